From an optimization exercise on the open Yosys and OpenROAD flow, aimed at small area, a short achievable clock period and few clock cycles; shortcuts taken in it are not production practice. The RTL was checked by simulation tests, not by an equivalence proof against the original design. Order is by start time. A run may have started before the one above it ended, and the first run may already hold edits. Some runs may be left out. An edit can pass the tests and still lose a function that they never use.

### design/flow/run.sh
#!/bin/bash
# synth_recipe.tcl (not shown) runs the flow's synth.tcl, then flattens the netlist and writes it again
# the make line also repeats each setting of config.mk as NAME=value (left out here)
make -C /OpenROAD-flow-scripts/flow DESIGN_CONFIG=/design/flow/config.mk WORK_HOME=/design/flow/orfs CLKGATE_MAP_FILE= SYNTH_SCRIPT=/design/flow/synth_recipe.tcl finish
### design/flow/config.mk
export PLATFORM = sky130hd
export DESIGN_NAME = gf2m_block
export DESIGN_NICKNAME = gf2m_block
export VERILOG_FILES = /design/flow/design.v
export SDC_FILE = /design/flow/constraint.sdc
export NUM_CORES = 4
export LEC_CHECK = 0
export CAP_MARGIN = 20
export CORE_MARGIN = 2
export CORE_UTILIZATION = 40
export SLEW_MARGIN = 20
### design/flow/constraint.sdc
create_clock -name core_clock -period 9.0 [get_ports {clk}]
set_input_delay 1.8000 -clock core_clock [delete_from_list [all_inputs] [get_ports {clk}]]
set_output_delay 1.8000 -clock core_clock [all_outputs]
set_load 0.01 [all_outputs]
### design/flow/design.v
module gf2m_block #(
    parameter integer M        = 8,
    parameter integer W        = 32,
    parameter [M-1:0] MOD_INIT = 8'h1B
) (
    input  wire         clk,
    input  wire         rst,
    input  wire         sel,
    input  wire         we,
    input  wire [3:0]   addr,
    input  wire [W-1:0] wdata,
    output reg  [W-1:0] rdata
);
    localparam [3:0] A_CMD = 4'h0, A_STATUS = 4'h1, A_OPA = 4'h2, A_OPB = 4'h3,
                     A_MOD = 4'h4, A_RES0 = 4'h5, A_RES1 = 4'h6, A_RES2 = 4'h7,
                     A_PARAM = 4'h8;
    localparam [1:0] OP_DEG = 2'd0, OP_FMUL = 2'd1, OP_EEA = 2'd2, OP_INV = 2'd3;
    localparam integer DW = $clog2(W) + 1;   
    reg [W-1:0] opa, opb;
    reg [M-1:0] modlo;
    reg [W-1:0] res0, res1, res2;
    reg         busy, done, noinv, zero, err_op, err_busy;
    reg [1:0]   op;
    reg [7:0]   width;
    reg [W-1:0] u, v, g1, g2, h1, h2;
    wire [W-1:0] mod_full = {{(W-M-1){1'b0}}, 1'b1, modlo};
    function automatic [DW-1:0] deg_of(input [W-1:0] p);
        integer i;
        begin
            deg_of = {DW{1'b0}};
            for (i = 0; i < W; i = i + 1)
                if (p[i]) deg_of = i[DW-1:0];
        end
    endfunction
    reg [W-1:0] deg_mask;
    integer k;
    always @* begin
        for (k = 0; k < W; k = k + 1)
            deg_mask[k] = (width == 8'd0) || (k < width);
    end
    wire [W-1:0]  deg_scan   = opa & deg_mask;
    wire [DW-1:0] deg_result = deg_of(deg_scan);
    function automatic [M-1:0] xtime(input [M-1:0] x);
        begin
            xtime = x[M-1] ? ({x[M-2:0], 1'b0} ^ modlo) : {x[M-2:0], 1'b0};
        end
    endfunction
    reg [M-1:0] ftab [0:M-1];
    reg [M-1:0] fmul_result;
    integer t;
    always @* begin
        ftab[0] = opa[M-1:0];
        for (t = 1; t < M; t = t + 1)
            ftab[t] = xtime(ftab[t-1]);
        fmul_result = {M{1'b0}};
        for (t = 0; t < M; t = t + 1)
            if (opb[t]) fmul_result = fmul_result ^ ftab[t];
    end
    wire [DW-1:0] du = deg_of(u);
    wire [DW-1:0] dv = deg_of(v);
    wire [DW-1:0] j_raw = du - dv;
    wire          do_swap = j_raw[DW-1];
    wire [DW-1:0] j_abs = do_swap ? (dv - du) : j_raw;
    wire [W-1:0] su  = do_swap ? v  : u;
    wire [W-1:0] sv  = do_swap ? u  : v;
    wire [W-1:0] sg1 = do_swap ? g2 : g1;
    wire [W-1:0] sg2 = do_swap ? g1 : g2;
    wire [W-1:0] sh1 = do_swap ? h2 : h1;
    wire [W-1:0] sh2 = do_swap ? h1 : h2;
    wire [W-1:0] u_next  = su  ^ (sv  << j_abs);
    wire [W-1:0] g1_next = sg1 ^ (sg2 << j_abs);
    wire [W-1:0] h1_next = sh1 ^ (sh2 << j_abs);
    wire wr = sel & we;
    wire [3:0] cmd_op = wdata[3:0];
    wire cmd_legal = (cmd_op >= 4'h1) && (cmd_op <= 4'h4);
    always @(posedge clk) begin
        if (rst) begin
            opa      <= {W{1'b0}};
            opb      <= {W{1'b0}};
            modlo    <= MOD_INIT;
            res0     <= {W{1'b0}};
            res1     <= {W{1'b0}};
            res2     <= {W{1'b0}};
            busy     <= 1'b0;
            done     <= 1'b0;
            noinv    <= 1'b0;
            zero     <= 1'b0;
            err_op   <= 1'b0;
            err_busy <= 1'b0;
            op       <= OP_DEG;
            width    <= 8'd0;
        end else begin
            if (wr) begin
                case (addr)
                    A_CMD, A_OPA, A_OPB, A_MOD: begin
                        if (busy) begin
                            err_busy <= 1'b1;
                        end else begin
                            case (addr)
                                A_OPA: opa <= wdata;
                                A_OPB: opb <= wdata;
                                A_MOD: modlo <= wdata[M-1:0];
                                default: begin   
                                    noinv  <= 1'b0;
                                    zero   <= 1'b0;
                                    if (cmd_legal) begin
                                        done   <= 1'b0;
                                        err_op <= 1'b0;
                                        busy   <= 1'b1;
                                        op     <= cmd_op[1:0] - 2'd1;
                                        width  <= wdata[15:8];
                                    end else begin
                                        done   <= 1'b1;
                                        err_op <= 1'b1;
                                    end
                                end
                            endcase
                        end
                    end
                    A_STATUS: if (wdata[5]) err_busy <= 1'b0;
                    default: ;
                endcase
            end
            if (busy) begin
                case (op)
                    OP_DEG: begin
                        res0  <= {{(W-DW){1'b0}}, deg_result};
                        res1  <= {W{1'b0}};
                        res2  <= {W{1'b0}};
                        zero  <= (deg_scan == {W{1'b0}});
                        busy  <= 1'b0;
                        done  <= 1'b1;
                    end
                    OP_FMUL: begin
                        res0  <= {{(W-M){1'b0}}, fmul_result};
                        res1  <= {W{1'b0}};
                        res2  <= {W{1'b0}};
                        busy  <= 1'b0;
                        done  <= 1'b1;
                    end
                    default: begin   
                        if (u == {W{1'b0}}) begin
                            if (op == OP_INV) begin
                                if (v == {{(W-1){1'b0}}, 1'b1}) begin
                                    res0  <= g2;
                                    noinv <= 1'b0;
                                end else begin
                                    res0  <= {W{1'b0}};
                                    noinv <= 1'b1;
                                end
                            end else begin
                                res0 <= v;
                            end
                            res1 <= (op == OP_INV) ? v : g2;
                            res2 <= h2;
                            busy <= 1'b0;
                            done <= 1'b1;
                        end
                    end
                endcase
            end
        end
    end
    wire start = wr && (addr == A_CMD) && !busy && cmd_legal;
    wire [W-1:0] eea_b = (cmd_op == 4'h4) ? mod_full : opb;
    always @(posedge clk) begin
        if (start) begin
            if (eea_b == {W{1'b0}} && opa != {W{1'b0}}) begin
                u  <= {W{1'b0}};
                v  <= opa;
                g1 <= {W{1'b0}};
                g2 <= {{(W-1){1'b0}}, 1'b1};
                h1 <= {W{1'b0}};
                h2 <= {W{1'b0}};
            end else begin
                u  <= opa;
                v  <= eea_b;
                g1 <= {{(W-1){1'b0}}, 1'b1};
                g2 <= {W{1'b0}};
                h1 <= {W{1'b0}};
                h2 <= {{(W-1){1'b0}}, 1'b1};
            end
        end else if (busy && (op == OP_EEA || op == OP_INV) && u != {W{1'b0}}) begin
            u  <= u_next;
            v  <= sv;
            g1 <= g1_next;
            g2 <= sg2;
            h1 <= h1_next;
            h2 <= sh2;
        end
    end
    always @* begin
        case (addr)
            A_STATUS: rdata = {{(W-6){1'b0}}, err_busy, err_op, zero, noinv, done, busy};
            A_OPA:    rdata = opa;
            A_OPB:    rdata = opb;
            A_MOD:    rdata = mod_full;
            A_RES0:   rdata = res0;
            A_RES1:   rdata = res1;
            A_RES2:   rdata = res2;
            A_PARAM:  rdata = {{(W-16){1'b0}}, W[7:0], M[7:0]};
            default:  rdata = {W{1'b0}};
        endcase
    end
endmodule
==> results of run 1 <==
[layout make-up]
type	instances	area [um^2]
diodes	2	5.00
clock buffers	64	1390
clock inverters	20	240
fillers	7599	42200
inverters	74	283
multi-input cells	3099	20000
flip-flops and latches	376	9130
well taps	978	1220
repair buffers	147	1350
[worst max path at each step]
stage	from	depth (start not counted)	endpoint
5_1_grt	v[3]	26	g1[29]
4_1_cts	v[1]	25	g1[19]
6_report	v[3]	26	g1[29]
3_5_place_dp	v[1]	25	g1[19]
2_1_floorplan	wdata[1]	12	h1[27]
3_3_place_gp	u[4]	22	h1[19]
[synthesized netlist by cell type, types with 8 or more instances]
cell / count / area share [%]
sky130_fd_sc_hd__nand4_1: 27 / 0.55
sky130_fd_sc_hd__a211oi_1: 35 / 0.86
sky130_fd_sc_hd__clkbuf_1: 276 / 3.4
sky130_fd_sc_hd__nor2b_1: 29 / 0.59
sky130_fd_sc_hd__xnor2_1: 99 / 2.8
sky130_fd_sc_hd__a21oi_1: 370 / 6.1
sky130_fd_sc_hd__nor2_1: 331 / 4.1
sky130_fd_sc_hd__mux2i_1: 281 / 9.2
sky130_fd_sc_hd__edfxtp_1: 160 / 16
sky130_fd_sc_hd__o211ai_1: 29 / 0.71
sky130_fd_sc_hd__a311oi_1: 9 / 0.26
sky130_fd_sc_hd__a21o_1: 13 / 0.32
sky130_fd_sc_hd__and2_1: 32 / 0.66
sky130_fd_sc_hd__o221ai_1: 10 / 0.29
sky130_fd_sc_hd__a221oi_1: 40 / 1.1
sky130_fd_sc_hd__inv_1: 73 / 0.90
sky130_fd_sc_hd__o21a_1: 17 / 0.42
sky130_fd_sc_hd__xor2_1: 68 / 1.9
sky130_fd_sc_hd__nand2_1: 672 / 8.3
sky130_fd_sc_hd__o21bai_1: 13 / 0.32
sky130_fd_sc_hd__nor4_1: 34 / 0.70
sky130_fd_sc_hd__buf_2: 33 / 0.54
sky130_fd_sc_hd__nand2b_1: 19 / 0.39
sky130_fd_sc_hd__a222oi_1: 25 / 0.82
sky130_fd_sc_hd__mux4_2: 54 / 4.0
sky130_fd_sc_hd__a31oi_1: 46 / 0.94
sky130_fd_sc_hd__or4_1: 8 / 0.20
sky130_fd_sc_hd__nand3_1: 112 / 1.8
sky130_fd_sc_hd__a21boi_0: 11 / 0.27
sky130_fd_sc_hd__buf_1: 37 / 0.45
sky130_fd_sc_hd__o22ai_1: 39 / 0.80
sky130_fd_sc_hd__or3_1: 14 / 0.29
sky130_fd_sc_hd__nor3_1: 64 / 1.0
sky130_fd_sc_hd__and3_1: 34 / 0.70
sky130_fd_sc_hd__a32oi_1: 9 / 0.26
sky130_fd_sc_hd__mux2_2: 82 / 3.0
sky130_fd_sc_hd__a22oi_1: 90 / 2.2
sky130_fd_sc_hd__o31ai_1: 11 / 0.27
sky130_fd_sc_hd__dfxtp_1: 216 / 14
sky130_fd_sc_hd__a211o_1: 17 / 0.49
sky130_fd_sc_hd__ha_1: 13 / 0.53
sky130_fd_sc_hd__o21ai_0: 230 / 3.8
[worst register-to-register path: cells and delay by family (launching register included)]
family	cells	cell delay, ns
AO/OA/AOI/OAI	8	2.18
AND/OR/NAND/NOR	12	2.05
buffers and inverters	2	0.98
multiplexers	2	0.61
flip-flops	1	0.51
adder cells (fa/ha/maj)	1	0.32
XOR/XNOR	1	0.20
[stage by stage]
step / area [um^2] / utilization [%]
floorplan: 30600 / -
global placement: 31900 / 42.1
detailed placement: 31900 / 42.1
CTS: 33600 / 44.3
global route: 33600 / 44.3
finish: 33600 / 44.3
[routing by layer]
| metal | wire (um) | up-vias | part of all wire [%] | track usage [%] |
|---|---|---|---|---|
| li1 | - | 13900 | - | - |
| met1 | 52900 | 15000 | 42 | 43.7 |
| met2 | 54500 | 1816 | 44 | 47.4 |
| met3 | 11900 | 268 | 9.5 | 4.47 |
| met4 | 5890 | 0 | 4.7 | 13.4 |
| met5 | 0 | - | 0 | 0 |
[cells by family (layout without fill, tap and decap cells)]
logic type,after synthesis,count (layout),share of synthesized area (%)
buffers and inverters,421,305,5.33
muxes,417,417,16.2
other,0,2,0
and+or+nand+nor,1398,1398,19.9
xor gates and xnor gates,177,177,5.51
adders and majority gates,15,15,0.663
DFF,376,376,29.9
AOI/OAI and AO/OA,1092,1092,22.5
==> impl_metrics.xml, run 1 <==
<?xml version="1.0" encoding="UTF-8"?>
<metrics>
  <group name="hold_path">
    <metric name="hold_crit_depth" unit="">2</metric>
    <metric name="worstHoldPathType" unit="">reg -&gt; reg</metric>
    <metric name="whs_endpoint" unit="">res1[7]</metric>
    <metric name="hold_start" unit="">res1[7]</metric>
  </group>
  <group name="cts">
    <metric name="clockBufferDepth" unit="">3</metric>
    <metric name="clock_sinks" unit="">376</metric>
    <metric name="clock-root-buffer" unit="">sky130_fd_sc_hd__clkbuf_16</metric>
    <metric name="cts-buffers-inserted" unit="">45</metric>
    <metric name="clock_tree.htree_level_count" unit="">2</metric>
    <metric name="post_cts_resize_count" unit="">0</metric>
    <metric name="tritoncts" unit="">built</metric>
    <metric name="clock_latency_at_the_later_pin_of_the_worst_skew_pair" unit="ns">0.60</metric>
    <metric name="post-cts-setup-buffer-count" unit="">0</metric>
    <metric name="cts_hold_repair.buffers" unit="">0</metric>
    <metric name="clkTransAtPathRegs" unit="ns">0.06</metric>
  </group>
  <group name="grt">
    <metric name="grt_pass1_wl" unit="um">188000</metric>
    <metric name="antenna_found_initial" unit="">2</metric>
    <metric name="grt_max_degree" unit="">146</metric>
    <metric name="grt.overflow.total" unit="">0</metric>
    <metric name="gr_util_all_layers" unit="%">31.1</metric>
    <metric name="via_count_of_the_first_global_routing_pass" unit="">28300</metric>
  </group>
  <group name="floorplan">
    <metric name="die-area" unit="um^2">78600</metric>
    <metric name="dieWidth" unit="um">280</metric>
    <metric name="core_region_area" unit="um^2">75800</metric>
    <metric name="die_h" unit="um">280</metric>
    <metric name="io_pins" unit="">72</metric>
    <metric name="rows" unit="">101</metric>
    <metric name="floorplan.initialDensity" unit="%">40.3</metric>
  </group>
  <group name="timing">
    <metric name="report.final.setup_viol" unit="">0</metric>
    <metric name="max_freq" unit="MHz">141</metric>
    <metric name="hold_slack" unit="ns">0.457</metric>
    <metric name="fin_ws" unit="ns">1.90</metric>
    <metric name="setup_total_negative_slack" unit="ns">0</metric>
    <metric name="setup_repair_after_global_routing_missed_its_margin" unit="">false</metric>
    <metric name="worst-slew-pin-transition" unit="ns">1.11</metric>
    <metric name="clock_skew" unit="ns">0.0242</metric>
    <metric name="final_hold_violating_endpoints" unit="">0</metric>
    <metric name="max_slew_margin" unit="%">25.3</metric>
    <metric name="slew_violations" unit="">0</metric>
    <metric name="finalWorstPathRequiredPeriod" unit="ns">7.10</metric>
    <metric name="min_period_over_period" unit="%">78.9</metric>
  </group>
  <group name="logic_synthesis">
    <metric name="synth_sequential_area_ratio" unit="%">29.9</metric>
    <metric name="share_of_flip_flops_with_an_asynchronous_set_or_reset" unit="%">0</metric>
    <metric name="synthesis.nets" unit="">3951</metric>
    <metric name="synth-seq-cells" unit="">376</metric>
    <metric name="synthesis.area_per_instance" unit="um^2">7.84</metric>
    <metric name="ys_types" unit="">87</metric>
    <metric name="synth.yosys.warnings" unit="">2</metric>
    <metric name="postSynthCellCount" unit="">3896</metric>
    <metric name="ys.flop_type" unit="">sky130_fd_sc_hd__dfxtp_1</metric>
    <metric name="synth_edf_count" unit="">160</metric>
    <metric name="synth_area" unit="um^2">30600</metric>
  </group>
  <group name="finish">
    <metric name="nets" unit="">3798</metric>
    <metric name="layout.cells.most_common" unit="">sky130_fd_sc_hd__nand2_1</metric>
    <metric name="highest_count_cells_in_the_layout_ignoring_fill_and_taps" unit="">sky130_fd_sc_hd__nand2_1, sky130_fd_sc_hd__a21oi_1, sky130_fd_sc_hd__nor2_1</metric>
    <metric name="layout-drive-gt1-share" unit="%">8.99</metric>
    <metric name="post_layout_nonfiller_instances" unit="">4760</metric>
    <metric name="areaGrowthSynthToFinish" unit="%">9.89</metric>
  </group>
  <group name="worst_setup_path">
    <metric name="crit_family" unit="">compound AO/OA/AOI/OAI gates</metric>
    <metric name="path_class" unit="">reg -&gt; reg</metric>
    <metric name="critical_path.n_buffers_inverters" unit="">2</metric>
    <metric name="crit_path_frequent_cell" unit="">sky130_fd_sc_hd__nor3_1</metric>
    <metric name="critPathMaxStageDelay" unit="ns">0.73</metric>
    <metric name="crit-reg2reg-launch" unit="">v[3]</metric>
    <metric name="rr_endpoint" unit="">g1[29]</metric>
    <metric name="number_of_cell_instances_on_the_worst_register_to_register_path" unit="">26</metric>
    <metric name="timing.critical_path.required" unit="ns">9.32</metric>
    <metric name="critical_path.slowest_cell" unit="">sky130_fd_sc_hd__nor2_4</metric>
    <metric name="timing.reg2reg.setup_slack" unit="ns">1.90</metric>
    <metric name="cp-start-kind" unit="">flip-flop</metric>
    <metric name="worst_setup_path_end_kind" unit="">flip-flop</metric>
    <metric name="cp_max_fanout" unit="">41</metric>
    <metric name="arrival" unit="ns">7.41</metric>
  </group>
  <group name="routing">
    <metric name="postRouteAntennaNets" unit="">0</metric>
    <metric name="route.vias.total" unit="">31000</metric>
    <metric name="drtIter0Drc" unit="">4259</metric>
    <metric name="avgRoutedWirePerCell" unit="um">26.3</metric>
    <metric name="per_cell_via_count_in_the_routed_design" unit="">6.50</metric>
    <metric name="first_pass_iters" unit="">6</metric>
    <metric name="total_wire_length_after_detailed_routing" unit="um">125000</metric>
    <metric name="route.detailed.drc" unit="">0</metric>
  </group>
  <group name="place">
    <metric name="portbufs" unit="">71</metric>
    <metric name="detailed_place_hpwl" unit="um">85800</metric>
    <metric name="dp.cells" unit="">4674</metric>
    <metric name="place_ws" unit="ns">2.08</metric>
    <metric name="gp_congestion" unit="">0.959</metric>
  </group>
  <group name="run_status">
    <metric name="status" unit="">timing/DRC/antenna clean</metric>
  </group>
  <group name="flow_run">
    <metric name="timing.max_cap.violations" unit="">0</metric>
  </group>
</metrics>
Testbench counts, summed over its fixed seeds: cycles 30,431.
Power of run 1 is not shown: the default activity estimate is doubtful for this run.
==> run 2, diff against run 1 <==
==> design/flow/design.v (replaced) <==
module gf2m_block #(
    parameter integer M        = 8,
    parameter integer W        = 32,
    parameter [M-1:0] MOD_INIT = 8'h1B
) (
    input  wire         clk,
    input  wire         rst,
    input  wire         sel,
    input  wire         we,
    input  wire [3:0]   addr,
    input  wire [W-1:0] wdata,
    output reg  [W-1:0] rdata
);
    localparam [3:0] A_CMD = 4'h0, A_STATUS = 4'h1, A_OPA = 4'h2, A_OPB = 4'h3,
                     A_MOD = 4'h4, A_RES0 = 4'h5, A_RES1 = 4'h6, A_RES2 = 4'h7,
                     A_PARAM = 4'h8;
    reg [W-1:0] opa, opb;
    reg [M-1:0] modlo;
    reg [W-1:0] res0, res1, res2;
    reg         busy, done, noinv, zero, err_op, err_busy;
    reg         is_inv;
    reg [W-1:0] x, y, gx, gy, hx, hy;
    reg         xu;           
    wire [W-1:0] mod_full = {{(W-M-1){1'b0}}, 1'b1, modlo};
    function automatic [4:0] pe32(input [31:0] p);
        reg [15:0] a16; reg [7:0] a8; reg [3:0] a4; reg [1:0] a2;
        reg b4, b3, b2, b1, b0;
        begin
            b4  = |p[31:16];
            a16 = b4 ? p[31:16] : p[15:0];
            b3  = |a16[15:8];
            a8  = b3 ? a16[15:8] : a16[7:0];
            b2  = |a8[7:4];
            a4  = b2 ? a8[7:4] : a8[3:0];
            b1  = |a4[3:2];
            a2  = b1 ? a4[3:2] : a4[1:0];
            b0  = a2[1];
            pe32 = {b4, b3, b2, b1, b0};
        end
    endfunction
    wire [7:0] cmd_width = wdata[15:8];
    reg [W-1:0] deg_mask;
    integer k;
    always @* begin
        for (k = 0; k < W; k = k + 1)
            deg_mask[k] = (cmd_width == 8'd0) || (k < cmd_width);
    end
    wire [W-1:0] deg_scan   = opa & deg_mask;
    wire [4:0]   deg_result = pe32(deg_scan);
    function automatic [M-1:0] xtime(input [M-1:0] xx);
        begin
            xtime = xx[M-1] ? ({xx[M-2:0], 1'b0} ^ modlo) : {xx[M-2:0], 1'b0};
        end
    endfunction
    reg [M-1:0] ftab [0:M-1];
    reg [M-1:0] fmul_result;
    integer t;
    always @* begin
        ftab[0] = opa[M-1:0];
        for (t = 1; t < M; t = t + 1)
            ftab[t] = xtime(ftab[t-1]);
        fmul_result = {M{1'b0}};
        for (t = 0; t < M; t = t + 1)
            if (opb[t]) fmul_result = fmul_result ^ ftab[t];
    end
    wire [4:0] dx = pe32(x);
    wire [4:0] dy = pe32(y);
    wire [5:0] dxy = {1'b0, dx} - {1'b0, dy};
    wire [5:0] dyx = {1'b0, dy} - {1'b0, dx};
    wire       rx  = (dxy[5] == 1'b0) && ((dxy[4:0] != 5'd0) || xu);
    wire [4:0] j   = rx ? dxy[4:0] : dyx[4:0];
    wire [W-1:0] dvp = rx ? y  : x;     
    wire [W-1:0] dvg = rx ? gy : gx;
    wire [W-1:0] dvh = rx ? hy : hx;
    wire [W-1:0] rmp = rx ? x  : y;     
    wire [4:0]   dr  = rx ? dx : dy;    
    wire [4:0]   dd  = rx ? dy : dx;    
    wire ub1 = (dr != 5'd0) ? rmp[dr - 5'd1] : 1'b0;
    wire vb1 = (dd != 5'd0) ? dvp[dd - 5'd1] : 1'b0;
    wire q1  = (j != 5'd0) && (ub1 ^ vb1);
    wire [W:0] sp = {1'b0, dvp} << j;
    wire [W:0] sg = {1'b0, dvg} << j;
    wire [W:0] sh = {1'b0, dvh} << j;
    wire [W-1:0] tp = sp[W-1:0] ^ (q1 ? sp[W:1] : {W{1'b0}});
    wire [W-1:0] tg = sg[W-1:0] ^ (q1 ? sg[W:1] : {W{1'b0}});
    wire [W-1:0] th = sh[W-1:0] ^ (q1 ? sh[W:1] : {W{1'b0}});
    wire [W-1:0] nx  = x  ^ tp;
    wire [W-1:0] ny  = y  ^ tp;
    wire [W-1:0] ngx = gx ^ tg;
    wire [W-1:0] ngy = gy ^ tg;
    wire [W-1:0] nhx = hx ^ th;
    wire [W-1:0] nhy = hy ^ th;
    wire [W-1:0] nu  = rmp ^ tp;
    wire         fin = (nu == {W{1'b0}});
    wire         gcd1 = (dvp == {{(W-1){1'b0}}, 1'b1});
    wire wr = sel & we;
    wire [3:0] cmd_op = wdata[3:0];
    wire cmd_legal = (cmd_op >= 4'h1) && (cmd_op <= 4'h4);
    wire cmd_acc = wr && (addr == A_CMD) && !busy;    
    wire c_deg  = (cmd_op == 4'h1);
    wire c_fmul = (cmd_op == 4'h2);
    wire c_eea  = (cmd_op == 4'h3);
    wire c_inv  = (cmd_op == 4'h4);
    wire opa_z = (opa == {W{1'b0}});
    wire opb_z = (opb == {W{1'b0}});
    wire eea_now = opa_z || opb_z;
    always @(posedge clk) begin
        if (rst) begin
            opa      <= {W{1'b0}};
            opb      <= {W{1'b0}};
            modlo    <= MOD_INIT;
            res0     <= {W{1'b0}};
            res1     <= {W{1'b0}};
            res2     <= {W{1'b0}};
            busy     <= 1'b0;
            done     <= 1'b0;
            noinv    <= 1'b0;
            zero     <= 1'b0;
            err_op   <= 1'b0;
            err_busy <= 1'b0;
            is_inv   <= 1'b0;
        end else begin
            if (wr) begin
                case (addr)
                    A_CMD, A_OPA, A_OPB, A_MOD: begin
                        if (busy) begin
                            err_busy <= 1'b1;
                        end else begin
                            case (addr)
                                A_OPA: opa <= wdata;
                                A_OPB: opb <= wdata;
                                A_MOD: modlo <= wdata[M-1:0];
                                default: begin   
                                    noinv  <= 1'b0;
                                    zero   <= 1'b0;
                                    done   <= 1'b1;
                                    err_op <= !cmd_legal;
                                    is_inv <= c_inv;
                                    if (c_deg) begin
                                        res0 <= {{(W-5){1'b0}}, deg_result};
                                        res1 <= {W{1'b0}};
                                        res2 <= {W{1'b0}};
                                        zero <= (deg_scan == {W{1'b0}});
                                    end
                                    if (c_fmul) begin
                                        res0 <= {{(W-M){1'b0}}, fmul_result};
                                        res1 <= {W{1'b0}};
                                        res2 <= {W{1'b0}};
                                    end
                                    if (c_eea) begin
                                        if (eea_now) begin
                                            res0 <= opa_z ? opb : opa;
                                            res1 <= {{(W-1){1'b0}}, !opa_z};
                                            res2 <= {{(W-1){1'b0}}, opa_z};
                                        end else begin
                                            done <= 1'b0;
                                            busy <= 1'b1;
                                        end
                                    end
                                    if (c_inv) begin
                                        if (opa_z) begin
                                            res0  <= {W{1'b0}};
                                            res1  <= mod_full;
                                            res2  <= {{(W-1){1'b0}}, 1'b1};
                                            noinv <= 1'b1;
                                        end else begin
                                            done <= 1'b0;
                                            busy <= 1'b1;
                                        end
                                    end
                                end
                            endcase
                        end
                    end
                    A_STATUS: if (wdata[5]) err_busy <= 1'b0;
                    default: ;
                endcase
            end
            if (busy && fin) begin
                if (is_inv) begin
                    res0  <= gcd1 ? dvg : {W{1'b0}};
                    noinv <= !gcd1;
                    res1  <= dvp;
                end else begin
                    res0  <= dvp;
                    res1  <= dvg;
                end
                res2 <= dvh;
                busy <= 1'b0;
                done <= 1'b1;
            end
        end
    end
    wire load = cmd_acc;
    always @(posedge clk) begin
        if (load) begin
            x  <= opa;
            y  <= c_inv ? mod_full : opb;
            gx <= {{(W-1){1'b0}}, 1'b1};
            gy <= {W{1'b0}};
            hx <= {W{1'b0}};
            hy <= {{(W-1){1'b0}}, 1'b1};
            xu <= 1'b1;
        end else if (busy) begin
            if (rx) begin
                x  <= nx;
                gx <= ngx;
                hx <= nhx;
            end else begin
                y  <= ny;
                gy <= ngy;
                hy <= nhy;
            end
            xu <= rx;
        end
    end
    always @* begin
        case (addr)
            A_STATUS: rdata = {{(W-6){1'b0}}, err_busy, err_op, zero, noinv, done, busy};
            A_OPA:    rdata = opa;
            A_OPB:    rdata = opb;
            A_MOD:    rdata = mod_full;
            A_RES0:   rdata = res0;
            A_RES1:   rdata = res1;
            A_RES2:   rdata = res2;
            A_PARAM:  rdata = {{(W-16){1'b0}}, W[7:0], M[7:0]};
            default:  rdata = {W{1'b0}};
        endcase
    end
endmodule
==> run 2 against run 1 <==
Net effect: wire length up 29%; die area increased by 8.8%; final area rose by 16%; worst setup slack lost 1.7 ns; sequential share of layout area down 6.7 points; first-iteration DRC count rose by 26%; cell count is 20% higher; global-route usage grew 5.0 points; clock skew shrank 0.011 ns; maximum frequency shrank 19%; critical endpoint is now res0[24].
==> impl_metrics.xml, run 2 <==
<?xml version="1.0" encoding="UTF-8"?>
<metrics>
  <group name="finish">
    <metric name="layout.cells.most_common" unit="">sky130_fd_sc_hd__nand2_1</metric>
    <metric name="areaGrowthSynthToFinish" unit="%">17.3</metric>
    <metric name="finish.utilization" unit="%">47.5</metric>
    <metric name="highest_count_cells_in_the_layout_ignoring_fill_and_taps" unit="">sky130_fd_sc_hd__nand2_1, sky130_fd_sc_hd__nor2_1, sky130_fd_sc_hd__buf_4</metric>
    <metric name="layout_fillers" unit="">8271</metric>
    <metric name="nets" unit="">4671</metric>
    <metric name="post_layout_nonfiller_instances" unit="">5727</metric>
    <metric name="layout-drive-gt1-share" unit="%">16.1</metric>
  </group>
  <group name="routing">
    <metric name="per_cell_via_count_in_the_routed_design" unit="">6.36</metric>
    <metric name="total_wire_length_after_detailed_routing" unit="um">162000</metric>
    <metric name="postRouteAntennaNets" unit="">0</metric>
    <metric name="avgRoutedWirePerCell" unit="um">28.2</metric>
    <metric name="first_pass_iters" unit="">10</metric>
    <metric name="route.vias.total" unit="">36400</metric>
    <metric name="route.detailed.drc" unit="">0</metric>
    <metric name="drtIter0Drc" unit="">5384</metric>
  </group>
  <group name="logic_synthesis">
    <metric name="ys.flop_type" unit="">sky130_fd_sc_hd__dfxtp_1</metric>
    <metric name="synth.yosys.warnings" unit="">2</metric>
    <metric name="synth_compound_area_share" unit="%">20.3</metric>
    <metric name="post_synthesis_share_of_cell_area_spent_on_and_or_nand_and_nor_gates" unit="%">24.4</metric>
    <metric name="synth_edf_count" unit="">64</metric>
    <metric name="post_synth_fa_ha_maj_area_fraction" unit="%">0.489</metric>
    <metric name="synth_area" unit="um^2">33300</metric>
    <metric name="most_common_cell_in_the_netlist" unit="">sky130_fd_sc_hd__nand2_1</metric>
    <metric name="ys_types" unit="">106</metric>
    <metric name="share_of_flip_flops_with_an_asynchronous_set_or_reset" unit="%">0</metric>
    <metric name="postSynthCellCount" unit="">4470</metric>
    <metric name="synth_area_leader_cell" unit="">sky130_fd_sc_hd__dfxtp_1</metric>
    <metric name="commonest_cells_in_the_synthesized_netlist" unit="">sky130_fd_sc_hd__nand2_1, sky130_fd_sc_hd__nor2_1, sky130_fd_sc_hd__mux2i_1</metric>
    <metric name="synth_sequential_area_ratio" unit="%">24.1</metric>
    <metric name="synth_mux_area_share" unit="%">17.1</metric>
    <metric name="synth.area.top_cells" unit="">sky130_fd_sc_hd__dfxtp_1, sky130_fd_sc_hd__mux2i_1, sky130_fd_sc_hd__nand2_1</metric>
    <metric name="synth-seq-cells" unit="">368</metric>
    <metric name="post_synth_xor_area_fraction" unit="%">8.49</metric>
    <metric name="synthDominantCellAreaShare" unit="%">18.3</metric>
    <metric name="synth_comb_area_leader" unit="">simple AND/OR/NAND/NOR gates</metric>
    <metric name="synthesis.area_per_instance" unit="um^2">7.45</metric>
    <metric name="synthesis.nets" unit="">4521</metric>
  </group>
  <group name="timing">
    <metric name="report.final.setup_viol" unit="">0</metric>
    <metric name="min_period_over_period" unit="%">97.4</metric>
    <metric name="max_freq" unit="MHz">114</metric>
    <metric name="clock_skew" unit="ns">0.0137</metric>
    <metric name="slew_violations" unit="">0</metric>
    <metric name="hold_slack" unit="ns">0.455</metric>
    <metric name="worst-slew-pin-transition" unit="ns">1.26</metric>
    <metric name="fin_ws" unit="ns">0.236</metric>
    <metric name="final_hold_violating_endpoints" unit="">0</metric>
    <metric name="finalWorstPathRequiredPeriod" unit="ns">8.76</metric>
    <metric name="max_slew_margin" unit="%">15.4</metric>
  </group>
  <group name="floorplan">
    <metric name="rows" unit="">105</metric>
    <metric name="core_region_area" unit="um^2">82200</metric>
    <metric name="die_h" unit="um">293</metric>
    <metric name="io_pins" unit="">72</metric>
    <metric name="floorplan.initialDensity" unit="%">40.5</metric>
    <metric name="die-area" unit="um^2">85600</metric>
    <metric name="dieWidth" unit="um">293</metric>
  </group>
  <group name="grt">
    <metric name="antenna_found_initial" unit="">4</metric>
    <metric name="via_count_of_the_first_global_routing_pass" unit="">33200</metric>
    <metric name="grt_max_degree" unit="">173</metric>
    <metric name="grt.overflow.total" unit="">0</metric>
    <metric name="grt_pass1_wl" unit="um">231000</metric>
    <metric name="gr_util_all_layers" unit="%">36.1</metric>
  </group>
  <group name="flow_run">
    <metric name="timing.max_cap.violations" unit="">0</metric>
  </group>
  <group name="worst_setup_path">
    <metric name="rr_endpoint" unit="">res0[24]</metric>
    <metric name="crit_family" unit="">simple AND/OR/NAND/NOR gates</metric>
    <metric name="timing.critical_path.required" unit="ns">9.47</metric>
    <metric name="crit_path_frequent_cell" unit="">sky130_fd_sc_hd__buf_4</metric>
    <metric name="arrival" unit="ns">9.23</metric>
    <metric name="path_class" unit="">reg -&gt; reg</metric>
    <metric name="timing.reg2reg.setup_slack" unit="ns">0.24</metric>
    <metric name="timing.critical_path.to" unit="">res0[24]</metric>
    <metric name="cp_max_fanout" unit="">18</metric>
    <metric name="cp-start-kind" unit="">flip-flop</metric>
    <metric name="crit-reg2reg-launch" unit="">x[20]</metric>
    <metric name="critPathMaxStageDelay" unit="ns">0.61</metric>
    <metric name="critical_path.n_buffers_inverters" unit="">11</metric>
    <metric name="setup.worst_path.start" unit="">x[20]</metric>
    <metric name="number_of_logic_stages_on_the_critical_path_including_buffering" unit="">37</metric>
    <metric name="worst_setup_path_end_kind" unit="">flip-flop</metric>
    <metric name="critical_path.slowest_cell" unit="">sky130_fd_sc_hd__or4_4</metric>
    <metric name="number_of_cell_instances_on_the_worst_register_to_register_path" unit="">37</metric>
  </group>
  <group name="place">
    <metric name="detailed_place_hpwl" unit="um">120000</metric>
    <metric name="gp_congestion" unit="">1.06</metric>
    <metric name="place_ws" unit="ns">0.130</metric>
    <metric name="dp.cells" unit="">5632</metric>
    <metric name="portbufs" unit="">71</metric>
  </group>
  <group name="hold_path">
    <metric name="worstHoldPathType" unit="">reg -&gt; reg</metric>
  </group>
  <group name="cts">
    <metric name="cts-buffers-inserted" unit="">42</metric>
    <metric name="clkTransAtPathRegs" unit="ns">0.06</metric>
    <metric name="clockBufferDepth" unit="">3</metric>
    <metric name="clock_latency_at_the_later_pin_of_the_worst_skew_pair" unit="ns">0.58</metric>
    <metric name="clock-root-buffer" unit="">sky130_fd_sc_hd__clkbuf_16</metric>
    <metric name="clock_sinks" unit="">368</metric>
    <metric name="tritoncts" unit="">built</metric>
    <metric name="clock_tree.htree_level_count" unit="">2</metric>
    <metric name="cts_hold_repair.buffers" unit="">0</metric>
  </group>
  <group name="run_status">
    <metric name="status" unit="">timing/DRC/antenna clean</metric>
  </group>
</metrics>
[run 2: changes by cell type after synthesis, sizes merged, moves of 40 or more]
cell	before	now
mux2i	281	360
edfxtp	160	64
nand2	672	723
xor2	68	157
dfxtp	216	304
nor2	331	469
mux2	82	134
xnor2	100	158
or3	14	95
a22oi	90	50
[run 2: metal layers]
| layer | share of wire, % | routed length [um] | up-vias | GRT usage (%) |
|---|---|---|---|---|
| li1 | - | - | 16300 | - |
| met1 | 42 | 68300 | 17500 | 50.7 |
| met2 | 41 | 66400 | 2189 | 52.5 |
| met3 | 12 | 18900 | 400 | 8.75 |
| met4 | 4.9 | 7920 | 0 | 14.5 |
| met5 | 0 | 0 | - | 0 |
[run 2: stage by stage]
step / setup TNS [ns] / instance area [um^2]
global route: -0.157 / 39000
detailed placement: 0 / 37200
floorplan: 0 / 33300
finish: 0 / 39100
CTS: 0 / 38600
global placement: 0 / 37200
[run 2: kinds of logic (layout without fill, tap and decap cells)]
kind of cell / count (synthesis) / after routing
flip-flops: 368 / 368
buffers and inverters: 432 / 613
AO/OA/AOI/OAI: 1061 / 1062
multiplexers: 513 / 513
XOR/XNOR: 318 / 318
AND/OR/NAND/NOR: 1766 / 1766
adder cells (fa/ha/maj): 12 / 12
other: 0 / 5
[run 2: layout make-up]
type	count	area (um^2)	share of cell area (%)
diodes	5	12.5	0.0320
clock buffers	56	1160	2.98
clock inverters	20	235	0.602
inverters	36	141	0.362
multi-input cells	3671	23900	61.3
flip-flops and latches	368	8010	20.5
well taps	1070	1340	3.43
repair buffers	501	4200	10.8
[run 2: tightest hold or removal path, delay by kind of cell (launching register included)]
| family | cells | cell delay [ns] |
|---|---|---|
| and+or+nand+nor | 1 | 0.05 |
| DFF | 1 | 0.30 |
| AOI/OAI and AO/OA | 1 | 0.05 |
[run 2: worst min-delay path by stage]
stage | startpoint | depth (start not counted) | to
after floorplan | zero | 2 | zero
after global placement | err_busy | 2 | err_busy
after detailed placement | err_busy | 2 | err_busy
after CTS | err_busy | 2 | err_busy
after global routing | err_busy | 2 | err_busy
final | err_busy | 2 | err_busy
[run 2: timing repair]
item,4_1_cts,5_1_grt
setup buffers,0,8
resized for setup,0,47
setup endpoints to repair,0,100
Testbench counts for the RTL of run 2, summed over its fixed seeds: cycles 24,364.
Power of run 2 is not shown: the default activity estimate is doubtful for this run.
==> run 3, diff against run 2 <==
--- a/design/flow/design.v
+++ b/design/flow/design.v
@@ -22,20 +22,40 @@
     reg [W-1:0] x, y, gx, gy, hx, hy;
     reg         xu;           
     wire [W-1:0] mod_full = {{(W-M-1){1'b0}}, 1'b1, modlo};
-    function automatic [4:0] pe32(input [31:0] p);
-        reg [15:0] a16; reg [7:0] a8; reg [3:0] a4; reg [1:0] a2;
-        reg b4, b3, b2, b1, b0;
-        begin
-            b4  = |p[31:16];
-            a16 = b4 ? p[31:16] : p[15:0];
-            b3  = |a16[15:8];
-            a8  = b3 ? a16[15:8] : a16[7:0];
-            b2  = |a8[7:4];
-            a4  = b2 ? a8[7:4] : a8[3:0];
-            b1  = |a4[3:2];
-            a2  = b1 ? a4[3:2] : a4[1:0];
-            b0  = a2[1];
-            pe32 = {b4, b3, b2, b1, b0};
+    function automatic [31:0] smear(input [31:0] p);
+        reg [31:0] s;
+        begin
+            s = p;
+            s = s | {1'b0, s[31:1]};
+            s = s | {2'b0, s[31:2]};
+            s = s | {4'b0, s[31:4]};
+            s = s | {8'b0, s[31:8]};
+            s = s | {16'b0, s[31:16]};
+            smear = s;
+        end
+    endfunction
+    function automatic [4:0] sdeg(input [31:0] s);
+        integer i;
+        reg [4:0] d;
+        reg [32:0] se;
+        begin
+            d = 5'd0;
+            se = {1'b0, s};
+            for (i = 1; i < 32; i = i + 1)
+                if (se[i] && !se[i+1]) d = d | i[4:0];
+            sdeg = d;
+        end
+    endfunction
+    function automatic sbit(input [31:0] p, input [31:0] s);
+        integer i;
+        reg b;
+        reg [32:0] se;
+        begin
+            b = 1'b0;
+            se = {1'b0, s};
+            for (i = 0; i < 31; i = i + 1)
+                b = b | (p[i] & se[i+1] & !se[i+2]);
+            sbit = b;
         end
     endfunction
     wire [7:0] cmd_width = wdata[15:8];
@@ -46,7 +66,7 @@
             deg_mask[k] = (cmd_width == 8'd0) || (k < cmd_width);
     end
     wire [W-1:0] deg_scan   = opa & deg_mask;
-    wire [4:0]   deg_result = pe32(deg_scan);
+    wire [4:0]   deg_result = sdeg(smear(deg_scan));
     function automatic [M-1:0] xtime(input [M-1:0] xx);
         begin
             xtime = xx[M-1] ? ({xx[M-2:0], 1'b0} ^ modlo) : {xx[M-2:0], 1'b0};
@@ -63,40 +83,55 @@
         for (t = 0; t < M; t = t + 1)
             if (opb[t]) fmul_result = fmul_result ^ ftab[t];
     end
-    wire [4:0] dx = pe32(x);
-    wire [4:0] dy = pe32(y);
-    wire [5:0] dxy = {1'b0, dx} - {1'b0, dy};
-    wire [5:0] dyx = {1'b0, dy} - {1'b0, dx};
-    wire       rx  = (dxy[5] == 1'b0) && ((dxy[4:0] != 5'd0) || xu);
-    wire [4:0] j   = rx ? dxy[4:0] : dyx[4:0];
+    wire [31:0] sx = smear(x);
+    wire [31:0] sy = smear(y);
+    wire [4:0]  dx = sdeg(sx);
+    wire [4:0]  dy = sdeg(sy);
+    wire        x_gt = |(sx & ~sy);           
+    wire        y_gt = |(sy & ~sx);           
+    wire        rx   = x_gt | (xu & ~y_gt);
+    wire [4:0]  jxy  = dx - dy;
+    wire [4:0]  jyx  = dy - dx;
+    wire [4:0]  j    = rx ? jxy : jyx;        
     wire [W-1:0] dvp = rx ? y  : x;     
     wire [W-1:0] dvg = rx ? gy : gx;
     wire [W-1:0] dvh = rx ? hy : hx;
-    wire [W-1:0] rmp = rx ? x  : y;     
-    wire [4:0]   dr  = rx ? dx : dy;    
-    wire [4:0]   dd  = rx ? dy : dx;    
-    wire ub1 = (dr != 5'd0) ? rmp[dr - 5'd1] : 1'b0;
-    wire vb1 = (dd != 5'd0) ? dvp[dd - 5'd1] : 1'b0;
-    wire q1  = (j != 5'd0) && (ub1 ^ vb1);
-    wire [W:0] sp = {1'b0, dvp} << j;
-    wire [W:0] sg = {1'b0, dvg} << j;
-    wire [W:0] sh = {1'b0, dvh} << j;
+    wire xb1 = sbit(x, sx);
+    wire yb1 = sbit(y, sy);
+    wire q1  = (x_gt | y_gt) & (xb1 ^ yb1);
+    function automatic [W:0] shl(input [W-1:0] p, input [4:0] n);
+        reg [W:0] s;
+        begin
+            s = {1'b0, p};
+            if (n[0]) s = {s[W-1:0], 1'b0};
+            if (n[1]) s = {s[W-2:0], 2'b0};
+            if (n[2]) s = {s[W-4:0], 4'b0};
+            if (n[3]) s = {s[W-8:0], 8'b0};
+            if (n[4]) s = {s[W-16:0], 16'b0};
+            shl = s;
+        end
+    endfunction
+    wire [W:0] sp = shl(dvp, j);
+    wire [W:0] sg = shl(dvg, j);
+    wire [W:0] sh = shl(dvh, j);
     wire [W-1:0] tp = sp[W-1:0] ^ (q1 ? sp[W:1] : {W{1'b0}});
     wire [W-1:0] tg = sg[W-1:0] ^ (q1 ? sg[W:1] : {W{1'b0}});
     wire [W-1:0] th = sh[W-1:0] ^ (q1 ? sh[W:1] : {W{1'b0}});
-    wire [W-1:0] nx  = x  ^ tp;
-    wire [W-1:0] ny  = y  ^ tp;
-    wire [W-1:0] ngx = gx ^ tg;
-    wire [W-1:0] ngy = gy ^ tg;
-    wire [W-1:0] nhx = hx ^ th;
-    wire [W-1:0] nhy = hy ^ th;
-    wire [W-1:0] nu  = rmp ^ tp;
-    wire         fin = (nu == {W{1'b0}});
-    wire         gcd1 = (dvp == {{(W-1){1'b0}}, 1'b1});
+    wire         u_z  = xu ? (x == {W{1'b0}}) : (y == {W{1'b0}});
+    wire [W-1:0] fv   = xu ? y  : x;
+    wire [W-1:0] fg   = xu ? gy : gx;
+    wire [W-1:0] fh   = xu ? hy : hx;
+    wire         gcd1 = (fv == {{(W-1){1'b0}}, 1'b1});
+    wire [W-1:0] r0n  = is_inv ? (gcd1 ? fg : {W{1'b0}}) : fv;
+    wire [W-1:0] r1n  = is_inv ? fv : fg;
+    wire [W-1:0] r2n  = fh;
+    wire pend     = busy & u_z;             
+    wire busy_eff = busy & ~u_z;
+    wire step     = busy & ~u_z;
     wire wr = sel & we;
     wire [3:0] cmd_op = wdata[3:0];
     wire cmd_legal = (cmd_op >= 4'h1) && (cmd_op <= 4'h4);
-    wire cmd_acc = wr && (addr == A_CMD) && !busy;    
+    wire cmd_acc = wr && (addr == A_CMD) && !busy_eff;    
     wire c_deg  = (cmd_op == 4'h1);
     wire c_fmul = (cmd_op == 4'h2);
     wire c_eea  = (cmd_op == 4'h3);
@@ -120,10 +155,18 @@
             err_busy <= 1'b0;
             is_inv   <= 1'b0;
         end else begin
+            if (pend) begin
+                res0  <= r0n;
+                res1  <= r1n;
+                res2  <= r2n;
+                noinv <= is_inv & ~gcd1;
+                busy  <= 1'b0;
+                done  <= 1'b1;
+            end
             if (wr) begin
                 case (addr)
                     A_CMD, A_OPA, A_OPB, A_MOD: begin
-                        if (busy) begin
+                        if (busy_eff) begin
                             err_busy <= 1'b1;
                         end else begin
                             case (addr)
@@ -176,24 +219,10 @@
                     default: ;
                 endcase
             end
-            if (busy && fin) begin
-                if (is_inv) begin
-                    res0  <= gcd1 ? dvg : {W{1'b0}};
-                    noinv <= !gcd1;
-                    res1  <= dvp;
-                end else begin
-                    res0  <= dvp;
-                    res1  <= dvg;
-                end
-                res2 <= dvh;
-                busy <= 1'b0;
-                done <= 1'b1;
-            end
-        end
-    end
-    wire load = cmd_acc;
+        end
+    end
     always @(posedge clk) begin
-        if (load) begin
+        if (cmd_acc) begin
             x  <= opa;
             y  <= c_inv ? mod_full : opb;
             gx <= {{(W-1){1'b0}}, 1'b1};
@@ -201,28 +230,33 @@
             hx <= {W{1'b0}};
             hy <= {{(W-1){1'b0}}, 1'b1};
             xu <= 1'b1;
-        end else if (busy) begin
+        end else if (step) begin
             if (rx) begin
-                x  <= nx;
-                gx <= ngx;
-                hx <= nhx;
+                x  <= x  ^ tp;
+                gx <= gx ^ tg;
+                hx <= hx ^ th;
             end else begin
-                y  <= ny;
-                gy <= ngy;
-                hy <= nhy;
+                y  <= y  ^ tp;
+                gy <= gy ^ tg;
+                hy <= hy ^ th;
             end
             xu <= rx;
         end
     end
+    wire [W-1:0] rd_res0 = pend ? r0n : res0;
+    wire [W-1:0] rd_res1 = pend ? r1n : res1;
+    wire [W-1:0] rd_res2 = pend ? r2n : res2;
+    wire         rd_noinv = pend ? (is_inv & ~gcd1) : noinv;
     always @* begin
         case (addr)
-            A_STATUS: rdata = {{(W-6){1'b0}}, err_busy, err_op, zero, noinv, done, busy};
+            A_STATUS: rdata = {{(W-6){1'b0}}, err_busy, err_op, zero, rd_noinv,
+                               done | pend, busy_eff};
             A_OPA:    rdata = opa;
             A_OPB:    rdata = opb;
             A_MOD:    rdata = mod_full;
-            A_RES0:   rdata = res0;
-            A_RES1:   rdata = res1;
-            A_RES2:   rdata = res2;
+            A_RES0:   rdata = rd_res0;
+            A_RES1:   rdata = rd_res1;
+            A_RES2:   rdata = rd_res2;
             A_PARAM:  rdata = {{(W-16){1'b0}}, W[7:0], M[7:0]};
             default:  rdata = {W{1'b0}};
         endcase
--- a/design/flow/config.mk
+++ b/design/flow/config.mk
@@ -5,7 +5,9 @@
 export SDC_FILE = /design/flow/constraint.sdc
 export NUM_CORES = 4
 export LEC_CHECK = 0
+export ABC_AREA = 1
 export CAP_MARGIN = 20
 export CORE_MARGIN = 2
 export CORE_UTILIZATION = 40
+export SETUP_SLACK_MARGIN = 3.5
 export SLEW_MARGIN = 20
==> run 3 against run 2 <==
Net effect: highest routed layer is now met5; flip-flop and latch count unchanged; largest cell class unchanged; synthesized cell count up 42%; cell count up 34%; first-iteration DRC count up 34%; worst hold slack better by 0.017 ns; global-route usage up 4.0 points; sequential share of layout area down 2.5 points; final area up 14%; clock skew up 0.018 ns.
==> impl_metrics.xml, run 3 <==
<?xml version="1.0" encoding="UTF-8"?>
<metrics>
  <group name="place">
    <metric name="gp_congestion" unit="">1.07</metric>
    <metric name="portbufs" unit="">71</metric>
    <metric name="detailed_place_hpwl" unit="um">126000</metric>
    <metric name="dp.cells" unit="">7254</metric>
    <metric name="place_ws" unit="ns">2.08</metric>
  </group>
  <group name="worst_setup_path">
    <metric name="worst_setup_path_end_kind" unit="">primary output</metric>
    <metric name="critPathMaxStageDelay" unit="ns">0.58</metric>
    <metric name="cp_max_fanout" unit="">8</metric>
    <metric name="path_cells" unit="">nor2_4, nand2_1, nor2_1, nand2_2, nor2_4, nand2_1, o21ai_2, buf_6, nand2_4, buf_12, clkinv_16, buf_4, o211ai_1, o21ai_1, nor2_2, nor2_4, o221ai_4, buf_6</metric>
    <metric name="path_class" unit="">reg -&gt; out</metric>
    <metric name="crit_family" unit="">simple AND/OR/NAND/NOR gates</metric>
    <metric name="crit_path_frequent_cell" unit="">sky130_fd_sc_hd__nor2_4</metric>
    <metric name="timing.critical_path.required" unit="ns">7.20</metric>
    <metric name="setup.worst_path.start" unit="">x[5]</metric>
    <metric name="crit-reg2reg-launch" unit="">x[17]</metric>
    <metric name="critical_path.slowest_cell" unit="">sky130_fd_sc_hd__edfxtp_1</metric>
    <metric name="cp-start-kind" unit="">flip-flop</metric>
    <metric name="arrival" unit="ns">3.79</metric>
    <metric name="critical_path.n_buffers_inverters" unit="">5</metric>
  </group>
  <group name="floorplan">
    <metric name="dieWidth" unit="um">301</metric>
    <metric name="die_h" unit="um">301</metric>
    <metric name="rows" unit="">108</metric>
    <metric name="io_pins" unit="">72</metric>
    <metric name="floorplan.initialDensity" unit="%">40.5</metric>
    <metric name="core_region_area" unit="um^2">87000</metric>
    <metric name="die-area" unit="um^2">90600</metric>
  </group>
  <group name="logic_synthesis">
    <metric name="synth.yosys.warnings" unit="">2</metric>
    <metric name="synth_area_leader_cell" unit="">sky130_fd_sc_hd__nand3_1</metric>
    <metric name="synthesis.nets" unit="">6397</metric>
    <metric name="post_synth_fa_ha_maj_area_fraction" unit="%">0.397</metric>
    <metric name="synthDominantCellAreaShare" unit="%">21.5</metric>
    <metric name="synth_sequential_area_ratio" unit="%">22.7</metric>
    <metric name="commonest_cells_in_the_synthesized_netlist" unit="">sky130_fd_sc_hd__nand2_1, sky130_fd_sc_hd__nand3_1, sky130_fd_sc_hd__nor2_1</metric>
    <metric name="ys.flop_type" unit="">sky130_fd_sc_hd__dfxtp_1</metric>
    <metric name="synth_area" unit="um^2">35300</metric>
    <metric name="synth-seq-cells" unit="">368</metric>
    <metric name="ys_types" unit="">58</metric>
    <metric name="synth_comb_area_leader" unit="">simple AND/OR/NAND/NOR gates</metric>
    <metric name="most_common_cell_in_the_netlist" unit="">sky130_fd_sc_hd__nand2_1</metric>
    <metric name="synth_edf_count" unit="">64</metric>
    <metric name="post_synthesis_share_of_cell_area_spent_on_and_or_nand_and_nor_gates" unit="%">50.1</metric>
    <metric name="synth_mux_area_share" unit="%">0</metric>
    <metric name="synthesis.area_per_instance" unit="um^2">5.56</metric>
    <metric name="postSynthCellCount" unit="">6347</metric>
    <metric name="share_of_flip_flops_with_an_asynchronous_set_or_reset" unit="%">0</metric>
    <metric name="post_synth_xor_area_fraction" unit="%">2.36</metric>
    <metric name="synth_compound_area_share" unit="%">13.4</metric>
    <metric name="synth.area.top_cells" unit="">sky130_fd_sc_hd__nand3_1, sky130_fd_sc_hd__nand2_1, sky130_fd_sc_hd__dfxtp_1</metric>
  </group>
  <group name="timing">
    <metric name="clock_skew" unit="ns">0.0315</metric>
    <metric name="setup_total_negative_slack" unit="ns">0</metric>
    <metric name="setup_repair_after_global_routing_missed_its_margin" unit="">true</metric>
    <metric name="slew_violations" unit="">0</metric>
    <metric name="finalWorstPathRequiredPeriod" unit="ns">5.59</metric>
    <metric name="fin_ws" unit="ns">3.41</metric>
    <metric name="report.final.setup_viol" unit="">0</metric>
    <metric name="min_period_over_period" unit="%">62.1</metric>
    <metric name="max_freq" unit="MHz">179</metric>
    <metric name="max_slew_margin" unit="%">16.2</metric>
    <metric name="final_hold_violating_endpoints" unit="">0</metric>
    <metric name="worst-slew-pin-transition" unit="ns">1.24</metric>
  </group>
  <group name="routing">
    <metric name="per_cell_via_count_in_the_routed_design" unit="">6.26</metric>
    <metric name="drtIter0Drc" unit="">7225</metric>
    <metric name="total_wire_length_after_detailed_routing" unit="um">196000</metric>
    <metric name="route.detailed.drc" unit="">0</metric>
    <metric name="first_pass_iters" unit="">7</metric>
    <metric name="avgRoutedWirePerCell" unit="um">25.4</metric>
    <metric name="postRouteAntennaNets" unit="">0</metric>
    <metric name="route.vias.total" unit="">48100</metric>
  </group>
  <group name="grt">
    <metric name="via_count_of_the_first_global_routing_pass" unit="">42300</metric>
    <metric name="gr_util_all_layers" unit="%">40.0</metric>
    <metric name="grt_max_degree" unit="">151</metric>
    <metric name="antenna_found_initial" unit="">3</metric>
    <metric name="grt.overflow.total" unit="">0</metric>
    <metric name="grt_pass1_wl" unit="um">275000</metric>
  </group>
  <group name="run_status">
    <metric name="status" unit="">timing/DRC/antenna clean</metric>
  </group>
  <group name="finish">
    <metric name="layout-drive-gt1-share" unit="%">15.4</metric>
    <metric name="post_layout_nonfiller_instances" unit="">7690</metric>
    <metric name="finish.utilization" unit="%">51.1</metric>
    <metric name="nets" unit="">6542</metric>
    <metric name="highest_count_cells_in_the_layout_ignoring_fill_and_taps" unit="">sky130_fd_sc_hd__nand2_1, sky130_fd_sc_hd__nand3_1, sky130_fd_sc_hd__inv_1</metric>
    <metric name="areaGrowthSynthToFinish" unit="%">26.1</metric>
    <metric name="layout.cells.most_common" unit="">sky130_fd_sc_hd__nand2_1</metric>
  </group>
  <group name="flow_run">
    <metric name="timing.max_cap.violations" unit="">0</metric>
  </group>
  <group name="cts">
    <metric name="clock_tree.htree_level_count" unit="">2</metric>
    <metric name="clock-root-buffer" unit="">sky130_fd_sc_hd__clkbuf_16</metric>
    <metric name="cts-buffers-inserted" unit="">49</metric>
    <metric name="clkTransAtPathRegs" unit="ns">0.06</metric>
    <metric name="clock_latency_at_the_later_pin_of_the_worst_skew_pair" unit="ns">0.64</metric>
    <metric name="cts_hold_repair.buffers" unit="">0</metric>
    <metric name="clock_sinks" unit="">368</metric>
    <metric name="clockBufferDepth" unit="">3</metric>
    <metric name="tritoncts" unit="">built</metric>
  </group>
  <group name="hold_path">
    <metric name="hold_start" unit="">err_op</metric>
    <metric name="worstHoldPathType" unit="">reg -&gt; reg</metric>
  </group>
</metrics>
## run 3: final timing paths
kind	cells past startpoint	to	slack [ns]
hold reg to reg	2	err_op	0.47
hold / removal	2	err_op	0.47
setup reg to reg	39	res0[25]	3.45
setup / recovery	18	rdata[20]	3.41
## run 3: worst min-delay path, stage by stage, from the launching register on
cell	delay, ns
sky130_fd_sc_hd__dfxtp_1	0.31
sky130_fd_sc_hd__nand2_1	0.06
sky130_fd_sc_hd__a21oi_1	0.06
## run 3: logic make-up (layout without fill, tap and decap cells)
logic type                 after synthesis  in the layout
AOI/OAI and AO/OA                      812            812
xor gates and xnor gates                95             95
adders and majority gates               10             10
buffers and inverters                  987           1166
DFF                                    368            368
other                                    0              3
and+or+nand+nor                       4075           4081
## run 3: metal layers
metal / share of wire (%) / vias to the layer above / routed length, um / track usage (%)
met5: 0.054 / - / 106 / 0
met4: 8.8 / 8 / 17100 / 25.9
met3: 13 / 889 / 25500 / 9.79
met2: 41 / 3417 / 79400 / 59.4
met1: 38 / 22200 / 73400 / 51.6
li1: - / 21600 / - / -
## run 3: layout make-up
type / instances / area, um^2
fillers: 9056 / 42500
multi-input cells: 4998 / 25800
flip-flops and latches: 368 / 8010
repair buffers: 453 / 4840
inverters: 612 / 2440
well taps: 1155 / 1450
clock buffers: 57 / 1380
clock inverters: 34 / 475
repair inverters: 10 / 116
diodes: 3 / 7.51
## run 3: per-stage QoR
step | instance area [um^2] | hold WS, ns
5_1_grt | 44500 | 0.504
3_3_place_gp | 36500 | 0.454
6_report | 44500 | 0.471
4_1_cts | 42200 | 0.467
3_5_place_dp | 36500 | 0.457
2_1_floorplan | 35300 | 0.445
## run 3: timing repair
item / 4_1_cts / 5_1_grt
setup endpoints to repair: 276 / 298
pin swaps: 60 / 88
setup buffers: 201 / 92
cloned: 33 / 16
resized for setup: 496 / 369
Testbench counts for the RTL of run 3, summed over its fixed seeds: cycles 24,364.
Power of run 3 is not shown: the default activity estimate is doubtful for this run.
==> run 4, diff against run 3 <==
--- a/design/flow/design.v
+++ b/design/flow/design.v
@@ -21,6 +21,7 @@
     reg         is_inv;
     reg [W-1:0] x, y, gx, gy, hx, hy;
     reg         xu;           
+    reg         v1;           
     wire [W-1:0] mod_full = {{(W-M-1){1'b0}}, 1'b1, modlo};
     function automatic [31:0] smear(input [31:0] p);
         reg [31:0] s;
@@ -58,6 +59,35 @@
             sbit = b;
         end
     endfunction
+    function automatic [5:0] pe8(input [7:0] p);   
+        begin
+            pe8[5] = |p;
+            pe8[4:3] = 2'b00;
+            if (|p[7:4]) begin
+                pe8[2] = 1'b1;
+                pe8[1] = |p[7:6];
+                pe8[0] = p[7] | (~p[6] & p[5]);
+            end else begin
+                pe8[2] = 1'b0;
+                pe8[1] = |p[3:2];
+                pe8[0] = p[3] | (~p[2] & p[1]);
+            end
+        end
+    endfunction
+    function automatic [4:0] pe32(input [31:0] p);
+        reg [5:0] a3, a2, a1, a0;
+        reg h1, h0;
+        reg [2:0] l1, l0;
+        begin
+            a3 = pe8(p[31:24]); a2 = pe8(p[23:16]); a1 = pe8(p[15:8]); a0 = pe8(p[7:0]);
+            h1 = a3[5] | a2[5];
+            l1 = a3[5] ? a3[2:0] : a2[2:0];
+            l0 = a1[5] ? a1[2:0] : a0[2:0];
+            pe32[4] = h1;
+            pe32[3] = h1 ? a3[5] : a1[5];
+            pe32[2:0] = h1 ? l1 : l0;
+        end
+    endfunction
     wire [7:0] cmd_width = wdata[15:8];
     reg [W-1:0] deg_mask;
     integer k;
@@ -66,7 +96,7 @@
             deg_mask[k] = (cmd_width == 8'd0) || (k < cmd_width);
     end
     wire [W-1:0] deg_scan   = opa & deg_mask;
-    wire [4:0]   deg_result = sdeg(smear(deg_scan));
+    wire [4:0]   deg_result = pe32(deg_scan);
     function automatic [M-1:0] xtime(input [M-1:0] xx);
         begin
             xtime = xx[M-1] ? ({xx[M-2:0], 1'b0} ^ modlo) : {xx[M-2:0], 1'b0};
@@ -85,14 +115,14 @@
     end
     wire [31:0] sx = smear(x);
     wire [31:0] sy = smear(y);
-    wire [4:0]  dx = sdeg(sx);
-    wire [4:0]  dy = sdeg(sy);
-    wire        x_gt = |(sx & ~sy);           
-    wire        y_gt = |(sy & ~sx);           
+    wire [4:0]  dx = pe32(x);
+    wire [4:0]  dy = pe32(y);
+    wire [5:0]  jxy  = {1'b0, dx} - {1'b0, dy};
+    wire [5:0]  jyx  = {1'b0, dy} - {1'b0, dx};
+    wire        x_gt = jyx[5];                 
+    wire        y_gt = jxy[5];                 
     wire        rx   = x_gt | (xu & ~y_gt);
-    wire [4:0]  jxy  = dx - dy;
-    wire [4:0]  jyx  = dy - dx;
-    wire [4:0]  j    = rx ? jxy : jyx;        
+    wire [4:0]  j    = rx ? jxy[4:0] : jyx[4:0];    
     wire [W-1:0] dvp = rx ? y  : x;     
     wire [W-1:0] dvg = rx ? gy : gx;
     wire [W-1:0] dvh = rx ? hy : hx;
@@ -121,7 +151,7 @@
     wire [W-1:0] fv   = xu ? y  : x;
     wire [W-1:0] fg   = xu ? gy : gx;
     wire [W-1:0] fh   = xu ? hy : hx;
-    wire         gcd1 = (fv == {{(W-1){1'b0}}, 1'b1});
+    wire         gcd1 = v1;                 
     wire [W-1:0] r0n  = is_inv ? (gcd1 ? fg : {W{1'b0}}) : fv;
     wire [W-1:0] r1n  = is_inv ? fv : fg;
     wire [W-1:0] r2n  = fh;
@@ -241,6 +271,7 @@
                 hy <= hy ^ th;
             end
             xu <= rx;
+            v1 <= (dvp == {{(W-1){1'b0}}, 1'b1});
         end
     end
     wire [W-1:0] rd_res0 = pend ? r0n : res0;
--- a/design/flow/config.mk
+++ b/design/flow/config.mk
@@ -5,9 +5,9 @@
 export SDC_FILE = /design/flow/constraint.sdc
 export NUM_CORES = 4
 export LEC_CHECK = 0
-export ABC_AREA = 1
 export CAP_MARGIN = 20
+export CELL_PAD_IN_SITES_DETAIL_PLACEMENT = 1
 export CORE_MARGIN = 2
 export CORE_UTILIZATION = 40
-export SETUP_SLACK_MARGIN = 3.5
+export SETUP_SLACK_MARGIN = 2.5
 export SLEW_MARGIN = 20
==> run 4 against run 3 <==
Net effect: count of clock-buffer cells in the layout up 8; non-clock buffer count decreased by 161; still clean on timing, DRC and antenna; critical path depth down 8; via count is 27% lower; cell count fell by 31%; global-route usage down 6.5 points; largest cell class unchanged.
==> impl_metrics.xml, run 4 <==
<?xml version="1.0" encoding="UTF-8"?>
<metrics>
  <group name="floorplan">
    <metric name="die-area" unit="um^2">83500</metric>
    <metric name="floorplan.initialDensity" unit="%">40.4</metric>
    <metric name="die_h" unit="um">289</metric>
    <metric name="dieWidth" unit="um">289</metric>
    <metric name="io_pins" unit="">72</metric>
    <metric name="core_region_area" unit="um^2">80400</metric>
    <metric name="rows" unit="">104</metric>
  </group>
  <group name="cts">
    <metric name="clock_latency_at_the_later_pin_of_the_worst_skew_pair" unit="ns">0.63</metric>
    <metric name="cts-buffers-inserted" unit="">44</metric>
    <metric name="tritoncts" unit="">built</metric>
    <metric name="clock-root-buffer" unit="">sky130_fd_sc_hd__clkbuf_16</metric>
    <metric name="clockBufferDepth" unit="">3</metric>
    <metric name="clock_tree.htree_level_count" unit="">2</metric>
    <metric name="clock_sinks" unit="">369</metric>
    <metric name="clkTransAtPathRegs" unit="ns">0.06</metric>
    <metric name="cts_hold_repair.buffers" unit="">0</metric>
  </group>
  <group name="worst_setup_path">
    <metric name="crit-reg2reg-launch" unit="">y[2]</metric>
    <metric name="rr_endpoint" unit="">y[17]</metric>
    <metric name="cp_max_fanout" unit="">12</metric>
    <metric name="number_of_cell_instances_on_the_worst_register_to_register_path" unit="">26</metric>
    <metric name="path_class" unit="">reg -&gt; out</metric>
    <metric name="timing.reg2reg.setup_slack" unit="ns">2.39</metric>
    <metric name="cp-start-kind" unit="">flip-flop</metric>
    <metric name="arrival" unit="ns">4.82</metric>
    <metric name="worst_setup_path_end_kind" unit="">primary output</metric>
    <metric name="timing.critical_path.required" unit="ns">7.20</metric>
  </group>
  <group name="place">
    <metric name="placement.cell_area" unit="um^2">33800</metric>
    <metric name="portbufs" unit="">71</metric>
    <metric name="gp_congestion" unit="">0.976</metric>
    <metric name="detailed_place_hpwl" unit="um">98200</metric>
  </group>
  <group name="hold_path">
    <metric name="whs_endpoint" unit="">zero</metric>
    <metric name="hold_crit_depth" unit="">2</metric>
    <metric name="worstHoldPathType" unit="">reg -&gt; reg</metric>
    <metric name="hold_start" unit="">zero</metric>
  </group>
  <group name="logic_synthesis">
    <metric name="synth_sequential_area_ratio" unit="%">24.7</metric>
    <metric name="commonest_cells_in_the_synthesized_netlist" unit="">sky130_fd_sc_hd__nand2_1, sky130_fd_sc_hd__nor2_1, sky130_fd_sc_hd__mux2i_1</metric>
    <metric name="synth_area_leader_cell" unit="">sky130_fd_sc_hd__dfxtp_1</metric>
    <metric name="synth_area" unit="um^2">32500</metric>
    <metric name="most_common_cell_in_the_netlist" unit="">sky130_fd_sc_hd__nand2_1</metric>
    <metric name="synth.yosys.warnings" unit="">2</metric>
    <metric name="ys_types" unit="">97</metric>
    <metric name="synthesis.nets" unit="">4327</metric>
    <metric name="share_of_flip_flops_with_an_asynchronous_set_or_reset" unit="%">0</metric>
    <metric name="synthesis.area_per_instance" unit="um^2">7.60</metric>
    <metric name="synthDominantCellAreaShare" unit="%">18.7</metric>
    <metric name="ys.flop_type" unit="">sky130_fd_sc_hd__dfxtp_1</metric>
    <metric name="synth.area.top_cells" unit="">sky130_fd_sc_hd__dfxtp_1, sky130_fd_sc_hd__mux2i_1, sky130_fd_sc_hd__nand2_1</metric>
    <metric name="synth_edf_count" unit="">65</metric>
    <metric name="synth-seq-cells" unit="">369</metric>
    <metric name="postSynthCellCount" unit="">4275</metric>
  </group>
  <group name="finish">
    <metric name="layout-drive-gt1-share" unit="%">15.3</metric>
    <metric name="areaGrowthSynthToFinish" unit="%">15.8</metric>
    <metric name="layout.cell_area.non_filler" unit="um^2">37600</metric>
    <metric name="layout_fillers" unit="">9702</metric>
    <metric name="nets" unit="">4285</metric>
    <metric name="antenna_cells" unit="">0</metric>
    <metric name="highest_count_cells_in_the_layout_ignoring_fill_and_taps" unit="">sky130_fd_sc_hd__nand2_1, sky130_fd_sc_hd__nor2_1, sky130_fd_sc_hd__mux2i_1</metric>
    <metric name="layout.cells.most_common" unit="">sky130_fd_sc_hd__nand2_1</metric>
  </group>
  <group name="grt">
    <metric name="antenna_found_initial" unit="">3</metric>
    <metric name="grt.overflow.total" unit="">0</metric>
    <metric name="grt_pass1_wl" unit="um">215000</metric>
    <metric name="gr_util_all_layers" unit="%">33.5</metric>
    <metric name="via_count_of_the_first_global_routing_pass" unit="">34200</metric>
    <metric name="grt_max_degree" unit="">96</metric>
  </group>
  <group name="timing">
    <metric name="min_period_over_period" unit="%">73.6</metric>
    <metric name="finalWorstPathRequiredPeriod" unit="ns">6.62</metric>
    <metric name="max_freq" unit="MHz">151</metric>
    <metric name="worst-slew-pin-transition" unit="ns">1.12</metric>
    <metric name="final_hold_violating_endpoints" unit="">0</metric>
    <metric name="clock_skew" unit="ns">0.0346</metric>
    <metric name="report.final.setup_viol" unit="">0</metric>
    <metric name="max_slew_margin" unit="%">25.2</metric>
    <metric name="setup_total_negative_slack" unit="ns">0</metric>
    <metric name="setup_repair_after_global_routing_missed_its_margin" unit="">true</metric>
    <metric name="slew_violations" unit="">0</metric>
  </group>
  <group name="routing">
    <metric name="route.vias.total" unit="">35100</metric>
    <metric name="total_wire_length_after_detailed_routing" unit="um">148000</metric>
    <metric name="postRouteAntennaNets" unit="">0</metric>
    <metric name="avgRoutedWirePerCell" unit="um">27.8</metric>
    <metric name="route.detailed.drc" unit="">0</metric>
    <metric name="per_cell_via_count_in_the_routed_design" unit="">6.58</metric>
    <metric name="first_pass_iters" unit="">6</metric>
    <metric name="drtIter0Drc" unit="">3974</metric>
  </group>
  <group name="run_status">
    <metric name="status" unit="">timing/DRC/antenna clean</metric>
  </group>
  <group name="flow_run">
    <metric name="timing.max_cap.violations" unit="">0</metric>
  </group>
</metrics>
==> run 4: logic make-up (layout without fill, tap and decap cells) <==
logic type,after synthesis,in the layout,synth area share [%]
AND/OR/NAND/NOR,1611,1616,21.9
AO/OA/AOI/OAI,983,983,19.1
XOR/XNOR,310,311,8.67
adder cells (fa/ha/maj),12,12,0.509
multiplexers,512,513,19.2
flip-flops,369,369,24.7
buffers and inverters,478,464,5.91
==> run 4: timing repair <==
action / 4_1_cts / 5_1_grt
gates cloned: 10 / 5
setup buffers: 53 / 77
pin swaps: 13 / 24
gates resized for setup: 89 / 109
endpoints found under the setup margin: 253 / 256
==> run 4: how the worst max path moves through the flow <==
stage | startpoint | end | slack (ns) | cells after the start
floorplan | y[3] | y[0] | 3.12 | 28
detailed placement | y[3] | y[24] | 1.47 | 30
global placement | y[3] | x[28] | 1.66 | 30
CTS | x[3] | x[30] | 2.45 | 27
global route | y[2] | y[16] | 2.21 | 30
finish | y[13] | rdata[19] | 2.38 | 10
==> run 4: final cells by class <==
class	count	area, um^2	area share (%)
multi-input cells	3435	23600	62.7
flip-flops and latches	369	8040	21.4
repair buffers	292	2800	7.44
well taps	1060	1330	3.53
clock buffers	65	1320	3.52
inverters	91	345	0.919
clock inverters	16	175	0.466
==> run 4: per-layer routing <==
| layer | vias to the layer above | track usage [%] | part of all wire [%] |
|---|---|---|---|
| met5 | - | 0 | 0.015 |
| met4 | 4 | 17.3 | 6.0 |
| li1 | 15100 | - | - |
| met3 | 555 | 9.39 | 12 |
| met2 | 1978 | 51.2 | 44 |
| met1 | 17400 | 43.1 | 39 |
==> run 4: critical path, cell delays in order (launching register included) <==
cell,delay (ns)
sky130_fd_sc_hd__edfxtp_1,0.51
sky130_fd_sc_hd__nor4_1,0.46
sky130_fd_sc_hd__nand2_1,0.26
sky130_fd_sc_hd__nor4_4,0.30
sky130_fd_sc_hd__buf_4,0.19
sky130_fd_sc_hd__nor3b_2,0.23
sky130_fd_sc_hd__a31oi_4,0.10
sky130_fd_sc_hd__nand2b_2,0.52
sky130_fd_sc_hd__a21oi_1,0.72
sky130_fd_sc_hd__o221ai_1,0.34
sky130_fd_sc_hd__clkdlybuf4s50_1,0.57
==> run 4: per-stage QoR <==
stage	std cells	hold WS [ns]	util (%)	setup slack, ns
finish	5328	0.490	46.8	2.38
global route	5328	0.516	46.8	2.21
CTS	5246	0.491	45.2	2.45
detailed placement	5102	0.485	42.0	1.47
global placement	5102	0.447	42.0	1.66
floorplan	4275	0.432	-	3.12
Testbench counts for the RTL of run 4, summed over its fixed seeds: cycles 24,364.
Power of run 4 is not shown: the default activity estimate is doubtful for this run.
==> run 5, diff against run 4 <==
--- a/design/flow/config.mk
+++ b/design/flow/config.mk
@@ -9,5 +9,6 @@
 export CELL_PAD_IN_SITES_DETAIL_PLACEMENT = 1
 export CORE_MARGIN = 2
 export CORE_UTILIZATION = 40
-export SETUP_SLACK_MARGIN = 2.5
+export SETUP_SLACK_MARGIN = 3.5
 export SLEW_MARGIN = 20
+export TNS_END_PERCENT = 0
==> run 5 against run 4 <==
Net effect: still clean; die area unchanged; sequential share of layout area is 0.38 points lower; core utilization increased by 0.85 points; area after synthesis stayed put; final area increased by 1.8%; worst hold slack got worse by 0.028 ns; via count up 3.2%; flip-flop and latch count did not move; count of clock-buffer cells in the layout down 6; critical path type is now reg -> reg; critical endpoint is now gx[7].
==> impl_metrics.xml, run 5 <==
<?xml version="1.0" encoding="UTF-8"?>
<metrics>
  <group name="run_status">
    <metric name="status" unit="">timing/DRC/antenna clean</metric>
  </group>
  <group name="floorplan">
    <metric name="rows" unit="">104</metric>
    <metric name="die-area" unit="um^2">83500</metric>
    <metric name="die_h" unit="um">289</metric>
    <metric name="dieWidth" unit="um">289</metric>
    <metric name="core_region_area" unit="um^2">80400</metric>
    <metric name="floorplan.initialDensity" unit="%">40.4</metric>
    <metric name="io_pins" unit="">72</metric>
  </group>
  <group name="routing">
    <metric name="route.vias.total" unit="">36200</metric>
    <metric name="avgRoutedWirePerCell" unit="um">29.4</metric>
    <metric name="postRouteAntennaNets" unit="">0</metric>
    <metric name="drtIter0Drc" unit="">4656</metric>
    <metric name="first_pass_iters" unit="">8</metric>
    <metric name="per_cell_via_count_in_the_routed_design" unit="">6.77</metric>
    <metric name="total_wire_length_after_detailed_routing" unit="um">157000</metric>
    <metric name="route.detailed.drc" unit="">0</metric>
  </group>
  <group name="finish">
    <metric name="layout-drive-gt1-share" unit="%">16.7</metric>
    <metric name="layout.cells.most_common" unit="">sky130_fd_sc_hd__nand2_1</metric>
    <metric name="nets" unit="">4301</metric>
    <metric name="areaGrowthSynthToFinish" unit="%">17.9</metric>
    <metric name="layout_fillers" unit="">9657</metric>
    <metric name="highest_count_cells_in_the_layout_ignoring_fill_and_taps" unit="">sky130_fd_sc_hd__nand2_1, sky130_fd_sc_hd__nor2_1, sky130_fd_sc_hd__mux2i_1</metric>
  </group>
  <group name="worst_setup_path">
    <metric name="cp_max_fanout" unit="">10</metric>
    <metric name="worst_setup_path_end_kind" unit="">flip-flop</metric>
    <metric name="timing.critical_path.required" unit="ns">9.45</metric>
    <metric name="cp-start-kind" unit="">flip-flop</metric>
    <metric name="arrival" unit="ns">7.00</metric>
    <metric name="critical_path.slowest_cell" unit="">sky130_fd_sc_hd__nor2_1</metric>
    <metric name="crit_path_frequent_cell" unit="">sky130_fd_sc_hd__nor3_1</metric>
    <metric name="critical_path.n_buffers_inverters" unit="">4</metric>
    <metric name="critPathMaxStageDelay" unit="ns">0.82</metric>
    <metric name="setup.worst_path.start" unit="">y[6]</metric>
    <metric name="crit_family" unit="">simple AND/OR/NAND/NOR gates</metric>
    <metric name="crit-reg2reg-launch" unit="">y[6]</metric>
    <metric name="path_class" unit="">reg -&gt; reg</metric>
  </group>
  <group name="hold_path">
    <metric name="worstHoldPathType" unit="">reg -&gt; reg</metric>
    <metric name="hold_start" unit="">opa[4]</metric>
  </group>
  <group name="cts">
    <metric name="cts_hold_repair.buffers" unit="">0</metric>
    <metric name="clockBufferDepth" unit="">3</metric>
    <metric name="clock_latency_at_the_later_pin_of_the_worst_skew_pair" unit="ns">0.65</metric>
    <metric name="clock-root-buffer" unit="">sky130_fd_sc_hd__clkbuf_16</metric>
    <metric name="clock_tree.htree_level_count" unit="">2</metric>
    <metric name="clkTransAtPathRegs" unit="ns">0.06</metric>
    <metric name="cts-buffers-inserted" unit="">46</metric>
    <metric name="clock_sinks" unit="">369</metric>
    <metric name="tritoncts" unit="">built</metric>
  </group>
  <group name="logic_synthesis">
    <metric name="most_common_cell_in_the_netlist" unit="">sky130_fd_sc_hd__nand2_1</metric>
    <metric name="synth_sequential_area_ratio" unit="%">24.7</metric>
    <metric name="synth.yosys.warnings" unit="">2</metric>
    <metric name="synthesis.nets" unit="">4327</metric>
    <metric name="synth_area" unit="um^2">32500</metric>
    <metric name="synth_edf_count" unit="">65</metric>
    <metric name="commonest_cells_in_the_synthesized_netlist" unit="">sky130_fd_sc_hd__nand2_1, sky130_fd_sc_hd__nor2_1, sky130_fd_sc_hd__mux2i_1</metric>
    <metric name="share_of_flip_flops_with_an_asynchronous_set_or_reset" unit="%">0</metric>
    <metric name="synth-seq-cells" unit="">369</metric>
    <metric name="synthDominantCellAreaShare" unit="%">18.7</metric>
    <metric name="ys.flop_type" unit="">sky130_fd_sc_hd__dfxtp_1</metric>
    <metric name="synth_area_leader_cell" unit="">sky130_fd_sc_hd__dfxtp_1</metric>
    <metric name="synthesis.area_per_instance" unit="um^2">7.60</metric>
    <metric name="ys_types" unit="">97</metric>
    <metric name="synth.area.top_cells" unit="">sky130_fd_sc_hd__dfxtp_1, sky130_fd_sc_hd__mux2i_1, sky130_fd_sc_hd__nand2_1</metric>
    <metric name="postSynthCellCount" unit="">4275</metric>
  </group>
  <group name="timing">
    <metric name="max_freq" unit="MHz">153</metric>
    <metric name="finalWorstPathRequiredPeriod" unit="ns">6.55</metric>
    <metric name="slew_violations" unit="">0</metric>
    <metric name="setup_total_negative_slack" unit="ns">0</metric>
    <metric name="max_slew_margin" unit="%">16.6</metric>
    <metric name="min_period_over_period" unit="%">72.8</metric>
    <metric name="clock_skew" unit="ns">0.0443</metric>
    <metric name="setup_repair_after_global_routing_missed_its_margin" unit="">true</metric>
    <metric name="worst-slew-pin-transition" unit="ns">1.24</metric>
    <metric name="report.final.setup_viol" unit="">0</metric>
    <metric name="final_hold_violating_endpoints" unit="">0</metric>
  </group>
  <group name="grt">
    <metric name="grt_pass1_wl" unit="um">232000</metric>
    <metric name="grt.overflow.total" unit="">0</metric>
    <metric name="antenna_found_initial" unit="">2</metric>
    <metric name="grt_max_degree" unit="">97</metric>
    <metric name="gr_util_all_layers" unit="%">36.5</metric>
    <metric name="via_count_of_the_first_global_routing_pass" unit="">36000</metric>
  </group>
  <group name="place">
    <metric name="detailed_place_hpwl" unit="um">100000</metric>
    <metric name="gp_congestion" unit="">0.997</metric>
    <metric name="portbufs" unit="">71</metric>
  </group>
  <group name="flow_run">
    <metric name="timing.max_cap.violations" unit="">0</metric>
  </group>
</metrics>
[run 5: cell count changes in the layout (fill, tap and decap cells not counted), moves of 7 or more]
| cell | delta |
|---|---|
| sky130_fd_sc_hd__o21ai_0 | -7 |
| sky130_fd_sc_hd__mux2i_1 | -19 |
| sky130_fd_sc_hd__o221ai_2 | +8 |
| sky130_fd_sc_hd__nor2_4 | +7 |
| sky130_fd_sc_hd__mux2i_2 | +16 |
| sky130_fd_sc_hd__clkbuf_8 | -7 |
| sky130_fd_sc_hd__nand2_1 | -7 |
| sky130_fd_sc_hd__buf_12 | +16 |
| sky130_fd_sc_hd__dlygate4sd2_1 | +9 |
| sky130_fd_sc_hd__o221ai_1 | -9 |
[run 5: cells by family (layout without fill, tap and decap cells)]
| group | count (synthesis) | after routing | synth area share [%] |
|---|---|---|---|
| adders and majority gates | 12 | 12 | 0.509 |
| other | 0 | 2 | 0 |
| DFF | 369 | 369 | 24.7 |
| muxes | 512 | 513 | 19.2 |
| AOI/OAI and AO/OA | 983 | 983 | 19.1 |
| buffers and inverters | 478 | 476 | 5.91 |
| xor gates and xnor gates | 310 | 310 | 8.67 |
| and+or+nand+nor | 1611 | 1620 | 21.9 |
[run 5: path summary, 6_finish.rpt]
check                              end  slack, ns  cells after the start
worst max-delay path             gx[7]       2.45                     27
worst min-delay path            opa[4]       0.46                      2
worst max register to register   gx[7]       2.45                     27
worst min register to register  opa[4]       0.46                      2
[run 5: layout make-up]
cell class | count | area [um^2] | share of cell area [%]
diodes | 2 | 5.00 | 0.0131
clock buffers | 59 | 1270 | 3.32
clock inverters | 23 | 253 | 0.660
inverters | 91 | 347 | 0.905
multi-input cells | 3438 | 23900 | 62.5
flip-flops and latches | 369 | 8040 | 21.0
well taps | 1060 | 1330 | 3.46
repair buffers | 303 | 3110 | 8.11
[run 5: worst register-to-register path, delay by kind of cell (launching register included)]
family	cells	cell delay, ns
AOI/OAI and AO/OA	4	0.71
xor gates and xnor gates	2	0.32
adders and majority gates	1	0.56
buffers and inverters	4	0.83
DFF	1	0.56
muxes	1	0.41
and+or+nand+nor	15	2.97
[run 5: stage by stage]
| step | hold slack [ns] | std cells | util (%) | setup WS (ns) | cell area, um^2 |
|---|---|---|---|---|---|
| floorplan | 0.432 | 4275 | - | 3.34 | 32500 |
| global placement | 0.443 | 5100 | 42.0 | 1.29 | 33800 |
| detailed placement | 0.452 | 5101 | 42.0 | 1.21 | 33800 |
| CTS | 0.460 | 5332 | 47.2 | 2.87 | 37900 |
| global route | 0.474 | 5344 | 47.6 | 2.25 | 38300 |
| finish | 0.461 | 5345 | 47.6 | 2.45 | 38300 |
[run 5: metal layers]
metal  global-route usage [%]  vias up  routed length [um]
li1                         -    15200                   -
met1                     45.4    17800               59100
met2                     56.5     2483               68400
met3                     10.3      740               18500
met4                     21.2        2               11200
met5                        0        -                  37
[run 5: timing repair]
action | in CTS | in global routing
gates cloned | 17 | 1
setup endpoints to repair | 382 | 359
pin swaps | 42 | 15
setup buffers | 132 | 10
resized for setup | 254 | 45
Power of run 5 is not shown: the default activity estimate is doubtful for this run.
==> run 6, diff against run 5 <==
--- a/design/flow/design.v
+++ b/design/flow/design.v
@@ -22,43 +22,9 @@
     reg [W-1:0] x, y, gx, gy, hx, hy;
     reg         xu;           
     reg         v1;           
+    reg [4:0]   dx, dy;       
+    reg         uz;           
     wire [W-1:0] mod_full = {{(W-M-1){1'b0}}, 1'b1, modlo};
-    function automatic [31:0] smear(input [31:0] p);
-        reg [31:0] s;
-        begin
-            s = p;
-            s = s | {1'b0, s[31:1]};
-            s = s | {2'b0, s[31:2]};
-            s = s | {4'b0, s[31:4]};
-            s = s | {8'b0, s[31:8]};
-            s = s | {16'b0, s[31:16]};
-            smear = s;
-        end
-    endfunction
-    function automatic [4:0] sdeg(input [31:0] s);
-        integer i;
-        reg [4:0] d;
-        reg [32:0] se;
-        begin
-            d = 5'd0;
-            se = {1'b0, s};
-            for (i = 1; i < 32; i = i + 1)
-                if (se[i] && !se[i+1]) d = d | i[4:0];
-            sdeg = d;
-        end
-    endfunction
-    function automatic sbit(input [31:0] p, input [31:0] s);
-        integer i;
-        reg b;
-        reg [32:0] se;
-        begin
-            b = 1'b0;
-            se = {1'b0, s};
-            for (i = 0; i < 31; i = i + 1)
-                b = b | (p[i] & se[i+1] & !se[i+2]);
-            sbit = b;
-        end
-    endfunction
     function automatic [5:0] pe8(input [7:0] p);   
         begin
             pe8[5] = |p;
@@ -113,22 +79,19 @@
         for (t = 0; t < M; t = t + 1)
             if (opb[t]) fmul_result = fmul_result ^ ftab[t];
     end
-    wire [31:0] sx = smear(x);
-    wire [31:0] sy = smear(y);
-    wire [4:0]  dx = pe32(x);
-    wire [4:0]  dy = pe32(y);
-    wire [5:0]  jxy  = {1'b0, dx} - {1'b0, dy};
-    wire [5:0]  jyx  = {1'b0, dy} - {1'b0, dx};
-    wire        x_gt = jyx[5];                 
-    wire        y_gt = jxy[5];                 
-    wire        rx   = x_gt | (xu & ~y_gt);
-    wire [4:0]  j    = rx ? jxy[4:0] : jyx[4:0];    
+    wire        rx   = (dx > dy) || ((dx == dy) && xu);
+    wire [4:0]  jxy  = dx - dy;
+    wire [4:0]  jyx  = dy - dx;
+    wire [4:0]  j    = rx ? jxy : jyx;        
     wire [W-1:0] dvp = rx ? y  : x;     
     wire [W-1:0] dvg = rx ? gy : gx;
     wire [W-1:0] dvh = rx ? hy : hx;
-    wire xb1 = sbit(x, sx);
-    wire yb1 = sbit(y, sy);
-    wire q1  = (x_gt | y_gt) & (xb1 ^ yb1);
+    wire [W-1:0] rmp = rx ? x  : y;     
+    wire [W-1:0] xs1 = {x[W-2:0], 1'b0};
+    wire [W-1:0] ys1 = {y[W-2:0], 1'b0};
+    wire xb1 = xs1[dx];                 
+    wire yb1 = ys1[dy];
+    wire q1  = (dx != dy) && (xb1 ^ yb1);
     function automatic [W:0] shl(input [W-1:0] p, input [4:0] n);
         reg [W:0] s;
         begin
@@ -147,7 +110,10 @@
     wire [W-1:0] tp = sp[W-1:0] ^ (q1 ? sp[W:1] : {W{1'b0}});
     wire [W-1:0] tg = sg[W-1:0] ^ (q1 ? sg[W:1] : {W{1'b0}});
     wire [W-1:0] th = sh[W-1:0] ^ (q1 ? sh[W:1] : {W{1'b0}});
-    wire         u_z  = xu ? (x == {W{1'b0}}) : (y == {W{1'b0}});
+    wire [W-1:0] nu  = rmp ^ tp;        
+    wire [4:0]   dnu = pe32(nu);        
+    wire         nuz = (nu == {W{1'b0}});
+    wire         u_z  = uz;
     wire [W-1:0] fv   = xu ? y  : x;
     wire [W-1:0] fg   = xu ? gy : gx;
     wire [W-1:0] fh   = xu ? hy : hx;
@@ -255,6 +221,9 @@
         if (cmd_acc) begin
             x  <= opa;
             y  <= c_inv ? mod_full : opb;
+            dx <= pe32(opa);
+            dy <= c_inv ? M[4:0] : pe32(opb);
+            uz <= 1'b0;
             gx <= {{(W-1){1'b0}}, 1'b1};
             gy <= {W{1'b0}};
             hx <= {W{1'b0}};
@@ -262,14 +231,17 @@
             xu <= 1'b1;
         end else if (step) begin
             if (rx) begin
-                x  <= x  ^ tp;
+                x  <= nu;
+                dx <= dnu;
                 gx <= gx ^ tg;
                 hx <= hx ^ th;
             end else begin
-                y  <= y  ^ tp;
+                y  <= nu;
+                dy <= dnu;
                 gy <= gy ^ tg;
                 hy <= hy ^ th;
             end
+            uz <= nuz;
             xu <= rx;
             v1 <= (dvp == {{(W-1){1'b0}}, 1'b1});
         end
==> run 6 against run 5 <==
Net effect: via count is 3.9% lower; clock skew down 0.021 ns; flip-flop and latch count is 11 higher; final area fell by 4.3%; still clean; count of clock-buffer cells in the layout decreased by 2; highest routed layer unchanged; die area shrank 1.4%; sequential share of layout area grew 1.8 points; worst hold slack better by 0.059 ns.
==> impl_metrics.xml, run 6 <==
<?xml version="1.0" encoding="UTF-8"?>
<metrics>
  <group name="worst_setup_path">
    <metric name="timing.critical_path.required" unit="ns">9.32</metric>
    <metric name="path_cells" unit="">inv_2, ha_4, buf_4, a221o_4, o31a_4, o221ai_4, buf_12, mux2i_1, mux2_2, mux2_4, a211o_1, a221oi_4, and4b_1, o2111ai_2, or4b_4, nor3_2, a21oi_1</metric>
    <metric name="cp_max_fanout" unit="">10</metric>
    <metric name="worst_setup_path_end_kind" unit="">flip-flop</metric>
    <metric name="critical_path.n_buffers_inverters" unit="">3</metric>
    <metric name="crit_family" unit="">compound AO/OA/AOI/OAI gates</metric>
    <metric name="arrival" unit="ns">6.01</metric>
    <metric name="cp-start-kind" unit="">flip-flop</metric>
    <metric name="critical_path.slowest_cell" unit="">sky130_fd_sc_hd__or4b_4</metric>
    <metric name="path_class" unit="">reg -&gt; reg</metric>
    <metric name="critPathMaxStageDelay" unit="ns">0.62</metric>
  </group>
  <group name="cts">
    <metric name="tritoncts" unit="">built</metric>
    <metric name="clock_tree.htree_level_count" unit="">2</metric>
    <metric name="clock-root-buffer" unit="">sky130_fd_sc_hd__clkbuf_16</metric>
    <metric name="clockBufferDepth" unit="">3</metric>
    <metric name="clock_sinks" unit="">380</metric>
    <metric name="clkTransAtPathRegs" unit="ns">0.07</metric>
    <metric name="clock_latency_at_the_later_pin_of_the_worst_skew_pair" unit="ns">0.62</metric>
    <metric name="cts-buffers-inserted" unit="">47</metric>
  </group>
  <group name="timing">
    <metric name="finalWorstPathRequiredPeriod" unit="ns">5.68</metric>
    <metric name="clock_skew" unit="ns">0.0228</metric>
    <metric name="max_freq" unit="MHz">176</metric>
    <metric name="min_period_over_period" unit="%">63.1</metric>
    <metric name="report.final.setup_viol" unit="">0</metric>
    <metric name="setup_repair_after_global_routing_missed_its_margin" unit="">true</metric>
    <metric name="worst-slew-pin-transition" unit="ns">1.16</metric>
    <metric name="setup_total_negative_slack" unit="ns">0</metric>
    <metric name="final_hold_violating_endpoints" unit="">0</metric>
    <metric name="slew_violations" unit="">0</metric>
    <metric name="max_slew_margin" unit="%">22.7</metric>
  </group>
  <group name="grt">
    <metric name="gr_util_all_layers" unit="%">34.9</metric>
    <metric name="grt_max_degree" unit="">84</metric>
    <metric name="antenna_found_initial" unit="">6</metric>
    <metric name="via_count_of_the_first_global_routing_pass" unit="">33400</metric>
    <metric name="grt_pass1_wl" unit="um">220000</metric>
    <metric name="grt.overflow.total" unit="">0</metric>
  </group>
  <group name="logic_synthesis">
    <metric name="share_of_flip_flops_with_an_asynchronous_set_or_reset" unit="%">0</metric>
    <metric name="synthesis.area_per_instance" unit="um^2">7.74</metric>
    <metric name="synthesis.nets" unit="">4189</metric>
    <metric name="ys.flop_type" unit="">sky130_fd_sc_hd__dfxtp_1</metric>
    <metric name="most_common_cell_in_the_netlist" unit="">sky130_fd_sc_hd__nand2_1</metric>
    <metric name="synth_edf_count" unit="">75</metric>
    <metric name="synth_area" unit="um^2">32000</metric>
    <metric name="postSynthCellCount" unit="">4138</metric>
    <metric name="synthDominantCellAreaShare" unit="%">19.1</metric>
    <metric name="synth.yosys.warnings" unit="">2</metric>
    <metric name="synth-seq-cells" unit="">380</metric>
    <metric name="synth_area_leader_cell" unit="">sky130_fd_sc_hd__dfxtp_1</metric>
    <metric name="commonest_cells_in_the_synthesized_netlist" unit="">sky130_fd_sc_hd__nand2_1, sky130_fd_sc_hd__dfxtp_1, sky130_fd_sc_hd__nor2_1</metric>
    <metric name="ys_types" unit="">99</metric>
    <metric name="synth.area.top_cells" unit="">sky130_fd_sc_hd__dfxtp_1, sky130_fd_sc_hd__mux2i_1, sky130_fd_sc_hd__nand2_1</metric>
    <metric name="synth_sequential_area_ratio" unit="%">26.1</metric>
  </group>
  <group name="floorplan">
    <metric name="core_region_area" unit="um^2">79100</metric>
    <metric name="dieWidth" unit="um">287</metric>
    <metric name="rows" unit="">103</metric>
    <metric name="floorplan.initialDensity" unit="%">40.5</metric>
    <metric name="die-area" unit="um^2">82300</metric>
    <metric name="io_pins" unit="">72</metric>
    <metric name="die_h" unit="um">287</metric>
  </group>
  <group name="routing">
    <metric name="per_cell_via_count_in_the_routed_design" unit="">6.75</metric>
    <metric name="total_wire_length_after_detailed_routing" unit="um">149000</metric>
    <metric name="route.vias.total" unit="">34800</metric>
    <metric name="wl_met2" unit="um">64400</metric>
    <metric name="topRoutingLayerUsed" unit="">met5</metric>
    <metric name="wl_met3" unit="um">15300</metric>
    <metric name="postRouteAntennaNets" unit="">0</metric>
    <metric name="drt-met1-wl" unit="um">60200</metric>
    <metric name="first_pass_iters" unit="">8</metric>
    <metric name="drtIter0Drc" unit="">4349</metric>
    <metric name="avgRoutedWirePerCell" unit="um">28.9</metric>
    <metric name="route.detailed.drc" unit="">0</metric>
  </group>
  <group name="place">
    <metric name="portbufs" unit="">71</metric>
    <metric name="dp.cells" unit="">4978</metric>
    <metric name="gp_congestion" unit="">1.01</metric>
    <metric name="detailed_place_hpwl" unit="um">104000</metric>
  </group>
  <group name="hold_path">
    <metric name="worstHoldPathType" unit="">reg -&gt; reg</metric>
  </group>
  <group name="finish">
    <metric name="nets" unit="">4103</metric>
    <metric name="layout.cells.most_common" unit="">sky130_fd_sc_hd__nand2_1</metric>
    <metric name="final-seq-area" unit="um^2">8360</metric>
    <metric name="layout-drive-gt1-share" unit="%">12.6</metric>
    <metric name="layout_fillers" unit="">9566</metric>
    <metric name="post_layout_nonfiller_instances" unit="">5147</metric>
    <metric name="highest_count_cells_in_the_layout_ignoring_fill_and_taps" unit="">sky130_fd_sc_hd__nand2_1, sky130_fd_sc_hd__dfxtp_1, sky130_fd_sc_hd__nor2_1</metric>
    <metric name="multi_input_area" unit="um^2">22900</metric>
    <metric name="areaGrowthSynthToFinish" unit="%">14.4</metric>
  </group>
  <group name="run_status">
    <metric name="status" unit="">timing/DRC/antenna clean</metric>
  </group>
  <group name="flow_run">
    <metric name="timing.max_cap.violations" unit="">0</metric>
  </group>
</metrics>
==> run 6: worst paths after layout <==
path              start  endpoint  slack (ns)  cells after the start
setup / recovery  dy[4]     dx[4]        3.32                     17
setup reg to reg  dy[4]     dx[4]        3.32                     17
hold / removal    hx[8]     hx[8]        0.52                      2
hold reg to reg   hx[8]     hx[8]        0.52                      2
==> run 6: cells by family after synthesis <==
logic type	synth area share, %
AND/OR/NAND/NOR	22.2
AO/OA/AOI/OAI	22.4
buffers and inverters	5.09
multiplexers	16.1
flip-flops	26.1
XOR/XNOR	7.75
adder cells (fa/ha/maj)	0.477
==> run 6: layout make-up <==
cell class	count	area share, %
multi-input combinational	3357	62.6
tap	1050	3.59
clock buffer	57	3.39
sequential	380	22.8
antenna	6	0.0410
inverter	39	0.410
clock inverter	31	1.26
timing repair buffer	227	5.92
==> run 6: timing repair <==
item                                    CTS  global route
hold buffers                              0             0
setup buffers                            56            10
pin swaps                                26            12
endpoints found under the setup margin  229            84
resized for setup                       139            55
cloned                                    8             1
==> run 6: stage by stage <==
stage	util, %	cell area (um^2)	hold slack, ns	setup slack (ns)
after floorplan	-	32000	0.450	3.65
after global placement	42.2	33400	0.481	1.92
after detailed placement	42.2	33400	0.511	1.82
after CTS	45.9	36300	0.523	3.34
after global routing	46.3	36600	0.542	3.27
final	46.3	36600	0.520	3.32
==> run 6: per-layer routing <==
layer	vias up	global-route usage, %
met5	-	0
met4	4	17.1
met3	502	6.40
met2	2018	53.6
met1	17300	47.0
li1	15000	-
==> run 6: worst register-to-register path, delay by kind of cell, from the launching register on <==
kind	cells	cell delay, ns
AO/OA/AOI/OAI	7	2.24
AND/OR/NAND/NOR	3	1.26
multiplexers	3	0.75
buffers and inverters	3	0.49
flip-flops	1	0.44
adder cells (fa/ha/maj)	1	0.23
Testbench counts for the RTL of run 6, summed over its fixed seeds: cycles 24,364.
Power of run 6 is not shown: the default activity estimate is doubtful for this run.
==> run 7, diff against run 6 <==
--- a/design/flow/config.mk
+++ b/design/flow/config.mk
@@ -8,7 +8,7 @@
 export CAP_MARGIN = 20
 export CELL_PAD_IN_SITES_DETAIL_PLACEMENT = 1
 export CORE_MARGIN = 2
-export CORE_UTILIZATION = 40
-export SETUP_SLACK_MARGIN = 3.5
+export CORE_UTILIZATION = 50
+export SETUP_SLACK_MARGIN = 4.0
 export SLEW_MARGIN = 20
 export TNS_END_PERCENT = 0
==> run 7 against run 6 <==
Net effect: maximum frequency is 1.6% higher; core utilization is 12 points higher; critical endpoint is now dx[0]; critical path type unchanged; final area is 0.21% lower; highest routed layer unchanged.
==> impl_metrics.xml, run 7 <==
<?xml version="1.0" encoding="UTF-8"?>
<metrics>
  <group name="hold_path">
    <metric name="worstHoldPathType" unit="">reg -&gt; reg</metric>
  </group>
  <group name="place">
    <metric name="dp.cells" unit="">4767</metric>
    <metric name="portbufs" unit="">71</metric>
    <metric name="gp_congestion" unit="">1.01</metric>
    <metric name="detailed_place_hpwl" unit="um">104000</metric>
  </group>
  <group name="finish">
    <metric name="layout-drive-gt1-share" unit="%">13.8</metric>
    <metric name="multi_input_area" unit="um^2">23100</metric>
    <metric name="nets" unit="">4114</metric>
    <metric name="layout_fillers" unit="">7608</metric>
    <metric name="areaGrowthSynthToFinish" unit="%">14.2</metric>
    <metric name="layout.cells.most_common" unit="">sky130_fd_sc_hd__nand2_1</metric>
    <metric name="post_layout_nonfiller_instances" unit="">4949</metric>
    <metric name="finish.utilization" unit="%">57.9</metric>
    <metric name="final-seq-area" unit="um^2">8360</metric>
    <metric name="highest_count_cells_in_the_layout_ignoring_fill_and_taps" unit="">sky130_fd_sc_hd__nand2_1, sky130_fd_sc_hd__dfxtp_1, sky130_fd_sc_hd__nor2_1</metric>
  </group>
  <group name="timing">
    <metric name="hold_slack" unit="ns">0.514</metric>
    <metric name="worst-slew-pin-transition" unit="ns">1.16</metric>
    <metric name="final_hold_violating_endpoints" unit="">0</metric>
    <metric name="report.final.setup_viol" unit="">0</metric>
    <metric name="clock_skew" unit="ns">0.0206</metric>
    <metric name="setup_repair_after_global_routing_missed_its_margin" unit="">true</metric>
    <metric name="max_freq" unit="MHz">179</metric>
    <metric name="min_period_over_period" unit="%">62.1</metric>
    <metric name="setup_total_negative_slack" unit="ns">0</metric>
    <metric name="finalWorstPathRequiredPeriod" unit="ns">5.59</metric>
    <metric name="max_slew_margin" unit="%">22.2</metric>
    <metric name="slew_violations" unit="">0</metric>
  </group>
  <group name="cts">
    <metric name="cts_hold_repair.buffers" unit="">0</metric>
    <metric name="clkTransAtPathRegs" unit="ns">0.07</metric>
    <metric name="clock-root-buffer" unit="">sky130_fd_sc_hd__clkbuf_16</metric>
    <metric name="clock_latency_at_the_later_pin_of_the_worst_skew_pair" unit="ns">0.61</metric>
    <metric name="clock_sinks" unit="">380</metric>
    <metric name="clockBufferDepth" unit="">3</metric>
    <metric name="cts-buffers-inserted" unit="">46</metric>
    <metric name="clock_tree.htree_level_count" unit="">2</metric>
    <metric name="tritoncts" unit="">built</metric>
  </group>
  <group name="routing">
    <metric name="postRouteAntennaNets" unit="">0</metric>
    <metric name="avgRoutedWirePerCell" unit="um">30.5</metric>
    <metric name="route.vias.total" unit="">35100</metric>
    <metric name="total_wire_length_after_detailed_routing" unit="um">151000</metric>
    <metric name="drtIter0Drc" unit="">4633</metric>
    <metric name="route.detailed.drc" unit="">0</metric>
    <metric name="first_pass_iters" unit="">8</metric>
    <metric name="per_cell_via_count_in_the_routed_design" unit="">7.09</metric>
  </group>
  <group name="floorplan">
    <metric name="core_region_area" unit="um^2">63200</metric>
    <metric name="floorplan.initialDensity" unit="%">50.7</metric>
    <metric name="io_pins" unit="">72</metric>
    <metric name="die_h" unit="um">257</metric>
    <metric name="die-area" unit="um^2">66100</metric>
    <metric name="rows" unit="">92</metric>
    <metric name="dieWidth" unit="um">257</metric>
  </group>
  <group name="logic_synthesis">
    <metric name="postSynthCellCount" unit="">4138</metric>
    <metric name="synthDominantCellAreaShare" unit="%">19.1</metric>
    <metric name="synth-seq-cells" unit="">380</metric>
    <metric name="commonest_cells_in_the_synthesized_netlist" unit="">sky130_fd_sc_hd__nand2_1, sky130_fd_sc_hd__dfxtp_1, sky130_fd_sc_hd__nor2_1</metric>
    <metric name="synth_area" unit="um^2">32000</metric>
    <metric name="synth.area.top_cells" unit="">sky130_fd_sc_hd__dfxtp_1, sky130_fd_sc_hd__mux2i_1, sky130_fd_sc_hd__nand2_1</metric>
    <metric name="ys_types" unit="">99</metric>
    <metric name="share_of_flip_flops_with_an_asynchronous_set_or_reset" unit="%">0</metric>
    <metric name="most_common_cell_in_the_netlist" unit="">sky130_fd_sc_hd__nand2_1</metric>
    <metric name="synth_area_leader_cell" unit="">sky130_fd_sc_hd__dfxtp_1</metric>
    <metric name="ys.flop_type" unit="">sky130_fd_sc_hd__dfxtp_1</metric>
    <metric name="synth_edf_count" unit="">75</metric>
    <metric name="synthesis.nets" unit="">4189</metric>
    <metric name="synth_sequential_area_ratio" unit="%">26.1</metric>
    <metric name="synth.yosys.warnings" unit="">2</metric>
    <metric name="synthesis.area_per_instance" unit="um^2">7.74</metric>
  </group>
  <group name="grt">
    <metric name="grt_max_degree" unit="">144</metric>
    <metric name="antenna_found_initial" unit="">9</metric>
    <metric name="via_count_of_the_first_global_routing_pass" unit="">33900</metric>
    <metric name="grt.overflow.total" unit="">0</metric>
    <metric name="grt_pass1_wl" unit="um">223000</metric>
    <metric name="gr_util_all_layers" unit="%">44.2</metric>
  </group>
  <group name="worst_setup_path">
    <metric name="cp-start-kind" unit="">flip-flop</metric>
    <metric name="cp_max_fanout" unit="">15</metric>
    <metric name="timing.critical_path.required" unit="ns">9.39</metric>
    <metric name="arrival" unit="ns">5.99</metric>
    <metric name="path_class" unit="">reg -&gt; reg</metric>
    <metric name="worst_setup_path_end_kind" unit="">flip-flop</metric>
  </group>
  <group name="run_status">
    <metric name="status" unit="">timing/DRC/antenna clean</metric>
  </group>
  <group name="flow_run">
    <metric name="timing.max_cap.violations" unit="">0</metric>
  </group>
</metrics>
[run 7: stage by stage]
step	instance area [um^2]	setup slack, ns
floorplan	32100	3.95
global placement	33200	1.79
detailed placement	33200	1.67
CTS	36300	3.61
global route	36600	3.39
finish	36600	3.41
[run 7: metal layers]
metal / wire, um / up-vias / share of wire, % / track usage, %
li1: - / 15000 / - / -
met3: 18500 / 503 / 12 / 13.0
met5: 64 / - / 0.042 / 0
met4: 8800 / 10 / 5.8 / 21.3
met2: 64100 / 2241 / 42 / 65.8
met1: 59700 / 17400 / 39 / 58.7
[run 7: repair_timing]
item                                    CTS  global route
endpoints found under the setup margin  245           169
pin swaps                                42            14
setup buffers                            79             4
gates cloned                             10             1
gates resized for setup                 193            49
[run 7: layout make-up]
type / instances / area share, %
Inverter: 39 / 0.411
Timing Repair Buffer: 240 / 6.31
Sequential cell: 380 / 22.9
Clock inverter: 24 / 0.643
Antenna cell: 3 / 0.0205
Clock buffer: 61 / 3.65
Tap cell: 846 / 2.90
Multi-Input combinational cell: 3356 / 63.2
[run 7: worst paths after layout]
path           start      end  slack (ns)  cells after the start
min          res2[7]  res2[7]        0.51                      2
min reg2reg  res2[7]  res2[7]        0.51                      2
max            dy[0]    dx[0]        3.41                     17
max reg2reg    dy[0]    dx[0]        3.41                     17
[run 7: cells by family after synthesis]
group | after synthesis | synth area share, %
AND/OR/NAND/NOR | 1565 | 22.2
XOR/XNOR | 273 | 7.75
flip-flops | 380 | 26.1
AO/OA/AOI/OAI | 1089 | 22.4
buffers and inverters | 410 | 5.09
multiplexers | 410 | 16.1
adder cells (fa/ha/maj) | 11 | 0.477
[run 7: worst max-delay path, stage by stage (launching register included)]
cell,delay [ns]
sky130_fd_sc_hd__edfxtp_1,0.46
sky130_fd_sc_hd__buf_4,0.20
sky130_fd_sc_hd__ha_4,0.43
sky130_fd_sc_hd__clkinvlp_4,0.21
sky130_fd_sc_hd__buf_4,0.26
sky130_fd_sc_hd__nor2_4,0.39
sky130_fd_sc_hd__nand2_1,0.13
sky130_fd_sc_hd__o221ai_1,0.57
sky130_fd_sc_hd__nand3_1,0.41
sky130_fd_sc_hd__nor2_1,0.19
sky130_fd_sc_hd__a21oi_1,0.11
sky130_fd_sc_hd__or2_2,0.30
sky130_fd_sc_hd__mux2i_1,0.19
sky130_fd_sc_hd__xor2_1,0.42
sky130_fd_sc_hd__o21ai_0,0.25
sky130_fd_sc_hd__a221oi_2,0.38
sky130_fd_sc_hd__nor4_4,0.09
sky130_fd_sc_hd__o31ai_2,0.36
Power of run 7 is not shown: the default activity estimate is doubtful for this run.
==> run 8, diff against run 7 <==
--- a/design/flow/design.v
+++ b/design/flow/design.v
@@ -54,6 +54,8 @@
             pe32[2:0] = h1 ? l1 : l0;
         end
     endfunction
+    wire [3:0] cmd_op    = wdata[3:0];
+    wire       c_deg     = (cmd_op == 4'h1);
     wire [7:0] cmd_width = wdata[15:8];
     reg [W-1:0] deg_mask;
     integer k;
@@ -61,7 +63,8 @@
         for (k = 0; k < W; k = k + 1)
             deg_mask[k] = (cmd_width == 8'd0) || (k < cmd_width);
     end
-    wire [W-1:0] deg_scan   = opa & deg_mask;
+    wire [W-1:0] deg_scan   = opa & (c_deg ? deg_mask : {W{1'b1}});
+    wire         scan_z     = (deg_scan == {W{1'b0}});
     wire [4:0]   deg_result = pe32(deg_scan);
     function automatic [M-1:0] xtime(input [M-1:0] xx);
         begin
@@ -125,10 +128,8 @@
     wire busy_eff = busy & ~u_z;
     wire step     = busy & ~u_z;
     wire wr = sel & we;
-    wire [3:0] cmd_op = wdata[3:0];
     wire cmd_legal = (cmd_op >= 4'h1) && (cmd_op <= 4'h4);
     wire cmd_acc = wr && (addr == A_CMD) && !busy_eff;    
-    wire c_deg  = (cmd_op == 4'h1);
     wire c_fmul = (cmd_op == 4'h2);
     wire c_eea  = (cmd_op == 4'h3);
     wire c_inv  = (cmd_op == 4'h4);
@@ -179,7 +180,7 @@
                                         res0 <= {{(W-5){1'b0}}, deg_result};
                                         res1 <= {W{1'b0}};
                                         res2 <= {W{1'b0}};
-                                        zero <= (deg_scan == {W{1'b0}});
+                                        zero <= scan_z;
                                     end
                                     if (c_fmul) begin
                                         res0 <= {{(W-M){1'b0}}, fmul_result};
@@ -221,7 +222,7 @@
         if (cmd_acc) begin
             x  <= opa;
             y  <= c_inv ? mod_full : opb;
-            dx <= pe32(opa);
+            dx <= deg_result;
             dy <= c_inv ? M[4:0] : pe32(opb);
             uz <= 1'b0;
             gx <= {{(W-1){1'b0}}, 1'b1};
==> design/flow/flow/run.sh (new file) <==
#!/bin/bash
# The standard layout (standard.sh: ORFS synthesis through finish), with
# one change: the port buffers that global placement inserts on every input and
# output are sky130_fd_sc_hd__buf_4 cells, where buffer_ports would otherwise
# pick the clkdlybuf4s50_1 delay cell. Synthesis runs first, unchanged.
set -euo pipefail
bash standard.sh synth > synth.log 2>&1
export BUFFER_PORTS_ARGS="-buffer_cell sky130_fd_sc_hd__buf_4"
bash standard.sh > layout.log 2>&1
==> design/flow/standard.sh (new file) <==
#!/bin/bash
# synth_recipe.tcl (not shown) runs the flow's synth.tcl, then flattens the netlist and writes it again
# the make line also repeats each setting of config.mk as NAME=value (left out here)
make -C /OpenROAD-flow-scripts/flow DESIGN_CONFIG=/design/flow/config.mk WORK_HOME=/design/flow/orfs CLKGATE_MAP_FILE= SYNTH_SCRIPT=/design/flow/synth_recipe.tcl "${@:-finish}"
removed: design/flow/run.sh
==> run 8 against run 7 <==
Net effect: still clean; worst hold slack got worse by 0.014 ns; clock skew rose by 0.034 ns; cell count decreased by 0.14%; critical path type unchanged; largest cell class unchanged.
==> impl_metrics.xml, run 8 <==
<?xml version="1.0" encoding="UTF-8"?>
<metrics>
  <group name="routing">
    <metric name="route.detailed.drc" unit="">0</metric>
    <metric name="first_pass_iters" unit="">7</metric>
    <metric name="total_wire_length_after_detailed_routing" unit="um">152000</metric>
    <metric name="postRouteAntennaNets" unit="">0</metric>
    <metric name="avgRoutedWirePerCell" unit="um">30.9</metric>
    <metric name="drtIter0Drc" unit="">4259</metric>
    <metric name="per_cell_via_count_in_the_routed_design" unit="">7.05</metric>
    <metric name="route.vias.total" unit="">34800</metric>
  </group>
  <group name="logic_synthesis">
    <metric name="postSynthCellCount" unit="">4076</metric>
    <metric name="synth-seq-cells" unit="">380</metric>
    <metric name="share_of_flip_flops_with_an_asynchronous_set_or_reset" unit="%">0</metric>
    <metric name="synth_sequential_area_ratio" unit="%">26.3</metric>
    <metric name="synth.yosys.warnings" unit="">2</metric>
    <metric name="synthesis.nets" unit="">4127</metric>
    <metric name="commonest_cells_in_the_synthesized_netlist" unit="">sky130_fd_sc_hd__nand2_1, sky130_fd_sc_hd__mux2i_1, sky130_fd_sc_hd__a21oi_1</metric>
    <metric name="ys_types" unit="">122</metric>
    <metric name="synth_edf_count" unit="">75</metric>
    <metric name="synth.area.top_cells" unit="">sky130_fd_sc_hd__dfxtp_1, sky130_fd_sc_hd__mux2i_1, sky130_fd_sc_hd__nand2_1</metric>
    <metric name="synth_area_leader_cell" unit="">sky130_fd_sc_hd__dfxtp_1</metric>
    <metric name="ys.flop_type" unit="">sky130_fd_sc_hd__dfxtp_1</metric>
    <metric name="synth_area" unit="um^2">31700</metric>
    <metric name="synthDominantCellAreaShare" unit="%">19.2</metric>
    <metric name="most_common_cell_in_the_netlist" unit="">sky130_fd_sc_hd__nand2_1</metric>
    <metric name="synthesis.area_per_instance" unit="um^2">7.79</metric>
  </group>
  <group name="worst_setup_path">
    <metric name="worst_setup_path_end_kind" unit="">flip-flop</metric>
    <metric name="critPathMaxStageDelay" unit="ns">0.50</metric>
    <metric name="rr_endpoint" unit="">dx[2]</metric>
    <metric name="path_class" unit="">reg -&gt; reg</metric>
    <metric name="cp_max_fanout" unit="">7</metric>
    <metric name="arrival" unit="ns">5.67</metric>
    <metric name="crit-reg2reg-launch" unit="">dy[3]</metric>
    <metric name="crit_family" unit="">compound AO/OA/AOI/OAI gates</metric>
    <metric name="cp-start-kind" unit="">flip-flop</metric>
    <metric name="critical_path.n_buffers_inverters" unit="">6</metric>
    <metric name="timing.reg2reg.setup_slack" unit="ns">3.68</metric>
    <metric name="crit_path_frequent_cell" unit="">sky130_fd_sc_hd__buf_4</metric>
    <metric name="timing.critical_path.required" unit="ns">9.35</metric>
    <metric name="path_cells" unit="">ha_4, buf_4, nand4_1, buf_4, nor3_4, a31oi_4, buf_16, and3b_1, nor2_4, buf_12, buf_12, buf_4, mux2_2, o22ai_1, a21oi_1, o31a_1, mux2_2, nand3_1, a31oi_2, a211o_1, a311oi_2, nor2_1</metric>
    <metric name="number_of_cell_instances_on_the_worst_register_to_register_path" unit="">22</metric>
    <metric name="critical_path.slowest_cell" unit="">sky130_fd_sc_hd__edfxtp_1</metric>
  </group>
  <group name="timing">
    <metric name="setup_total_negative_slack" unit="ns">0</metric>
    <metric name="max_freq" unit="MHz">188</metric>
    <metric name="setup_repair_after_global_routing_missed_its_margin" unit="">true</metric>
    <metric name="final_hold_violating_endpoints" unit="">0</metric>
    <metric name="worst-slew-pin-transition" unit="ns">1.20</metric>
    <metric name="finalWorstPathRequiredPeriod" unit="ns">5.32</metric>
    <metric name="clock_skew" unit="ns">0.0550</metric>
    <metric name="max_slew_margin" unit="%">19.4</metric>
    <metric name="slew_violations" unit="">0</metric>
    <metric name="report.final.setup_viol" unit="">0</metric>
    <metric name="min_period_over_period" unit="%">59.1</metric>
  </group>
  <group name="hold_path">
    <metric name="hold_crit_depth" unit="">2</metric>
    <metric name="whs_endpoint" unit="">err_busy</metric>
    <metric name="worstHoldPathType" unit="">reg -&gt; reg</metric>
    <metric name="hold_start" unit="">err_busy</metric>
  </group>
  <group name="grt">
    <metric name="grt_pass1_wl" unit="um">221000</metric>
    <metric name="grt_busiest_layer" unit="">met2</metric>
    <metric name="grtUsageMet2" unit="%">69.0</metric>
    <metric name="grt_max_degree" unit="">94</metric>
    <metric name="gr_util_all_layers" unit="%">44.2</metric>
    <metric name="via_count_of_the_first_global_routing_pass" unit="">33700</metric>
    <metric name="grt_util_met1" unit="%">56.9</metric>
    <metric name="antenna_found_initial" unit="">7</metric>
    <metric name="global_route.usage.met3" unit="%">10.5</metric>
    <metric name="grt.overflow.total" unit="">0</metric>
  </group>
  <group name="finish">
    <metric name="layout.cells.most_common" unit="">sky130_fd_sc_hd__nand2_1</metric>
    <metric name="final-seq-area" unit="um^2">8360</metric>
    <metric name="highest_count_cells_in_the_layout_ignoring_fill_and_taps" unit="">sky130_fd_sc_hd__nand2_1, sky130_fd_sc_hd__mux2i_1, sky130_fd_sc_hd__a21oi_1</metric>
    <metric name="layout_fillers" unit="">7573</metric>
    <metric name="areaGrowthSynthToFinish" unit="%">16.0</metric>
    <metric name="layout-drive-gt1-share" unit="%">15.6</metric>
    <metric name="post_layout_nonfiller_instances" unit="">4942</metric>
    <metric name="multi_input_area" unit="um^2">23000</metric>
    <metric name="nets" unit="">4109</metric>
  </group>
  <group name="place">
    <metric name="dp.cells" unit="">4736</metric>
    <metric name="gp_congestion" unit="">1.01</metric>
    <metric name="detailed_place_hpwl" unit="um">105000</metric>
    <metric name="portbufs" unit="">71</metric>
  </group>
  <group name="floorplan">
    <metric name="io_pins" unit="">72</metric>
    <metric name="rows" unit="">92</metric>
    <metric name="dieWidth" unit="um">256</metric>
    <metric name="die-area" unit="um^2">65500</metric>
    <metric name="floorplan.initialDensity" unit="%">50.4</metric>
    <metric name="die_h" unit="um">256</metric>
    <metric name="core_region_area" unit="um^2">63000</metric>
  </group>
  <group name="cts">
    <metric name="clock_tree.htree_level_count" unit="">2</metric>
    <metric name="clockBufferDepth" unit="">3</metric>
    <metric name="clock-root-buffer" unit="">sky130_fd_sc_hd__clkbuf_16</metric>
    <metric name="tritoncts" unit="">built</metric>
    <metric name="clock_latency_at_the_later_pin_of_the_worst_skew_pair" unit="ns">0.63</metric>
    <metric name="clkTransAtPathRegs" unit="ns">0.06</metric>
    <metric name="cts-buffers-inserted" unit="">46</metric>
    <metric name="clock_sinks" unit="">380</metric>
  </group>
  <group name="flow_run">
    <metric name="timing.max_cap.violations" unit="">0</metric>
  </group>
  <group name="run_status">
    <metric name="status" unit="">timing/DRC/antenna clean</metric>
  </group>
</metrics>
-- run 8: worst max path at each step --
stage / start / endpoint / slack, ns / cells past startpoint
after floorplan: wdata[1] / res0[1] / 3.94 / 16
after global placement: dx[1] / dy[1] / 2.00 / 19
after detailed placement: dx[1] / dy[1] / 1.85 / 19
after CTS: dy[2] / dx[3] / 3.91 / 20
after global routing: dy[3] / dx[2] / 3.60 / 22
final: dy[3] / dx[2] / 3.68 / 22
-- run 8: timing repair --
item,CTS,global route
hold buffers,0,0
gates resized for setup,215,53
hold endpoints to repair,0,0
setup endpoints to repair,239,122
cloned,15,3
setup buffers,63,38
pin swaps,38,28
-- run 8: layer usage --
metal  wire length, um  up-vias
met3             16700      582
met1             59700    17100
li1                  -    14900
met2             66700     2222
met5                55        -
met4              9310        8
-- run 8: worst reg2reg max path: stages, from the launching register on --
cell and delay [ns]:
sky130_fd_sc_hd__edfxtp_1 0.50, sky130_fd_sc_hd__ha_4 0.34, sky130_fd_sc_hd__buf_4 0.12, sky130_fd_sc_hd__nand4_1 0.12, sky130_fd_sc_hd__buf_4 0.21, sky130_fd_sc_hd__nor3_4 0.20
sky130_fd_sc_hd__a31oi_4 0.10, sky130_fd_sc_hd__buf_16 0.18, sky130_fd_sc_hd__and3b_1 0.22, sky130_fd_sc_hd__nor2_4 0.13, sky130_fd_sc_hd__buf_12 0.14, sky130_fd_sc_hd__buf_12 0.13
sky130_fd_sc_hd__buf_4 0.13, sky130_fd_sc_hd__mux2_2 0.38, sky130_fd_sc_hd__o22ai_1 0.34, sky130_fd_sc_hd__a21oi_1 0.15, sky130_fd_sc_hd__o31a_1 0.34, sky130_fd_sc_hd__mux2_2 0.30
sky130_fd_sc_hd__nand3_1 0.13, sky130_fd_sc_hd__a31oi_2 0.14, sky130_fd_sc_hd__a211o_1 0.29, sky130_fd_sc_hd__a311oi_2 0.35, sky130_fd_sc_hd__nor2_1 0.10
-- run 8: cells by family (layout without fill, tap and decap cells) --
kind of cell | count (synthesis) | count (layout) | synth area share [%]
AOI/OAI and AO/OA | 1135 | 1135 | 23.8
xor gates and xnor gates | 253 | 253 | 7.19
adders and majority gates | 11 | 11 | 0.481
buffers and inverters | 376 | 391 | 5.06
DFF | 380 | 380 | 26.3
muxes | 470 | 470 | 16.0
other | 0 | 1 | 0
and+or+nand+nor | 1451 | 1455 | 21.1
-- run 8: stage by stage --
| step | setup WS (ns) | hold WS, ns | cell area, um^2 | utilization, % |
|---|---|---|---|---|
| floorplan | 3.94 | 0.453 | 31700 | - |
| global placement | 2.00 | 0.466 | 32600 | 51.8 |
| detailed placement | 1.85 | 0.476 | 32700 | 51.9 |
| CTS | 3.91 | 0.485 | 36200 | 57.4 |
| global route | 3.60 | 0.516 | 36800 | 58.5 |
| finish | 3.68 | 0.500 | 36800 | 58.5 |
-- run 8: final cells by class --
| type | instances | share of cell area (%) |
|---|---|---|
| clock buffers | 62 | 3.57 |
| multi-input cells | 3324 | 62.4 |
| repair buffers | 267 | 7.42 |
| flip-flops and latches | 380 | 22.7 |
| clock inverters | 23 | 0.595 |
| inverters | 39 | 0.398 |
| diodes | 1 | 0.00680 |
| well taps | 846 | 2.88 |
Testbench counts for the RTL of run 8, summed over its fixed seeds: cycles 24,364.
Power of run 8 is not shown: the default activity estimate is doubtful for this run.
==> run 9, diff against run 8 <==
--- a/design/flow/config.mk
+++ b/design/flow/config.mk
@@ -9,6 +9,6 @@
 export CELL_PAD_IN_SITES_DETAIL_PLACEMENT = 1
 export CORE_MARGIN = 2
 export CORE_UTILIZATION = 50
-export SETUP_SLACK_MARGIN = 4.0
+export SETUP_SLACK_MARGIN = 4.6
 export SLEW_MARGIN = 20
 export TNS_END_PERCENT = 0
==> run 9 against run 8 <==
Net effect: critical path type unchanged; clock skew down 0.031 ns; count of clock-buffer cells in the layout up 6; area after synthesis unchanged; worst hold slack better by 0.0014 ns; maximum frequency down 9.6%; largest cell class unchanged.
==> impl_metrics.xml, run 9 <==
<?xml version="1.0" encoding="UTF-8"?>
<metrics>
  <group name="run_status">
    <metric name="status" unit="">timing/DRC/antenna clean</metric>
  </group>
  <group name="logic_synthesis">
    <metric name="synth_area_leader_cell" unit="">sky130_fd_sc_hd__dfxtp_1</metric>
    <metric name="postSynthCellCount" unit="">4076</metric>
    <metric name="synth.area.top_cells" unit="">sky130_fd_sc_hd__dfxtp_1, sky130_fd_sc_hd__mux2i_1, sky130_fd_sc_hd__nand2_1</metric>
    <metric name="synth.yosys.warnings" unit="">2</metric>
    <metric name="synthesis.nets" unit="">4127</metric>
    <metric name="synth_sequential_area_ratio" unit="%">26.3</metric>
    <metric name="synth-seq-cells" unit="">380</metric>
    <metric name="most_common_cell_in_the_netlist" unit="">sky130_fd_sc_hd__nand2_1</metric>
    <metric name="synth_area" unit="um^2">31700</metric>
    <metric name="synthDominantCellAreaShare" unit="%">19.2</metric>
    <metric name="synth_edf_count" unit="">75</metric>
    <metric name="share_of_flip_flops_with_an_asynchronous_set_or_reset" unit="%">0</metric>
    <metric name="ys_types" unit="">122</metric>
    <metric name="synthesis.area_per_instance" unit="um^2">7.79</metric>
    <metric name="commonest_cells_in_the_synthesized_netlist" unit="">sky130_fd_sc_hd__nand2_1, sky130_fd_sc_hd__mux2i_1, sky130_fd_sc_hd__a21oi_1</metric>
    <metric name="ys.flop_type" unit="">sky130_fd_sc_hd__dfxtp_1</metric>
  </group>
  <group name="hold_path">
    <metric name="worstHoldPathType" unit="">reg -&gt; reg</metric>
    <metric name="hold_crit_depth" unit="">2</metric>
    <metric name="hold_start" unit="">res2[6]</metric>
    <metric name="whs_endpoint" unit="">res2[6]</metric>
  </group>
  <group name="worst_setup_path">
    <metric name="setup.worst_path.start" unit="">dy[4]</metric>
    <metric name="crit-reg2reg-launch" unit="">dy[4]</metric>
    <metric name="path_class" unit="">reg -&gt; reg</metric>
    <metric name="critPathMaxStageDelay" unit="ns">0.80</metric>
    <metric name="rr_endpoint" unit="">dx[0]</metric>
    <metric name="timing.critical_path.required" unit="ns">9.33</metric>
    <metric name="path_cells" unit="">inv_2, ha_4, and2_4, a221oi_4, buf_12, a31oi_4, buf_6, and3b_2, nor2_4, buf_12, buf_8, a31oi_4, buf_4, a211o_1, a21oi_1, xnor2_1, a21oi_1, o21bai_1, a21boi_1, a31oi_1, nand4_1, o211ai_1</metric>
    <metric name="worst_setup_path_end_kind" unit="">flip-flop</metric>
    <metric name="cp_max_fanout" unit="">25</metric>
    <metric name="arrival" unit="ns">6.21</metric>
    <metric name="critical_path.slowest_cell" unit="">sky130_fd_sc_hd__a21boi_1</metric>
    <metric name="timing.reg2reg.setup_slack" unit="ns">3.11</metric>
    <metric name="cp-start-kind" unit="">flip-flop</metric>
    <metric name="number_of_cell_instances_on_the_worst_register_to_register_path" unit="">22</metric>
  </group>
  <group name="place">
    <metric name="placement.cell_area" unit="um^2">32900</metric>
    <metric name="detailed_place_hpwl" unit="um">104000</metric>
    <metric name="gp_congestion" unit="">1.04</metric>
    <metric name="portbufs" unit="">71</metric>
  </group>
  <group name="grt">
    <metric name="gr_util_all_layers" unit="%">44.8</metric>
    <metric name="grt_max_degree" unit="">94</metric>
    <metric name="via_count_of_the_first_global_routing_pass" unit="">34400</metric>
    <metric name="grt.overflow.total" unit="">0</metric>
    <metric name="grt_pass1_wl" unit="um">225000</metric>
    <metric name="antenna_found_initial" unit="">9</metric>
  </group>
  <group name="finish">
    <metric name="layout-drive-gt1-share" unit="%">19.1</metric>
    <metric name="areaGrowthSynthToFinish" unit="%">19.6</metric>
    <metric name="layout.cell_area.non_filler" unit="um^2">38000</metric>
    <metric name="nets" unit="">4176</metric>
    <metric name="highest_count_cells_in_the_layout_ignoring_fill_and_taps" unit="">sky130_fd_sc_hd__nand2_1, sky130_fd_sc_hd__mux2i_1, sky130_fd_sc_hd__a21oi_1</metric>
    <metric name="finish.utilization" unit="%">60.3</metric>
    <metric name="layout.cells.most_common" unit="">sky130_fd_sc_hd__nand2_1</metric>
  </group>
  <group name="cts">
    <metric name="cts-buffers-inserted" unit="">46</metric>
    <metric name="clock_tree.htree_level_count" unit="">2</metric>
    <metric name="clockBufferDepth" unit="">3</metric>
    <metric name="clock_sinks" unit="">380</metric>
    <metric name="tritoncts" unit="">built</metric>
    <metric name="cts_hold_repair.buffers" unit="">0</metric>
    <metric name="clock-root-buffer" unit="">sky130_fd_sc_hd__clkbuf_16</metric>
    <metric name="clock_latency_at_the_later_pin_of_the_worst_skew_pair" unit="ns">0.62</metric>
    <metric name="clkTransAtPathRegs" unit="ns">0.06</metric>
  </group>
  <group name="routing">
    <metric name="wl_met2" unit="um">68700</metric>
    <metric name="route.detailed.drc" unit="">0</metric>
    <metric name="drtIter0Drc" unit="">4661</metric>
    <metric name="avgRoutedWirePerCell" unit="um">32.4</metric>
    <metric name="per_cell_via_count_in_the_routed_design" unit="">7.18</metric>
    <metric name="first_pass_iters" unit="">7</metric>
    <metric name="wl_met3" unit="um">20100</metric>
    <metric name="drt-met1-wl" unit="um">60500</metric>
    <metric name="route.vias.total" unit="">36000</metric>
    <metric name="total_wire_length_after_detailed_routing" unit="um">162000</metric>
    <metric name="postRouteAntennaNets" unit="">0</metric>
    <metric name="topRoutingLayerUsed" unit="">met5</metric>
  </group>
  <group name="timing">
    <metric name="max_slew_margin" unit="%">17.6</metric>
    <metric name="finalWorstPathRequiredPeriod" unit="ns">5.89</metric>
    <metric name="slew_violations" unit="">0</metric>
    <metric name="max_freq" unit="MHz">170</metric>
    <metric name="setup_repair_after_global_routing_missed_its_margin" unit="">true</metric>
    <metric name="worst-slew-pin-transition" unit="ns">1.22</metric>
    <metric name="clock_skew" unit="ns">0.0238</metric>
    <metric name="report.final.setup_viol" unit="">0</metric>
    <metric name="final_hold_violating_endpoints" unit="">0</metric>
    <metric name="min_period_over_period" unit="%">65.4</metric>
    <metric name="setup_total_negative_slack" unit="ns">0</metric>
  </group>
  <group name="floorplan">
    <metric name="die_h" unit="um">256</metric>
    <metric name="rows" unit="">92</metric>
    <metric name="core_region_area" unit="um^2">63000</metric>
    <metric name="dieWidth" unit="um">256</metric>
    <metric name="die-area" unit="um^2">65500</metric>
    <metric name="floorplan.initialDensity" unit="%">50.4</metric>
    <metric name="io_pins" unit="">72</metric>
  </group>
  <group name="flow_run">
    <metric name="timing.max_cap.violations" unit="">0</metric>
  </group>
</metrics>
==> run 9: repair_timing <==
action | 4_1_cts | 5_1_grt
setup buffers | 91 | 82
endpoints found under the setup margin | 293 | 281
cloned | 13 | 5
pin swaps | 39 | 68
gates resized for setup | 196 | 128
==> run 9: critical path: cells and delay by family, from the launching register on <==
family	cells	cell delay, ns
adder cells (fa/ha/maj)	1	0.25
buffers and inverters	6	1.11
XOR/XNOR	1	0.18
flip-flops	1	0.41
AND/OR/NAND/NOR	4	1.01
AO/OA/AOI/OAI	10	2.62
==> run 9: kinds of logic after synthesis <==
group,after synthesis,share of synthesized area [%]
xor gates and xnor gates,253,7.19
adders and majority gates,11,0.481
and+or+nand+nor,1451,21.1
DFF,380,26.3
muxes,470,16.0
AOI/OAI and AO/OA,1135,23.8
buffers and inverters,376,5.06
==> run 9: stage by stage <==
step / worst slack (ns) / cells / hold WS, ns
detailed placement: 2.03 / 4732 / 0.478
finish: 3.11 / 5010 / 0.502
global placement: 2.16 / 4731 / 0.463
CTS: 3.92 / 4920 / 0.505
global route: 3.28 / 5007 / 0.539
floorplan: 4.36 / 4076 / 0.453
==> run 9: worst max path at each step <==
| stage | endpoint | slack [ns] | depth (start not counted) |
|---|---|---|---|
| finish | dx[0] | 3.11 | 22 |
| detailed placement | dx[2] | 2.03 | 17 |
| global route | dx[0] | 3.28 | 22 |
| floorplan | rdata[2] | 4.36 | 8 |
| global placement | dy[2] | 2.16 | 17 |
| CTS | rdata[3] | 3.92 | 10 |
==> run 9: area by class of cell <==
class,count,area [um^2]
clock inverters,16,145
inverters,39,149
flip-flops and latches,380,8360
well taps,846,1060
diodes,3,7.51
fillers,7451,25000
multi-input cells,3328,23700
repair buffers,330,3160
clock buffers,68,1400
==> run 9: routing by layer <==
metal	up-vias	track usage, %
met5	-	0
met4	14	24.7
li1	15000	-
met1	17500	56.3
met3	886	13.2
met2	2554	68.9
Power of run 9 is not shown: the default activity estimate is doubtful for this run.
==> run 10, diff against run 9 <==
--- a/design/flow/config.mk
+++ b/design/flow/config.mk
@@ -5,10 +5,11 @@
 export SDC_FILE = /design/flow/constraint.sdc
 export NUM_CORES = 4
 export LEC_CHECK = 0
+export ABC_AREA = 1
 export CAP_MARGIN = 20
 export CELL_PAD_IN_SITES_DETAIL_PLACEMENT = 1
 export CORE_MARGIN = 2
 export CORE_UTILIZATION = 50
-export SETUP_SLACK_MARGIN = 4.6
+export SETUP_SLACK_MARGIN = 4.0
 export SLEW_MARGIN = 20
 export TNS_END_PERCENT = 0
==> run 10 against run 9 <==
Net effect: clock skew rose by 0.030 ns; non-clock buffer count fell by 172; critical path type is now in -> out; via count rose by 10%; flip-flop and latch count did not move; still clean; count of clock-buffer cells in the layout fell by 4; global-route usage rose by 1.9 points.
==> impl_metrics.xml, run 10 <==
<?xml version="1.0" encoding="UTF-8"?>
<metrics>
  <group name="run_status">
    <metric name="status" unit="">timing/DRC/antenna clean</metric>
  </group>
  <group name="place">
    <metric name="portbufs" unit="">71</metric>
    <metric name="placement.cell_area" unit="um^2">32400</metric>
    <metric name="dp.cells" unit="">5982</metric>
    <metric name="detailed_place_hpwl" unit="um">112000</metric>
    <metric name="gp_congestion" unit="">1.08</metric>
  </group>
  <group name="finish">
    <metric name="nets" unit="">5281</metric>
    <metric name="layout_fillers" unit="">8937</metric>
    <metric name="areaGrowthSynthToFinish" unit="%">10.1</metric>
    <metric name="layout.cell_area.non_filler" unit="um^2">35200</metric>
    <metric name="highest_count_cells_in_the_layout_ignoring_fill_and_taps" unit="">sky130_fd_sc_hd__nand2_1, sky130_fd_sc_hd__nand3_1, sky130_fd_sc_hd__o21ai_0</metric>
    <metric name="layout-drive-gt1-share" unit="%">8.32</metric>
    <metric name="layout.cells.most_common" unit="">sky130_fd_sc_hd__nand2_1</metric>
    <metric name="post_layout_nonfiller_instances" unit="">6116</metric>
  </group>
  <group name="worst_setup_path">
    <metric name="timing.critical_path.required" unit="ns">7.20</metric>
    <metric name="worst_setup_path_end_kind" unit="">primary output</metric>
    <metric name="cp_max_fanout" unit="">6</metric>
    <metric name="cp-start-kind" unit="">input pin</metric>
    <metric name="arrival" unit="ns">3.50</metric>
    <metric name="path_class" unit="">in -&gt; out</metric>
  </group>
  <group name="logic_synthesis">
    <metric name="synth_area_leader_cell" unit="">sky130_fd_sc_hd__dfxtp_1</metric>
    <metric name="synth.area.top_cells" unit="">sky130_fd_sc_hd__dfxtp_1, sky130_fd_sc_hd__nand2_1, sky130_fd_sc_hd__nand3_1</metric>
    <metric name="commonest_cells_in_the_synthesized_netlist" unit="">sky130_fd_sc_hd__nand2_1, sky130_fd_sc_hd__nand3_1, sky130_fd_sc_hd__o21ai_0</metric>
    <metric name="postSynthCellCount" unit="">5344</metric>
    <metric name="share_of_flip_flops_with_an_asynchronous_set_or_reset" unit="%">0</metric>
    <metric name="ys.flop_type" unit="">sky130_fd_sc_hd__dfxtp_1</metric>
    <metric name="synthesis.area_per_instance" unit="um^2">5.98</metric>
    <metric name="synth-seq-cells" unit="">380</metric>
    <metric name="most_common_cell_in_the_netlist" unit="">sky130_fd_sc_hd__nand2_1</metric>
    <metric name="synth_area" unit="um^2">31900</metric>
    <metric name="synth_sequential_area_ratio" unit="%">26.2</metric>
    <metric name="ys_types" unit="">69</metric>
    <metric name="synthDominantCellAreaShare" unit="%">19.1</metric>
    <metric name="synth_edf_count" unit="">75</metric>
    <metric name="synth.yosys.warnings" unit="">2</metric>
    <metric name="synthesis.nets" unit="">5395</metric>
  </group>
  <group name="cts">
    <metric name="clock_tree.htree_level_count" unit="">2</metric>
    <metric name="clockBufferDepth" unit="">3</metric>
    <metric name="tritoncts" unit="">built</metric>
    <metric name="cts-buffers-inserted" unit="">46</metric>
    <metric name="clock-root-buffer" unit="">sky130_fd_sc_hd__clkbuf_16</metric>
    <metric name="clock_sinks" unit="">380</metric>
    <metric name="clkTransAtPathRegs" unit="ns">0.05</metric>
    <metric name="clock_latency_at_the_later_pin_of_the_worst_skew_pair" unit="ns">0.63</metric>
    <metric name="cts_hold_repair.buffers" unit="">0</metric>
  </group>
  <group name="hold_path">
    <metric name="worstHoldPathType" unit="">reg -&gt; reg</metric>
  </group>
  <group name="grt">
    <metric name="grt_max_degree" unit="">89</metric>
    <metric name="grt_pass1_wl" unit="um">237000</metric>
    <metric name="antenna_found_initial" unit="">6</metric>
    <metric name="gr_util_all_layers" unit="%">46.6</metric>
    <metric name="grt.overflow.total" unit="">0</metric>
    <metric name="via_count_of_the_first_global_routing_pass" unit="">38100</metric>
  </group>
  <group name="routing">
    <metric name="per_cell_via_count_in_the_routed_design" unit="">6.48</metric>
    <metric name="first_pass_iters" unit="">6</metric>
    <metric name="route.detailed.drc" unit="">0</metric>
    <metric name="avgRoutedWirePerCell" unit="um">26.1</metric>
    <metric name="postRouteAntennaNets" unit="">0</metric>
    <metric name="total_wire_length_after_detailed_routing" unit="um">160000</metric>
    <metric name="route.vias.total" unit="">39600</metric>
    <metric name="drtIter0Drc" unit="">5061</metric>
  </group>
  <group name="floorplan">
    <metric name="dieWidth" unit="um">257</metric>
    <metric name="io_pins" unit="">72</metric>
    <metric name="core_region_area" unit="um^2">63100</metric>
    <metric name="rows" unit="">92</metric>
    <metric name="die-area" unit="um^2">65900</metric>
    <metric name="floorplan.initialDensity" unit="%">50.6</metric>
    <metric name="die_h" unit="um">257</metric>
  </group>
  <group name="timing">
    <metric name="final_hold_violating_endpoints" unit="">0</metric>
    <metric name="report.final.setup_viol" unit="">0</metric>
    <metric name="min_period_over_period" unit="%">58.8</metric>
    <metric name="setup_total_negative_slack" unit="ns">0</metric>
    <metric name="clock_skew" unit="ns">0.0535</metric>
    <metric name="worst-slew-pin-transition" unit="ns">1.12</metric>
    <metric name="max_slew_margin" unit="%">24.6</metric>
    <metric name="finalWorstPathRequiredPeriod" unit="ns">5.30</metric>
    <metric name="slew_violations" unit="">0</metric>
    <metric name="max_freq" unit="MHz">189</metric>
    <metric name="setup_repair_after_global_routing_missed_its_margin" unit="">true</metric>
  </group>
  <group name="flow_run">
    <metric name="timing.max_cap.violations" unit="">0</metric>
  </group>
</metrics>
run 10: worst max-delay path, cell delays in order:
cell and delay, ns:
sky130_fd_sc_hd__buf_12 0.11, sky130_fd_sc_hd__nor2_4 0.16, sky130_fd_sc_hd__clkinv_4 0.10, sky130_fd_sc_hd__buf_12 0.14
sky130_fd_sc_hd__nor3_4 0.33, sky130_fd_sc_hd__buf_6 0.22, sky130_fd_sc_hd__nand2_2 0.07, sky130_fd_sc_hd__o221ai_2 0.07
sky130_fd_sc_hd__a221o_1 0.33, sky130_fd_sc_hd__buf_6 0.15
run 10: repair_timing:
item,in CTS,in global routing
cloned,13,2
endpoints found under the setup margin,274,174
endpoints found under the hold margin,0,0
pin swaps,13,5
setup buffers,31,0
gates resized for setup,137,35
run 10: area by class of cell:
class	count	area [um^2]	area share, %
clock inverters	20	293	0.832
multi-input cells	4121	20600	58.6
repair buffers	158	1410	4.02
well taps	846	1060	3.01
inverters	521	2040	5.81
clock buffers	64	1370	3.90
repair inverters	2	21.3	0.0605
flip-flops and latches	380	8360	23.8
diodes	4	10.0	0.0285
run 10: worst paths after layout:
check	from	endpoint	slack, ns	depth (start not counted)
max	addr[3]	rdata[20]	3.70	10
min	gy[6]	gy[6]	0.49	2
max reg2reg	dx[2]	dy[2]	3.94	24
min reg2reg	gy[6]	gy[6]	0.49	2
run 10: per-stage QoR:
stage | util [%] | setup WS [ns] | hold slack, ns
2_1_floorplan | - | 3.98 | 0.445
3_3_place_gp | 51.3 | 2.43 | 0.463
3_5_place_dp | 51.3 | 2.25 | 0.477
4_1_cts | 55.5 | 3.89 | 0.488
5_1_grt | 55.7 | 3.73 | 0.516
6_report | 55.8 | 3.70 | 0.486
run 10: cells by family after synthesis:
logic type | count (synthesis) | share of synthesized area, %
xor+xnor | 127 | 3.51
flops | 380 | 26.2
simple gates | 2617 | 34.9
buf+inv | 854 | 11.4
compound gates | 1341 | 23.1
fa+ha+maj | 11 | 0.478
mux | 14 | 0.478
run 10: metal layers:
layer  up-vias  routed length, um  global-route usage (%)  share of wire [%]
li1      17600                  -                       -                  -
met4         6              12000                    28.1                7.5
met2      2481              67100                    70.8                 42
met5         -                 39                       0              0.024
met1     19000              60700                    58.6                 38
met3       611              19800                    13.2                 12
Power of run 10 is not shown: the default activity estimate is doubtful for this run.
==> run 11, diff against run 10 <==
--- a/design/flow/design.v
+++ b/design/flow/design.v
@@ -23,7 +23,8 @@
     reg         xu;           
     reg         v1;           
     reg [4:0]   dx, dy;       
-    reg         uz;           
+    reg         pf;           
+    reg         f0y, f0x, f0gy, f0gx, f1y, f1x, f1gy, f1gx, f2y, f2x;
     wire [W-1:0] mod_full = {{(W-M-1){1'b0}}, 1'b1, modlo};
     function automatic [5:0] pe8(input [7:0] p);   
         begin
@@ -116,17 +117,35 @@
     wire [W-1:0] nu  = rmp ^ tp;        
     wire [4:0]   dnu = pe32(nu);        
     wire         nuz = (nu == {W{1'b0}});
-    wire         u_z  = uz;
-    wire [W-1:0] fv   = xu ? y  : x;
-    wire [W-1:0] fg   = xu ? gy : gx;
-    wire [W-1:0] fh   = xu ? hy : hx;
+    wire         g1n  = (dvp == {{(W-1){1'b0}}, 1'b1});    
+    wire         u_z  = pf;
     wire         gcd1 = v1;                 
-    wire [W-1:0] r0n  = is_inv ? (gcd1 ? fg : {W{1'b0}}) : fv;
-    wire [W-1:0] r1n  = is_inv ? fv : fg;
-    wire [W-1:0] r2n  = fh;
-    wire pend     = busy & u_z;             
-    wire busy_eff = busy & ~u_z;
-    wire step     = busy & ~u_z;
+    wire [W-1:0] r0n  = ({W{f0y}} & y) | ({W{f0x}} & x) | ({W{f0gy}} & gy) | ({W{f0gx}} & gx);
+    wire [W-1:0] r1n  = ({W{f1y}} & y) | ({W{f1x}} & x) | ({W{f1gy}} & gy) | ({W{f1gx}} & gx);
+    wire [W-1:0] r2n  = ({W{f2y}} & hy) | ({W{f2x}} & hx);
+    wire pend     = pf;                     
+    wire busy_eff = busy & ~pf;
+    wire step     = busy & ~pf;
+    always @(posedge clk) begin
+        if (rst || !step) begin
+            pf   <= 1'b0;
+            f0y  <= 1'b0; f0x  <= 1'b0; f0gy <= 1'b0; f0gx <= 1'b0;
+            f1y  <= 1'b0; f1x  <= 1'b0; f1gy <= 1'b0; f1gx <= 1'b0;
+            f2y  <= 1'b0; f2x  <= 1'b0;
+        end else begin
+            pf   <= nuz;
+            f0y  <= nuz &  rx & ~is_inv;
+            f0x  <= nuz & ~rx & ~is_inv;
+            f0gy <= nuz &  rx &  is_inv & g1n;
+            f0gx <= nuz & ~rx &  is_inv & g1n;
+            f1y  <= nuz &  rx &  is_inv;
+            f1x  <= nuz & ~rx &  is_inv;
+            f1gy <= nuz &  rx & ~is_inv;
+            f1gx <= nuz & ~rx & ~is_inv;
+            f2y  <= nuz &  rx;
+            f2x  <= nuz & ~rx;
+        end
+    end
     wire wr = sel & we;
     wire cmd_legal = (cmd_op >= 4'h1) && (cmd_op <= 4'h4);
     wire cmd_acc = wr && (addr == A_CMD) && !busy_eff;    
@@ -224,7 +243,6 @@
             y  <= c_inv ? mod_full : opb;
             dx <= deg_result;
             dy <= c_inv ? M[4:0] : pe32(opb);
-            uz <= 1'b0;
             gx <= {{(W-1){1'b0}}, 1'b1};
             gy <= {W{1'b0}};
             hx <= {W{1'b0}};
@@ -242,14 +260,13 @@
                 gy <= gy ^ tg;
                 hy <= hy ^ th;
             end
-            uz <= nuz;
             xu <= rx;
-            v1 <= (dvp == {{(W-1){1'b0}}, 1'b1});
-        end
-    end
-    wire [W-1:0] rd_res0 = pend ? r0n : res0;
-    wire [W-1:0] rd_res1 = pend ? r1n : res1;
-    wire [W-1:0] rd_res2 = pend ? r2n : res2;
+            v1 <= g1n;
+        end
+    end
+    wire [W-1:0] rd_res0 = r0n | ({W{~pf}} & res0);
+    wire [W-1:0] rd_res1 = r1n | ({W{~pf}} & res1);
+    wire [W-1:0] rd_res2 = r2n | ({W{~pf}} & res2);
     wire         rd_noinv = pend ? (is_inv & ~gcd1) : noinv;
     always @* begin
         case (addr)
--- a/design/flow/config.mk
+++ b/design/flow/config.mk
@@ -10,6 +10,6 @@
 export CELL_PAD_IN_SITES_DETAIL_PLACEMENT = 1
 export CORE_MARGIN = 2
 export CORE_UTILIZATION = 50
-export SETUP_SLACK_MARGIN = 4.0
+export SETUP_SLACK_MARGIN = 4.2
 export SLEW_MARGIN = 20
 export TNS_END_PERCENT = 0
==> run 11 against run 10 <==
Net effect: still clean; worst hold slack better by 0.010 ns; final area fell by 0.33%; worst setup slack lost 0.21 ns; largest cell class unchanged.
==> impl_metrics.xml, run 11 <==
<?xml version="1.0" encoding="UTF-8"?>
<metrics>
  <group name="run_status">
    <metric name="status" unit="">timing/DRC/antenna clean</metric>
  </group>
  <group name="hold_path">
    <metric name="hold_crit_depth" unit="">2</metric>
    <metric name="worstHoldPathType" unit="">reg -&gt; reg</metric>
    <metric name="whs_endpoint" unit="">hy[22]</metric>
    <metric name="hold_start" unit="">hy[22]</metric>
  </group>
  <group name="grt">
    <metric name="grt_pass1_wl" unit="um">255000</metric>
    <metric name="grt.overflow.total" unit="">0</metric>
    <metric name="antenna_found_initial" unit="">16</metric>
    <metric name="grt_max_degree" unit="">109</metric>
    <metric name="gr_util_all_layers" unit="%">51.3</metric>
    <metric name="via_count_of_the_first_global_routing_pass" unit="">39000</metric>
  </group>
  <group name="finish">
    <metric name="layout.cells.most_common" unit="">sky130_fd_sc_hd__nand2_1</metric>
    <metric name="areaGrowthSynthToFinish" unit="%">10.7</metric>
    <metric name="layout_fillers" unit="">8802</metric>
    <metric name="finish.utilization" unit="%">55.8</metric>
    <metric name="nets" unit="">5189</metric>
    <metric name="layout-drive-gt1-share" unit="%">8.24</metric>
    <metric name="highest_count_cells_in_the_layout_ignoring_fill_and_taps" unit="">sky130_fd_sc_hd__nand2_1, sky130_fd_sc_hd__o21ai_0, sky130_fd_sc_hd__nand3_1</metric>
  </group>
  <group name="routing">
    <metric name="first_pass_iters" unit="">9</metric>
    <metric name="route.detailed.drc" unit="">0</metric>
    <metric name="per_cell_via_count_in_the_routed_design" unit="">6.85</metric>
    <metric name="avgRoutedWirePerCell" unit="um">29.4</metric>
    <metric name="total_wire_length_after_detailed_routing" unit="um">177000</metric>
    <metric name="postRouteAntennaNets" unit="">0</metric>
    <metric name="route.vias.total" unit="">41300</metric>
    <metric name="drtIter0Drc" unit="">6195</metric>
  </group>
  <group name="logic_synthesis">
    <metric name="commonest_cells_in_the_synthesized_netlist" unit="">sky130_fd_sc_hd__nand2_1, sky130_fd_sc_hd__o21ai_0, sky130_fd_sc_hd__nand3_1</metric>
    <metric name="synthesis.nets" unit="">5295</metric>
    <metric name="synth-seq-cells" unit="">388</metric>
    <metric name="ys.flop_type" unit="">sky130_fd_sc_hd__dfxtp_1</metric>
    <metric name="synth_area_leader_cell" unit="">sky130_fd_sc_hd__dfxtp_1</metric>
    <metric name="synth.area.top_cells" unit="">sky130_fd_sc_hd__dfxtp_1, sky130_fd_sc_hd__nand2_1, sky130_fd_sc_hd__o21ai_0</metric>
    <metric name="share_of_flip_flops_with_an_asynchronous_set_or_reset" unit="%">0</metric>
    <metric name="synth_edf_count" unit="">75</metric>
    <metric name="most_common_cell_in_the_netlist" unit="">sky130_fd_sc_hd__nand2_1</metric>
    <metric name="synthDominantCellAreaShare" unit="%">19.8</metric>
    <metric name="synthesis.area_per_instance" unit="um^2">6.04</metric>
    <metric name="synth_area" unit="um^2">31700</metric>
    <metric name="ys_types" unit="">60</metric>
    <metric name="synth.yosys.warnings" unit="">2</metric>
    <metric name="synth_sequential_area_ratio" unit="%">26.9</metric>
    <metric name="postSynthCellCount" unit="">5244</metric>
  </group>
  <group name="timing">
    <metric name="worst-slew-pin-transition" unit="ns">1.21</metric>
    <metric name="max_freq" unit="MHz">182</metric>
    <metric name="hold_slack" unit="ns">0.496</metric>
    <metric name="slew_violations" unit="">0</metric>
    <metric name="setup_repair_after_global_routing_missed_its_margin" unit="">true</metric>
    <metric name="report.final.setup_viol" unit="">0</metric>
    <metric name="final_hold_violating_endpoints" unit="">0</metric>
    <metric name="min_period_over_period" unit="%">61.2</metric>
    <metric name="finalWorstPathRequiredPeriod" unit="ns">5.51</metric>
    <metric name="setup_total_negative_slack" unit="ns">0</metric>
    <metric name="max_slew_margin" unit="%">18.8</metric>
    <metric name="clock_skew" unit="ns">0.0534</metric>
  </group>
  <group name="cts">
    <metric name="clock_tree.htree_level_count" unit="">2</metric>
    <metric name="cts-buffers-inserted" unit="">46</metric>
    <metric name="clockBufferDepth" unit="">3</metric>
    <metric name="clock_sinks" unit="">388</metric>
    <metric name="cts_hold_repair.buffers" unit="">0</metric>
    <metric name="tritoncts" unit="">built</metric>
    <metric name="clkTransAtPathRegs" unit="ns">0.06</metric>
    <metric name="clock-root-buffer" unit="">sky130_fd_sc_hd__clkbuf_16</metric>
    <metric name="clock_latency_at_the_later_pin_of_the_worst_skew_pair" unit="ns">0.64</metric>
  </group>
  <group name="worst_setup_path">
    <metric name="rr_endpoint" unit="">gy[6]</metric>
    <metric name="worst_setup_path_end_kind" unit="">primary output</metric>
    <metric name="path_class" unit="">reg -&gt; out</metric>
    <metric name="number_of_cell_instances_on_the_worst_register_to_register_path" unit="">20</metric>
    <metric name="crit-reg2reg-launch" unit="">dy[2]</metric>
    <metric name="cp_max_fanout" unit="">21</metric>
    <metric name="arrival" unit="ns">3.71</metric>
    <metric name="cp-start-kind" unit="">flip-flop</metric>
    <metric name="timing.reg2reg.setup_slack" unit="ns">3.63</metric>
    <metric name="timing.critical_path.required" unit="ns">7.20</metric>
  </group>
  <group name="place">
    <metric name="gp_congestion" unit="">1.04</metric>
    <metric name="portbufs" unit="">71</metric>
    <metric name="detailed_place_hpwl" unit="um">126000</metric>
  </group>
  <group name="floorplan">
    <metric name="die_h" unit="um">256</metric>
    <metric name="floorplan.initialDensity" unit="%">50.4</metric>
    <metric name="rows" unit="">92</metric>
    <metric name="die-area" unit="um^2">65400</metric>
    <metric name="dieWidth" unit="um">256</metric>
    <metric name="io_pins" unit="">72</metric>
    <metric name="core_region_area" unit="um^2">62900</metric>
  </group>
  <group name="flow_run">
    <metric name="timing.max_cap.violations" unit="">0</metric>
  </group>
</metrics>
-- run 11: cell count changes in the layout (fill, tap and decap cells not counted), moves of 31 or more --
cell                       delta
sky130_fd_sc_hd__nor2_1     -103
sky130_fd_sc_hd__o21ai_1     -79
sky130_fd_sc_hd__nand3_1     -76
sky130_fd_sc_hd__a21oi_1     +56
sky130_fd_sc_hd__a221oi_1    +43
sky130_fd_sc_hd__o221ai_1    +32
sky130_fd_sc_hd__nor3_1      +31
-- run 11: metrics by stage --
stage,setup slack [ns],std cells,cell area [um^2]
6_report,3.49,6027,35100
3_5_place_dp,2.13,5885,32300
3_3_place_gp,2.24,5884,32300
5_1_grt,3.60,6020,35000
4_1_cts,3.76,5993,34400
2_1_floorplan,4.29,5244,31700
-- run 11: worst max-delay path, stage by stage (launching register included) --
cell	delay, ns
sky130_fd_sc_hd__dfxtp_1	0.31
sky130_fd_sc_hd__buf_4	0.42
sky130_fd_sc_hd__clkinvlp_4	0.52
sky130_fd_sc_hd__o22ai_1	0.87
sky130_fd_sc_hd__a21oi_1	0.24
sky130_fd_sc_hd__o22ai_1	0.18
sky130_fd_sc_hd__a211oi_1	0.09
sky130_fd_sc_hd__o221ai_1	0.22
sky130_fd_sc_hd__buf_4	0.20
-- run 11: kinds of logic (layout without fill, tap and decap cells) --
kind of cell	after synthesis	in the layout	share of synthesized area, %
AOI/OAI and AO/OA	1435	1435	25.6
xor gates and xnor gates	122	122	3.37
muxes	12	12	0.379
other	0	9	0
and+or+nand+nor	2409	2419	32.1
adders and majority gates	11	11	0.482
DFF	388	388	26.9
buffers and inverters	867	785	11.1
-- run 11: worst max-delay path by stage --
stage | startpoint | end | slack, ns | cells after the start
after detailed placement | dx[1] | dx[0] | 2.13 | 26
after CTS | addr[3] | rdata[3] | 3.76 | 13
after global placement | dx[1] | dx[0] | 2.24 | 24
after floorplan | addr[2] | rdata[7] | 4.29 | 10
final | f2y | rdata[5] | 3.49 | 8
after global routing | addr[3] | rdata[5] | 3.60 | 13
-- run 11: repair_timing --
| action | in CTS | in global routing |
|---|---|---|
| pin swaps | 9 | 4 |
| gates resized for setup | 101 | 76 |
| endpoints found under the setup margin | 307 | 322 |
| hold endpoints to repair | 0 | 0 |
| cloned | 12 | 4 |
| setup buffers | 14 | 21 |
-- run 11: per-layer routing --
metal  up-vias  GRT usage (%)  wire length (um)
met4        22           33.9             14500
li1      17500              -                 -
met1     19700           63.6             64200
met2      3067           73.5             71300
met5         -           2.41               318
met3       934           19.6             26600
-- run 11: layout make-up --
class                   count  area, um^2  area share (%)
inverters                 537        2090            5.97
clock buffers              60        1220            3.49
repair buffers            164        1480            4.22
flip-flops and latches    388        8520            24.3
repair inverters            2        17.5          0.0500
well taps                 846        1060            3.02
diodes                      9        22.5          0.0642
clock inverters            22         248           0.707
multi-input cells        3999       20400            58.2
Testbench counts for the RTL of run 11, summed over its fixed seeds: cycles 24,364.
Power of run 11 is not shown: the default activity estimate is doubtful for this run.
==> run 12, diff against run 11 <==
--- a/design/flow/config.mk
+++ b/design/flow/config.mk
@@ -10,6 +10,6 @@
 export CELL_PAD_IN_SITES_DETAIL_PLACEMENT = 1
 export CORE_MARGIN = 2
 export CORE_UTILIZATION = 50
-export SETUP_SLACK_MARGIN = 4.2
+export SETUP_SLACK_MARGIN = 4.6
 export SLEW_MARGIN = 20
 export TNS_END_PERCENT = 0
==> run 12 against run 11 <==
Net effect: still clean on timing, DRC and antenna; worst setup slack got worse by 0.22 ns; maximum frequency decreased by 3.8%; flip-flop and latch count unchanged; global-route usage increased by 0.11 points; non-clock buffer count decreased by 3; first-iteration DRC count increased by 1.7%; count of clock-buffer cells in the layout increased by 8; critical path depth increased by 9; cell count unchanged; area after synthesis unchanged; critical path type is now reg -> reg; critical endpoint is now res2[11]; largest cell class unchanged.
==> impl_metrics.xml, run 12 <==
<?xml version="1.0" encoding="UTF-8"?>
<metrics>
  <group name="run_status">
    <metric name="status" unit="">timing/DRC/antenna clean</metric>
  </group>
  <group name="worst_setup_path">
    <metric name="crit_path_frequent_cell" unit="">sky130_fd_sc_hd__inv_1</metric>
    <metric name="critical_path.n_buffers_inverters" unit="">6</metric>
    <metric name="arrival" unit="ns">6.17</metric>
    <metric name="worst_setup_path_end_kind" unit="">flip-flop</metric>
    <metric name="cp_max_fanout" unit="">55</metric>
    <metric name="number_of_logic_stages_on_the_critical_path_including_buffering" unit="">17</metric>
    <metric name="number_of_cell_instances_on_the_worst_register_to_register_path" unit="">17</metric>
    <metric name="critical_path.slowest_cell" unit="">sky130_fd_sc_hd__nor2_1</metric>
    <metric name="path_class" unit="">reg -&gt; reg</metric>
    <metric name="critPathMaxStageDelay" unit="ns">0.82</metric>
    <metric name="timing.critical_path.required" unit="ns">9.45</metric>
    <metric name="crit_family" unit="">simple AND/OR/NAND/NOR gates</metric>
    <metric name="path_cells" unit="">nor2_1, inv_1, nor3_1, inv_1, nor3_1, nand3_1, nor2_1, inv_1, nor3_1, inv_1, nor2_1, nor2_1, nor2_4, inv_1, nand3_2, buf_4, a2111oi_0</metric>
    <metric name="cp-start-kind" unit="">flip-flop</metric>
  </group>
  <group name="place">
    <metric name="detailed_place_hpwl" unit="um">124000</metric>
    <metric name="place_ws" unit="ns">2.32</metric>
    <metric name="dp.cells" unit="">5880</metric>
    <metric name="portbufs" unit="">71</metric>
    <metric name="gp_congestion" unit="">1.04</metric>
  </group>
  <group name="cts">
    <metric name="cts-buffers-inserted" unit="">47</metric>
    <metric name="tritoncts" unit="">built</metric>
    <metric name="cts_hold_repair.buffers" unit="">0</metric>
    <metric name="clock_latency_at_the_later_pin_of_the_worst_skew_pair" unit="ns">0.65</metric>
    <metric name="clock-root-buffer" unit="">sky130_fd_sc_hd__clkbuf_16</metric>
    <metric name="clockBufferDepth" unit="">3</metric>
    <metric name="clkTransAtPathRegs" unit="ns">0.07</metric>
    <metric name="clock_sinks" unit="">388</metric>
    <metric name="clock_tree.htree_level_count" unit="">2</metric>
  </group>
  <group name="timing">
    <metric name="worst-slew-pin-transition" unit="ns">1.48</metric>
    <metric name="finalWorstPathRequiredPeriod" unit="ns">5.72</metric>
    <metric name="report.final.setup_viol" unit="">0</metric>
    <metric name="max_freq" unit="MHz">175</metric>
    <metric name="slew_violations" unit="">0</metric>
    <metric name="setup_total_negative_slack" unit="ns">0</metric>
    <metric name="final_hold_violating_endpoints" unit="">0</metric>
    <metric name="hold_slack" unit="ns">0.493</metric>
    <metric name="setup_repair_after_global_routing_missed_its_margin" unit="">true</metric>
    <metric name="fin_ws" unit="ns">3.28</metric>
    <metric name="clock_skew" unit="ns">0.0553</metric>
    <metric name="max_slew_margin" unit="%">1.12</metric>
    <metric name="min_period_over_period" unit="%">63.6</metric>
  </group>
  <group name="logic_synthesis">
    <metric name="synthDominantCellAreaShare" unit="%">19.8</metric>
    <metric name="synth.area.top_cells" unit="">sky130_fd_sc_hd__dfxtp_1, sky130_fd_sc_hd__nand2_1, sky130_fd_sc_hd__o21ai_0</metric>
    <metric name="synth_edf_count" unit="">75</metric>
    <metric name="commonest_cells_in_the_synthesized_netlist" unit="">sky130_fd_sc_hd__nand2_1, sky130_fd_sc_hd__o21ai_0, sky130_fd_sc_hd__nand3_1</metric>
    <metric name="post_synth_xor_area_fraction" unit="%">3.37</metric>
    <metric name="post_synthesis_share_of_cell_area_spent_on_and_or_nand_and_nor_gates" unit="%">32.1</metric>
    <metric name="synth_compound_area_share" unit="%">25.6</metric>
    <metric name="ys_types" unit="">60</metric>
    <metric name="synth_mux_area_share" unit="%">0.379</metric>
    <metric name="postSynthCellCount" unit="">5244</metric>
    <metric name="share_of_flip_flops_with_an_asynchronous_set_or_reset" unit="%">0</metric>
    <metric name="synth_area" unit="um^2">31700</metric>
    <metric name="synth.yosys.warnings" unit="">2</metric>
    <metric name="synth_area_leader_cell" unit="">sky130_fd_sc_hd__dfxtp_1</metric>
    <metric name="synth-seq-cells" unit="">388</metric>
    <metric name="post_synth_fa_ha_maj_area_fraction" unit="%">0.482</metric>
    <metric name="synthesis.nets" unit="">5295</metric>
    <metric name="synthesis.area_per_instance" unit="um^2">6.04</metric>
    <metric name="ys.flop_type" unit="">sky130_fd_sc_hd__dfxtp_1</metric>
    <metric name="synth_comb_area_leader" unit="">simple AND/OR/NAND/NOR gates</metric>
    <metric name="most_common_cell_in_the_netlist" unit="">sky130_fd_sc_hd__nand2_1</metric>
    <metric name="synth_sequential_area_ratio" unit="%">26.9</metric>
  </group>
  <group name="hold_path">
    <metric name="hold_crit_depth" unit="">2</metric>
    <metric name="worstHoldPathType" unit="">reg -&gt; reg</metric>
  </group>
  <group name="floorplan">
    <metric name="die-area" unit="um^2">65400</metric>
    <metric name="rows" unit="">92</metric>
    <metric name="floorplan.initialDensity" unit="%">50.4</metric>
    <metric name="io_pins" unit="">72</metric>
    <metric name="dieWidth" unit="um">256</metric>
    <metric name="die_h" unit="um">256</metric>
    <metric name="core_region_area" unit="um^2">62900</metric>
  </group>
  <group name="routing">
    <metric name="total_wire_length_after_detailed_routing" unit="um">181000</metric>
    <metric name="avgRoutedWirePerCell" unit="um">30.0</metric>
    <metric name="first_pass_iters" unit="">9</metric>
    <metric name="drtIter0Drc" unit="">6298</metric>
    <metric name="route.vias.total" unit="">41400</metric>
    <metric name="route.detailed.drc" unit="">0</metric>
    <metric name="per_cell_via_count_in_the_routed_design" unit="">6.86</metric>
    <metric name="postRouteAntennaNets" unit="">0</metric>
  </group>
  <group name="grt">
    <metric name="gr_util_all_layers" unit="%">51.4</metric>
    <metric name="via_count_of_the_first_global_routing_pass" unit="">39000</metric>
    <metric name="grt_pass1_wl" unit="um">254000</metric>
    <metric name="grt.overflow.total" unit="">0</metric>
    <metric name="grt_max_degree" unit="">90</metric>
    <metric name="antenna_found_initial" unit="">13</metric>
  </group>
  <group name="finish">
    <metric name="layout.cells.most_common" unit="">sky130_fd_sc_hd__nand2_1</metric>
    <metric name="multi_input_area" unit="um^2">20700</metric>
    <metric name="layout_fillers" unit="">8615</metric>
    <metric name="areaGrowthSynthToFinish" unit="%">12.4</metric>
    <metric name="layout-drive-gt1-share" unit="%">8.92</metric>
    <metric name="highest_count_cells_in_the_layout_ignoring_fill_and_taps" unit="">sky130_fd_sc_hd__nand2_1, sky130_fd_sc_hd__o21ai_0, sky130_fd_sc_hd__nand3_1</metric>
    <metric name="post_layout_nonfiller_instances" unit="">6027</metric>
    <metric name="nets" unit="">5183</metric>
    <metric name="final-seq-area" unit="um^2">8530</metric>
  </group>
  <group name="flow_run">
    <metric name="timing.max_cap.violations" unit="">0</metric>
  </group>
</metrics>
## run 12: cell counts after synthesis
No cell type changed its count.
## run 12: through the flow
step | area [um^2] | util (%)
CTS | 34900 | 55.6
global placement | 32200 | 51.3
floorplan | 31700 | -
detailed placement | 32200 | 51.3
finish | 35600 | 56.7
global route | 35600 | 56.6
## run 12: path summary, 6_finish.rpt
check	from	to	slack, ns
worst max-delay path	opb[22]	res2[11]	3.28
worst min-delay path	res2[31]	res2[31]	0.49
worst max register to register	opb[22]	res2[11]	3.28
worst min register to register	res2[31]	res2[31]	0.49
## run 12: cell type report
type	instances	area share, %
inverters	537	5.92
repair buffers	161	4.35
flip-flops and latches	388	23.9
repair inverters	3	0.0773
clock inverters	20	0.875
multi-input cells	3994	58.1
well taps	846	2.97
clock buffers	68	3.69
diodes	10	0.0703
## run 12: logic make-up (layout without fill, tap and decap cells)
logic type,Yosys count,count (layout)
AND/OR/NAND/NOR,2409,2413
AO/OA/AOI/OAI,1435,1436
buffers and inverters,867,789
flip-flops,388,388
XOR/XNOR,122,122
multiplexers,12,12
adder cells (fa/ha/maj),11,11
other,0,10
## run 12: what timing repair did
action | in CTS | in global routing
setup buffers | 22 | 14
cloned | 9 | 4
pin swaps | 10 | 10
gates resized for setup | 154 | 96
setup endpoints to repair | 419 | 345
## run 12: tightest hold or removal path, cell delays in order (launching register included)
cell and delay, ns:
sky130_fd_sc_hd__dfxtp_1 0.30, sky130_fd_sc_hd__inv_1 0.06, sky130_fd_sc_hd__a2111oi_0 0.08
## run 12: metal layers
metal	wire, um	global-route usage, %
met1	64400	62.7
met2	72800	75.2
met3	27500	19.5
met4	15900	34.0
met5	166	1.39
Power of run 12 is not shown: the default activity estimate is doubtful for this run.
==> run 13, diff against run 12 <==
--- a/design/flow/config.mk
+++ b/design/flow/config.mk
@@ -10,6 +10,6 @@
 export CELL_PAD_IN_SITES_DETAIL_PLACEMENT = 1
 export CORE_MARGIN = 2
 export CORE_UTILIZATION = 50
-export SETUP_SLACK_MARGIN = 4.6
+export SETUP_SLACK_MARGIN = 4.0
 export SLEW_MARGIN = 20
 export TNS_END_PERCENT = 0
==> run 13 against run 12 <==
Net effect: flip-flop and latch count is the same; clock skew up 0.0032 ns; maximum frequency grew 5.9%; sequential share of layout area rose by 0.34 points; count of clock-buffer cells in the layout shrank 8; cell count is 0.13% lower; core utilization shrank 0.81 points; final area decreased by 1.4%; via count fell by 0.35%; critical path depth up 3; synthesized cell count unchanged.
==> impl_metrics.xml, run 13 <==
<?xml version="1.0" encoding="UTF-8"?>
<metrics>
  <group name="finish">
    <metric name="layout.cells.most_common" unit="">sky130_fd_sc_hd__nand2_1</metric>
    <metric name="areaGrowthSynthToFinish" unit="%">10.8</metric>
    <metric name="final-seq-area" unit="um^2">8520</metric>
    <metric name="highest_count_cells_in_the_layout_ignoring_fill_and_taps" unit="">sky130_fd_sc_hd__nand2_1, sky130_fd_sc_hd__o21ai_0, sky130_fd_sc_hd__nand3_1</metric>
    <metric name="layout-drive-gt1-share" unit="%">8.28</metric>
    <metric name="nets" unit="">5184</metric>
    <metric name="finish.utilization" unit="%">55.9</metric>
    <metric name="post_layout_nonfiller_instances" unit="">6019</metric>
    <metric name="multi_input_area" unit="um^2">20500</metric>
    <metric name="layout_fillers" unit="">8788</metric>
  </group>
  <group name="worst_setup_path">
    <metric name="cp_max_fanout" unit="">13</metric>
    <metric name="crit-reg2reg-launch" unit="">dx[2]</metric>
    <metric name="worst_setup_path_end_kind" unit="">flip-flop</metric>
    <metric name="critical_path.n_buffers_inverters" unit="">3</metric>
    <metric name="critPathMaxStageDelay" unit="ns">0.49</metric>
    <metric name="cp-start-kind" unit="">flip-flop</metric>
    <metric name="path_class" unit="">reg -&gt; reg</metric>
    <metric name="critical_path.slowest_cell" unit="">sky130_fd_sc_hd__xnor2_1</metric>
    <metric name="setup.worst_path.start" unit="">dx[2]</metric>
    <metric name="path_cells" unit="">inv_1, ha_4, a21oi_2, o21a_1, nand3_4, buf_4, nand2_4, nand2_1, o21ai_1, o21ai_0, inv_1, o21ai_0, o21ai_0, nand2_1, nor2_1, nand2_1, xnor2_1, nand2_1, o21ai_0, a21oi_1</metric>
    <metric name="timing.critical_path.required" unit="ns">9.44</metric>
    <metric name="arrival" unit="ns">5.85</metric>
    <metric name="crit_family" unit="">compound AO/OA/AOI/OAI gates</metric>
    <metric name="timing.reg2reg.setup_slack" unit="ns">3.60</metric>
  </group>
  <group name="grt">
    <metric name="gr_util_all_layers" unit="%">50.5</metric>
    <metric name="antenna_found_initial" unit="">11</metric>
    <metric name="grt_max_degree" unit="">110</metric>
    <metric name="grt_pass1_wl" unit="um">251000</metric>
    <metric name="grt.overflow.total" unit="">0</metric>
    <metric name="via_count_of_the_first_global_routing_pass" unit="">38500</metric>
  </group>
  <group name="place">
    <metric name="detailed_place_hpwl" unit="um">126000</metric>
    <metric name="portbufs" unit="">71</metric>
    <metric name="place_ws" unit="ns">2.13</metric>
    <metric name="gp_congestion" unit="">1.04</metric>
    <metric name="dp.cells" unit="">5885</metric>
  </group>
  <group name="cts">
    <metric name="cts_hold_repair.buffers" unit="">0</metric>
    <metric name="tritoncts" unit="">built</metric>
    <metric name="cts-buffers-inserted" unit="">46</metric>
    <metric name="clock_tree.htree_level_count" unit="">2</metric>
    <metric name="clock_sinks" unit="">388</metric>
    <metric name="clock-root-buffer" unit="">sky130_fd_sc_hd__clkbuf_16</metric>
    <metric name="clockBufferDepth" unit="">3</metric>
    <metric name="clock_latency_at_the_later_pin_of_the_worst_skew_pair" unit="ns">0.64</metric>
    <metric name="clkTransAtPathRegs" unit="ns">0.06</metric>
  </group>
  <group name="floorplan">
    <metric name="core_region_area" unit="um^2">62900</metric>
    <metric name="rows" unit="">92</metric>
    <metric name="floorplan.initialDensity" unit="%">50.4</metric>
    <metric name="dieWidth" unit="um">256</metric>
    <metric name="die_h" unit="um">256</metric>
    <metric name="io_pins" unit="">72</metric>
    <metric name="die-area" unit="um^2">65400</metric>
  </group>
  <group name="logic_synthesis">
    <metric name="synth.area.top_cells" unit="">sky130_fd_sc_hd__dfxtp_1, sky130_fd_sc_hd__nand2_1, sky130_fd_sc_hd__o21ai_0</metric>
    <metric name="ys_types" unit="">60</metric>
    <metric name="synth_sequential_area_ratio" unit="%">26.9</metric>
    <metric name="commonest_cells_in_the_synthesized_netlist" unit="">sky130_fd_sc_hd__nand2_1, sky130_fd_sc_hd__o21ai_0, sky130_fd_sc_hd__nand3_1</metric>
    <metric name="ys.flop_type" unit="">sky130_fd_sc_hd__dfxtp_1</metric>
    <metric name="synth_area" unit="um^2">31700</metric>
    <metric name="synthDominantCellAreaShare" unit="%">19.8</metric>
    <metric name="postSynthCellCount" unit="">5244</metric>
    <metric name="synthesis.nets" unit="">5295</metric>
    <metric name="synth.yosys.warnings" unit="">2</metric>
    <metric name="synthesis.area_per_instance" unit="um^2">6.04</metric>
    <metric name="synth_edf_count" unit="">75</metric>
    <metric name="synth_area_leader_cell" unit="">sky130_fd_sc_hd__dfxtp_1</metric>
    <metric name="share_of_flip_flops_with_an_asynchronous_set_or_reset" unit="%">0</metric>
    <metric name="synth-seq-cells" unit="">388</metric>
    <metric name="most_common_cell_in_the_netlist" unit="">sky130_fd_sc_hd__nand2_1</metric>
  </group>
  <group name="flow_run">
    <metric name="timing.max_cap.violations" unit="">0</metric>
  </group>
  <group name="timing">
    <metric name="final_hold_violating_endpoints" unit="">0</metric>
    <metric name="finalWorstPathRequiredPeriod" unit="ns">5.40</metric>
    <metric name="setup_total_negative_slack" unit="ns">0</metric>
    <metric name="fin_ws" unit="ns">3.60</metric>
    <metric name="worst-slew-pin-transition" unit="ns">1.10</metric>
    <metric name="min_period_over_period" unit="%">60.0</metric>
    <metric name="max_slew_margin" unit="%">25.8</metric>
    <metric name="report.final.setup_viol" unit="">0</metric>
    <metric name="slew_violations" unit="">0</metric>
    <metric name="clock_skew" unit="ns">0.0585</metric>
    <metric name="max_freq" unit="MHz">185</metric>
    <metric name="setup_repair_after_global_routing_missed_its_margin" unit="">true</metric>
  </group>
  <group name="routing">
    <metric name="drtIter0Drc" unit="">6229</metric>
    <metric name="first_pass_iters" unit="">7</metric>
    <metric name="per_cell_via_count_in_the_routed_design" unit="">6.85</metric>
    <metric name="route.vias.total" unit="">41200</metric>
    <metric name="route.detailed.drc" unit="">0</metric>
    <metric name="postRouteAntennaNets" unit="">0</metric>
    <metric name="avgRoutedWirePerCell" unit="um">29.2</metric>
    <metric name="total_wire_length_after_detailed_routing" unit="um">176000</metric>
  </group>
  <group name="run_status">
    <metric name="status" unit="">timing/DRC/antenna clean</metric>
  </group>
  <group name="hold_path">
    <metric name="hold_start" unit="">hy[22]</metric>
    <metric name="worstHoldPathType" unit="">reg -&gt; reg</metric>
  </group>
</metrics>
==> run 13: worst min-delay path, cell delays in order, from the launching register on <==
cell                      delay, ns
sky130_fd_sc_hd__dfxtp_1       0.31
sky130_fd_sc_hd__inv_1         0.08
sky130_fd_sc_hd__a21oi_1       0.06
==> run 13: through the flow <==
stage                     cell area [um^2]  hold slack, ns
after floorplan                      31700           0.444
after global placement               32300           0.463
after detailed placement             32300           0.484
after CTS                            34200           0.495
after global routing                 35100           0.520
final                                35100           0.494
==> run 13: timing repair <==
action                                 in CTS  in global routing
setup endpoints to repair                 269                250
endpoints found under the hold margin       0                  0
pin swaps                                   6                  7
resized for setup                          73                122
gates cloned                                6                  6
setup buffers                              12                 22
==> run 13: layout make-up <==
cell class                 count  area share (%)
multi-input combinational   3997            58.3
sequential                   388            24.3
inverter                     537            6.00
timing repair buffer         162            4.13
clock buffer                  60            3.49
tap                          846            3.02
clock inverter                22           0.706
antenna                        6          0.0428
timing repair inverter         1          0.0321
==> run 13: logic make-up (layout without fill, tap and decap cells) <==
| group | Yosys count | count (layout) | share of synthesized area, % |
|---|---|---|---|
| buffers and inverters | 867 | 782 | 11.1 |
| AND/OR/NAND/NOR | 2409 | 2417 | 32.1 |
| flip-flops | 388 | 388 | 26.9 |
| adder cells (fa/ha/maj) | 11 | 11 | 0.482 |
| multiplexers | 12 | 12 | 0.379 |
| other | 0 | 6 | 0 |
| AO/OA/AOI/OAI | 1435 | 1435 | 25.6 |
| XOR/XNOR | 122 | 122 | 3.37 |
==> run 13: final timing paths <==
| check | cells after the start | end |
|---|---|---|
| setup / recovery | 20 | gy[6] |
| hold / removal | 2 | hy[22] |
| hold reg to reg | 2 | hy[22] |
| setup reg to reg | 20 | gy[6] |
==> run 13: per-layer routing <==
layer  GRT usage, %  wire [um]  part of all wire [%]
met5              0         93                 0.053
met2           73.3      71200                    40
met4           31.5      13900                   7.9
met3           18.5      26400                    15
met1           63.3      64300                    37
Power of run 13 is not shown: the default activity estimate is doubtful for this run.

afterwards: timing with drivers on the ports:
The results above use ideal ports. As a check the final layouts listed here were re-extracted and re-timed, cells and wires unchanged. Step 1: set_driving_cell puts a clkbuf_16 on clk and a buf_2 on each other input, an assumption about the parent block. Step 2 also shifts input and output timing later by t, the mid clock arrival at the registers, as if the neighbouring blocks saw the same clock. a / b / c = ideal ports / drivers / drivers and shift; a / b = the first two.
run | shift t [ns] | setup slack, ns | clock arrival spread, ns | worst register clock-pin slew, ns | worst data-port slew with drivers (ns)
run 1 | 0.657 | 1.902 / 1.902 / 1.902 | 0.024 / 0.024 | 0.07 / 0.07 | 0.10
run 2 | 0.640 | 0.236 / 0.235 / 0.235 | 0.014 / 0.014 | 0.07 / 0.07 | 0.09
run 3 | 0.704 | 3.412 / 3.336 / 3.221 | 0.031 / 0.031 | 0.08 / 0.08 | 0.07
run 4 | 0.679 | 2.378 / 2.309 / 2.390 | 0.034 / 0.035 | 0.07 / 0.07 | 0.04
run 5 | 0.700 | 2.450 / 2.450 / 2.450 | 0.044 / 0.044 | 0.07 / 0.07 | 0.06
run 6 | 0.678 | 3.317 / 3.276 / 2.852 | 0.023 / 0.022 | 0.07 / 0.07 | 0.05
run 7 | 0.671 | 3.407 / 3.341 / 3.177 | 0.021 / 0.020 | 0.07 / 0.07 | 0.06
run 8 | 0.665 | 3.678 / 3.641 / 3.230 | 0.055 / 0.055 | 0.07 / 0.07 | 0.07
run 9 | 0.682 | 3.115 / 3.115 / 3.115 | 0.025 / 0.025 | 0.07 / 0.07 | 0.06
run 10 | 0.675 | 3.705 / 3.644 / 3.246 | 0.056 / 0.057 | 0.07 / 0.07 | 0.07
run 11 | 0.683 | 3.495 / 3.423 / 3.385 | 0.053 / 0.053 | 0.07 / 0.07 | 0.04
run 12 | 0.695 | 3.276 / 3.276 / 3.124 | 0.056 / 0.056 | 0.07 / 0.07 | 0.06
run 13 | 0.683 | 3.596 / 3.564 / 3.424 | 0.058 / 0.058 | 0.07 / 0.07 | 0.04
After both steps setup and hold are still met in every run listed. The setup slack of run 6, which loses most, moves by -0.041 ns with the drivers and by -0.465 ns with both steps.
